Source: an optimization exercise on an open RTL-to-GDS flow (aim: small area, a short achievable clock period and few clock cycles per item). Production flows keep margins and buffers that such runs may drop. The RTL was checked by simulation tests, not by an equivalence proof against the original design. Order is by start time. A run may have started before the one above it ended, and the first run may already hold edits. Not every run is shown, and edits may drop behaviour that the tests do not exercise. Power is estimated from default activity; no workload was simulated. The clock port is modelled as an ideal driver; clocking choices that lean on that would not hold on a real chip.

==> design.v <==
module rh_crc_step (
    input  wire [15:0] crc_in,
    input  wire [7:0]  data,
    output wire [15:0] crc_out
);
    reg [15:0] c;
    integer i;
    always @(*) begin
        c = crc_in ^ {8'h00, data};
        for (i = 0; i < 8; i = i + 1)
            c = c[0] ? ((c >> 1) ^ 16'h8408) : (c >> 1);
    end
    assign crc_out = c;
endmodule
module rh_framer (
    input  wire       clk,
    input  wire       rst,
    input  wire       cmd_valid,
    input  wire [7:0] cmd_data,
    input  wire       cmd_last,
    output wire       cmd_ready,
    output wire       rsp_valid,
    output wire [7:0] rsp_data,
    output wire       rsp_last,
    input  wire       rsp_ready
);
    localparam [7:0] DLE = 8'h10, STX = 8'h02, ETX = 8'h03;
    localparam [7:0] OP_SYS_RESET  = 8'h80, OP_CRC_UPDATE = 8'h81, OP_RX_BYTE   = 8'h82,
                     OP_RX_RESET   = 8'h83, OP_TX_ENCODE  = 8'h84, OP_DD_CHECK  = 8'h85,
                     OP_DD_FILTER  = 8'h86, OP_CFG_SETADDR = 8'h87, OP_CFG_GETADDR = 8'h88,
                     OP_CFG_SETPROM = 8'h89;
    localparam [2:0] RX_IDLE = 3'd0, RX_SAWLEAD = 3'd1, RX_INDATA = 3'd2,
                     RX_SAWDLE = 3'd3, RX_WAITHI = 3'd4, RX_WAITLO = 3'd5;
    localparam [1:0] K_SIMPLE = 2'd0, K_RXF = 2'd1, K_TX = 2'd2;
    localparam integer NB = 3;               
    localparam integer N  = 1 << NB;
    localparam integer R  = 256 / N;
    localparam integer QB = 2;               
    localparam integer QD = 1 << QB;
    reg [1:0] icnt;
    reg [8:0] ib0, ib1;                      
    wire      ipush = cmd_valid & ~icnt[1];
    wire      ipop;
    assign cmd_ready = ~icnt[1];
    always @(posedge clk) begin
        if (rst)
            icnt <= 2'd0;
        else
            icnt <= icnt + {1'b0, ipush} - {1'b0, ipop};
    end
    always @(posedge clk) begin
        if (icnt == 2'd0 || (icnt == 2'd1 && ipop)) begin
            if (ipush) ib0 <= {cmd_last, cmd_data};
        end else if (icnt == 2'd1) begin
            if (ipush) ib1 <= {cmd_last, cmd_data};
        end else if (ipop) begin
            ib0 <= ib1;
        end
    end
    wire       iv = (icnt != 2'd0);
    wire [7:0] hd = ib0[7:0];
    wire       hl = ib0[8];
    reg [8:0] cnt;                           
    reg       cdone;                         
    reg       cok;                           
    reg [7:0] op, b1, b2, b3;
    reg       f7;                            
    reg [8:0] expl;                          
    reg       badop;
    reg [6:0] tk;                            
    reg [5:0] tpn;                           
    reg [7:0] fifo [0:63];
    reg [6:0] wpt, wpc, rpt;                 
    wire      ffull = (wpt[5:0] == rpt[5:0]) && (wpt[6] != rpt[6]);
    wire is_tx_c   = (op == OP_TX_ENCODE);
    wire need_push = is_tx_c && (cnt != 9'd0) && (cnt != 9'd5) && (cnt < 9'd66);
    wire ex;                                 
    assign ipop = iv && (!cdone || ex) && !(need_push && ffull);
    wire take = ipop;
    reg op_known;
    reg [8:0] op_expl;
    always @(*) begin
        op_known = 1'b1;
        case (hd)
            OP_SYS_RESET, OP_RX_RESET, OP_CFG_GETADDR:  op_expl = 9'd0;
            OP_RX_BYTE, OP_CFG_SETADDR, OP_CFG_SETPROM: op_expl = 9'd1;
            OP_DD_CHECK:   op_expl = 9'd2;
            OP_CRC_UPDATE: op_expl = 9'd3;
            OP_DD_FILTER:  op_expl = 9'd4;
            OP_TX_ENCODE:  op_expl = 9'd5;
            default: begin op_expl = 9'd0; op_known = 1'b0; end
        endcase
    end
    reg last_ok;
    always @(*) begin
        if (cnt == 9'd0)
            last_ok = op_known && (op_expl == 9'd0);
        else if (cnt == 9'd5 && is_tx_c)
            last_ok = (hd == 8'd0);
        else
            last_ok = !badop && (cnt == expl);
    end
    always @(posedge clk) begin
        if (rst) begin
            cnt   <= 9'd0;
            cdone <= 1'b0;
        end else begin
            if (take)
                cnt <= hl ? 9'd0 : ((cnt == 9'd511) ? cnt : cnt + 9'd1);
            if (take && hl)
                cdone <= 1'b1;
            else if (ex)
                cdone <= 1'b0;
        end
    end
    always @(posedge clk) begin
        if (take) begin
            if (hl) cok <= last_ok;
            case (cnt)
                9'd0: begin
                    op    <= hd;
                    expl  <= op_expl;
                    badop <= !op_known;
                    tk    <= 7'd0;
                    tpn   <= 6'd0;
                end
                9'd1: b1 <= hd;
                9'd2: b2 <= hd;
                9'd3: b3 <= hd;
                9'd4: f7 <= hd[7];
                9'd5: if (is_tx_c) expl <= 9'd5 + {1'b0, hd};
                default: ;
            endcase
            if (need_push) begin
                fifo[wpt[5:0]] <= hd;
                if (cnt >= 9'd6) begin
                    tpn <= tpn + 6'd1;
                    if (hd == DLE) tk <= tk + 7'd1;
                end
            end
        end
    end
    reg [7:0]  this_address;
    reg        promiscuous;
    reg [2:0]  rxs;
    reg [6:0]  rx_len;
    reg [15:0] rx_fcs;
    reg [7:0]  rx_hi;
    reg [7:0]  rxb [0:63];
    reg [QB:0] qcnt;
    wire       qfull = qcnt[QB];
    wire       is_ddc  = (op == OP_DD_CHECK);
    wire [7:0] dd_from = is_ddc ? b1 : b2;
    wire [7:0] dd_id   = is_ddc ? b2 : b3;
    wire       dd_acc  = cok && (is_ddc || (op == OP_DD_FILTER && !f7 && b1 == this_address));
    reg  [NB-1:0] ph;                        
    reg  [NB:0]   clr;                       
    wire          clearing = (clr != 0);
    wire [7:0]    heads [0:R-1];
    wire [7:0]    dd_old = heads[dd_from[7:NB]];
    wire          dd_new = (dd_old != dd_id);
    wire          dd_wait = dd_acc && (clearing || ph != dd_from[NB-1:0]);
    reg  [1:0] rxf_cnt;                      
    reg  [2:0] sph;
    reg  [6:0] ssc;
    localparam [2:0] P_ST = 3'd0, P_D1 = 3'd1, P_D2 = 3'd2, P_STX = 3'd3,
                     P_HDR = 3'd4, P_PAY = 3'd5, P_TRL = 3'd6, P_BUF = 3'd7;
    wire       is_rx   = (op == OP_RX_BYTE);
    wire       rx_full = (rx_len == 7'd64);
    wire       rx_app_c = ((rxs == RX_INDATA && b1 != DLE) || (rxs == RX_SAWDLE && b1 == DLE)) && !rx_full;
    wire       rx_wait = cok && is_rx && rx_app_c && (rxf_cnt != 2'd0) &&
                         !(rxf_cnt == 2'd1 && sph == P_BUF && ssc > rx_len);
    assign ex = cdone && !qfull && !dd_wait && !rx_wait;
    wire   exo = ex && cok;
    wire [15:0] crc_op_res;
    rh_crc_step u_crc_op (.crc_in({b1, b2}), .data(b3), .crc_out(crc_op_res));
    wire [15:0] rx_fcs_app, rx_fcs_dle, rx_fcs_etx;
    rh_crc_step u_crc_rx  (.crc_in(rx_fcs),     .data(b1),  .crc_out(rx_fcs_app));
    rh_crc_step u_crc_rx1 (.crc_in(rx_fcs),     .data(DLE), .crc_out(rx_fcs_dle));
    rh_crc_step u_crc_rx2 (.crc_in(rx_fcs_dle), .data(ETX), .crc_out(rx_fcs_etx));
    wire rx_match = ({rx_hi, b1} == rx_fcs) && (rx_len >= 7'd4) &&
                    (promiscuous || rxb[0] == this_address || rxb[0] == 8'hFF);
    wire rx_emit = (rxs == RX_WAITLO) && rx_match;
    reg [1:0] dk;
    reg       derr;
    reg [1:0] dnb;
    reg [7:0] dd1, dd2;
    always @(*) begin
        dk = K_SIMPLE; derr = 1'b0; dnb = 2'd0; dd1 = 8'h00; dd2 = 8'h00;
        if (!cok) begin
            derr = 1'b1;
        end else begin
            case (op)
                OP_CRC_UPDATE: begin dnb = 2'd2; dd1 = crc_op_res[15:8]; dd2 = crc_op_res[7:0]; end
                OP_RX_BYTE: begin
                    dnb = 2'd1;
                    if (rx_emit) begin dk = K_RXF; dd1 = {1'b0, rx_len}; end
                end
                OP_TX_ENCODE: begin
                    dk = K_TX;
                    dd1 = 8'd10 + {2'b00, tpn} + {1'b0, tk};
                    dd2 = {2'b00, tpn};
                end
                OP_DD_CHECK: begin dnb = 2'd1; dd1 = {7'd0, dd_new}; end
                OP_DD_FILTER: begin
                    dnb = 2'd1;
                    if (f7)                      dd1 = 8'h00;
                    else if (b1 == this_address) dd1 = dd_new ? 8'h01 : 8'h02;
                    else if (b1 == 8'hFF)        dd1 = 8'h03;
                    else                         dd1 = 8'h04;
                end
                OP_CFG_GETADDR: begin dnb = 2'd1; dd1 = this_address; end
                default: ;
            endcase
        end
    end
    wire do_sys_reset = exo && (op == OP_SYS_RESET);
    always @(posedge clk) begin
        if (rst || do_sys_reset) begin
            this_address <= 8'h00;
            promiscuous  <= 1'b0;
        end else if (exo) begin
            if (op == OP_CFG_SETADDR) this_address <= b1;
            if (op == OP_CFG_SETPROM) promiscuous  <= b1[0];
        end
    end
    always @(posedge clk) begin
        if (rst) begin
            ph  <= {NB{1'b0}};
            clr <= N[NB:0];
        end else begin
            ph <= ph + 1'b1;
            if (do_sys_reset)
                clr <= N[NB:0];
            else if (clearing)
                clr <= clr - 1'b1;
        end
    end
    wire       dd_wr = exo && dd_acc;
    wire [7:0] dd_wd = clearing ? 8'h00 : dd_id;
    genvar gr;
    generate
        for (gr = 0; gr < R; gr = gr + 1) begin : g_ring
            reg [8*N-1:0] ring;
            wire wr = clearing || (dd_wr && dd_from[7:NB] == gr);
            assign heads[gr] = ring[8*N-1 -: 8];
            always @(posedge clk)
                ring <= {ring[8*N-9:0], wr ? dd_wd : ring[8*N-1 -: 8]};
        end
    endgenerate
    wire rx_step = exo && is_rx;
    always @(posedge clk) begin
        if (rx_step && rx_app_c)
            rxb[rx_len[5:0]] <= b1;
    end
    always @(posedge clk) begin
        if (rx_step) begin
            case (rxs)
                RX_SAWLEAD: if (b1 == STX) rx_fcs <= 16'hFFFF;
                RX_INDATA:  if (b1 != DLE && !rx_full) rx_fcs <= rx_fcs_app;
                RX_SAWDLE:  if (b1 == ETX) rx_fcs <= rx_fcs_etx;
                            else if (b1 == DLE && !rx_full) rx_fcs <= rx_fcs_app;
                RX_WAITHI:  rx_hi <= b1;
                default: ;
            endcase
        end
    end
    always @(posedge clk) begin
        if (rst || do_sys_reset || (exo && op == OP_RX_RESET)) begin
            rxs    <= RX_IDLE;
            rx_len <= 7'd0;
        end else if (rx_step) begin
            case (rxs)
                RX_IDLE:    if (b1 == DLE) rxs <= RX_SAWLEAD;
                RX_SAWLEAD: if (b1 == STX) begin
                                rx_len <= 7'd0;
                                rxs    <= RX_INDATA;
                            end else begin
                                rxs <= RX_IDLE;
                            end
                RX_INDATA:  if (b1 == DLE) rxs <= RX_SAWDLE;
                            else if (!rx_full) rx_len <= rx_len + 7'd1;
                RX_SAWDLE:  if (b1 == ETX) rxs <= RX_WAITHI;
                            else if (b1 == DLE) begin
                                if (!rx_full) rx_len <= rx_len + 7'd1;
                                rxs <= RX_INDATA;
                            end else begin
                                rxs <= RX_IDLE;
                            end
                RX_WAITHI:  rxs <= RX_WAITLO;
                RX_WAITLO:  begin
                                rx_len <= 7'd0;
                                rxs    <= RX_IDLE;
                            end
                default:    rxs <= RX_IDLE;
            endcase
        end
    end
    always @(posedge clk) begin
        if (rst) begin
            wpt <= 7'd0;
            wpc <= 7'd0;
        end else if (ex) begin
            if (cok && op == OP_TX_ENCODE)
                wpc <= wpt;
            else
                wpt <= wpc;
        end else if (take && need_push) begin
            wpt <= wpt + 7'd1;
        end
    end
    reg [20:0]   dq [0:QD-1];
    reg [QB-1:0] qw, qr;
    wire         qpop;
    wire         qv = (qcnt != 0);
    always @(posedge clk) begin
        if (ex) dq[qw] <= {dk, derr, dnb, dd1, dd2};
    end
    always @(posedge clk) begin
        if (rst) begin
            qw   <= {QB{1'b0}};
            qr   <= {QB{1'b0}};
            qcnt <= {(QB+1){1'b0}};
        end else begin
            if (ex)   qw <= qw + 1'b1;
            if (qpop) qr <= qr + 1'b1;
            qcnt <= qcnt + {{QB{1'b0}}, ex} - {{QB{1'b0}}, qpop};
        end
    end
    wire [20:0] qh   = dq[qr];
    wire [1:0]  hk   = qh[20:19];
    wire        herr = qh[18];
    wire [1:0]  hnb  = qh[17:16];
    wire [7:0]  hd1  = qh[15:8];
    wire [7:0]  hd2  = qh[7:0];
    reg [1:0]  ocnt;
    reg [8:0]  o0, o1;                       
    wire       adv = qv && !ocnt[1];
    reg        sdup;
    reg [15:0] scrc;
    wire [7:0] fbyte = fifo[rpt[5:0]];
    wire [7:0] rbyte = rxb[ssc[5:0]];
    reg [7:0] sb;                            
    reg       sl;                            
    reg       spop;                          
    reg       scu;                           
    always @(*) begin
        sb = 8'h00; sl = 1'b0; spop = 1'b0; scu = 1'b0;
        case (sph)
            P_ST: begin
                sb = herr ? 8'hE0 : 8'h00;
                sl = (hk == K_SIMPLE) && (hnb == 2'd0);
            end
            P_D1: begin
                sb = (hk == K_RXF) ? 8'h01 : hd1;
                sl = (hk == K_SIMPLE) && (hnb == 2'd1);
            end
            P_D2: begin
                sb = (hk == K_SIMPLE) ? hd2 : (hk == K_RXF) ? (hd1 - 8'd4) : DLE;
                sl = (hk == K_SIMPLE);
            end
            P_STX: sb = STX;
            P_HDR: begin sb = fbyte; spop = 1'b1; scu = 1'b1; end
            P_PAY: begin
                sb = fbyte;
                if (!(fbyte == DLE && !sdup)) begin spop = 1'b1; scu = 1'b1; end
            end
            P_TRL: begin
                case (ssc[1:0])
                    2'd0: begin sb = DLE; scu = 1'b1; end
                    2'd1: begin sb = ETX; scu = 1'b1; end
                    2'd2: sb = scrc[15:8];
                    default: begin sb = scrc[7:0]; sl = 1'b1; end
                endcase
            end
            default: begin  
                sb = rbyte;
                sl = (ssc == hd1[6:0] - 7'd1);
            end
        endcase
    end
    wire [15:0] scrc_next;
    rh_crc_step u_crc_s (.crc_in(scrc), .data(sb), .crc_out(scrc_next));
    assign qpop = adv && sl;
    always @(posedge clk) begin
        if (rst) begin
            sph  <= P_ST;
            ssc  <= 7'd0;
            sdup <= 1'b0;
            rpt  <= 7'd0;
        end else if (adv) begin
            if (spop) rpt <= rpt + 7'd1;
            if (sl) begin
                sph  <= P_ST;
                ssc  <= 7'd0;
                sdup <= 1'b0;
            end else begin
                case (sph)
                    P_ST:  sph <= P_D1;
                    P_D1:  sph <= P_D2;
                    P_D2:  sph <= (hk == K_RXF) ? P_BUF : P_STX;
                    P_STX: sph <= P_HDR;
                    P_HDR: begin
                        if (ssc[1:0] == 2'd3) begin
                            ssc <= 7'd0;
                            sph <= (hd2[5:0] == 6'd0) ? P_TRL : P_PAY;
                        end else
                            ssc <= ssc + 7'd1;
                    end
                    P_PAY: begin
                        if (spop) begin
                            sdup <= 1'b0;
                            if (ssc[5:0] == hd2[5:0] - 6'd1) begin
                                ssc <= 7'd0;
                                sph <= P_TRL;
                            end else
                                ssc <= ssc + 7'd1;
                        end else
                            sdup <= 1'b1;
                    end
                    default: ssc <= ssc + 7'd1;    
                endcase
            end
        end
    end
    always @(posedge clk) begin
        if (adv) begin
            if (sph == P_STX)
                scrc <= 16'hFFFF;
            else if (scu)
                scrc <= scrc_next;
        end
    end
    always @(posedge clk) begin
        if (rst)
            rxf_cnt <= 2'd0;
        else
            rxf_cnt <= rxf_cnt + {1'b0, (exo && is_rx && rx_emit)}
                               - {1'b0, (qpop && hk == K_RXF)};
    end
    wire opop = (ocnt != 2'd0) && rsp_ready;
    always @(posedge clk) begin
        if (rst)
            ocnt <= 2'd0;
        else
            ocnt <= ocnt + {1'b0, adv} - {1'b0, opop};
    end
    always @(posedge clk) begin
        if (ocnt == 2'd0 || (ocnt == 2'd1 && opop)) begin
            if (adv) o0 <= {sl, sb};
        end else if (ocnt == 2'd1) begin
            if (adv) o1 <= {sl, sb};
        end else if (opop) begin
            o0 <= o1;
        end
    end
    assign rsp_valid = (ocnt != 2'd0);
    assign rsp_data  = o0[7:0];
    assign rsp_last  = o0[8];
endmodule
==> run.sh <==
#!/bin/bash
# synth_recipe.tcl (not shown) runs the flow's synth.tcl, then flattens the netlist and writes it again
# the make line also repeats each setting of config.mk as NAME=value (left out here)
make -C /OpenROAD-flow-scripts/flow DESIGN_CONFIG=/design/flow/config.mk WORK_HOME=/design/flow/orfs CLKGATE_MAP_FILE= SYNTH_SCRIPT=/design/flow/synth_recipe.tcl finish
==> config.mk <==
export PLATFORM = sky130hd
export DESIGN_NAME = rh_framer
export DESIGN_NICKNAME = rh_framer
export VERILOG_FILES = /design/flow/design.v
export SDC_FILE = /design/flow/constraint.sdc
export NUM_CORES = 4
export LEC_CHECK = 0
export CAP_MARGIN = 40
export CORE_MARGIN = 2
export CORE_UTILIZATION = 30
export PLACE_DENSITY = 0.5
export SLEW_MARGIN = 40
==> constraint.sdc <==
create_clock -name core_clock -period 10.0 [get_ports {clk}]
set_input_delay 2.0000 -clock core_clock [delete_from_list [all_inputs] [get_ports {clk}]]
set_output_delay 2.0000 -clock core_clock [all_outputs]
set_load 0.01 [all_outputs]
==> results of run 1 <==
## sequential cells by signal, indices dropped and copies added, names as in the netlist, 8 cells and up, named ones only
| signal | count |
|---|---|
| g_ring.ring | 2048 |
| fifo | 512 |
| rxb | 512 |
| dq | 84 |
| rx_fcs | 16 |
| scrc | 16 |
| cnt | 9 |
| expl | 9 |
| ib0 | 9 |
| ib1 | 9 |
| o0 | 9 |
| o1 | 9 |
| b1 | 8 |
| b2 | 8 |
| b3 | 8 |
| op | 8 |
| rx_hi | 8 |
| this_address | 8 |
## area by class of cell
class / count / area share
Sequential cell: 3384 / 0.656
Multi-Input combinational cell: 3005 / 0.194
Clock inverter: 121 / 0.0103
Clock buffer: 482 / 0.0795
Antenna cell: 1 / 0.0000205
Tap cell: 4599 / 0.0471
Timing Repair Buffer: 148 / 0.0108
Inverter: 73 / 0.00224
## power by group through the flow
stage          Clock [W]  Combinational (W)  Sequential (W)
2_1_floorplan          0            0.00101          0.0151
3_3_place_gp           0            0.00175          0.0151
3_5_place_dp           0            0.00179          0.0151
4_1_cts           0.0127            0.00180          0.0148
5_1_grt           0.0133            0.00194          0.0148
6_report          0.0124            0.00179          0.0148
## layout by cell type (no fill, tap or decap), types with 41 or more instances in the layout
cell type	n
edfxtp_1	1241
buf_4	104
clkinv_2	48
ha_1	58
clkbuf_8	57
nand4_1	91
a21oi_1	240
clkbuf_1	80
clkbuf_16	345
mux4_2	268
nor2b_1	41
mux2_2	49
nor2_1	365
xnor2_1	133
nand2_1	369
inv_1	67
nor3_1	66
nand3_1	263
mux2i_1	217
xor2_1	72
nor2_2	58
o21ai_0	73
dfxtp_1	2139
a22oi_1	122
## worst max-delay path, cell delays in order, from the launching register on
cell,delay [ns]
edfxtp_1,0.41
nor4b_2,0.30
buf_4,0.43
nand3_1,0.31
mux2i_1,0.28
xor2_1,0.25
a41oi_2,0.32
a211oi_1,0.77
o21ai_4,0.32
nor2_1,0.56
nand3_1,0.54
nor2_1,0.79
## cells by family after synthesis
family	synth area share
buffers and inverters	0.0151
and+or+nand+nor	0.0662
DFF	0.763
adders and majority gates	0.00729
muxes	0.0855
xor gates and xnor gates	0.0174
AOI/OAI and AO/OA	0.0457
## routing by layer
layer | up-vias | wire length (µm) | GRT usage
li1 | 25100 | - | -
met1 | 28200 | 119000 | 0.201
met2 | 1669 | 122000 | 0.231
met3 | 470 | 14100 | 0.0233
met4 | 2 | 8550 | 0.0483
met5 | - | 13 | 0
## stage by stage
step           power [W]  hold WS (ns)
2_1_floorplan     0.0161         0.310
4_1_cts           0.0293         0.262
6_report          0.0290         0.266
3_5_place_dp      0.0169         0.312
5_1_grt           0.0300         0.270
3_3_place_gp      0.0168         0.310
## worst max-delay path by stage
| stage | cells past startpoint | from | slack (ns) | endpoint |
|---|---|---|---|---|
| after global routing | 11 | op[5] | 3.97 | fifo[45][4] |
| after detailed placement | 12 | b1[4] | 4.33 | fifo[45][7] |
| after CTS | 12 | b1[4] | 4.28 | fifo[45][1] |
| final | 11 | op[5] | 4.31 | fifo[45][7] |
| after floorplan | 10 | b1[7] | 5.01 | rx_fcs[0] |
| after global placement | 11 | b1[4] | 4.29 | fifo[25][3] |
==> flow_metrics.py, run 1 <==
metrics = {
    "outcome": {
        "status": "timing/DRC/antenna clean",
    },
    "layout": {
        "utilization": 0.350,
        "stdcell_area_um2": 122000,
        "syn2layout_area_growth_pct": 16.3,
        "layout.nets": 7020,
        "n_fill_cell": 33200,
        "fin_cells": 11800,
        "layout-drive-gt1-share": 0.150,
        "seqCellArea_um2": 80200,
        "multi_input_area_um2": 23700,
    },
    "pwr": {
        "power_density_nw_per_um2": 237,
        "switching_power_w": 0.00652,
        "leakage_nw": 41.9,
        "p_int_w": 0.0224,
        "p_comb_frac": 0.062,
        "peakVddDrop_uv": 164,
        "power_switching_share": 0.225,
        "pwr-share-clk": 0.428,
        "sequentialPowerShare": 0.510,
    },
    "yosys": {
        "synthCells": 6779,
        "yosysWarnings": 2,
        "synth_flop_cell": "dfxtp_1",
        "synth_fp_nets": 6852,
        "ys_async_sr_fraction": 0,
        "ys_top_cells_by_count": "dfxtp_1 (2143), edfxtp_1 (1241), nor2_1 (423)",
        "ys_ff_latch": 3384,
        "post_synth_num_cell_types": 94,
        "synth_edf_count": 1241,
        "ys_seq_area_frac": 0.763,
        "netlist_area_um2": 105000,
        "synthTopCellsByArea": "dfxtp_1 (41%), edfxtp_1 (35%), mux4_2 (5.7%)",
        "synth.top_cell.area_share": 0.408,
        "synth_top_cell_by_area": "dfxtp_1",
        "synth_most_common_cell": "dfxtp_1",
        "syn-mean-instance-area_um2": 15.5,
    },
    "worst_setup_path": {
        "setup.worst_path.class": "register to register",
        "worstReg2RegStart": "op[5]",
        "r2r_slack_ns": 4.31,
        "critPathArrivalTime_ns": 6.15,
        "worstReg2RegEnd": "fifo[45][7]",
        "r2r_cells": 11,
        "cp.required_ns": 10.46,
        "cp-start-kind": "register",
        "critical_path.max_fanout": 38,
        "cp-end-kind": "register",
    },
    "sta": {
        "tightest_slew_ns": 0.921,
        "max_freq_mhz": 176,
        "setup_ws_ns": 4.31,
        "slew_violations": 0,
        "relSlewSlack": 0.384,
        "setup-tns-final_ns": 0,
        "setup_viol": 0,
        "period_minus_slack_ns": 5.69,
        "hold_violations": 0,
        "fin_skew_ns": 0.0916,
        "rsz0062_at_grt": "false",
        "period_share": 0.569,
    },
    "worst_hold_path": {
        "min_from": "g_ring[23].ring[25]",
        "min_path_type": "register to register",
        "hold_depth": 0,
        "whs_endpoint": "g_ring[23].ring[33]",
    },
    "cts": {
        "htreeDepth": 5,
        "cts_setup_buffers": 0,
        "clk_pin_slew_ns": 0.06,
        "worstSkewPairLatency_ns": 0.90,
        "tritoncts": "done",
        "cts_hold_buf": 0,
        "cts.repair.resized": 0,
        "root_buffer": "clkbuf_16",
        "cts_buffers": 335,
        "ctsLongestPathBuffers": 4,
        "clkSinkCount": 3384,
    },
    "drt": {
        "vias": 55400,
        "drt_first_pass_iters": 6,
        "wire_per_inst_um": 22.3,
        "route.detailed.drc": 0,
        "ant_nets": 0,
        "drt_iter0_markers": 5159,
        "vias_per_cell": 4.69,
        "routed_wl_mm": 263,
    },
    "global_routing": {
        "grt.total_usage": 0.145,
        "grt_pass1_wl_mm": 385,
        "grt_overflow": 0,
        "grt_max_degree": 86,
        "first_global_vias": 55400,
        "antenna_found_initial": 4,
    },
    "place": {
        "dpl_worst_slack_ns": 4.33,
        "portBuffers": 23,
        "routabilityCongestion": 0.895,
        "dp_hpwl_mm": 165,
        "placedCellCount": 11200,
        "place_area_um2": 111000,
    },
    "die": {
        "ios": 24,
        "dieHeight_um": 596,
        "die-width_um": 596,
        "die-area_um2": 355000,
        "core_um2": 349000,
        "rows": 217,
        "floorplan.initialDensity": 0.301,
    },
    "flow_run": {
        "drv_cap": 0,
    },
}
Testbench counts, summed over its fixed seeds: cycles 47,380, items 12,000.
==> run 2, diff against run 1 <==
==> design.v (replaced) <==
module rh_crc_step (
    input  wire [15:0] crc_in,
    input  wire [7:0]  data,
    output wire [15:0] crc_out
);
    reg [15:0] c;
    integer i;
    always @(*) begin
        c = crc_in ^ {8'h00, data};
        for (i = 0; i < 8; i = i + 1)
            c = c[0] ? ((c >> 1) ^ 16'h8408) : (c >> 1);
    end
    assign crc_out = c;
endmodule
module rh_framer (
    input  wire       clk,
    input  wire       rst,
    input  wire       cmd_valid,
    input  wire [7:0] cmd_data,
    input  wire       cmd_last,
    output wire       cmd_ready,
    output wire       rsp_valid,
    output wire [7:0] rsp_data,
    output wire       rsp_last,
    input  wire       rsp_ready
);
    localparam [7:0] DLE = 8'h10, STX = 8'h02, ETX = 8'h03;
    localparam [7:0] OP_SYS_RESET  = 8'h80, OP_CRC_UPDATE = 8'h81, OP_RX_BYTE   = 8'h82,
                     OP_RX_RESET   = 8'h83, OP_TX_ENCODE  = 8'h84, OP_DD_CHECK  = 8'h85,
                     OP_DD_FILTER  = 8'h86, OP_CFG_SETADDR = 8'h87, OP_CFG_GETADDR = 8'h88,
                     OP_CFG_SETPROM = 8'h89;
    localparam [2:0] RX_IDLE = 3'd0, RX_SAWLEAD = 3'd1, RX_INDATA = 3'd2,
                     RX_SAWDLE = 3'd3, RX_WAITHI = 3'd4, RX_WAITLO = 3'd5;
    localparam [1:0] K_SIMPLE = 2'd0, K_RXF = 2'd1, K_TX = 2'd2;
    localparam integer NB = 3;               
    localparam integer N  = 1 << NB;
    localparam integer R  = 256 / N;
    localparam integer QB = 3;               
    localparam integer QD = 1 << QB;
    reg       f0, f1;                        
    reg       rdy;
    reg [8:0] ib0, ib1;                      
    wire      ipush = cmd_valid & rdy;
    wire      ipop;
    assign cmd_ready = rdy;
    wire [1:0] iocc   = {1'b0, f0} + {1'b0, f1};
    wire [1:0] iocc_n = iocc + {1'b0, ipush} - {1'b0, ipop};
    always @(posedge clk) begin
        if (rst) begin
            f0  <= 1'b0;
            f1  <= 1'b0;
            rdy <= 1'b1;
        end else begin
            f0  <= (iocc_n != 2'd0);
            f1  <= iocc_n[1];
            rdy <= !iocc_n[1];
        end
    end
    always @(posedge clk) begin
        if (!f0 || (!f1 && ipop))
            ib0 <= {cmd_last, cmd_data};
        else if (ipop)
            ib0 <= ib1;
        if (!f1)
            ib1 <= {cmd_last, cmd_data};
    end
    wire [7:0] hd = ib0[7:0];
    wire       hl = ib0[8];
    reg [7:0]  this_address;
    reg        promiscuous;
    reg [2:0]  rxs;
    reg [6:0]  rx_len;
    reg [15:0] rx_fcs;
    reg [7:0]  rx_hi;
    reg [7:0]  rxb [0:63];
    reg [6:0] cnt;                           
    reg [7:0] rem;                           
    reg       over;                          
    reg       badop;
    reg       cdone;                         
    reg       cok;                           
    reg       o_sr, o_crc, o_rx, o_rr, o_tx, o_ddc, o_ddf, o_sa, o_ga, o_sp;
    reg [7:0] b1, b2, b3;
    reg       f7;                            
    reg       c_toaddr, c_tobc;              
    reg       c_ddacc;                       
    reg       c_rxapp;                       
    reg       np;                            
    reg [7:0] tL;                            
    reg [5:0] tpn;                           
    reg [7:0] fifo [0:63];
    reg [6:0] wpt, wpc, rpt;                 
    reg       pfull;                         
    wire ex;                                 
    assign ipop = f0 && (!cdone || ex) && !(np && pfull);
    wire take = ipop;
    reg op_known;
    reg [7:0] op_rem;
    always @(*) begin
        op_known = 1'b1;
        case (hd)
            OP_SYS_RESET, OP_RX_RESET, OP_CFG_GETADDR:  op_rem = 8'd0;
            OP_RX_BYTE, OP_CFG_SETADDR, OP_CFG_SETPROM: op_rem = 8'd1;
            OP_DD_CHECK:   op_rem = 8'd2;
            OP_CRC_UPDATE: op_rem = 8'd3;
            OP_DD_FILTER:  op_rem = 8'd4;
            OP_TX_ENCODE:  op_rem = 8'd5;
            default: begin op_rem = 8'd0; op_known = 1'b0; end
        endcase
    end
    wire first = (cnt == 7'd0);
    wire tx_n  = o_tx && (cnt == 7'd5);      
    reg  last_ok;
    always @(*) begin
        if (first)
            last_ok = op_known && (op_rem == 8'd0);
        else if (tx_n)
            last_ok = (hd == 8'd0);
        else
            last_ok = !badop && !over && (rem == 8'd1);
    end
    wire [6:0] cnt_n  = (cnt == 7'd127) ? cnt : cnt + 7'd1;
    wire       np_n   = !hl && (first ? (hd == OP_TX_ENCODE)
                                      : (o_tx && cnt_n != 7'd5 && cnt_n < 7'd66));
    always @(posedge clk) begin
        if (rst) begin
            cnt   <= 7'd0;
            cdone <= 1'b0;
            np    <= 1'b0;
        end else begin
            if (take) begin
                cnt <= hl ? 7'd0 : cnt_n;
                np  <= np_n;
            end
            if (take && hl)
                cdone <= 1'b1;
            else if (ex)
                cdone <= 1'b0;
        end
    end
    always @(posedge clk) begin
        if (take) begin
            if (first) begin
                o_sr  <= (hd == OP_SYS_RESET);
                o_crc <= (hd == OP_CRC_UPDATE);
                o_rx  <= (hd == OP_RX_BYTE);
                o_rr  <= (hd == OP_RX_RESET);
                o_tx  <= (hd == OP_TX_ENCODE);
                o_ddc <= (hd == OP_DD_CHECK);
                o_ddf <= (hd == OP_DD_FILTER);
                o_sa  <= (hd == OP_CFG_SETADDR);
                o_ga  <= (hd == OP_CFG_GETADDR);
                o_sp  <= (hd == OP_CFG_SETPROM);
                rem   <= op_rem;
                over  <= 1'b0;
                badop <= !op_known;
                tL    <= 8'd10;
                tpn   <= 6'd0;
            end else begin
                if (tx_n)
                    rem <= hd;
                else if (rem == 8'd0)
                    over <= 1'b1;
                else
                    rem <= rem - 8'd1;
            end
            if (cnt == 7'd1) b1 <= hd;
            if (cnt == 7'd2) b2 <= hd;
            if (cnt == 7'd3) b3 <= hd;
            if (np && cnt >= 7'd6) begin
                tpn <= tpn + 6'd1;
                tL  <= tL + ((hd == DLE) ? 8'd2 : 8'd1);
            end
            if (hl) begin
                cok      <= last_ok;
                f7       <= hd[7];
                c_toaddr <= (b1 == this_address);
                c_tobc   <= (b1 == 8'hFF);
                c_ddacc  <= !first && last_ok && (o_ddc || (o_ddf && !hd[7] && b1 == this_address));
                c_rxapp  <= !first && last_ok && o_rx && !(rx_len == 7'd64) &&
                            ((rxs == RX_INDATA && hd != DLE) || (rxs == RX_SAWDLE && hd == DLE));
            end
        end
    end
    reg       fw_v;
    reg [5:0] fw_i;
    reg [7:0] fw_d;
    always @(posedge clk) begin
        fw_v <= !rst && take && np;
        fw_i <= wpt[5:0];
        fw_d <= hd;
        if (fw_v) fifo[fw_i] <= fw_d;
    end
    reg [QB:0] qcnt;
    reg        qfull, qne;
    wire [7:0] dd_from = o_ddc ? b1 : b2;
    wire [7:0] dd_id   = o_ddc ? b2 : b3;
    reg  [NB-1:0] ph;                        
    reg  [NB:0]   clr;                       
    reg           clearing;
    reg           al;                        
    wire [7:0]    heads [0:R-1];
    wire [7:0]    dd_old = heads[dd_from[7:NB]];
    wire          dd_new = (dd_old != dd_id);
    always @(posedge clk)
        al <= (ph + 1'b1 == dd_from[NB-1:0]);
    reg  [1:0] rxf_cnt;                      
    reg        rxok;                         
    reg  [2:0] sph;
    reg  [6:0] ssc;
    localparam [2:0] P_ST = 3'd0, P_D1 = 3'd1, P_D2 = 3'd2, P_STX = 3'd3,
                     P_HDR = 3'd4, P_PAY = 3'd5, P_TRL = 3'd6, P_BUF = 3'd7;
    always @(posedge clk)
        rxok <= (rxf_cnt == 2'd0) || (rxf_cnt == 2'd1 && sph == P_BUF && ssc > rx_len);
    assign ex = cdone && !qfull && !(c_ddacc && (clearing || !al)) && !(c_rxapp && !rxok);
    wire   exo = ex && cok;
    wire [15:0] crc_op_res;
    rh_crc_step u_crc_op (.crc_in({b1, b2}), .data(b3), .crc_out(crc_op_res));
    wire [15:0] rx_fcs_app, rx_fcs_dle, rx_fcs_etx;
    rh_crc_step u_crc_rx  (.crc_in(rx_fcs),     .data(b1),  .crc_out(rx_fcs_app));
    rh_crc_step u_crc_rx1 (.crc_in(rx_fcs),     .data(DLE), .crc_out(rx_fcs_dle));
    rh_crc_step u_crc_rx2 (.crc_in(rx_fcs_dle), .data(ETX), .crc_out(rx_fcs_etx));
    wire rx_match = ({rx_hi, b1} == rx_fcs) && (rx_len >= 7'd4) &&
                    (promiscuous || rxb[0] == this_address || rxb[0] == 8'hFF);
    wire rx_emit = (rxs == RX_WAITLO) && rx_match;
    reg [1:0] dk;
    reg       derr;
    reg [1:0] dnb;
    reg [7:0] dd1, dd2;
    always @(*) begin
        dk = K_SIMPLE; derr = 1'b0; dnb = 2'd0; dd1 = 8'h00; dd2 = 8'h00;
        if (!cok) begin
            derr = 1'b1;
        end else if (o_crc) begin
            dnb = 2'd2; dd1 = crc_op_res[15:8]; dd2 = crc_op_res[7:0];
        end else if (o_rx) begin
            dnb = 2'd1;
            if (rx_emit) begin dk = K_RXF; dd1 = {1'b0, rx_len}; end
        end else if (o_tx) begin
            dk = K_TX; dd1 = tL; dd2 = {2'b00, tpn};
        end else if (o_ddc) begin
            dnb = 2'd1; dd1 = {7'd0, dd_new};
        end else if (o_ddf) begin
            dnb = 2'd1;
            if (f7)            dd1 = 8'h00;
            else if (c_toaddr) dd1 = dd_new ? 8'h01 : 8'h02;
            else if (c_tobc)   dd1 = 8'h03;
            else               dd1 = 8'h04;
        end else if (o_ga) begin
            dnb = 2'd1; dd1 = this_address;
        end
    end
    wire do_sys_reset = exo && o_sr;
    always @(posedge clk) begin
        if (rst || do_sys_reset) begin
            this_address <= 8'h00;
            promiscuous  <= 1'b0;
        end else if (exo) begin
            if (o_sa) this_address <= b1;
            if (o_sp) promiscuous  <= b1[0];
        end
    end
    always @(posedge clk) begin
        if (rst) begin
            ph       <= {NB{1'b0}};
            clr      <= N[NB:0];
            clearing <= 1'b1;
        end else begin
            ph <= ph + 1'b1;
            if (do_sys_reset) begin
                clr      <= N[NB:0];
                clearing <= 1'b1;
            end else if (clearing) begin
                clr      <= clr - 1'b1;
                clearing <= (clr != 1);
            end
        end
    end
    reg            gw_v;
    reg [7-NB:0]   gw_r;
    reg [7:0]      gw_d;
    always @(posedge clk) begin
        gw_v <= exo && c_ddacc;
        gw_r <= dd_from[7:NB];
        gw_d <= dd_id;
    end
    genvar gr;
    generate
        for (gr = 0; gr < R; gr = gr + 1) begin : g_ring
            reg [8*N-1:0] ring;
            wire wr = clearing || (gw_v && gw_r == gr);
            wire [7:0] p0 = ring[7:0];
            assign heads[gr] = ring[8*N-1 -: 8];
            always @(posedge clk)
                ring <= {ring[8*N-9:8], (wr ? (clearing ? 8'h00 : gw_d) : p0), ring[8*N-1 -: 8]};
        end
    endgenerate
    wire rx_step = exo && o_rx;
    reg       rw_v;
    reg [5:0] rw_i;
    reg [7:0] rw_d;
    always @(posedge clk) begin
        rw_v <= rx_step && c_rxapp;
        rw_i <= rx_len[5:0];
        rw_d <= b1;
        if (rw_v) rxb[rw_i] <= rw_d;
    end
    always @(posedge clk) begin
        if (rx_step) begin
            case (rxs)
                RX_SAWLEAD: if (b1 == STX) rx_fcs <= 16'hFFFF;
                RX_INDATA:  if (c_rxapp) rx_fcs <= rx_fcs_app;
                RX_SAWDLE:  if (b1 == ETX) rx_fcs <= rx_fcs_etx;
                            else if (c_rxapp) rx_fcs <= rx_fcs_app;
                RX_WAITHI:  rx_hi <= b1;
                default: ;
            endcase
        end
    end
    always @(posedge clk) begin
        if (rst || do_sys_reset || (exo && o_rr)) begin
            rxs    <= RX_IDLE;
            rx_len <= 7'd0;
        end else if (rx_step) begin
            if (c_rxapp) rx_len <= rx_len + 7'd1;
            case (rxs)
                RX_IDLE:    if (b1 == DLE) rxs <= RX_SAWLEAD;
                RX_SAWLEAD: if (b1 == STX) begin
                                rx_len <= 7'd0;
                                rxs    <= RX_INDATA;
                            end else begin
                                rxs <= RX_IDLE;
                            end
                RX_INDATA:  if (b1 == DLE) rxs <= RX_SAWDLE;
                RX_SAWDLE:  if (b1 == ETX) rxs <= RX_WAITHI;
                            else if (b1 == DLE) rxs <= RX_INDATA;
                            else rxs <= RX_IDLE;
                RX_WAITHI:  rxs <= RX_WAITLO;
                RX_WAITLO:  begin
                                rx_len <= 7'd0;
                                rxs    <= RX_IDLE;
                            end
                default:    rxs <= RX_IDLE;
            endcase
        end
    end
    always @(posedge clk) begin
        if (rst) begin
            wpt <= 7'd0;
            wpc <= 7'd0;
        end else if (ex) begin
            if (cok && o_tx)
                wpc <= wpt;
            else
                wpt <= wpc;
        end else if (take && np) begin
            wpt <= wpt + 7'd1;
        end
        pfull <= !rst && ((wpt - rpt) >= 7'd63);
    end
    reg [20:0]   dq [0:QD-1];
    reg [QB-1:0] qw, qr;
    wire         qpop;
    always @(posedge clk) begin
        if (ex) dq[qw] <= {dk, derr, dnb, dd1, dd2};
    end
    wire [QB:0] qinc = qcnt + 1'b1;
    wire [QB:0] qdec = qcnt - 1'b1;
    always @(posedge clk) begin
        if (rst) begin
            qw    <= {QB{1'b0}};
            qr    <= {QB{1'b0}};
            qcnt  <= {(QB+1){1'b0}};
            qfull <= 1'b0;
            qne   <= 1'b0;
        end else begin
            if (ex)   qw <= qw + 1'b1;
            if (qpop) qr <= qr + 1'b1;
            if (ex && !qpop) begin
                qcnt  <= qinc;
                qfull <= qinc[QB];
                qne   <= 1'b1;
            end else if (!ex && qpop) begin
                qcnt  <= qdec;
                qfull <= 1'b0;
                qne   <= (qdec != 0);
            end
        end
    end
    wire [20:0] qh   = dq[qr];
    reg        cv;                           
    reg [1:0]  ck;
    reg        cerr;
    reg [1:0]  cnb;
    reg [7:0]  cd1, cd2;
    reg [6:0]  clen1;                        
    reg [5:0]  cpn1;                         
    reg        cpz;                          
    reg        v0, v1;                       
    reg [8:0]  o0, o1;                       
    wire       adv = cv && !v1;
    reg        sdup;
    reg [15:0] scrc;
    reg        pv0, pv1;
    reg [7:0]  pb0, pb1;
    wire       favail = (rpt != wpc);        
    wire       fpush  = favail && !pv1;
    wire [7:0] fnext  = fifo[rpt[5:0]];
    wire       fpop;
    wire [7:0] fbyte  = pb0;
    wire [7:0] rbyte = rxb[ssc[5:0]];
    reg [7:0] sb;                            
    reg       sl;                            
    reg       spop;                          
    reg       scu;                           
    always @(*) begin
        sb = 8'h00; sl = 1'b0; spop = 1'b0; scu = 1'b0;
        case (sph)
            P_ST: begin
                sb = cerr ? 8'hE0 : 8'h00;
                sl = (ck == K_SIMPLE) && (cnb == 2'd0);
            end
            P_D1: begin
                sb = (ck == K_RXF) ? 8'h01 : cd1;
                sl = (ck == K_SIMPLE) && (cnb == 2'd1);
            end
            P_D2: begin
                sb = cd2;
                sl = (ck == K_SIMPLE);
            end
            P_STX: sb = STX;
            P_HDR: begin sb = fbyte; spop = 1'b1; scu = 1'b1; end
            P_PAY: begin
                sb = fbyte;
                if (!(fbyte == DLE && !sdup)) begin spop = 1'b1; scu = 1'b1; end
            end
            P_TRL: begin
                case (ssc[1:0])
                    2'd0: begin sb = DLE; scu = 1'b1; end
                    2'd1: begin sb = ETX; scu = 1'b1; end
                    2'd2: sb = scrc[15:8];
                    default: begin sb = scrc[7:0]; sl = 1'b1; end
                endcase
            end
            default: begin  
                sb = rbyte;
                sl = (ssc == clen1);
            end
        endcase
    end
    wire [15:0] scrc_next;
    rh_crc_step u_crc_s (.crc_in(scrc), .data(sb), .crc_out(scrc_next));
    wire sfin = adv && sl;                   
    wire ld   = qne && (!cv || sfin);        
    assign qpop = ld;
    assign fpop = adv && spop;
    always @(posedge clk) begin
        if (rst) begin
            rpt <= 7'd0;
            pv0 <= 1'b0;
            pv1 <= 1'b0;
        end else begin
            if (fpush) rpt <= rpt + 7'd1;
            if (fpop) begin
                pv0 <= pv1 || fpush;
                pv1 <= pv1 && fpush;
            end else begin
                pv0 <= pv0 || fpush;
                pv1 <= pv1 || (pv0 && fpush);
            end
        end
    end
    always @(posedge clk) begin
        if (fpop)
            pb0 <= pv1 ? pb1 : fnext;
        else if (!pv0)
            pb0 <= fnext;
        if (!pv1)
            pb1 <= fnext;
    end
    always @(posedge clk) begin
        if (ld) begin
            ck    <= qh[20:19];
            cerr  <= qh[18];
            cnb   <= qh[17:16];
            cd1   <= qh[15:8];
            cd2   <= (qh[20:19] == K_SIMPLE) ? qh[7:0] :
                     (qh[20:19] == K_RXF) ? (qh[15:8] - 8'd4) : DLE;
            clen1 <= qh[14:8] - 7'd1;
            cpn1  <= qh[5:0] - 6'd1;
            cpz   <= (qh[5:0] == 6'd0);
        end
    end
    always @(posedge clk) begin
        if (rst) begin
            cv   <= 1'b0;
            sph  <= P_ST;
            ssc  <= 7'd0;
            sdup <= 1'b0;
        end else begin
            if (ld)
                cv <= 1'b1;
            else if (sfin)
                cv <= 1'b0;
            if (adv) begin
                if (sl) begin
                    sph  <= P_ST;
                    ssc  <= 7'd0;
                    sdup <= 1'b0;
                end else begin
                    case (sph)
                        P_ST:  sph <= P_D1;
                        P_D1:  sph <= P_D2;
                        P_D2:  sph <= (ck == K_RXF) ? P_BUF : P_STX;
                        P_STX: sph <= P_HDR;
                        P_HDR: begin
                            if (ssc[1:0] == 2'd3) begin
                                ssc <= 7'd0;
                                sph <= cpz ? P_TRL : P_PAY;
                            end else
                                ssc <= ssc + 7'd1;
                        end
                        P_PAY: begin
                            if (spop) begin
                                sdup <= 1'b0;
                                if (ssc[5:0] == cpn1) begin
                                    ssc <= 7'd0;
                                    sph <= P_TRL;
                                end else
                                    ssc <= ssc + 7'd1;
                            end else
                                sdup <= 1'b1;
                        end
                        default: ssc <= ssc + 7'd1;    
                    endcase
                end
            end
        end
    end
    always @(posedge clk) begin
        if (adv) begin
            if (sph == P_STX)
                scrc <= 16'hFFFF;
            else if (scu)
                scrc <= scrc_next;
        end
    end
    always @(posedge clk) begin
        if (rst)
            rxf_cnt <= 2'd0;
        else
            rxf_cnt <= rxf_cnt + {1'b0, (rx_step && rx_emit)}
                               - {1'b0, (sfin && ck == K_RXF)};
    end
    wire [8:0] snew = {sl, sb};
    always @(posedge clk) begin
        if (rst) begin
            v0 <= 1'b0;
            v1 <= 1'b0;
        end else if (v0 && rsp_ready) begin
            v0 <= v1 || adv;
            v1 <= 1'b0;
        end else begin
            v0 <= v0 || adv;
            v1 <= v1 || (v0 && adv);
        end
    end
    always @(posedge clk) begin
        if (v0 && rsp_ready)
            o0 <= v1 ? o1 : snew;
        else if (!v0)
            o0 <= snew;
        if (!v1)
            o1 <= snew;
    end
    assign rsp_valid = v0;
    assign rsp_data  = o0[7:0];
    assign rsp_last  = o0[8];
endmodule
==> flow_metrics.py, run 2 <==
metrics = {
    "outcome": {
        "status": "timing/DRC/antenna clean",
    },
    "worst_setup_path": {
        "path_cells": "buf_4, and3b_1, or2_2, a32o_1, nor4_1, nand4_1, xnor2_1, nor3b_1, nand4_1, a221oi_1, o22ai_1",
        "critical_path.max_fanout": 69,
        "cpPeakStageDelay_ns": 0.70,
        "crit_path_frequent_cell": "nand4_1",
        "slowest_stage": "nor4_1",
        "setup.worst_path.class": "register to register",
        "cp-end-kind": "register",
        "r2r_slack_ns": 4.66,
        "worstReg2RegStart": "o_ddc",
        "cp-start-kind": "register",
        "critPathArrivalTime_ns": 5.91,
        "cp.required_ns": 10.58,
        "worstSetupStartpoint": "o_ddc",
    },
    "yosys": {
        "synthMuxAreaShare": 0.105,
        "synth_most_common_cell": "dfxtp_1",
        "synth_fa_ha_area_frac": 0.00586,
        "synthTopCellsByArea": "dfxtp_1 (40%), edfxtp_1 (37%), mux4_2 (7.5%)",
        "syn-mean-instance-area_um2": 16.5,
        "synth_fp_nets": 6751,
        "synth_edf_count": 1366,
        "yosysWarnings": 2,
        "synthCells": 6688,
        "synth.top_cell.area_share": 0.401,
        "synth_comb_area_leader": "multiplexers",
        "netlist_area_um2": 111000,
        "synth_compound_area_frac": 0.0332,
        "synth_xor_area_frac": 0.0177,
        "synth-simple-area-share": 0.0515,
        "synth_top_cell_by_area": "dfxtp_1",
        "ys_seq_area_frac": 0.772,
        "ys_ff_latch": 3583,
        "ys_async_sr_fraction": 0,
        "ys_top_cells_by_count": "dfxtp_1 (2217), edfxtp_1 (1366), nor2_1 (526)",
        "synth_flop_cell": "dfxtp_1",
        "post_synth_num_cell_types": 100,
    },
    "sta": {
        "tightest_slew_ns": 0.900,
        "fin_skew_ns": 0.0634,
        "max_freq_mhz": 187,
        "hold_violations": 0,
        "slew_violations": 0,
        "setup-tns-final_ns": 0,
        "period_minus_slack_ns": 5.34,
        "setup_viol": 0,
        "period_share": 0.534,
        "holdWs_ns": 0.298,
        "relSlewSlack": 0.383,
        "rsz0062_at_grt": "false",
    },
    "cts": {
        "root_buffer": "clkbuf_16",
        "clkSinkCount": 3583,
        "ctsLongestPathBuffers": 4,
        "clk_pin_slew_ns": 0.06,
        "cts_buffers": 350,
        "htreeDepth": 5,
        "cts.repair.resized": 0,
        "cts_setup_buffers": 0,
        "tritoncts": "done",
        "cts_hold_buf": 0,
        "worstSkewPairLatency_ns": 0.92,
    },
    "pwr": {
        "power_density_nw_per_um2": 250,
        "leakage_nw": 43.6,
        "power_switching_share": 0.238,
        "switching_power_w": 0.00769,
        "pwr-share-clk": 0.412,
        "peakVddDrop_uv": 180,
        "p_int_w": 0.0246,
        "p_comb_frac": 0.079,
        "sequentialPowerShare": 0.509,
    },
    "global_routing": {
        "antenna_found_initial": 7,
        "grt_pass1_wl_mm": 398,
        "first_global_vias": 54900,
        "grt_max_degree": 139,
        "grt_overflow": 0,
        "grt.total_usage": 0.145,
    },
    "place": {
        "place_area_um2": 117000,
        "portBuffers": 23,
        "placedCellCount": 11300,
        "routabilityCongestion": 0.868,
        "dp_hpwl_mm": 179,
    },
    "layout": {
        "fin_cells": 12000,
        "stdcell_area_um2": 129000,
        "layout-drive-gt1-share": 0.181,
        "layout_commonest_cell": "dfxtp_1",
        "layout.nets": 6939,
        "regMostFlops": "g_ring.ring",
        "largest_reg_flops": 2048,
        "n_fill_cell": 34400,
        "syn2layout_area_growth_pct": 16.7,
        "utilization": 0.352,
        "layout_common_cells": "dfxtp_1 (2181), edfxtp_1 (1366), nor2_1 (419)",
    },
    "die": {
        "floorplan.initialDensity": 0.302,
        "core_um2": 366000,
        "ios": 24,
        "die-area_um2": 373000,
        "rows": 222,
        "die-width_um": 611,
        "dieHeight_um": 611,
    },
    "drt": {
        "drt_first_pass_iters": 5,
        "vias_per_cell": 4.52,
        "route.detailed.drc": 0,
        "routed_wl_mm": 275,
        "vias": 54200,
        "ant_nets": 0,
        "wire_per_inst_um": 23.0,
        "drt_iter0_markers": 4028,
    },
    "worst_hold_path": {
        "min_path_type": "register to register",
        "min_from": "g_ring[0].ring[33]",
    },
    "flow_run": {
        "drv_cap": 0,
    },
}
run 2: worst paths after layout:
kind	end	cells after the start
worst max-delay path	dq[2][8]	11
worst min-delay path	g_ring[0].ring[41]	0
worst max register to register	dq[2][8]	11
worst min register to register	g_ring[0].ring[41]	0
run 2: power by group through the flow:
stage	Combinational [W]	Sequential, W	Clock, W
2_1_floorplan	0.00161	0.0166	0
3_3_place_gp	0.00250	0.0168	0
3_5_place_dp	0.00260	0.0168	0
4_1_cts	0.00260	0.0164	0.0136
5_1_grt	0.00281	0.0165	0.0142
6_report	0.00256	0.0164	0.0133
run 2: critical path, delay by kind of cell, from the launching register on:
kind | cells | cell delay, ns
buffers and inverters | 1 | 0.35
flip-flops | 1 | 0.36
XOR/XNOR | 1 | 0.20
AO/OA/AOI/OAI | 3 | 1.26
AND/OR/NAND/NOR | 6 | 2.75
run 2: cell families after synthesis:
family | count (synthesis)
and+or+nand+nor | 1209
xor gates and xnor gates | 224
buffers and inverters | 384
DFF | 3583
adders and majority gates | 50
AOI/OAI and AO/OA | 549
muxes | 689
run 2: cell type report:
cell class,count,area (µm²),share of cell area
inverter,77,289,0.00224
sequential,3583,85500,0.662
timing repair buffer,143,1360,0.0105
clock buffer,490,9990,0.0774
clock inverter,148,1820,0.0141
multi-input combinational,2721,24100,0.187
antenna,3,7.51,0.0000582
tap,4816,6030,0.0467
run 2: stage by stage:
step	power, W	setup WS (ns)
finish	0.0323	4.66
global route	0.0335	4.43
CTS	0.0327	4.75
detailed placement	0.0194	4.73
global placement	0.0193	4.61
floorplan	0.0182	6.42
run 2: metal layers:
metal / vias up / part of all wire / global-route usage
met5: - / 0 / 0
met4: 0 / 0.030 / 0.0459
met3: 383 / 0.039 / 0.0177
met2: 1296 / 0.48 / 0.243
met1: 27700 / 0.45 / 0.195
li1: 24800 / - / -
Testbench counts for the RTL of run 2, summed over its fixed seeds: cycles 44,795, items 12,000.
==> run 3, diff against run 2 <==
--- a/design.v
+++ b/design.v
@@ -44,6 +44,5 @@
     wire      ipop;
     assign cmd_ready = rdy;
-    wire [1:0] iocc   = {1'b0, f0} + {1'b0, f1};
-    wire [1:0] iocc_n = iocc + {1'b0, ipush} - {1'b0, ipop};
+    wire f1_n = (f1 && !ipop) || (f0 && !f1 && ipush && !ipop);
     always @(posedge clk) begin
         if (rst) begin
@@ -52,7 +51,7 @@
             rdy <= 1'b1;
         end else begin
-            f0  <= (iocc_n != 2'd0);
-            f1  <= iocc_n[1];
-            rdy <= !iocc_n[1];
+            f0  <= f1 || ipush || (f0 && !ipop);
+            f1  <= f1_n;
+            rdy <= !f1_n;
         end
     end
@@ -165,7 +164,7 @@
                     rem <= rem - 8'd1;
             end
-            if (cnt == 7'd1) b1 <= hd;
-            if (cnt == 7'd2) b2 <= hd;
-            if (cnt == 7'd3) b3 <= hd;
+            if (cnt == 7'd1) begin if (o_ddf) b3 <= hd; else b1 <= hd; end
+            if (cnt == 7'd2) begin if (o_ddf) b1 <= hd; else b2 <= hd; end
+            if (cnt == 7'd3) begin if (o_ddf) b2 <= hd; else b3 <= hd; end
             if (np && cnt >= 7'd6) begin
                 tpn <= tpn + 6'd1;
@@ -175,7 +174,7 @@
                 cok      <= last_ok;
                 f7       <= hd[7];
-                c_toaddr <= (b1 == this_address);
-                c_tobc   <= (b1 == 8'hFF);
-                c_ddacc  <= !first && last_ok && (o_ddc || (o_ddf && !hd[7] && b1 == this_address));
+                c_toaddr <= (b3 == this_address);
+                c_tobc   <= (b3 == 8'hFF);
+                c_ddacc  <= !first && last_ok && (o_ddc || (o_ddf && !hd[7] && b3 == this_address));
                 c_rxapp  <= !first && last_ok && o_rx && !(rx_len == 7'd64) &&
                             ((rxs == RX_INDATA && hd != DLE) || (rxs == RX_SAWDLE && hd == DLE));
@@ -194,14 +193,16 @@
     reg [QB:0] qcnt;
     reg        qfull, qne;
-    wire [7:0] dd_from = o_ddc ? b1 : b2;
-    wire [7:0] dd_id   = o_ddc ? b2 : b3;
+    wire [7:0] dd_from = b1;
+    wire [7:0] dd_id   = b2;
     reg  [NB-1:0] ph;                        
     reg  [NB:0]   clr;                       
     reg           clearing;
     reg           al;                        
-    wire [7:0]    heads [0:R-1];
-    wire [7:0]    dd_old = heads[dd_from[7:NB]];
+    wire [7:0]    nexts [0:R-1];             
+    reg  [7:0]    dd_old;                    
     wire          dd_new = (dd_old != dd_id);
     always @(posedge clk)
+        dd_old <= nexts[dd_from[7:NB]];
+    always @(posedge clk)
         al <= (ph + 1'b1 == dd_from[NB-1:0]);
     reg  [1:0] rxf_cnt;                      
@@ -291,5 +292,5 @@
             wire wr = clearing || (gw_v && gw_r == gr);
             wire [7:0] p0 = ring[7:0];
-            assign heads[gr] = ring[8*N-1 -: 8];
+            assign nexts[gr] = ring[8*N-9 -: 8];
             always @(posedge clk)
                 ring <= {ring[8*N-9:8], (wr ? (clearing ? 8'h00 : gw_d) : p0), ring[8*N-1 -: 8]};
--- a/config.mk
+++ b/config.mk
@@ -6,7 +6,8 @@
 export NUM_CORES = 4
 export LEC_CHECK = 0
-export CAP_MARGIN = 40
+export CAP_MARGIN = 20
 export CORE_MARGIN = 2
-export CORE_UTILIZATION = 30
-export PLACE_DENSITY = 0.5
-export SLEW_MARGIN = 40
+export CORE_UTILIZATION = 50
+export PLACE_DENSITY = 0.6
+export SETUP_SLACK_MARGIN = 5
+export SLEW_MARGIN = 20
==> flow_metrics.py, run 3 <==
metrics = {
    "pwr": {
        "power_density_nw_per_um2": 244,
        "peakVddDrop_uv": 194,
        "sequentialPowerShare": 0.515,
        "leakage_nw": 43.4,
        "pwr-share-clk": 0.431,
        "p_comb_frac": 0.054,
        "p_int_w": 0.0240,
        "switching_power_w": 0.00666,
        "power_switching_share": 0.217,
    },
    "worst_setup_path": {
        "r2r_slack_ns": 5.19,
        "cp.required_ns": 10.68,
        "critical_path.max_fanout": 59,
        "r2r_cells": 10,
        "cp-start-kind": "register",
        "worstReg2RegEnd": "scrc[0]",
        "setup.worst_path.class": "register to register",
        "cp-end-kind": "register",
        "critPathArrivalTime_ns": 5.49,
    },
    "yosys": {
        "yosysWarnings": 2,
        "post_synth_num_cell_types": 81,
        "synth_edf_count": 1366,
        "synth.top_cell.area_share": 0.405,
        "synthTopCellsByArea": "dfxtp_1 (40%), edfxtp_1 (37%), mux4_2 (6.3%)",
        "syn-mean-instance-area_um2": 16.5,
        "ys_top_cells_by_count": "dfxtp_1 (2220), edfxtp_1 (1366), nor2_1 (564)",
        "synth_most_common_cell": "dfxtp_1",
        "ys_ff_latch": 3586,
        "synth_fp_nets": 6711,
        "ys_seq_area_frac": 0.778,
        "ys_async_sr_fraction": 0,
        "synthCells": 6648,
        "netlist_area_um2": 110000,
        "synth_top_cell_by_area": "dfxtp_1",
        "synth_flop_cell": "dfxtp_1",
    },
    "drt": {
        "wire_per_inst_um": 24.9,
        "vias": 54200,
        "drt_first_pass_iters": 7,
        "route.detailed.drc": 0,
        "drt_iter0_markers": 4695,
        "vias_per_cell": 5.41,
        "routed_wl_mm": 250,
        "ant_nets": 0,
    },
    "cts": {
        "cts_setup_buffers": 0,
        "htreeDepth": 5,
        "tritoncts": "done",
        "root_buffer": "clkbuf_16",
        "clk_pin_slew_ns": 0.07,
        "worstSkewPairLatency_ns": 0.98,
        "ctsLongestPathBuffers": 4,
        "cts_buffers": 359,
        "cts_hold_buf": 0,
        "clkSinkCount": 3586,
    },
    "die": {
        "dieHeight_um": 473,
        "rows": 172,
        "core_um2": 219000,
        "floorplan.initialDensity": 0.501,
        "die-area_um2": 223000,
        "ios": 24,
        "die-width_um": 473,
    },
    "sta": {
        "holdWs_ns": 0.257,
        "setup-tns-final_ns": 0,
        "max_freq_mhz": 208,
        "period_share": 0.481,
        "tightest_slew_ns": 1.14,
        "rsz0062_at_grt": "false",
        "setup_viol": 0,
        "period_minus_slack_ns": 4.81,
        "slew_violations": 0,
        "hold_violations": 0,
        "relSlewSlack": 0.234,
        "fin_skew_ns": 0.0851,
    },
    "place": {
        "routabilityCongestion": 0.860,
        "place_area_um2": 114000,
        "dp_hpwl_mm": 154,
        "portBuffers": 23,
        "placedCellCount": 9382,
    },
    "layout": {
        "n_fill_cell": 16800,
        "syn2layout_area_growth_pct": 14.1,
        "fin_cells": 10000,
        "regMostFlops": "g_ring.ring",
        "layout_commonest_cell": "dfxtp_1",
        "utilization": 0.572,
        "layout.nets": 6936,
        "layout_common_cells": "dfxtp_1 (2186), edfxtp_1 (1366), nor2_1 (526)",
        "layout-drive-gt1-share": 0.161,
        "stdcell_area_um2": 125000,
        "largest_reg_flops": 2048,
    },
    "global_routing": {
        "grt.total_usage": 0.223,
        "antenna_found_initial": 6,
        "first_global_vias": 54500,
        "grt_overflow": 0,
        "grt_pass1_wl_mm": 367,
        "grt_max_degree": 89,
    },
    "outcome": {
        "status": "timing/DRC/antenna clean",
    },
    "worst_hold_path": {
        "min_path_type": "register to register",
        "min_from": "g_ring[26].ring[17]",
        "hold_depth": 0,
        "whs_endpoint": "g_ring[26].ring[25]",
    },
    "flow_run": {
        "drv_cap": 0,
    },
}
run 3: what timing repair did:
action / 4_1_cts / 5_1_grt
cloned: 0 / 0
hold endpoints to repair: 0 / 0
endpoints found under the setup margin: 3 / 1
gates resized for setup: 2 / 1
run 3: power by group through the flow:
stage	clock (W)	sequential [W]	combinational, W
floorplan	0	0.0159	0.00118
global placement	0	0.0161	0.00164
detailed placement	0	0.0161	0.00166
CTS	0.0135	0.0158	0.00167
global route	0.0140	0.0158	0.00177
finish	0.0132	0.0158	0.00165
run 3: how the worst max path moves through the flow:
| stage | startpoint | endpoint | slack [ns] | cells past startpoint |
|---|---|---|---|---|
| global route | register | scrc[0] | 5.11 | 10 |
| finish | register | scrc[0] | 5.19 | 10 |
| global placement | register | scrc[3] | 5.05 | 10 |
| detailed placement | register | scrc[7] | 4.95 | 10 |
| CTS | register | scrc[3] | 5.14 | 10 |
| floorplan | clearing | dq[4][0] | 6.27 | 4 |
run 3: per-layer routing:
layer	track usage	routed length (µm)
met5	0	10
met3	0.0366	13300
met4	0.0764	8200
met1	0.314	111000
met2	0.353	117000
run 3: critical path, cell delays in order, from the launching register on:
cell,delay (ns)
dfxtp_4,0.98
buf_6,0.63
mux4_2,0.58
mux2i_1,0.26
nor2_1,0.09
a2111oi_1,0.87
buf_4,0.25
a221oi_2,0.12
xnor2_2,0.36
xnor3_1,0.28
nand2_1,0.06
run 3: per-stage QoR:
step / power, W / setup WS [ns]
after floorplan: 0.0171 / 6.27
after detailed placement: 0.0178 / 4.95
after CTS: 0.0309 / 5.14
after global routing: 0.0316 / 5.11
after global placement: 0.0177 / 5.05
final: 0.0306 / 5.19
run 3: logic make-up after synthesis:
| logic type | synth area share |
|---|---|
| AND/OR/NAND/NOR | 0.0498 |
| AO/OA/AOI/OAI | 0.0322 |
| buffers and inverters | 0.0131 |
| flip-flops | 0.778 |
| multiplexers | 0.102 |
| XOR/XNOR | 0.0189 |
| adder cells (fa/ha/maj) | 0.00583 |
run 3: final cells by class:
class,count,area [µm²],share of cell area
flip-flops and latches,3586,85500,0.683
multi-input cells,2726,23100,0.185
repair buffers,143,1150,0.00918
well taps,2871,3590,0.0287
clock buffers,479,10100,0.0808
diodes,1,2.50,0.0000200
inverters,57,214,0.00171
clock inverters,158,1570,0.0125
Testbench counts for the RTL of run 3, summed over its fixed seeds: cycles 44,795, items 12,000.
==> run 4, diff against run 3 <==
==> flow/run.sh (new file) <==
#!/bin/bash
# Layout flow: the standard flow (standard synthesis, floorplan, placement,
# CTS, routing, finish) unchanged, except that timing repair aims at a setup
# slack of 6.5 ns, i.e. it keeps optimising paths longer than 3.5 ns although
# the 10 ns clock constraint is already met. Constraints are the standard flow's.
set -euo pipefail
export SETUP_SLACK_MARGIN=6.5
bash standard.sh synth > synth.log 2>&1
bash standard.sh finish > layout.log 2>&1
==> standard.sh (new file) <==
#!/bin/bash
# synth_recipe.tcl (not shown) runs the flow's synth.tcl, then flattens the netlist and writes it again
# the make line also repeats each setting of config.mk as NAME=value (left out here)
make -C /OpenROAD-flow-scripts/flow DESIGN_CONFIG=/design/flow/config.mk WORK_HOME=/design/flow/orfs CLKGATE_MAP_FILE= SYNTH_SCRIPT=/design/flow/synth_recipe.tcl "${@:-finish}"
--- a/config.mk
+++ b/config.mk
@@ -9,5 +9,6 @@
 export CORE_MARGIN = 2
 export CORE_UTILIZATION = 50
+export CTS_CLUSTER_DIAMETER = 60
+export CTS_CLUSTER_SIZE = 25
 export PLACE_DENSITY = 0.6
-export SETUP_SLACK_MARGIN = 5
 export SLEW_MARGIN = 20
removed: run.sh
==> flow_metrics.py, run 4 <==
metrics = {
    "global_routing": {
        "grt_overflow": 0,
        "grt.total_usage": 0.222,
        "first_global_vias": 52900,
        "grt_pass1_wl_mm": 365,
        "grt_max_degree": 73,
        "antenna_found_initial": 8,
    },
    "cts": {
        "ctsLongestPathBuffers": 3,
        "clkSinkCount": 3586,
        "cts_buffers": 191,
        "cts_hold_buf": 0,
        "worstSkewPairLatency_ns": 0.89,
        "clk_pin_slew_ns": 0.09,
        "tritoncts": "done",
        "htreeDepth": 4,
        "root_buffer": "clkbuf_16",
    },
    "yosys": {
        "ys_ff_latch": 3586,
        "ys_seq_area_frac": 0.778,
        "ys_top_cells_by_count": "dfxtp_1 (2220), edfxtp_1 (1366), nor2_1 (564)",
        "synth_flop_cell": "dfxtp_1",
        "synth_edf_count": 1366,
        "yosysWarnings": 2,
        "syn-mean-instance-area_um2": 16.5,
        "synthTopCellsByArea": "dfxtp_1 (40%), edfxtp_1 (37%), mux4_2 (6.3%)",
        "synthCells": 6648,
        "synth_most_common_cell": "dfxtp_1",
        "ys_async_sr_fraction": 0,
        "synth_fp_nets": 6711,
        "synth_top_cell_by_area": "dfxtp_1",
        "synth.top_cell.area_share": 0.405,
        "post_synth_num_cell_types": 81,
        "netlist_area_um2": 110000,
    },
    "drt": {
        "wl_met3_mm": 12.8,
        "ant_nets": 0,
        "vias": 53300,
        "route.detailed.drc": 0,
        "wire_per_inst_um": 25.5,
        "wirelength_met1_mm": 111,
        "top_layer": "met5",
        "drt_first_pass_iters": 5,
        "drt_iter0_markers": 4903,
        "routed_wl_mm": 248,
        "vias_per_cell": 5.47,
        "dr_wl_met2_mm": 117,
    },
    "worst_setup_path": {
        "r2r_slack_ns": 6.49,
        "r2r_cells": 8,
        "cp.required_ns": 10.63,
        "cp-end-kind": "register",
        "cp-start-kind": "register",
        "setup.worst_path.class": "register to register",
        "critPathArrivalTime_ns": 4.14,
        "critical_path.max_fanout": 16,
        "crit_path_end": "scrc[3]",
        "worstReg2RegEnd": "scrc[3]",
    },
    "die": {
        "floorplan.initialDensity": 0.501,
        "dieHeight_um": 473,
        "die-width_um": 473,
        "ios": 24,
        "die-area_um2": 223000,
        "core_um2": 219000,
        "rows": 172,
    },
    "sta": {
        "setup-tns-final_ns": 0,
        "tightest_slew_ns": 1.18,
        "relSlewSlack": 0.210,
        "fin_skew_ns": 0.0943,
        "period_share": 0.351,
        "period_minus_slack_ns": 3.51,
        "setup_viol": 0,
        "hold_violations": 0,
        "max_freq_mhz": 285,
        "slew_violations": 0,
        "rsz0062_at_grt": "true",
    },
    "layout": {
        "layout-drive-gt1-share": 0.144,
        "layout_commonest_cell": "dfxtp_1",
        "seqCellArea_um2": 85500,
        "multi_input_area_um2": 23300,
        "utilization": 0.551,
        "layout.nets": 6814,
        "layout_common_cells": "dfxtp_1 (2179), edfxtp_1 (1366), nor2_1 (530)",
        "largest_reg_flops": 2048,
        "regMostFlops": "g_ring.ring",
        "syn2layout_area_growth_pct": 9.99,
        "n_fill_cell": 17200,
    },
    "place": {
        "routabilityCongestion": 0.856,
        "dp_hpwl_mm": 155,
        "portBuffers": 23,
    },
    "pwr": {
        "peakVddDrop_uv": 191,
        "power_density_nw_per_um2": 217,
        "leakage_nw": 41.1,
    },
    "worst_hold_path": {
        "min_path_type": "register to register",
    },
    "outcome": {
        "status": "timing/DRC/antenna clean",
    },
    "flow_run": {
        "drv_cap": 0,
    },
}
[run 4: cell counts after synthesis]
No cell type changed its count.
[run 4: worst min path at each step]
stage / startpoint / end / slack, ns / cells past startpoint
CTS: g_ring[13].ring[60] / g_ring[13].ring[4] / 0.27 / 0
global route: g_ring[13].ring[60] / g_ring[13].ring[4] / 0.28 / 0
global placement: g_ring[7].ring[24] / g_ring[7].ring[32] / 0.31 / 0
detailed placement: g_ring[14].ring[62] / g_ring[14].ring[6] / 0.31 / 0
floorplan: g_ring[0].ring[56] / g_ring[0].ring[0] / 0.31 / 0
finish: g_ring[27].ring[62] / g_ring[27].ring[6] / 0.27 / 0
[run 4: routing by layer]
| layer | vias to the layer above | track usage |
|---|---|---|
| li1 | 24200 | - |
| met1 | 27300 | 0.320 |
| met2 | 1483 | 0.356 |
| met3 | 318 | 0.0300 |
| met4 | 2 | 0.0621 |
| met5 | - | 0 |
[run 4: stage by stage]
step	hold slack [ns]	cell area (µm²)	worst slack (ns)	power, W	cells
floorplan	0.310	110000	6.52	0.0171	6648
global placement	0.310	114000	4.84	0.0177	9385
detailed placement	0.312	114000	5.54	0.0178	9390
CTS	0.273	121000	6.34	0.0265	9725
global route	0.278	121000	6.38	0.0272	9741
finish	0.266	121000	6.49	0.0263	9742
[run 4: power breakdown]
group          internal (W)  switching, W
Combinational      0.000733       0.00101
Clock               0.00394       0.00488
Sequential           0.0154      0.000273
[run 4: cell type report]
cell class / instances / share of cell area
inverters: 57 / 0.00177
multi-input cells: 2726 / 0.193
well taps: 2871 / 0.0297
flip-flops and latches: 3586 / 0.708
repair buffers: 189 / 0.0145
clock buffers: 207 / 0.0406
clock inverters: 103 / 0.0122
diodes: 3 / 0.0000622
[run 4: worst max-delay path, cell delays in order, from the launching register on]
cell     delay [ns]
dfxtp_4        0.47
buf_16         0.19
mux4_1         0.55
mux4_2         0.57
and2_0         0.21
o31a_1         0.40
xnor2_4        0.25
xnor3_1        0.41
or2_1          0.20
[run 4: cell families (layout without fill, tap and decap cells)]
family,count (synthesis),after routing,synth area share
AND/OR/NAND/NOR,1218,1218,0.0498
XOR/XNOR,226,226,0.0189
other,0,3,0
buffers and inverters,336,556,0.0131
flip-flops,3586,3586,0.778
AO/OA/AOI/OAI,511,511,0.0322
adder cells (fa/ha/maj),50,50,0.00583
multiplexers,721,721,0.102
[run 4: timing repair]
action / 4_1_cts / 5_1_grt
setup buffers: 22 / 13
resized for setup: 90 / 25
endpoints found under the setup margin: 203 / 43
pin swaps: 2 / 1
gates cloned: 3 / 0
==> run 5, diff against run 4 <==
==> run.sh (new file) <==
#!/bin/bash
# synth_recipe.tcl (not shown) runs the flow's synth.tcl, then flattens the netlist and writes it again
# the make line also repeats each setting of config.mk as NAME=value (left out here)
make -C /OpenROAD-flow-scripts/flow DESIGN_CONFIG=/design/flow/config.mk WORK_HOME=/design/flow/orfs CLKGATE_MAP_FILE= SYNTH_SCRIPT=/design/flow/synth_recipe.tcl finish
--- a/config.mk
+++ b/config.mk
@@ -12,3 +12,4 @@
 export CTS_CLUSTER_SIZE = 25
 export PLACE_DENSITY = 0.6
+export SETUP_SLACK_MARGIN = 5
 export SLEW_MARGIN = 20
removed: flow/run.sh
removed: standard.sh
==> flow_metrics.py, run 5 <==
metrics = {
    "cts": {
        "cts_hold_buf": 0,
        "tritoncts": "done",
        "htreeDepth": 4,
        "cts_buffers": 194,
        "root_buffer": "clkbuf_16",
        "clkSinkCount": 3586,
        "ctsLongestPathBuffers": 3,
        "cts_setup_buffers": 0,
        "clk_pin_slew_ns": 0.09,
        "worstSkewPairLatency_ns": 0.90,
    },
    "place": {
        "portBuffers": 23,
        "dpl_worst_slack_ns": 4.95,
        "routabilityCongestion": 0.860,
        "dp_hpwl_mm": 154,
        "place_area_um2": 114000,
    },
    "sta": {
        "period_minus_slack_ns": 4.75,
        "rsz0062_at_grt": "false",
        "setup_viol": 0,
        "tightest_slew_ns": 1.16,
        "max_freq_mhz": 211,
        "hold_violations": 0,
        "slew_violations": 0,
        "period_share": 0.475,
        "relSlewSlack": 0.227,
        "fin_skew_ns": 0.0534,
        "setup-tns-final_ns": 0,
        "setup_ws_ns": 5.25,
    },
    "yosys": {
        "yosysWarnings": 2,
        "ys_async_sr_fraction": 0,
        "ys_seq_area_frac": 0.778,
        "synth_flop_cell": "dfxtp_1",
        "netlist_area_um2": 110000,
        "synthCells": 6648,
        "synth.top_cell.area_share": 0.405,
        "ys_top_cells_by_count": "dfxtp_1 (2220), edfxtp_1 (1366), nor2_1 (564)",
        "syn-mean-instance-area_um2": 16.5,
        "synth_edf_count": 1366,
        "synth_top_cell_by_area": "dfxtp_1",
        "synth_most_common_cell": "dfxtp_1",
        "post_synth_num_cell_types": 81,
        "synthTopCellsByArea": "dfxtp_1 (40%), edfxtp_1 (37%), mux4_2 (6.3%)",
        "ys_ff_latch": 3586,
        "synth_fp_nets": 6711,
    },
    "drt": {
        "route.detailed.drc": 0,
        "ant_nets": 0,
        "vias_per_cell": 5.45,
        "vias": 52800,
        "drt_iter0_markers": 4997,
        "wire_per_inst_um": 25.2,
        "drt_first_pass_iters": 7,
        "routed_wl_mm": 244,
    },
    "global_routing": {
        "first_global_vias": 52500,
        "grt_max_degree": 89,
        "grt_overflow": 0,
        "grt.total_usage": 0.218,
        "antenna_found_initial": 6,
        "grt_pass1_wl_mm": 359,
    },
    "layout": {
        "layout.nets": 6771,
        "stdcell_area_um2": 120000,
        "layout_commonest_cell": "dfxtp_1",
        "largest_reg_flops": 2048,
        "syn2layout_area_growth_pct": 9.30,
        "utilization": 0.548,
        "layout_common_cells": "dfxtp_1 (2186), edfxtp_1 (1366), nor2_1 (525)",
        "layout-drive-gt1-share": 0.133,
        "regMostFlops": "g_ring.ring",
        "n_fill_cell": 17200,
    },
    "worst_setup_path": {
        "setup.worst_path.class": "register to register",
        "cp_num_buf_inv": 2,
        "cp-start-kind": "register",
        "path_cells": "buf_6, mux4_2, mux2i_1, nor2_1, a2111oi_1, buf_4, a221oi_2, xnor2_2, xnor3_1, nand2_1",
        "cp_top_family": "flip-flops",
        "slowest_stage": "dfxtp_4",
        "cpPeakStageDelay_ns": 0.98,
        "cp-end-kind": "register",
        "cp.required_ns": 10.75,
        "critPathArrivalTime_ns": 5.49,
        "critical_path.max_fanout": 59,
    },
    "pwr": {
        "peakVddDrop_uv": 186,
        "leakage_nw": 40.7,
        "power_density_nw_per_um2": 218,
    },
    "die": {
        "dieHeight_um": 473,
        "floorplan.initialDensity": 0.501,
        "rows": 172,
        "die-area_um2": 223000,
        "die-width_um": 473,
        "core_um2": 219000,
        "ios": 24,
    },
    "worst_hold_path": {
        "min_path_type": "register to register",
    },
    "flow_run": {
        "drv_cap": 0,
    },
    "outcome": {
        "status": "timing/DRC/antenna clean",
    },
}
[run 5: cell counts after synthesis]
No cell type changed its count.
[run 5: final timing paths]
check | to | startpoint | depth (start not counted) | slack [ns]
min reg2reg | g_ring[16].ring[45] | g_ring[16].ring[37] | 0 | 0.30
max reg2reg | scrc[0] | register | 10 | 5.25
max | scrc[0] | register | 10 | 5.25
min | g_ring[16].ring[45] | g_ring[16].ring[37] | 0 | 0.30
[run 5: area by class of cell]
class                           count  area (µm²)  share of cell area
Sequential cell                  3586       85500               0.713
Inverter                           57         214             0.00178
Clock inverter                    100        1390              0.0116
Tap cell                         2871        3590              0.0299
Clock buffer                      211        4980              0.0415
Multi-Input combinational cell   2726       23100               0.193
Antenna cell                        4        10.0           0.0000834
Timing Repair Buffer              143        1150             0.00959
[run 5: through the flow]
step,hold slack [ns],total power [W],cells
2_1_floorplan,0.310,0.0171,6648
3_3_place_gp,0.310,0.0177,9380
6_report,0.303,0.0262,9698
3_5_place_dp,0.312,0.0178,9382
5_1_grt,0.303,0.0271,9695
4_1_cts,0.304,0.0264,9693
[run 5: timing repair]
action,4_1_cts,5_1_grt
pin swaps,0,0
gates cloned,0,0
endpoints found under the setup margin,3,1
gates resized for setup,2,1
[run 5: cells by family after synthesis]
| kind of cell | count (synthesis) | share of synthesized area |
|---|---|---|
| DFF | 3586 | 0.778 |
| buffers and inverters | 336 | 0.0131 |
| adders and majority gates | 50 | 0.00583 |
| xor gates and xnor gates | 226 | 0.0189 |
| and+or+nand+nor | 1218 | 0.0498 |
| AOI/OAI and AO/OA | 511 | 0.0322 |
| muxes | 721 | 0.102 |
[run 5: power breakdown]
part           internal (W)  total [W]  switching (W)
Sequential           0.0154     0.0158       0.000325
Clock               0.00389    0.00880        0.00491
Combinational      0.000706    0.00164       0.000933
[run 5: worst reg2reg max path: cells and delay by family (launching register included)]
kind            cells  cell delay, ns
compound gates      2            0.97
xor+xnor            2            0.75
buf+inv             2            0.94
flops               1            0.98
mux                 2            0.81
simple gates        2            0.16
[run 5: routing by layer]
metal | wire length (µm) | GRT usage | share of wire
met2 | 114000 | 0.344 | 0.47
met4 | 8170 | 0.0732 | 0.033
met1 | 110000 | 0.313 | 0.45
met3 | 11700 | 0.0291 | 0.048
met5 | 10 | 0 | 0.000041
==> run 6, diff against run 5 <==
--- a/design.v
+++ b/design.v
@@ -72,5 +72,5 @@
     reg [15:0] rx_fcs;
     reg [7:0]  rx_hi;
-    reg [7:0]  rxb [0:63];
+    reg [7:0]  rx_to;                        
     reg [6:0] cnt;                           
     reg [7:0] rem;                           
@@ -88,5 +88,4 @@
     reg [7:0] tL;                            
     reg [5:0] tpn;                           
-    reg [7:0] fifo [0:63];
     reg [6:0] wpt, wpc, rpt;                 
     reg       pfull;                         
@@ -182,18 +181,43 @@
         end
     end
-    reg       fw_v;
-    reg [5:0] fw_i;
-    reg [7:0] fw_d;
-    always @(posedge clk) begin
-        fw_v <= !rst && take && np;
-        fw_i <= wpt[5:0];
-        fw_d <= hd;
-        if (fw_v) fifo[fw_i] <= fw_d;
+    reg  [5:0] rt;
+    wire [5:0] rt1 = rt + 6'd1;
+    always @(posedge clk) begin
+        if (rst) rt <= 6'd0;
+        else     rt <= rt1;
+    end
+    reg [3:0]   tp_v;
+    reg [5:0]   tp_s [0:3];
+    reg [7:0]   tp_d [0:3];
+    wire [1:0]  tka   = rt1[1:0];
+    wire        tw_v  = tp_v[tka];
+    wire [5:0]  tw_p  = rt1 - tp_s[tka];
+    wire [7:0]  tw_d  = tp_d[tka];
+    wire        tpush = take && np;
+    always @(posedge clk) begin
+        if (rst)
+            tp_v <= 4'd0;
+        else begin
+            if (tw_v)  tp_v[tka] <= 1'b0;
+            if (tpush) tp_v[wpt[1:0]] <= 1'b1;
+        end
+        if (tpush) begin
+            tp_s[wpt[1:0]] <= wpt[5:0];
+            tp_d[wpt[1:0]] <= hd;
+        end
     end
+    reg [511:0] tring, tring_n;
+    integer ti;
+    always @(*) begin
+        tring_n = {tring[503:0], tring[511:504]};
+        for (ti = 0; ti < 16; ti = ti + 1)
+            if (tw_v && tw_p[5:2] == ti) tring_n[32*ti +: 8] = tw_d;
+    end
+    always @(posedge clk) tring <= tring_n;
     reg [QB:0] qcnt;
     reg        qfull, qne;
     wire [7:0] dd_from = b1;
     wire [7:0] dd_id   = b2;
-    reg  [NB-1:0] ph;                        
+    wire [NB-1:0] ph = rt[NB-1:0];           
     reg  [NB:0]   clr;                       
     reg           clearing;
@@ -205,5 +229,5 @@
         dd_old <= nexts[dd_from[7:NB]];
     always @(posedge clk)
-        al <= (ph + 1'b1 == dd_from[NB-1:0]);
+        al <= (rt1[NB-1:0] == dd_from[NB-1:0]);
     reg  [1:0] rxf_cnt;                      
     reg        rxok;                         
@@ -223,5 +247,5 @@
     rh_crc_step u_crc_rx2 (.crc_in(rx_fcs_dle), .data(ETX), .crc_out(rx_fcs_etx));
     wire rx_match = ({rx_hi, b1} == rx_fcs) && (rx_len >= 7'd4) &&
-                    (promiscuous || rxb[0] == this_address || rxb[0] == 8'hFF);
+                    (promiscuous || rx_to == this_address || rx_to == 8'hFF);
     wire rx_emit = (rxs == RX_WAITLO) && rx_match;
     reg [1:0] dk;
@@ -264,9 +288,7 @@
     always @(posedge clk) begin
         if (rst) begin
-            ph       <= {NB{1'b0}};
             clr      <= N[NB:0];
             clearing <= 1'b1;
         end else begin
-            ph <= ph + 1'b1;
             if (do_sys_reset) begin
                 clr      <= N[NB:0];
@@ -298,13 +320,36 @@
     endgenerate
     wire rx_step = exo && o_rx;
-    reg       rw_v;
-    reg [5:0] rw_i;
-    reg [7:0] rw_d;
-    always @(posedge clk) begin
-        rw_v <= rx_step && c_rxapp;
-        rw_i <= rx_len[5:0];
-        rw_d <= b1;
-        if (rw_v) rxb[rw_i] <= rw_d;
+    reg [1:0]  rp_v;
+    reg [5:0]  rp_s [0:1];
+    reg [7:0]  rp_d [0:1];
+    wire       rw0  = rp_v[0] && (rp_s[0][1:0] == rt1[1:0]);
+    wire       rw1  = rp_v[1] && (rp_s[1][1:0] == rt1[1:0]);
+    wire       rw_v = rw0 || rw1;
+    wire [5:0] rw_p = rt1 - (rw1 ? rp_s[1] : rp_s[0]);
+    wire [7:0] rw_d = rw1 ? rp_d[1] : rp_d[0];
+    wire       rapp = rx_step && c_rxapp;
+    always @(posedge clk) begin
+        if (rst)
+            rp_v <= 2'd0;
+        else begin
+            if (rw0)  rp_v[0] <= 1'b0;
+            if (rw1)  rp_v[1] <= 1'b0;
+            if (rapp) rp_v[rx_len[0]] <= 1'b1;
+        end
+        if (rapp) begin
+            rp_s[rx_len[0]] <= rx_len[5:0];
+            rp_d[rx_len[0]] <= b1;
+        end
+        if (rapp && rx_len == 7'd0)
+            rx_to <= b1;
     end
+    reg [511:0] rring, rring_n;
+    integer ri;
+    always @(*) begin
+        rring_n = {rring[503:0], rring[511:504]};
+        for (ri = 0; ri < 16; ri = ri + 1)
+            if (rw_v && rw_p[5:2] == ri) rring_n[32*ri +: 8] = rw_d;
+    end
+    always @(posedge clk) rring <= rring_n;
     always @(posedge clk) begin
         if (rx_step) begin
@@ -400,15 +445,21 @@
     reg        v0, v1;                       
     reg [8:0]  o0, o1;                       
-    wire       adv = cv && !v1;
+    wire       adv = cv && !v1 && !(sph == P_BUF && !br_al) &&
+                     !((sph == P_HDR || sph == P_PAY) && !pv0);
     reg        sdup;
     reg [15:0] scrc;
-    reg        pv0, pv1;
-    reg [7:0]  pb0, pb1;
+    reg  [2:0] pcnt;
+    reg  [7:0] pq0, pq1, pq2, pq3;
+    wire       pv0    = (pcnt != 3'd0);
+    wire [5:0] fr_p   = rt - rpt[5:0];
     wire       favail = (rpt != wpc);        
-    wire       fpush  = favail && !pv1;
-    wire [7:0] fnext  = fifo[rpt[5:0]];
+    wire       fpush  = favail && !pcnt[2] && (fr_p[1:0] == 2'd3) &&
+                        !(tp_v[rpt[1:0]] && tp_s[rpt[1:0]] == rpt[5:0]);
+    wire [7:0] fnext  = tring[32*fr_p[5:2] + 24 +: 8];
     wire       fpop;
-    wire [7:0] fbyte  = pb0;
-    wire [7:0] rbyte = rxb[ssc[5:0]];
+    wire [7:0] fbyte  = pq0;
+    wire [5:0] br_p  = rt - ssc[5:0];        
+    wire       br_al = (br_p[1:0] == 2'd3);
+    wire [7:0] rbyte = rring[32*br_p[5:2] + 24 +: 8];
     reg [7:0] sb;                            
     reg       sl;                            
@@ -456,27 +507,17 @@
     assign qpop = ld;
     assign fpop = adv && spop;
+    wire [2:0] pidx = pcnt - {2'b00, fpop};    
     always @(posedge clk) begin
         if (rst) begin
-            rpt <= 7'd0;
-            pv0 <= 1'b0;
-            pv1 <= 1'b0;
+            rpt  <= 7'd0;
+            pcnt <= 3'd0;
         end else begin
             if (fpush) rpt <= rpt + 7'd1;
-            if (fpop) begin
-                pv0 <= pv1 || fpush;
-                pv1 <= pv1 && fpush;
-            end else begin
-                pv0 <= pv0 || fpush;
-                pv1 <= pv1 || (pv0 && fpush);
-            end
+            pcnt <= pcnt + {2'b00, fpush} - {2'b00, fpop};
         end
-    end
-    always @(posedge clk) begin
-        if (fpop)
-            pb0 <= pv1 ? pb1 : fnext;
-        else if (!pv0)
-            pb0 <= fnext;
-        if (!pv1)
-            pb1 <= fnext;
+        pq0 <= (fpush && pidx == 3'd0) ? fnext : fpop ? pq1 : pq0;
+        pq1 <= (fpush && pidx == 3'd1) ? fnext : fpop ? pq2 : pq1;
+        pq2 <= (fpush && pidx == 3'd2) ? fnext : fpop ? pq3 : pq2;
+        pq3 <= (fpush && pidx == 3'd3) ? fnext : pq3;
     end
     always @(posedge clk) begin
==> flow/run.sh (new file) <==
#!/bin/bash
# Layout flow: the standard flow (standard synthesis, floorplan, placement,
# CTS, routing, finish) unchanged, except that timing repair aims at a setup
# slack of 6.5 ns, i.e. it keeps optimising paths longer than 3.5 ns although
# the 10 ns clock constraint is already met. Constraints are the standard flow's.
set -euo pipefail
export SETUP_SLACK_MARGIN=6.5
bash standard.sh synth > synth.log 2>&1
bash standard.sh finish > layout.log 2>&1
==> standard.sh (new file) <==
#!/bin/bash
# synth_recipe.tcl (not shown) runs the flow's synth.tcl, then flattens the netlist and writes it again
# the make line also repeats each setting of config.mk as NAME=value (left out here)
make -C /OpenROAD-flow-scripts/flow DESIGN_CONFIG=/design/flow/config.mk WORK_HOME=/design/flow/orfs CLKGATE_MAP_FILE= SYNTH_SCRIPT=/design/flow/synth_recipe.tcl "${@:-finish}"
--- a/config.mk
+++ b/config.mk
@@ -12,4 +12,3 @@
 export CTS_CLUSTER_SIZE = 25
 export PLACE_DENSITY = 0.6
-export SETUP_SLACK_MARGIN = 5
 export SLEW_MARGIN = 20
removed: run.sh
==> flow_metrics.py, run 6 <==
metrics = {
    "yosys": {
        "synthCells": 7024,
        "ys_seq_area_frac": 0.762,
        "synth_flop_cell": "dfxtp_1",
        "synth.top_cell.area_share": 0.628,
        "synth_edf_count": 458,
        "yosysWarnings": 2,
        "synth_fp_nets": 7119,
        "syn-mean-instance-area_um2": 14.6,
        "synth_most_common_cell": "dfxtp_1",
        "netlist_area_um2": 102000,
        "post_synth_num_cell_types": 99,
        "synthTopCellsByArea": "dfxtp_1 (63%), edfxtp_1 (13%), mux2_2 (3.7%)",
        "ys_async_sr_fraction": 0,
        "synth_top_cell_by_area": "dfxtp_1",
        "ys_top_cells_by_count": "dfxtp_1 (3211), edfxtp_1 (458), nor2_1 (457)",
        "ys_ff_latch": 3669,
    },
    "drt": {
        "drt_iter0_markers": 3822,
        "routed_wl_mm": 229,
        "ant_nets": 0,
        "wire_per_inst_um": 22.9,
        "vias_per_cell": 5.19,
        "route.detailed.drc": 0,
        "vias": 51900,
        "drt_first_pass_iters": 7,
    },
    "layout": {
        "multi_input_area_um2": 24100,
        "regMostFlops": "g_ring.ring",
        "n_fill_cell": 16400,
        "fin_cells": 10000,
        "syn2layout_area_growth_pct": 12.0,
        "seqCellArea_um2": 78100,
        "largest_reg_flops": 2048,
        "layout_commonest_cell": "dfxtp_1",
        "layout-drive-gt1-share": 0.163,
        "layout_common_cells": "dfxtp_1 (3185), edfxtp_1 (458), nor2_1 (430)",
        "layout.nets": 7304,
        "stdcell_area_um2": 115000,
    },
    "worst_setup_path": {
        "cp.required_ns": 10.59,
        "cp-start-kind": "register",
        "cp-end-kind": "register",
        "setup.worst_path.class": "register to register",
        "critical_path.max_fanout": 7,
        "worstReg2RegStart": "rt[0]",
        "worstSetupStartpoint": "rt[0]",
        "critPathArrivalTime_ns": 4.19,
    },
    "sta": {
        "period_share": 0.360,
        "slew_violations": 0,
        "relSlewSlack": 0.252,
        "setup_viol": 0,
        "fin_skew_ns": 0.0353,
        "max_freq_mhz": 278,
        "period_minus_slack_ns": 3.60,
        "tightest_slew_ns": 1.11,
        "hold_violations": 0,
        "setup-tns-final_ns": 0,
        "rsz0062_at_grt": "true",
    },
    "place": {
        "placedCellCount": 9562,
        "dp_hpwl_mm": 146,
        "routabilityCongestion": 0.856,
        "portBuffers": 23,
        "place_area_um2": 106000,
    },
    "cts": {
        "htreeDepth": 4,
        "tritoncts": "done",
        "clkSinkCount": 3669,
        "clk_pin_slew_ns": 0.09,
        "root_buffer": "clkbuf_16",
        "ctsLongestPathBuffers": 3,
        "cts_buffers": 192,
        "worstSkewPairLatency_ns": 0.87,
    },
    "worst_hold_path": {
        "min_path_type": "register to register",
        "min_from": "g_ring[7].ring[10]",
    },
    "die": {
        "floorplan.initialDensity": 0.502,
        "rows": 166,
        "die-area_um2": 209000,
        "ios": 24,
        "dieHeight_um": 457,
        "die-width_um": 457,
        "core_um2": 204000,
    },
    "global_routing": {
        "grt_max_degree": 77,
        "grt_overflow": 0,
        "first_global_vias": 50700,
        "grt_pass1_wl_mm": 336,
        "grt.total_usage": 0.216,
        "antenna_found_initial": 3,
    },
    "pwr": {
        "peakVddDrop_uv": 202,
        "power_density_nw_per_um2": 220,
        "leakage_nw": 43.3,
    },
    "outcome": {
        "status": "timing/DRC/antenna clean",
    },
    "flow_run": {
        "drv_cap": 0,
    },
}
## run 6: where the power goes
part | switching [W] | internal [W] | leakage [nW] | total, W
Clock | 0.00477 | 0.00392 | 2.99 | 0.00870
Sequential | 0.000168 | 0.0151 | 30.1 | 0.0152
Combinational | 0.000817 | 0.000538 | 10.2 | 0.00135
Total | 0.00576 | 0.0195 | 43.3 | 0.0253
## run 6: worst paths after layout
check                                          end  slack, ns  cells past startpoint
worst max-delay path                       scrc[8]       6.40                     14
worst min-delay path            g_ring[7].ring[18]       0.30                      0
worst max register to register             scrc[8]       6.40                     14
worst min register to register  g_ring[7].ring[18]       0.30                      0
## run 6: through the flow
step / setup WS (ns) / util / power (W) / hold slack [ns]
5_1_grt: 6.32 / 0.562 / 0.0261 / 0.305
2_1_floorplan: 6.47 / - / 0.0163 / 0.310
3_5_place_dp: 4.73 / 0.519 / 0.0167 / 0.312
3_3_place_gp: 4.89 / 0.519 / 0.0167 / 0.310
6_report: 6.40 / 0.562 / 0.0253 / 0.297
4_1_cts: 6.45 / 0.558 / 0.0254 / 0.310
## run 6: final cells by class
cell class	count	share of cell area
clock buffers	222	0.0446
clock inverters	76	0.00893
well taps	2688	0.0293
diodes	3	0.0000655
repair buffers	244	0.0221
inverters	129	0.00443
flip-flops and latches	3669	0.681
multi-input cells	2973	0.210
## run 6: timing repair
action / in CTS / in global routing
hold buffers: 0 / 0
endpoints found under the hold margin: 0 / 0
setup buffers: 87 / 35
cloned: 14 / 5
resized for setup: 207 / 94
setup endpoints to repair: 569 / 344
pin swaps: 49 / 32
## run 6: critical path, cell delays in order, from the launching register on
cell and delay, ns:
dfxtp_4 0.39, inv_8 0.07, ha_4 0.13, inv_2 0.04, fa_2 0.46, buf_6 0.16, xnor2_4 0.16, buf_12 0.16
buf_16 0.14, or4_4 0.50, nand4_1 0.12, a41oi_2 0.22, xnor2_2 0.20, xnor3_2 0.42, mux2i_1 0.14
## run 6: kinds of logic after synthesis
family,after synthesis,synth area share
DFF,3669,0.762
and+or+nand+nor,1293,0.0604
muxes,732,0.0881
AOI/OAI and AO/OA,608,0.0410
buffers and inverters,386,0.0152
xor gates and xnor gates,254,0.0231
adders and majority gates,82,0.0104
## run 6: layer usage
metal / wire [µm] / global-route usage
met1: 106000 / 0.302
met2: 106000 / 0.349
met3: 8910 / 0.0268
met4: 7610 / 0.0685
met5: 0 / 0
Testbench counts for the RTL of run 6, summed over its fixed seeds: cycles 45,306, items 12,000.
==> run 7, diff against run 6 <==
--- a/flow/run.sh
+++ b/flow/run.sh
@@ -5,5 +5,5 @@
 # the 10 ns clock constraint is already met. Constraints are the standard flow's.
 set -euo pipefail
-export SETUP_SLACK_MARGIN=6.5
+export SETUP_SLACK_MARGIN=7.2
 bash standard.sh synth > synth.log 2>&1
 bash standard.sh finish > layout.log 2>&1
==> flow_metrics.py, run 7 <==
metrics = {
    "outcome": {
        "status": "timing/DRC/antenna clean",
    },
    "worst_setup_path": {
        "critical_path.max_fanout": 6,
        "r2r_slack_ns": 6.38,
        "worstSetupStartpoint": "rt[0]",
        "cpPeakStageDelay_ns": 0.55,
        "cp.required_ns": 10.59,
        "worstReg2RegStart": "rt[0]",
        "critPathArrivalTime_ns": 4.22,
        "setup.worst_path.class": "register to register",
        "cp-start-kind": "register",
        "crit_path_end": "scrc[8]",
        "path_cells": "inv_8, ha_4, inv_2, fa_2, xor2_4, buf_12, buf_12, mux4_2, o21a_1, a21boi_4, xnor3_2, mux2i_1",
        "r2r_cells": 12,
        "slowest_stage": "mux4_2",
        "crit_path_frequent_cell": "buf_12",
        "cp-end-kind": "register",
        "worstReg2RegEnd": "scrc[8]",
    },
    "pwr": {
        "power_switching_share": 0.231,
        "sequentialPowerShare": 0.594,
        "leakage_nw": 44.8,
        "p_int_w": 0.0197,
        "pwr-share-clk": 0.342,
        "peakVddDrop_uv": 193,
        "power_w": 0.0256,
        "p_comb_frac": 0.064,
        "switching_power_w": 0.00591,
        "power_density_nw_per_um2": 216,
    },
    "die": {
        "core_um2": 204000,
        "rows": 166,
        "ios": 24,
        "floorplan.initialDensity": 0.502,
        "die-area_um2": 209000,
        "die-width_um": 457,
        "dieHeight_um": 457,
    },
    "cts": {
        "root_buffer": "clkbuf_16",
        "cts_buffers": 191,
        "cts_hold_buf": 0,
        "htreeDepth": 4,
        "clkSinkCount": 3669,
        "clk_pin_slew_ns": 0.10,
        "tritoncts": "done",
        "worstSkewPairLatency_ns": 0.87,
        "ctsLongestPathBuffers": 3,
    },
    "yosys": {
        "syn-mean-instance-area_um2": 14.6,
        "synth.top_cell.area_share": 0.628,
        "synth_most_common_cell": "dfxtp_1",
        "synth_compound_area_frac": 0.0410,
        "synth-simple-area-share": 0.0604,
        "synth_edf_count": 458,
        "synth_flop_cell": "dfxtp_1",
        "ys_ff_latch": 3669,
        "synth_xor_area_frac": 0.0231,
        "yosysWarnings": 2,
        "synthCells": 7024,
        "synth_top_cell_by_area": "dfxtp_1",
        "synth_comb_area_leader": "multiplexers",
        "netlist_area_um2": 102000,
        "ys_top_cells_by_count": "dfxtp_1 (3211), edfxtp_1 (458), nor2_1 (457)",
        "synthMuxAreaShare": 0.0881,
        "synth_fp_nets": 7119,
        "synth_fa_ha_area_frac": 0.0104,
        "post_synth_num_cell_types": 99,
        "synthTopCellsByArea": "dfxtp_1 (63%), edfxtp_1 (13%), mux2_2 (3.7%)",
        "ys_seq_area_frac": 0.762,
        "ys_async_sr_fraction": 0,
    },
    "sta": {
        "fin_skew_ns": 0.0431,
        "relSlewSlack": 0.237,
        "hold_violations": 0,
        "period_share": 0.362,
        "setup-tns-final_ns": 0,
        "slew_violations": 0,
        "tightest_slew_ns": 1.14,
        "max_freq_mhz": 276,
        "period_minus_slack_ns": 3.62,
        "setup_viol": 0,
        "rsz0062_at_grt": "true",
    },
    "layout": {
        "fin_cells": 10200,
        "regMostFlops": "g_ring.ring",
        "largest_reg_flops": 2048,
        "layout_common_cells": "dfxtp_1 (3185), edfxtp_1 (458), nor2_1 (417)",
        "layout.nets": 7469,
        "n_fill_cell": 16000,
        "layout_commonest_cell": "dfxtp_1",
        "syn2layout_area_growth_pct": 15.6,
        "layout-drive-gt1-share": 0.202,
    },
    "drt": {
        "routed_wl_mm": 235,
        "drt_iter0_markers": 4068,
        "vias_per_cell": 5.18,
        "wire_per_inst_um": 23.1,
        "vias": 52700,
        "ant_nets": 0,
        "drt_first_pass_iters": 5,
        "route.detailed.drc": 0,
    },
    "place": {
        "routabilityCongestion": 0.883,
        "dp_hpwl_mm": 148,
        "placedCellCount": 9571,
        "portBuffers": 23,
    },
    "worst_hold_path": {
        "min_path_type": "register to register",
    },
    "flow_run": {
        "drv_cap": 0,
    },
    "global_routing": {
        "grt_max_degree": 65,
        "grt.total_usage": 0.221,
        "grt_overflow": 0,
        "first_global_vias": 52100,
        "grt_pass1_wl_mm": 345,
        "antenna_found_initial": 4,
    },
}
## run 7: changes by cell type in the layout (fill, tap and decap cells not counted), moves of 12 or more
cell / delta
a221oi_1: -17
buf_12: +18
buf_4: +86
buf_6: +56
ha_1: -13
inv_1: -19
inv_2: +16
mux2_2: -174
mux2_4: +174
mux2i_1: -13
mux2i_4: +12
nor2_1: -13
nor2_4: +12
o21ai_0: -19
## run 7: metrics by stage
step | hold slack [ns] | util | instance area [µm²] | worst slack (ns)
finish | 0.304 | 0.580 | 118000 | 6.38
detailed placement | 0.312 | 0.524 | 107000 | 5.00
CTS | 0.291 | 0.574 | 117000 | 6.37
global route | 0.298 | 0.580 | 118000 | 6.31
floorplan | 0.310 | - | 104000 | 6.35
global placement | 0.310 | 0.523 | 107000 | 5.09
## run 7: critical path, delay by kind of cell (launching register included)
family	cells	cell delay, ns
buf+inv	4	0.44
compound gates	2	0.46
xor+xnor	2	0.74
flops	1	0.40
mux	2	0.69
fa+ha+maj	2	0.62
## run 7: cells by family after synthesis
group / after synthesis
AOI/OAI and AO/OA: 608
adders and majority gates: 82
and+or+nand+nor: 1293
buffers and inverters: 386
xor gates and xnor gates: 254
muxes: 732
DFF: 3669
## run 7: metal layers
layer	part of all wire	global-route usage	vias to the layer above
li1	-	-	24800
met4	0.033	0.0725	4
met5	0.00011	0	-
met2	0.47	0.360	1097
met3	0.036	0.0297	370
met1	0.46	0.306	26400
## run 7: repair_timing
item | CTS | global route
pin swaps | 117 | 81
setup buffers | 188 | 91
setup endpoints to repair | 920 | 589
resized for setup | 502 | 122
gates cloned | 14 | 5
## run 7: layout make-up
type | count | area, µm² | area share
flip-flops and latches | 3669 | 78100 | 0.659
clock inverters | 79 | 1180 | 0.00994
repair buffers | 408 | 4240 | 0.0358
clock buffers | 224 | 5040 | 0.0425
multi-input cells | 2974 | 26000 | 0.220
inverters | 129 | 517 | 0.00436
diodes | 2 | 5.00 | 0.0000423
well taps | 2688 | 3360 | 0.0284
repair inverters | 1 | 7.51 | 0.0000634
## run 7: worst min path at each step
stage / startpoint / endpoint / slack, ns / cells past startpoint
2_1_floorplan: g_ring[0].ring[56] / g_ring[0].ring[0] / 0.31 / 0
3_3_place_gp: g_ring[2].ring[62] / g_ring[2].ring[6] / 0.31 / 0
3_5_place_dp: g_ring[19].ring[43] / g_ring[19].ring[51] / 0.31 / 0
4_1_cts: rring[41] / rring[49] / 0.29 / 0
5_1_grt: rring[41] / rring[49] / 0.30 / 0
6_report: g_ring[23].ring[13] / g_ring[23].ring[21] / 0.30 / 0
## run 7: power by group through the flow
stage	Sequential [W]	Clock (W)	Combinational (W)
global route	0.0152	0.00949	0.00174
CTS	0.0152	0.00894	0.00151
floorplan	0.0155	0	0.000865
finish	0.0152	0.00874	0.00164
global placement	0.0156	0	0.00119
detailed placement	0.0156	0	0.00121
==> run 8, diff against run 7 <==
--- a/design.v
+++ b/design.v
@@ -188,10 +188,19 @@
     end
     reg [3:0]   tp_v;
-    reg [5:0]   tp_s [0:3];
+    reg [3:0]   tp_s [0:3];                  
     reg [7:0]   tp_d [0:3];
     wire [1:0]  tka   = rt1[1:0];
     wire        tw_v  = tp_v[tka];
-    wire [5:0]  tw_p  = rt1 - tp_s[tka];
-    wire [7:0]  tw_d  = tp_d[tka];
+    wire [5:0]  tw_p  = rt1 - {tp_s[tka], tka};
+    reg         twq_v;                       
+    reg  [3:0]  twq_m;
+    reg  [5:0]  twq_s;
+    reg  [7:0]  twq_d;
+    always @(posedge clk) begin
+        twq_v <= !rst && tw_v;
+        twq_m <= tw_p[5:2];
+        twq_s <= {tp_s[tka], tka};
+        twq_d <= tp_d[tka];
+    end
     wire        tpush = take && np;
     always @(posedge clk) begin
@@ -203,5 +212,5 @@
         end
         if (tpush) begin
-            tp_s[wpt[1:0]] <= wpt[5:0];
+            tp_s[wpt[1:0]] <= wpt[5:2];
             tp_d[wpt[1:0]] <= hd;
         end
@@ -212,5 +221,5 @@
         tring_n = {tring[503:0], tring[511:504]};
         for (ti = 0; ti < 16; ti = ti + 1)
-            if (tw_v && tw_p[5:2] == ti) tring_n[32*ti +: 8] = tw_d;
+            if (twq_v && twq_m == ti) tring_n[32*ti + 8 +: 8] = twq_d;
     end
     always @(posedge clk) tring <= tring_n;
@@ -321,11 +330,18 @@
     wire rx_step = exo && o_rx;
     reg [1:0]  rp_v;
-    reg [5:0]  rp_s [0:1];
+    reg [4:0]  rp_s [0:1];                   
     reg [7:0]  rp_d [0:1];
-    wire       rw0  = rp_v[0] && (rp_s[0][1:0] == rt1[1:0]);
-    wire       rw1  = rp_v[1] && (rp_s[1][1:0] == rt1[1:0]);
+    wire       rw0  = rp_v[0] && ({rp_s[0][0], 1'b0} == rt1[1:0]);
+    wire       rw1  = rp_v[1] && ({rp_s[1][0], 1'b1} == rt1[1:0]);
     wire       rw_v = rw0 || rw1;
-    wire [5:0] rw_p = rt1 - (rw1 ? rp_s[1] : rp_s[0]);
-    wire [7:0] rw_d = rw1 ? rp_d[1] : rp_d[0];
+    wire [5:0] rw_p = rt1 - (rw1 ? {rp_s[1], 1'b1} : {rp_s[0], 1'b0});
+    reg        rwq_v;                        
+    reg  [3:0] rwq_m;
+    reg  [7:0] rwq_d;
+    always @(posedge clk) begin
+        rwq_v <= !rst && rw_v;
+        rwq_m <= rw_p[5:2];
+        rwq_d <= rw1 ? rp_d[1] : rp_d[0];
+    end
     wire       rapp = rx_step && c_rxapp;
     always @(posedge clk) begin
@@ -338,5 +354,5 @@
         end
         if (rapp) begin
-            rp_s[rx_len[0]] <= rx_len[5:0];
+            rp_s[rx_len[0]] <= rx_len[5:1];
             rp_d[rx_len[0]] <= b1;
         end
@@ -349,5 +365,5 @@
         rring_n = {rring[503:0], rring[511:504]};
         for (ri = 0; ri < 16; ri = ri + 1)
-            if (rw_v && rw_p[5:2] == ri) rring_n[32*ri +: 8] = rw_d;
+            if (rwq_v && rwq_m == ri) rring_n[32*ri + 8 +: 8] = rwq_d;
     end
     always @(posedge clk) rring <= rring_n;
@@ -408,6 +424,8 @@
     reg [QB-1:0] qw, qr;
     wire         qpop;
+    wire         byp;                        
+    wire         qpush = ex && !byp;
     always @(posedge clk) begin
-        if (ex) dq[qw] <= {dk, derr, dnb, dd1, dd2};
+        if (qpush) dq[qw] <= {dk, derr, dnb, dd1, dd2};
     end
     wire [QB:0] qinc = qcnt + 1'b1;
@@ -421,11 +439,11 @@
             qne   <= 1'b0;
         end else begin
-            if (ex)   qw <= qw + 1'b1;
+            if (qpush) qw <= qw + 1'b1;
             if (qpop) qr <= qr + 1'b1;
-            if (ex && !qpop) begin
+            if (qpush && !qpop) begin
                 qcnt  <= qinc;
                 qfull <= qinc[QB];
                 qne   <= 1'b1;
-            end else if (!ex && qpop) begin
+            end else if (!qpush && qpop) begin
                 qcnt  <= qdec;
                 qfull <= 1'b0;
@@ -452,14 +470,15 @@
     reg  [7:0] pq0, pq1, pq2, pq3;
     wire       pv0    = (pcnt != 3'd0);
-    wire [5:0] fr_p   = rt - rpt[5:0];
+    reg  [5:0] fd;                           
     wire       favail = (rpt != wpc);        
-    wire       fpush  = favail && !pcnt[2] && (fr_p[1:0] == 2'd3) &&
-                        !(tp_v[rpt[1:0]] && tp_s[rpt[1:0]] == rpt[5:0]);
-    wire [7:0] fnext  = tring[32*fr_p[5:2] + 24 +: 8];
+    wire       fpush  = favail && !pcnt[2] && (fd[1:0] == 2'd3) &&
+                        !(tp_v[rpt[1:0]] && tp_s[rpt[1:0]] == rpt[5:2]) &&
+                        !(twq_v && twq_s == rpt[5:0]);
+    wire [7:0] fnext  = tring[32*fd[5:2] + 24 +: 8];
     wire       fpop;
     wire [7:0] fbyte  = pq0;
-    wire [5:0] br_p  = rt - ssc[5:0];        
-    wire       br_al = (br_p[1:0] == 2'd3);
-    wire [7:0] rbyte = rring[32*br_p[5:2] + 24 +: 8];
+    reg  [5:0] bd;                           
+    wire       br_al = (bd[1:0] == 2'd3);
+    wire [7:0] rbyte = rring[32*bd[5:2] + 24 +: 8];
     reg [7:0] sb;                            
     reg       sl;                            
@@ -501,9 +520,18 @@
         endcase
     end
+    wire [7:0]  scd = (sph == P_TRL) ? (ssc[0] ? ETX : DLE) : fbyte;
     wire [15:0] scrc_next;
-    rh_crc_step u_crc_s (.crc_in(scrc), .data(sb), .crc_out(scrc_next));
+    rh_crc_step u_crc_s (.crc_in(scrc), .data(scd), .crc_out(scrc_next));
+    always @(posedge clk) begin
+        if (sph != P_BUF)
+            bd <= rt1;
+        else if (!adv)
+            bd <= bd + 6'd1;
+    end
     wire sfin = adv && sl;                   
     wire ld   = qne && (!cv || sfin);        
+    assign byp  = ex && !qne && (!cv || sfin);
     assign qpop = ld;
+    wire [20:0] src = ld ? qh : {dk, derr, dnb, dd1, dd2};
     assign fpop = adv && spop;
     wire [2:0] pidx = pcnt - {2'b00, fpop};    
@@ -511,7 +539,9 @@
         if (rst) begin
             rpt  <= 7'd0;
+            fd   <= 6'd0;
             pcnt <= 3'd0;
         end else begin
             if (fpush) rpt <= rpt + 7'd1;
+            fd   <= fpush ? fd : fd + 6'd1;
             pcnt <= pcnt + {2'b00, fpush} - {2'b00, fpop};
         end
@@ -522,14 +552,14 @@
     end
     always @(posedge clk) begin
-        if (ld) begin
-            ck    <= qh[20:19];
-            cerr  <= qh[18];
-            cnb   <= qh[17:16];
-            cd1   <= qh[15:8];
-            cd2   <= (qh[20:19] == K_SIMPLE) ? qh[7:0] :
-                     (qh[20:19] == K_RXF) ? (qh[15:8] - 8'd4) : DLE;
-            clen1 <= qh[14:8] - 7'd1;
-            cpn1  <= qh[5:0] - 6'd1;
-            cpz   <= (qh[5:0] == 6'd0);
+        if (ld || byp) begin
+            ck    <= src[20:19];
+            cerr  <= src[18];
+            cnb   <= src[17:16];
+            cd1   <= src[15:8];
+            cd2   <= (src[20:19] == K_SIMPLE) ? src[7:0] :
+                     (src[20:19] == K_RXF) ? (src[15:8] - 8'd4) : DLE;
+            clen1 <= src[14:8] - 7'd1;
+            cpn1  <= src[5:0] - 6'd1;
+            cpz   <= (src[5:0] == 6'd0);
         end
     end
@@ -541,5 +571,5 @@
             sdup <= 1'b0;
         end else begin
-            if (ld)
+            if (ld || byp)
                 cv <= 1'b1;
             else if (sfin)
--- a/flow/run.sh
+++ b/flow/run.sh
@@ -5,5 +5,5 @@
 # the 10 ns clock constraint is already met. Constraints are the standard flow's.
 set -euo pipefail
-export SETUP_SLACK_MARGIN=7.2
+export SETUP_SLACK_MARGIN=6.5
 bash standard.sh synth > synth.log 2>&1
 bash standard.sh finish > layout.log 2>&1
==> flow_metrics.py, run 8 <==
metrics = {
    "pwr": {
        "power_density_nw_per_um2": 227,
        "power_switching_share": 0.225,
        "p_comb_frac": 0.049,
        "p_int_w": 0.0196,
        "peakVddDrop_uv": 217,
        "switching_power_w": 0.00567,
        "sequentialPowerShare": 0.613,
        "pwr-share-clk": 0.338,
        "leakage_nw": 41.8,
    },
    "sta": {
        "relSlewSlack": 0.248,
        "rsz0062_at_grt": "true",
        "holdWs_ns": 0.290,
        "setup-tns-final_ns": 0,
        "slew_violations": 0,
        "max_freq_mhz": 285,
        "setup_ws_ns": 6.49,
        "hold_violations": 0,
        "period_share": 0.351,
        "setup_viol": 0,
        "tightest_slew_ns": 1.13,
        "fin_skew_ns": 0.0527,
        "period_minus_slack_ns": 3.51,
    },
    "layout": {
        "layout_common_cells": "dfxtp_1 (3230), edfxtp_1 (454), nor2_1 (410)",
        "layout_commonest_cell": "dfxtp_1",
        "layout.nets": 6892,
        "syn2layout_area_growth_pct": 9.90,
        "layout-drive-gt1-share": 0.146,
        "regMostFlops": "g_ring.ring",
        "largest_reg_flops": 2048,
    },
    "worst_setup_path": {
        "slowest_stage": "or4b_4",
        "critPathArrivalTime_ns": 4.10,
        "worstReg2RegStart": "b1[4]",
        "crit_path_end": "cd2[4]",
        "worstSetupStartpoint": "b1[4]",
        "cp.required_ns": 10.59,
        "critical_path.max_fanout": 3,
        "path_cells": "buf_6, xor2_1, or4b_1, or4_4, or4b_4, a31oi_4, inv_1, ha_2, inv_2, o31a_1, a22oi_1, or2_2",
        "setup.worst_path.class": "register to register",
        "r2r_slack_ns": 6.49,
        "worstReg2RegEnd": "cd2[4]",
        "cp-start-kind": "register",
        "cpPeakStageDelay_ns": 0.54,
        "r2r_cells": 12,
        "cp-end-kind": "register",
    },
    "yosys": {
        "syn-mean-instance-area_um2": 15.1,
        "ys_ff_latch": 3703,
        "yosysWarnings": 2,
        "synth_top_cell_by_area": "dfxtp_1",
        "synth_fp_nets": 6782,
        "ys_top_cells_by_count": "dfxtp_1 (3249), edfxtp_1 (454), nor2_1 (444)",
        "synth_edf_count": 454,
        "synthTopCellsByArea": "dfxtp_1 (64%), edfxtp_1 (13%), mux2_2 (3.8%)",
        "synth_compound_area_frac": 0.0340,
        "ys_async_sr_fraction": 0,
        "synthMuxAreaShare": 0.0940,
        "synth_fa_ha_area_frac": 0.00925,
        "ys_seq_area_frac": 0.778,
        "synth_flop_cell": "dfxtp_1",
        "synth_comb_area_leader": "multiplexers",
        "synth_xor_area_frac": 0.0227,
        "synth.top_cell.area_share": 0.643,
        "synth-simple-area-share": 0.0503,
        "post_synth_num_cell_types": 84,
        "synthCells": 6696,
        "synth_most_common_cell": "dfxtp_1",
        "netlist_area_um2": 101000,
    },
    "place": {
        "portBuffers": 23,
        "dpl_worst_slack_ns": 5.83,
        "routabilityCongestion": 0.853,
        "dp_hpwl_mm": 135,
    },
    "flow_run": {
        "drv_cap": 0,
    },
    "worst_hold_path": {
        "hold_depth": 0,
        "min_path_type": "register to register",
    },
    "die": {
        "ios": 24,
        "die-width_um": 454,
        "dieHeight_um": 454,
        "rows": 165,
        "floorplan.initialDensity": 0.502,
        "die-area_um2": 206000,
        "core_um2": 202000,
    },
    "global_routing": {
        "grt_pass1_wl_mm": 315,
        "grt_overflow": 0,
        "first_global_vias": 48000,
        "grt_max_degree": 169,
        "grt.total_usage": 0.205,
        "use_met1": 0.286,
        "use_met3": 0.0274,
        "top_usage_layer": "met2",
        "met2_usage": 0.336,
        "antenna_found_initial": 2,
    },
    "drt": {
        "routed_wl_mm": 211,
        "vias": 48700,
        "vias_per_cell": 5.08,
        "route.detailed.drc": 0,
        "drt_iter0_markers": 3658,
        "drt_first_pass_iters": 5,
        "ant_nets": 0,
        "wire_per_inst_um": 22.1,
    },
    "cts": {
        "clk_pin_slew_ns": 0.09,
        "htreeDepth": 4,
        "cts_hold_buf": 0,
        "tritoncts": "done",
        "root_buffer": "clkbuf_16",
        "ctsLongestPathBuffers": 3,
        "cts_buffers": 189,
        "clkSinkCount": 3703,
        "worstSkewPairLatency_ns": 0.88,
    },
    "outcome": {
        "status": "timing/DRC/antenna clean",
    },
}
[run 8: cell families after synthesis]
kind of cell | count (synthesis)
mux | 732
xor+xnor | 259
fa+ha+maj | 73
compound gates | 510
simple gates | 1099
buf+inv | 320
flops | 3703
[run 8: power by group through the flow]
stage	sequential, W	clock [W]	combinational, W
after global routing	0.0155	0.00927	0.00135
final	0.0155	0.00853	0.00124
after floorplan	0.0157	0	0.000828
after global placement	0.0158	0	0.00117
after detailed placement	0.0158	0	0.00118
after CTS	0.0155	0.00874	0.00122
[run 8: critical path, delay by kind of cell (launching register included)]
family / cells / cell delay (ns)
and+or+nand+nor: 4 / 1.82
AOI/OAI and AO/OA: 3 / 0.36
xor gates and xnor gates: 1 / 0.16
DFF: 1 / 0.42
buffers and inverters: 3 / 0.28
adders and majority gates: 1 / 0.18
[run 8: final cells by class]
type | instances | area (µm²)
Tap cell | 2672 | 3340
Multi-Input combinational cell | 2674 | 21700
Timing Repair Buffer | 154 | 1240
Fill cell | 16200 | 90500
Inverter | 84 | 332
Clock inverter | 63 | 863
Sequential cell | 3703 | 78700
Clock buffer | 225 | 5040
Antenna cell | 2 | 5.00
[run 8: metrics by stage]
stage | std cells | area [µm²] | total power, W | utilization
floorplan | 6696 | 101000 | 0.0165 | -
global placement | 9251 | 105000 | 0.0170 | 0.520
detailed placement | 9252 | 105000 | 0.0170 | 0.520
CTS | 9566 | 111000 | 0.0254 | 0.550
global route | 9576 | 111000 | 0.0261 | 0.551
finish | 9577 | 111000 | 0.0252 | 0.551
[run 8: how the worst min path moves through the flow]
stage | startpoint | end | slack [ns]
5_1_grt | g_ring[12].ring[23] | g_ring[12].ring[31] | 0.31
6_report | g_ring[6].ring[39] | g_ring[6].ring[47] | 0.29
3_3_place_gp | g_ring[29].ring[14] | g_ring[29].ring[22] | 0.31
2_1_floorplan | g_ring[0].ring[56] | g_ring[0].ring[0] | 0.31
4_1_cts | g_ring[22].ring[14] | g_ring[22].ring[22] | 0.30
3_5_place_dp | g_ring[0].ring[8] | g_ring[0].ring[16] | 0.31
[run 8: metal layers]
metal  share of wire  vias to the layer above
met1            0.47                    24400
li1                -                    23100
met4           0.025                        0
met3           0.038                      294
met2            0.47                      896
met5               0                        -
[run 8: timing repair]
item                       CTS  global route
gates cloned                 1             0
pin swaps                   10             8
gates resized for setup     69            26
setup buffers               25             8
setup endpoints to repair  209           168
Testbench counts for the RTL of run 8, summed over its fixed seeds: cycles 45,188, items 12,000.
==> run 9, diff against run 8 <==
--- a/design.v
+++ b/design.v
@@ -497,5 +497,5 @@
             end
             P_D2: begin
-                sb = cd2;
+                sb = (ck == K_SIMPLE) ? cd2 : (ck == K_RXF) ? (cd1 - 8'd4) : DLE;
                 sl = (ck == K_SIMPLE);
             end
@@ -557,9 +557,10 @@
             cnb   <= src[17:16];
             cd1   <= src[15:8];
-            cd2   <= (src[20:19] == K_SIMPLE) ? src[7:0] :
-                     (src[20:19] == K_RXF) ? (src[15:8] - 8'd4) : DLE;
-            clen1 <= src[14:8] - 7'd1;
-            cpn1  <= src[5:0] - 6'd1;
-            cpz   <= (src[5:0] == 6'd0);
+            cd2   <= src[7:0];
+        end
+        if (sph != P_BUF) clen1 <= cd1[6:0] - 7'd1;
+        if (sph != P_PAY) begin
+            cpn1 <= cd2[5:0] - 6'd1;
+            cpz  <= (cd2[5:0] == 6'd0);
         end
     end
--- a/config.mk
+++ b/config.mk
@@ -9,6 +9,6 @@
 export CORE_MARGIN = 2
 export CORE_UTILIZATION = 50
-export CTS_CLUSTER_DIAMETER = 60
-export CTS_CLUSTER_SIZE = 25
+export CTS_CLUSTER_DIAMETER = 80
+export CTS_CLUSTER_SIZE = 30
 export PLACE_DENSITY = 0.6
 export SLEW_MARGIN = 20
==> flow_metrics.py, run 9 <==
metrics = {
    "outcome": {
        "status": "timing/DRC/antenna clean",
    },
    "sta": {
        "hold_violations": 0,
        "tightest_slew_ns": 1.14,
        "fin_skew_ns": 0.0431,
        "relSlewSlack": 0.238,
        "period_share": 0.341,
        "setup_viol": 0,
        "slew_violations": 0,
        "setup_ws_ns": 6.59,
        "rsz0062_at_grt": "true",
        "period_minus_slack_ns": 3.41,
        "setup-tns-final_ns": 0,
        "max_freq_mhz": 293,
    },
    "worst_setup_path": {
        "path_cells": "clkdlybuf4s15_2",
        "cpPeakStageDelay_ns": 0.37,
        "cp-start-kind": "register",
        "setup.worst_path.class": "register to primary output",
        "critical_path.max_fanout": 1,
        "cp-end-kind": "primary output",
        "cp_num_buf_inv": 1,
        "r2r_slack_ns": 6.63,
        "slowest_stage": "edfxtp_1",
        "worstReg2RegEnd": "cd1[1]",
        "r2r_cells": 8,
        "critPathArrivalTime_ns": 1.41,
        "cp_top_family": "flip-flops",
        "worstReg2RegStart": "b1[6]",
        "cp.required_ns": 8.00,
    },
    "worst_hold_path": {
        "min_from": "tring[373]",
        "hold_depth": 0,
        "whs_endpoint": "tring[381]",
        "min_path_type": "register to register",
    },
    "cts": {
        "cts_hold_buf": 0,
        "root_buffer": "clkbuf_16",
        "tritoncts": "done",
        "clkSinkCount": 3703,
        "worstSkewPairLatency_ns": 0.84,
        "htreeDepth": 4,
        "cts_buffers": 158,
        "clk_pin_slew_ns": 0.10,
        "ctsLongestPathBuffers": 3,
    },
    "global_routing": {
        "grt.total_usage": 0.209,
        "grt_overflow": 0,
        "grt_pass1_wl_mm": 320,
        "first_global_vias": 47600,
        "grt_max_degree": 79,
        "antenna_found_initial": 4,
    },
    "yosys": {
        "ys_ff_latch": 3703,
        "ys_top_cells_by_count": "dfxtp_1 (3249), edfxtp_1 (454), nor2_1 (446)",
        "ys_async_sr_fraction": 0,
        "synth.top_cell.area_share": 0.641,
        "yosysWarnings": 2,
        "netlist_area_um2": 101000,
        "syn-mean-instance-area_um2": 15.0,
        "synth_most_common_cell": "dfxtp_1",
        "post_synth_num_cell_types": 86,
        "synth_edf_count": 454,
        "synthTopCellsByArea": "dfxtp_1 (64%), edfxtp_1 (13%), mux2_2 (3.6%)",
        "synth_fp_nets": 6862,
        "ys_seq_area_frac": 0.776,
        "synth_top_cell_by_area": "dfxtp_1",
        "synth_flop_cell": "dfxtp_1",
        "synthCells": 6774,
    },
    "place": {
        "placedCellCount": 9316,
        "dpl_worst_slack_ns": 6.12,
        "dp_hpwl_mm": 144,
        "portBuffers": 23,
        "routabilityCongestion": 0.958,
    },
    "drt": {
        "drt_first_pass_iters": 6,
        "vias": 48900,
        "route.detailed.drc": 0,
        "vias_per_cell": 5.12,
        "routed_wl_mm": 216,
        "ant_nets": 0,
        "wire_per_inst_um": 22.6,
        "drt_iter0_markers": 4074,
    },
    "pwr": {
        "p_int_w": 0.0189,
        "power_switching_share": 0.224,
        "sequentialPowerShare": 0.637,
        "power_w": 0.0244,
        "peakVddDrop_uv": 180,
        "switching_power_w": 0.00546,
        "p_comb_frac": 0.045,
        "power_density_nw_per_um2": 221,
        "pwr-share-clk": 0.318,
        "leakage_nw": 41.1,
    },
    "die": {
        "ios": 24,
        "rows": 165,
        "die-width_um": 454,
        "dieHeight_um": 454,
        "die-area_um2": 206000,
        "core_um2": 202000,
        "floorplan.initialDensity": 0.502,
    },
    "layout": {
        "largest_reg_flops": 2048,
        "layout_commonest_cell": "dfxtp_1",
        "layout-drive-gt1-share": 0.128,
        "layout_common_cells": "dfxtp_1 (3230), edfxtp_1 (454), nor2_1 (423)",
        "syn2layout_area_growth_pct": 8.43,
        "layout.nets": 6899,
        "regMostFlops": "g_ring.ring",
        "fin_cells": 9554,
    },
    "flow_run": {
        "drv_cap": 0,
    },
}
run 9: cell families after synthesis:
family | share of synthesized area
DFF | 0.776
and+or+nand+nor | 0.0525
muxes | 0.0929
AOI/OAI and AO/OA | 0.0342
buffers and inverters | 0.0130
xor gates and xnor gates | 0.0224
adders and majority gates | 0.00947
run 9: final cells by class:
| class | instances | area [µm²] |
|---|---|---|
| sequential | 3703 | 78700 |
| tap | 2672 | 3340 |
| clock inverter | 52 | 776 |
| multi-input combinational | 2740 | 21700 |
| timing repair buffer | 122 | 990 |
| inverter | 86 | 323 |
| fill | 16400 | 91900 |
| antenna | 1 | 2.50 |
| clock buffer | 178 | 4150 |
run 9: metrics by stage:
stage | hold slack (ns) | area [µm²] | utilization
6_report | 0.300 | 110000 | 0.545
3_3_place_gp | 0.310 | 105000 | 0.519
3_5_place_dp | 0.312 | 105000 | 0.520
5_1_grt | 0.305 | 110000 | 0.545
4_1_cts | 0.300 | 110000 | 0.544
2_1_floorplan | 0.310 | 101000 | -
run 9: per-layer routing:
layer,track usage,part of all wire,up-vias
met1,0.287,0.45,24300
met4,0.0713,0.036,0
li1,-,-,23100
met2,0.343,0.47,1133
met5,0,0,-
met3,0.0259,0.041,345
run 9: timing repair:
action / 4_1_cts / 5_1_grt
cloned: 1 / 0
setup endpoints to repair: 177 / 123
gates resized for setup: 47 / 16
pin swaps: 3 / 1
setup buffers: 3 / 3
run 9: how the worst max path moves through the flow:
stage           start  slack [ns]     endpoint  cells after the start
3_3_place_gp   sph[2]        6.01     dq[4][4]                      6
2_1_floorplan   rt[0]        6.49     rwq_m[3]                     16
3_5_place_dp   sph[2]        6.12     dq[0][7]                      6
5_1_grt        sph[2]        6.46       pq0[4]                     10
4_1_cts            v0        6.17    rsp_valid                      1
6_report        o0[4]        6.59  rsp_data[4]                      1
run 9: power groups by stage:
stage / Combinational [W] / Clock (W) / Sequential, W
after global placement: 0.00109 / 0 / 0.0159
after CTS: 0.00110 / 0.00794 / 0.0155
after floorplan: 0.000791 / 0 / 0.0157
final: 0.00110 / 0.00775 / 0.0155
after global routing: 0.00120 / 0.00846 / 0.0155
after detailed placement: 0.00110 / 0 / 0.0159
Testbench counts for the RTL of run 9, summed over its fixed seeds: cycles 45,188, items 12,000.
==> run 10, diff against run 9 <==
--- a/design.v
+++ b/design.v
@@ -32,5 +32,6 @@
     localparam [2:0] RX_IDLE = 3'd0, RX_SAWLEAD = 3'd1, RX_INDATA = 3'd2,
                      RX_SAWDLE = 3'd3, RX_WAITHI = 3'd4, RX_WAITLO = 3'd5;
-    localparam [1:0] K_SIMPLE = 2'd0, K_RXF = 2'd1, K_TX = 2'd2;
+    localparam [2:0] T_ERR = 3'd0, T_OK0 = 3'd1, T_OK1 = 3'd2, T_CRC = 3'd3,
+                     T_RXF = 3'd4, T_TX = 3'd5;
     localparam integer NB = 3;               
     localparam integer N  = 1 << NB;
@@ -85,7 +86,7 @@
     reg       c_ddacc;                       
     reg       c_rxapp;                       
+    reg       c_crc;                         
     reg       np;                            
     reg [7:0] tL;                            
-    reg [5:0] tpn;                           
     reg [6:0] wpt, wpc, rpt;                 
     reg       pfull;                         
@@ -154,5 +155,4 @@
                 badop <= !op_known;
                 tL    <= 8'd10;
-                tpn   <= 6'd0;
             end else begin
                 if (tx_n)
@@ -167,5 +167,4 @@
             if (cnt == 7'd3) begin if (o_ddf) b2 <= hd; else b3 <= hd; end
             if (np && cnt >= 7'd6) begin
-                tpn <= tpn + 6'd1;
                 tL  <= tL + ((hd == DLE) ? 8'd2 : 8'd1);
             end
@@ -176,4 +175,5 @@
                 c_tobc   <= (b3 == 8'hFF);
                 c_ddacc  <= !first && last_ok && (o_ddc || (o_ddf && !hd[7] && b3 == this_address));
+                c_crc    <= !first && last_ok && o_crc;
                 c_rxapp  <= !first && last_ok && o_rx && !(rx_len == 7'd64) &&
                             ((rxs == RX_INDATA && hd != DLE) || (rxs == RX_SAWDLE && hd == DLE));
@@ -247,8 +247,35 @@
     always @(posedge clk)
         rxok <= (rxf_cnt == 2'd0) || (rxf_cnt == 2'd1 && sph == P_BUF && ssc > rx_len);
-    assign ex = cdone && !qfull && !(c_ddacc && (clearing || !al)) && !(c_rxapp && !rxok);
+    assign ex = cdone && !qfull && !(c_crc && cqfull) && !(c_ddacc && (clearing || !al)) && !(c_rxapp && !rxok);
     wire   exo = ex && cok;
     wire [15:0] crc_op_res;
     rh_crc_step u_crc_op (.crc_in({b1, b2}), .data(b3), .crc_out(crc_op_res));
+    reg  [15:0] cq0, cq1;
+    reg         cqw, cqr;
+    reg  [1:0]  cqn;
+    reg         cqfull;
+    wire        cq_push = exo && o_crc;
+    wire        cq_pop;
+    wire [15:0] cqh = cqr ? cq1 : cq0;
+    always @(posedge clk) begin
+        if (cq_push && !cqw) cq0 <= crc_op_res;
+        if (cq_push &&  cqw) cq1 <= crc_op_res;
+        if (rst) begin
+            cqw    <= 1'b0;
+            cqr    <= 1'b0;
+            cqn    <= 2'd0;
+            cqfull <= 1'b0;
+        end else begin
+            if (cq_push) cqw <= !cqw;
+            if (cq_pop)  cqr <= !cqr;
+            if (cq_push && !cq_pop) begin
+                cqn    <= cqn + 2'd1;
+                cqfull <= (cqn == 2'd1);
+            end else if (!cq_push && cq_pop) begin
+                cqn    <= cqn - 2'd1;
+                cqfull <= 1'b0;
+            end
+        end
+    end
     wire [15:0] rx_fcs_app, rx_fcs_dle, rx_fcs_etx;
     rh_crc_step u_crc_rx  (.crc_in(rx_fcs),     .data(b1),  .crc_out(rx_fcs_app));
@@ -258,29 +285,27 @@
                     (promiscuous || rx_to == this_address || rx_to == 8'hFF);
     wire rx_emit = (rxs == RX_WAITLO) && rx_match;
-    reg [1:0] dk;
-    reg       derr;
-    reg [1:0] dnb;
-    reg [7:0] dd1, dd2;
+    reg [2:0] dt;
+    reg [7:0] dv;
     always @(*) begin
-        dk = K_SIMPLE; derr = 1'b0; dnb = 2'd0; dd1 = 8'h00; dd2 = 8'h00;
-        if (!cok) begin
-            derr = 1'b1;
-        end else if (o_crc) begin
-            dnb = 2'd2; dd1 = crc_op_res[15:8]; dd2 = crc_op_res[7:0];
-        end else if (o_rx) begin
-            dnb = 2'd1;
-            if (rx_emit) begin dk = K_RXF; dd1 = {1'b0, rx_len}; end
+        dt = T_OK0; dv = 8'h00;
+        if (!cok)
+            dt = T_ERR;
+        else if (o_crc)
+            dt = T_CRC;
+        else if (o_rx) begin
+            if (rx_emit) begin dt = T_RXF; dv = {1'b0, rx_len}; end
+            else         dt = T_OK1;
         end else if (o_tx) begin
-            dk = K_TX; dd1 = tL; dd2 = {2'b00, tpn};
+            dt = T_TX; dv = tL;
         end else if (o_ddc) begin
-            dnb = 2'd1; dd1 = {7'd0, dd_new};
+            dt = T_OK1; dv = {7'd0, dd_new};
         end else if (o_ddf) begin
-            dnb = 2'd1;
-            if (f7)            dd1 = 8'h00;
-            else if (c_toaddr) dd1 = dd_new ? 8'h01 : 8'h02;
-            else if (c_tobc)   dd1 = 8'h03;
-            else               dd1 = 8'h04;
+            dt = T_OK1;
+            if (f7)            dv = 8'h00;
+            else if (c_toaddr) dv = dd_new ? 8'h01 : 8'h02;
+            else if (c_tobc)   dv = 8'h03;
+            else               dv = 8'h04;
         end else if (o_ga) begin
-            dnb = 2'd1; dd1 = this_address;
+            dt = T_OK1; dv = this_address;
         end
     end
@@ -419,7 +444,6 @@
             wpt <= wpt + 7'd1;
         end
-        pfull <= !rst && ((wpt - rpt) >= 7'd63);
     end
-    reg [20:0]   dq [0:QD-1];
+    reg [10:0]   dq [0:QD-1];
     reg [QB-1:0] qw, qr;
     wire         qpop;
@@ -427,5 +451,5 @@
     wire         qpush = ex && !byp;
     always @(posedge clk) begin
-        if (qpush) dq[qw] <= {dk, derr, dnb, dd1, dd2};
+        if (qpush) dq[qw] <= {dt, dv};
     end
     wire [QB:0] qinc = qcnt + 1'b1;
@@ -452,12 +476,10 @@
         end
     end
-    wire [20:0] qh   = dq[qr];
+    wire [10:0] qh   = dq[qr];
     reg        cv;                           
-    reg [1:0]  ck;
-    reg        cerr;
-    reg [1:0]  cnb;
-    reg [7:0]  cd1, cd2;
+    reg [2:0]  ct;
+    reg [7:0]  cd1;
     reg [6:0]  clen1;                        
-    reg [5:0]  cpn1;                         
+    reg [6:0]  cpo1;                         
     reg        cpz;                          
     reg        v0, v1;                       
@@ -489,14 +511,14 @@
         case (sph)
             P_ST: begin
-                sb = cerr ? 8'hE0 : 8'h00;
-                sl = (ck == K_SIMPLE) && (cnb == 2'd0);
+                sb = (ct == T_ERR) ? 8'hE0 : 8'h00;
+                sl = (ct == T_ERR) || (ct == T_OK0);
             end
             P_D1: begin
-                sb = (ck == K_RXF) ? 8'h01 : cd1;
-                sl = (ck == K_SIMPLE) && (cnb == 2'd1);
+                sb = (ct == T_RXF) ? 8'h01 : (ct == T_CRC) ? cqh[15:8] : cd1;
+                sl = (ct == T_OK1);
             end
             P_D2: begin
-                sb = (ck == K_SIMPLE) ? cd2 : (ck == K_RXF) ? (cd1 - 8'd4) : DLE;
-                sl = (ck == K_SIMPLE);
+                sb = (ct == T_CRC) ? cqh[7:0] : (ct == T_RXF) ? (cd1 - 8'd4) : DLE;
+                sl = (ct == T_CRC);
             end
             P_STX: sb = STX;
@@ -505,4 +527,5 @@
                 sb = fbyte;
                 if (!(fbyte == DLE && !sdup)) begin spop = 1'b1; scu = 1'b1; end
+                sl = 1'b0;
             end
             P_TRL: begin
@@ -533,6 +556,11 @@
     assign byp  = ex && !qne && (!cv || sfin);
     assign qpop = ld;
-    wire [20:0] src = ld ? qh : {dk, derr, dnb, dd1, dd2};
+    wire [10:0] src = ld ? qh : {dt, dv};
+    assign cq_pop = sfin && (ct == T_CRC);
     assign fpop = adv && spop;
+    wire [6:0] wpt_n = ex ? ((cok && o_tx) ? wpt : wpc) : ((take && np) ? wpt + 7'd1 : wpt);
+    wire [6:0] rpt_n = fpush ? rpt + 7'd1 : rpt;
+    always @(posedge clk)
+        pfull <= !rst && ((wpt_n - rpt_n) == 7'd64);
     wire [2:0] pidx = pcnt - {2'b00, fpop};    
     always @(posedge clk) begin
@@ -553,14 +581,11 @@
     always @(posedge clk) begin
         if (ld || byp) begin
-            ck    <= src[20:19];
-            cerr  <= src[18];
-            cnb   <= src[17:16];
-            cd1   <= src[15:8];
-            cd2   <= src[7:0];
+            ct    <= src[10:8];
+            cd1   <= src[7:0];
         end
         if (sph != P_BUF) clen1 <= cd1[6:0] - 7'd1;
         if (sph != P_PAY) begin
-            cpn1 <= cd2[5:0] - 6'd1;
-            cpz  <= (cd2[5:0] == 6'd0);
+            cpo1 <= cd1[6:0] - 7'd11;
+            cpz  <= (cd1 == 8'd10);
         end
     end
@@ -585,5 +610,5 @@
                         P_ST:  sph <= P_D1;
                         P_D1:  sph <= P_D2;
-                        P_D2:  sph <= (ck == K_RXF) ? P_BUF : P_STX;
+                        P_D2:  sph <= (ct == T_RXF) ? P_BUF : P_STX;
                         P_STX: sph <= P_HDR;
                         P_HDR: begin
@@ -595,13 +620,10 @@
                         end
                         P_PAY: begin
-                            if (spop) begin
-                                sdup <= 1'b0;
-                                if (ssc[5:0] == cpn1) begin
-                                    ssc <= 7'd0;
-                                    sph <= P_TRL;
-                                end else
-                                    ssc <= ssc + 7'd1;
+                            sdup <= !spop;
+                            if (ssc == cpo1) begin
+                                ssc <= 7'd0;
+                                sph <= P_TRL;
                             end else
-                                sdup <= 1'b1;
+                                ssc <= ssc + 7'd1;
                         end
                         default: ssc <= ssc + 7'd1;    
@@ -624,5 +646,5 @@
         else
             rxf_cnt <= rxf_cnt + {1'b0, (rx_step && rx_emit)}
-                               - {1'b0, (sfin && ck == K_RXF)};
+                               - {1'b0, (sfin && ct == T_RXF)};
     end
     wire [8:0] snew = {sl, sb};
==> flow_metrics.py, run 10 <==
metrics = {
    "cts": {
        "worstSkewPairLatency_ns": 0.85,
        "cts_buffers": 154,
        "tritoncts": "done",
        "clkSinkCount": 3644,
        "clk_pin_slew_ns": 0.11,
        "htreeDepth": 4,
        "cts_hold_buf": 0,
        "root_buffer": "clkbuf_16",
        "ctsLongestPathBuffers": 3,
    },
    "yosys": {
        "netlist_area_um2": 99100,
        "synth_flop_cell": "dfxtp_1",
        "syn-mean-instance-area_um2": 14.9,
        "ys_seq_area_frac": 0.775,
        "synth_xor_area_frac": 0.0234,
        "post_synth_num_cell_types": 86,
        "synthMuxAreaShare": 0.0927,
        "synth_edf_count": 392,
        "yosysWarnings": 2,
        "synth_top_cell_by_area": "dfxtp_1",
        "synthCells": 6665,
        "ys_async_sr_fraction": 0,
        "synth.top_cell.area_share": 0.657,
        "synth-simple-area-share": 0.0532,
        "synth_compound_area_frac": 0.0333,
        "ys_ff_latch": 3644,
        "synth_fa_ha_area_frac": 0.00962,
        "synth_comb_area_leader": "multiplexers",
        "synthTopCellsByArea": "dfxtp_1 (66%), edfxtp_1 (12%), mux2_2 (3.8%)",
        "ys_top_cells_by_count": "dfxtp_1 (3252), nor2_1 (454), edfxtp_1 (392)",
        "synth_most_common_cell": "dfxtp_1",
        "synth_fp_nets": 6753,
    },
    "sta": {
        "period_minus_slack_ns": 3.44,
        "slew_violations": 0,
        "fin_skew_ns": 0.0426,
        "setup_ws_ns": 6.56,
        "rsz0062_at_grt": "true",
        "relSlewSlack": 0.222,
        "hold_violations": 0,
        "setup_viol": 0,
        "tightest_slew_ns": 1.17,
        "max_freq_mhz": 291,
        "setup-tns-final_ns": 0,
        "period_share": 0.344,
    },
    "layout": {
        "regMostFlops": "g_ring.ring",
        "layout_common_cells": "dfxtp_1 (3232), nor2_1 (434), edfxtp_1 (392)",
        "largest_reg_flops": 2048,
        "layout_commonest_cell": "dfxtp_1",
        "syn2layout_area_growth_pct": 8.47,
        "layout.nets": 6795,
        "layout-drive-gt1-share": 0.132,
        "n_fill_cell": 16200,
    },
    "drt": {
        "vias_per_cell": 5.09,
        "ant_nets": 0,
        "wire_per_inst_um": 22.2,
        "drt_first_pass_iters": 6,
        "route.detailed.drc": 0,
        "drt_iter0_markers": 3824,
        "vias": 47900,
        "routed_wl_mm": 209,
    },
    "pwr": {
        "pwr-share-clk": 0.321,
        "power_switching_share": 0.218,
        "switching_power_w": 0.00508,
        "power_density_nw_per_um2": 217,
        "p_comb_frac": 0.033,
        "power_w": 0.0233,
        "p_int_w": 0.0182,
        "leakage_nw": 40.3,
        "sequentialPowerShare": 0.646,
        "peakVddDrop_uv": 189,
    },
    "worst_setup_path": {
        "worstReg2RegStart": "rpt[0]",
        "cp_top_family": "simple AND/OR/NAND/NOR gates",
        "cp_num_buf_inv": 1,
        "slowest_stage": "mux4_2",
        "setup.worst_path.class": "register to register",
        "cp.required_ns": 10.75,
        "critPathArrivalTime_ns": 4.19,
        "path_cells": "mux4_2, xnor2_1, nand3_1, nor2_4, buf_4, nor4_2, xnor2_1, ha_1, or2_2, a2111oi_1, a21oi_1, nor4_2",
        "cp-start-kind": "register",
        "critical_path.max_fanout": 8,
        "cpPeakStageDelay_ns": 0.53,
        "worstSetupStartpoint": "rpt[0]",
        "cp-end-kind": "register",
    },
    "global_routing": {
        "first_global_vias": 47300,
        "grt_max_degree": 73,
        "antenna_found_initial": 3,
        "grt.total_usage": 0.205,
        "grt_overflow": 0,
        "grt_pass1_wl_mm": 311,
    },
    "place": {
        "portBuffers": 23,
        "dpl_worst_slack_ns": 5.33,
        "dp_hpwl_mm": 138,
        "routabilityCongestion": 0.930,
    },
    "die": {
        "ios": 24,
        "dieHeight_um": 449,
        "die-width_um": 449,
        "die-area_um2": 202000,
        "floorplan.initialDensity": 0.503,
        "core_um2": 197000,
        "rows": 163,
    },
    "outcome": {
        "status": "timing/DRC/antenna clean",
    },
    "flow_run": {
        "drv_cap": 0,
    },
    "worst_hold_path": {
        "min_from": "rring[50]",
        "min_path_type": "register to register",
    },
}
-- run 10: area by class of cell --
cell class              count  area, µm²  area share
well taps                2640       3300      0.0307
repair buffers            130       1040     0.00969
inverters                  72        273     0.00254
flip-flops and latches   3644      76900       0.715
diodes                      2       5.00   0.0000465
multi-input cells        2705      21300       0.198
clock inverters            43        596     0.00554
clock buffers             173       4080      0.0380
-- run 10: final timing paths --
| check | to | slack, ns | depth (start not counted) |
|---|---|---|---|
| max | pfull | 6.56 | 12 |
| min | rring[58] | 0.32 | 0 |
| max reg2reg | pfull | 6.56 | 12 |
| min reg2reg | rring[58] | 0.32 | 0 |
-- run 10: per-layer routing --
layer,GRT usage,part of all wire,vias up
met2,0.330,0.46,1061
met4,0.0794,0.040,0
met5,0,0,-
met1,0.281,0.46,23800
li1,-,-,22700
met3,0.0297,0.040,346
-- run 10: stage by stage --
stage / instance area [µm²] / util / hold WS [ns] / cells
after floorplan: 99200 / - / 0.310 / 6665
after global placement: 103000 / 0.520 / 0.309 / 9172
after detailed placement: 103000 / 0.520 / 0.312 / 9173
after CTS: 107000 / 0.545 / 0.315 / 9403
after global routing: 108000 / 0.545 / 0.317 / 9407
final: 108000 / 0.545 / 0.315 / 9409
-- run 10: kinds of logic (layout without fill, tap and decap cells) --
group,count (synthesis),in the layout
other,0,2
xor gates and xnor gates,263,263
DFF,3644,3644
buffers and inverters,316,418
adders and majority gates,75,75
and+or+nand+nor,1138,1138
muxes,723,723
AOI/OAI and AO/OA,506,506
-- run 10: power groups by stage --
| stage | Clock [W] | Combinational, W | Sequential, W |
|---|---|---|---|
| 2_1_floorplan | 0 | 0.000528 | 0.0153 |
| 3_3_place_gp | 0 | 0.000750 | 0.0154 |
| 3_5_place_dp | 0 | 0.000761 | 0.0154 |
| 4_1_cts | 0.00767 | 0.000766 | 0.0151 |
| 5_1_grt | 0.00820 | 0.000827 | 0.0151 |
| 6_report | 0.00748 | 0.000764 | 0.0151 |
-- run 10: repair_timing --
action	4_1_cts	5_1_grt
gates cloned	0	0
setup buffers	14	4
setup endpoints to repair	150	57
gates resized for setup	73	17
pin swaps	8	9
Testbench counts for the RTL of run 10, summed over its fixed seeds: cycles 45,196, items 12,000.
==> run 11, diff against run 10 <==
--- a/design.v
+++ b/design.v
@@ -278,8 +278,7 @@
         end
     end
-    wire [15:0] rx_fcs_app, rx_fcs_dle, rx_fcs_etx;
-    rh_crc_step u_crc_rx  (.crc_in(rx_fcs),     .data(b1),  .crc_out(rx_fcs_app));
-    rh_crc_step u_crc_rx1 (.crc_in(rx_fcs),     .data(DLE), .crc_out(rx_fcs_dle));
-    rh_crc_step u_crc_rx2 (.crc_in(rx_fcs_dle), .data(ETX), .crc_out(rx_fcs_etx));
+    wire [7:0]  rx_cd = (rxs == RX_WAITHI) ? ETX : (rxs == RX_SAWDLE && b1 == ETX) ? DLE : b1;
+    wire [15:0] rx_fcs_nx;
+    rh_crc_step u_crc_rx (.crc_in(rx_fcs), .data(rx_cd), .crc_out(rx_fcs_nx));
     wire rx_match = ({rx_hi, b1} == rx_fcs) && (rx_len >= 7'd4) &&
                     (promiscuous || rx_to == this_address || rx_to == 8'hFF);
@@ -397,8 +396,10 @@
             case (rxs)
                 RX_SAWLEAD: if (b1 == STX) rx_fcs <= 16'hFFFF;
-                RX_INDATA:  if (c_rxapp) rx_fcs <= rx_fcs_app;
-                RX_SAWDLE:  if (b1 == ETX) rx_fcs <= rx_fcs_etx;
-                            else if (c_rxapp) rx_fcs <= rx_fcs_app;
-                RX_WAITHI:  rx_hi <= b1;
+                RX_INDATA:  if (c_rxapp) rx_fcs <= rx_fcs_nx;
+                RX_SAWDLE:  if (b1 == ETX || c_rxapp) rx_fcs <= rx_fcs_nx;
+                RX_WAITHI:  begin
+                                rx_hi  <= b1;
+                                rx_fcs <= rx_fcs_nx;
+                            end
                 default: ;
             endcase
@@ -559,8 +560,15 @@
     assign cq_pop = sfin && (ct == T_CRC);
     assign fpop = adv && spop;
-    wire [6:0] wpt_n = ex ? ((cok && o_tx) ? wpt : wpc) : ((take && np) ? wpt + 7'd1 : wpt);
-    wire [6:0] rpt_n = fpush ? rpt + 7'd1 : rpt;
+    wire [6:0] wpt1 = wpt + 7'd1;
+    wire [6:0] rpt1 = rpt + 7'd1;
+    wire fA0 = (wpt1[5:0] == rpt[5:0])  && (wpt1[6] != rpt[6]);
+    wire fA1 = (wpt1[5:0] == rpt1[5:0]) && (wpt1[6] != rpt1[6]);
+    wire fB0 = (wpt[5:0]  == rpt[5:0])  && (wpt[6]  != rpt[6]);
+    wire fB1 = (wpt[5:0]  == rpt1[5:0]) && (wpt[6]  != rpt1[6]);
+    wire fC0 = (wpc[5:0]  == rpt[5:0])  && (wpc[6]  != rpt[6]);
+    wire fC1 = (wpc[5:0]  == rpt1[5:0]) && (wpc[6]  != rpt1[6]);
     always @(posedge clk)
-        pfull <= !rst && ((wpt_n - rpt_n) == 7'd64);
+        pfull <= !rst && (ex ? ((cok && o_tx) ? (fpush ? fB1 : fB0) : (fpush ? fC1 : fC0))
+                             : ((take && np) ? (fpush ? fA1 : fA0) : (fpush ? fB1 : fB0)));
     wire [2:0] pidx = pcnt - {2'b00, fpop};    
     always @(posedge clk) begin
==> flow/run.sh (replaced) <==
#!/bin/bash
# Layout flow: the standard flow (standard synthesis, floorplan, placement,
# CTS, routing, finish) unchanged, except that timing repair aims at a setup
# slack of 6.8 ns, i.e. it keeps optimising paths longer than 3.2 ns although
# the 10 ns clock constraint is already met. Constraints are the standard flow's.
set -euo pipefail
export SETUP_SLACK_MARGIN=6.8
bash standard.sh synth > synth.log 2>&1
bash standard.sh finish > layout.log 2>&1
==> flow_metrics.py, run 11 <==
metrics = {
    "outcome": {
        "status": "timing/DRC/antenna clean",
    },
    "sta": {
        "max_freq_mhz": 299,
        "tightest_slew_ns": 1.12,
        "slew_violations": 0,
        "fin_skew_ns": 0.0386,
        "setup-tns-final_ns": 0,
        "period_minus_slack_ns": 3.35,
        "relSlewSlack": 0.252,
        "hold_violations": 0,
        "rsz0062_at_grt": "true",
        "setup_viol": 0,
        "period_share": 0.335,
    },
    "worst_setup_path": {
        "slowest_stage": "edfxtp_1",
        "path_cells": "buf_2",
        "cp.required_ns": 8.00,
        "cp-end-kind": "primary output",
        "cp-start-kind": "register",
        "cp_top_family": "flip-flops",
        "cpPeakStageDelay_ns": 0.37,
        "setup.worst_path.class": "register to primary output",
        "cp_num_buf_inv": 1,
        "critPathArrivalTime_ns": 1.35,
        "critical_path.max_fanout": 1,
    },
    "place": {
        "routabilityCongestion": 0.918,
        "place_area_um2": 102000,
        "portBuffers": 23,
        "dp_hpwl_mm": 135,
    },
    "layout": {
        "layout_commonest_cell": "dfxtp_1",
        "layout-drive-gt1-share": 0.139,
        "syn2layout_area_growth_pct": 9.04,
        "layout.nets": 6760,
        "largest_reg_flops": 2048,
        "utilization": 0.547,
        "regMostFlops": "g_ring.ring",
        "layout_common_cells": "dfxtp_1 (3231), nor2_1 (428), edfxtp_1 (392)",
        "stdcell_area_um2": 108000,
    },
    "yosys": {
        "synthCells": 6593,
        "post_synth_num_cell_types": 92,
        "ys_async_sr_fraction": 0,
        "yosysWarnings": 2,
        "synth_flop_cell": "dfxtp_1",
        "synth_fp_nets": 6676,
        "ys_ff_latch": 3646,
        "netlist_area_um2": 98600,
        "ys_seq_area_frac": 0.780,
        "synth_most_common_cell": "dfxtp_1",
        "syn-mean-instance-area_um2": 15.0,
        "synthTopCellsByArea": "dfxtp_1 (66%), edfxtp_1 (12%), mux2_2 (3.8%)",
        "ys_top_cells_by_count": "dfxtp_1 (3254), nor2_1 (461), edfxtp_1 (392)",
        "synth.top_cell.area_share": 0.660,
        "synth_edf_count": 392,
        "synth_top_cell_by_area": "dfxtp_1",
    },
    "pwr": {
        "power_density_nw_per_um2": 218,
        "power_w": 0.0234,
        "leakage_nw": 40.7,
        "peakVddDrop_uv": 185,
    },
    "die": {
        "dieHeight_um": 448,
        "die-width_um": 448,
        "rows": 163,
        "ios": 24,
        "die-area_um2": 201000,
        "floorplan.initialDensity": 0.502,
        "core_um2": 197000,
    },
    "drt": {
        "route.detailed.drc": 0,
        "vias": 47400,
        "wire_per_inst_um": 22.0,
        "ant_nets": 0,
        "routed_wl_mm": 207,
        "drt_first_pass_iters": 8,
        "drt_iter0_markers": 3480,
        "vias_per_cell": 5.05,
    },
    "global_routing": {
        "antenna_found_initial": 2,
        "grt.total_usage": 0.206,
        "first_global_vias": 47000,
        "grt_overflow": 0,
        "grt_max_degree": 84,
        "grt_pass1_wl_mm": 307,
    },
    "cts": {
        "htreeDepth": 4,
        "worstSkewPairLatency_ns": 0.85,
        "cts_buffers": 154,
        "clk_pin_slew_ns": 0.11,
        "root_buffer": "clkbuf_16",
        "clkSinkCount": 3646,
        "tritoncts": "done",
        "ctsLongestPathBuffers": 3,
    },
    "flow_run": {
        "drv_cap": 0,
    },
    "worst_hold_path": {
        "min_path_type": "register to register",
    },
}
[run 11: cell types whose count changed after synthesis, sizes merged, moves of 8 or more]
cell / previous run / this run
nand2: 260 / 252
xnor2: 184 / 146
a22oi: 37 / 56
a21oi: 174 / 161
o211ai: 18 / 6
nor2b: 30 / 18
clkbuf: 197 / 183
a22o: 18 / 28
xor2: 78 / 109
o21ai: 90 / 69
[run 11: kinds of logic (layout without fill, tap and decap cells)]
logic type | count (synthesis) | after routing | synth area share
other | 0 | 2 | 0
xor gates and xnor gates | 255 | 255 | 0.0226
adders and majority gates | 70 | 70 | 0.00903
and+or+nand+nor | 1118 | 1118 | 0.0522
AOI/OAI and AO/OA | 481 | 481 | 0.0323
DFF | 3646 | 3646 | 0.780
buffers and inverters | 312 | 458 | 0.0127
muxes | 711 | 711 | 0.0915
[run 11: timing repair]
item,in CTS,in global routing
setup buffers,33,11
setup endpoints to repair,293,179
pin swaps,9,7
hold endpoints to repair,0,0
hold buffers,0,0
resized for setup,96,29
gates cloned,2,0
[run 11: path summary, 6_finish.rpt]
| kind | startpoint | to | slack (ns) | cells after the start |
|---|---|---|---|---|
| max | o0[8] | rsp_last | 6.65 | 1 |
| max reg2reg | ct[1] | dq[3][4] | 6.85 | 10 |
| min reg2reg | tring[183] | tring[191] | 0.32 | 0 |
| min | tring[183] | tring[191] | 0.32 | 0 |
[run 11: final cells by class]
type	instances	area, µm²
fill	16000	89000
sequential	3646	77000
multi-input combinational	2635	21000
clock buffer	167	3970
tap	2640	3300
timing repair buffer	162	1350
clock inverter	51	717
inverter	77	312
timing repair inverter	1	8.76
antenna	2	5.00
[run 11: routing by layer]
| metal | vias to the layer above | part of all wire | global-route usage |
|---|---|---|---|
| met2 | 1052 | 0.47 | 0.335 |
| met1 | 23500 | 0.46 | 0.285 |
| met3 | 323 | 0.039 | 0.0279 |
| met5 | - | 0 | 0 |
| li1 | 22500 | - | - |
| met4 | 0 | 0.033 | 0.0691 |
[run 11: power by group]
group	switching (W)	total (W)	internal, W
Sequential	0.000164	0.0151	0.0149
Clock	0.00446	0.00751	0.00305
Combinational	0.000534	0.000832	0.000298
Total	0.00516	0.0234	0.0183
[run 11: through the flow]
step	worst slack (ns)	hold slack, ns	instances
after floorplan	6.69	0.310	6593
after global placement	6.13	0.310	9114
after detailed placement	6.09	0.312	9114
after CTS	6.57	0.311	9367
after global routing	6.56	0.318	9381
final	6.65	0.316	9381
Testbench counts for the RTL of run 11, summed over its fixed seeds: cycles 45,196, items 12,000.
==> run 12, diff against run 11 <==
--- a/design.v
+++ b/design.v
@@ -251,30 +251,17 @@
     wire [15:0] crc_op_res;
     rh_crc_step u_crc_op (.crc_in({b1, b2}), .data(b3), .crc_out(crc_op_res));
-    reg  [15:0] cq0, cq1;
-    reg         cqw, cqr;
-    reg  [1:0]  cqn;
+    reg  [15:0] cq0;
     reg         cqfull;
     wire        cq_push = exo && o_crc;
     wire        cq_pop;
-    wire [15:0] cqh = cqr ? cq1 : cq0;
+    wire [15:0] cqh = cq0;
     always @(posedge clk) begin
-        if (cq_push && !cqw) cq0 <= crc_op_res;
-        if (cq_push &&  cqw) cq1 <= crc_op_res;
-        if (rst) begin
-            cqw    <= 1'b0;
-            cqr    <= 1'b0;
-            cqn    <= 2'd0;
+        if (cq_push) cq0 <= crc_op_res;
+        if (rst)
+            cqfull <= 1'b0;
+        else if (cq_push)
+            cqfull <= 1'b1;
+        else if (cq_pop)
             cqfull <= 1'b0;
-        end else begin
-            if (cq_push) cqw <= !cqw;
-            if (cq_pop)  cqr <= !cqr;
-            if (cq_push && !cq_pop) begin
-                cqn    <= cqn + 2'd1;
-                cqfull <= (cqn == 2'd1);
-            end else if (!cq_push && cq_pop) begin
-                cqn    <= cqn - 2'd1;
-                cqfull <= 1'b0;
-            end
-        end
     end
     wire [7:0]  rx_cd = (rxs == RX_WAITHI) ? ETX : (rxs == RX_SAWDLE && b1 == ETX) ? DLE : b1;
==> flow_metrics.py, run 12 <==
metrics = {
    "die": {
        "rows": 162,
        "core_um2": 195000,
        "die-area_um2": 199000,
        "ios": 24,
        "floorplan.initialDensity": 0.503,
        "dieHeight_um": 446,
        "die-width_um": 446,
    },
    "drt": {
        "wire_per_inst_um": 21.8,
        "drt_first_pass_iters": 6,
        "route.detailed.drc": 0,
        "drt_iter0_markers": 3681,
        "ant_nets": 0,
        "routed_wl_mm": 201,
        "vias_per_cell": 5.06,
        "vias": 46800,
    },
    "layout": {
        "largest_reg_flops": 2048,
        "fin_cells": 9234,
        "layout.nets": 6711,
        "layout_commonest_cell": "dfxtp_1",
        "layout-drive-gt1-share": 0.141,
        "syn2layout_area_growth_pct": 8.98,
        "layout_common_cells": "dfxtp_1 (3224), nor2_1 (432), edfxtp_1 (376)",
        "utilization": 0.548,
        "regMostFlops": "g_ring.ring",
    },
    "yosys": {
        "synth_flop_cell": "dfxtp_1",
        "syn-mean-instance-area_um2": 15.0,
        "ys_seq_area_frac": 0.781,
        "synthTopCellsByArea": "dfxtp_1 (67%), edfxtp_1 (12%), mux2_2 (3.7%)",
        "ys_ff_latch": 3626,
        "synth_top_cell_by_area": "dfxtp_1",
        "synth_most_common_cell": "dfxtp_1",
        "ys_top_cells_by_count": "dfxtp_1 (3250), nor2_1 (456), edfxtp_1 (376)",
        "synth.top_cell.area_share": 0.665,
        "yosysWarnings": 2,
        "synth_edf_count": 376,
        "ys_async_sr_fraction": 0,
        "synthCells": 6524,
        "synth_fp_nets": 6604,
        "netlist_area_um2": 97800,
        "post_synth_num_cell_types": 92,
    },
    "place": {
        "placedCellCount": 8969,
        "dp_hpwl_mm": 130,
        "routabilityCongestion": 0.864,
        "portBuffers": 23,
    },
    "worst_setup_path": {
        "path_cells": "buf_2",
        "cp-end-kind": "primary output",
        "slowest_stage": "edfxtp_1",
        "critPathArrivalTime_ns": 1.37,
        "cp_num_buf_inv": 1,
        "cp_top_family": "flip-flops",
        "critical_path.max_fanout": 1,
        "cp.required_ns": 8.00,
        "cp-start-kind": "register",
        "cpPeakStageDelay_ns": 0.39,
        "setup.worst_path.class": "register to primary output",
    },
    "cts": {
        "worstSkewPairLatency_ns": 0.85,
        "root_buffer": "clkbuf_16",
        "tritoncts": "done",
        "htreeDepth": 4,
        "cts_buffers": 152,
        "ctsLongestPathBuffers": 3,
        "cts_hold_buf": 0,
        "clk_pin_slew_ns": 0.10,
        "clkSinkCount": 3626,
    },
    "sta": {
        "period_share": 0.337,
        "holdWs_ns": 0.309,
        "slew_violations": 0,
        "setup-tns-final_ns": 0,
        "hold_violations": 0,
        "rsz0062_at_grt": "true",
        "setup_viol": 0,
        "fin_skew_ns": 0.0420,
        "period_minus_slack_ns": 3.37,
        "relSlewSlack": 0.252,
        "tightest_slew_ns": 1.12,
        "max_freq_mhz": 297,
    },
    "pwr": {
        "peakVddDrop_uv": 212,
        "power_density_nw_per_um2": 217,
        "power_w": 0.0231,
        "leakage_nw": 40.4,
    },
    "global_routing": {
        "grt_pass1_wl_mm": 300,
        "use_met3": 0.0253,
        "first_global_vias": 46200,
        "grt.total_usage": 0.202,
        "use_met1": 0.282,
        "grt_max_degree": 153,
        "top_usage_layer": "met2",
        "antenna_found_initial": 4,
        "met2_usage": 0.330,
        "grt_overflow": 0,
    },
    "flow_run": {
        "drv_cap": 0,
    },
    "outcome": {
        "status": "timing/DRC/antenna clean",
    },
    "worst_hold_path": {
        "min_path_type": "register to register",
    },
}
[run 12: cells by family (layout without fill, tap and decap cells)]
| group | Yosys count | in the layout | share of synthesized area |
|---|---|---|---|
| adders and majority gates | 67 | 67 | 0.00872 |
| muxes | 696 | 696 | 0.0907 |
| xor gates and xnor gates | 247 | 247 | 0.0223 |
| and+or+nand+nor | 1120 | 1121 | 0.0532 |
| DFF | 3626 | 3626 | 0.781 |
| AOI/OAI and AO/OA | 471 | 471 | 0.0328 |
| other | 0 | 3 | 0 |
| buffers and inverters | 297 | 461 | 0.0118 |
[run 12: power by group]
part / internal (W) / total (W) / switching [W]
clock network: 0.00298 / 0.00735 / 0.00437
registers: 0.0148 / 0.0150 / 0.000159
logic: 0.000284 / 0.000808 / 0.000524
total: 0.0181 / 0.0231 / 0.00506
[run 12: worst paths after layout]
path | start | slack [ns] | cells past startpoint | to
worst max register to register | bd[0] | 6.89 | 11 | pq2[2]
worst max-delay path | o0[5] | 6.63 | 1 | rsp_data[5]
worst min register to register | g_ring[6].ring[10] | 0.31 | 0 | g_ring[6].ring[18]
worst min-delay path | g_ring[6].ring[10] | 0.31 | 0 | g_ring[6].ring[18]
[run 12: metrics by stage]
stage,instance area (µm²),setup WS [ns]
floorplan,98000,6.75
global placement,101000,5.76
detailed placement,101000,5.60
CTS,106000,6.55
global route,107000,6.56
finish,107000,6.63
[run 12: repair_timing]
item / CTS / global route
setup buffers: 18 / 29
gates resized for setup: 76 / 32
setup endpoints to repair: 296 / 186
pin swaps: 9 / 10
gates cloned: 1 / 2
[run 12: cell type report]
type                       instances  area, µm²
clock buffer                     170       3980
clock inverter                    42        573
sequential                      3626      76400
multi-input combinational       2602      20800
timing repair inverter             1       5.00
inverter                          71        277
tap                             2542       3180
timing repair buffer             177       1400
fill                           15700      88000
antenna                            3       7.51
[run 12: layer usage]
metal  share of wire  up-vias  wire (µm)
li1                -    22300          -
met1            0.47    23200      94100
met2            0.47      924      94500
met3           0.036      255       7280
met4           0.027        0       5440
met5               0        -          0
[run 12: worst register-to-register path, delay by kind of cell, from the launching register on]
| kind | cells | cell delay (ns) |
|---|---|---|
| simple gates | 4 | 1.24 |
| fa+ha+maj | 3 | 0.54 |
| flops | 1 | 0.39 |
| mux | 1 | 0.31 |
| buf+inv | 2 | 0.28 |
| xor+xnor | 1 | 0.10 |
Testbench counts for the RTL of run 12, summed over its fixed seeds: cycles 45,308, items 12,000.
==> run 13, diff against run 12 <==
==> flow/run.sh (replaced) <==
#!/bin/bash
set -euo pipefail
export SETUP_SLACK_MARGIN=6.8
export CTS_ARGS="-sink_clustering_enable -repair_clock_nets -sink_clustering_size 30 -sink_clustering_max_diameter 80 -dont_use_dummy_load"
bash standard.sh synth > synth.log 2>&1
bash standard.sh finish > layout.log 2>&1
==> flow_metrics.py, run 13 <==
metrics = {
    "worst_setup_path": {
        "slowest_stage": "edfxtp_1",
        "critical_path.max_fanout": 1,
        "cpPeakStageDelay_ns": 0.39,
        "cp_top_family": "flip-flops",
        "setup.worst_path.class": "register to primary output",
        "critPathArrivalTime_ns": 1.33,
        "cp-start-kind": "register",
        "worstReg2RegStart": "sph[1]",
        "cp_num_buf_inv": 1,
        "worstSetupStartpoint": "o0[5]",
        "cp.required_ns": 8.00,
        "cp-end-kind": "primary output",
        "path_cells": "buf_2",
    },
    "cts": {
        "ctsLongestPathBuffers": 3,
        "root_buffer": "clkbuf_16",
        "clk_pin_slew_ns": 0.10,
        "htreeDepth": 4,
        "worstSkewPairLatency_ns": 0.85,
        "cts_buffers": 152,
        "tritoncts": "done",
        "cts_hold_buf": 0,
        "clkSinkCount": 3626,
    },
    "sta": {
        "relSlewSlack": 0.243,
        "setup-tns-final_ns": 0,
        "rsz0062_at_grt": "true",
        "tightest_slew_ns": 1.13,
        "setup_viol": 0,
        "max_freq_mhz": 300,
        "hold_violations": 0,
        "period_minus_slack_ns": 3.33,
        "fin_skew_ns": 0.0906,
        "slew_violations": 0,
        "period_share": 0.333,
    },
    "drt": {
        "drt_iter0_markers": 3641,
        "vias_per_cell": 5.06,
        "wire_per_inst_um": 21.9,
        "vias": 46500,
        "routed_wl_mm": 201,
        "ant_nets": 0,
        "route.detailed.drc": 0,
        "drt_first_pass_iters": 6,
    },
    "pwr": {
        "p_int_w": 0.0178,
        "power_switching_share": 0.211,
        "peakVddDrop_uv": 211,
        "leakage_nw": 40.0,
        "sequentialPowerShare": 0.663,
        "power_density_nw_per_um2": 213,
        "switching_power_w": 0.00476,
        "pwr-share-clk": 0.301,
        "p_comb_frac": 0.036,
    },
    "outcome": {
        "status": "timing/DRC/antenna clean",
    },
    "layout": {
        "layout.nets": 6713,
        "largest_reg_flops": 2048,
        "layout-drive-gt1-share": 0.135,
        "stdcell_area_um2": 106000,
        "layout_common_cells": "dfxtp_1 (3224), nor2_1 (432), edfxtp_1 (376)",
        "syn2layout_area_growth_pct": 8.24,
        "regMostFlops": "g_ring.ring",
        "layout_commonest_cell": "dfxtp_1",
    },
    "yosys": {
        "netlist_area_um2": 97800,
        "synth_top_cell_by_area": "dfxtp_1",
        "synth_most_common_cell": "dfxtp_1",
        "yosysWarnings": 2,
        "syn-mean-instance-area_um2": 15.0,
        "synth_flop_cell": "dfxtp_1",
        "synthTopCellsByArea": "dfxtp_1 (67%), edfxtp_1 (12%), mux2_2 (3.7%)",
        "synthCells": 6524,
        "ys_seq_area_frac": 0.781,
        "ys_async_sr_fraction": 0,
        "synth_fp_nets": 6604,
        "post_synth_num_cell_types": 92,
        "ys_top_cells_by_count": "dfxtp_1 (3250), nor2_1 (456), edfxtp_1 (376)",
        "synth_edf_count": 376,
        "synth.top_cell.area_share": 0.665,
        "ys_ff_latch": 3626,
    },
    "flow_run": {
        "drv_cap": 0,
    },
    "global_routing": {
        "grt_pass1_wl_mm": 300,
        "first_global_vias": 46100,
        "grt_overflow": 0,
        "grt_max_degree": 153,
        "grt.total_usage": 0.201,
        "antenna_found_initial": 4,
    },
    "die": {
        "dieHeight_um": 446,
        "ios": 24,
        "die-area_um2": 199000,
        "die-width_um": 446,
        "rows": 162,
        "floorplan.initialDensity": 0.503,
        "core_um2": 195000,
    },
    "place": {
        "place_area_um2": 101000,
        "portBuffers": 23,
        "dp_hpwl_mm": 130,
        "routabilityCongestion": 0.864,
    },
    "worst_hold_path": {
        "min_path_type": "register to register",
        "min_from": "g_ring[25].ring[28]",
    },
}
==> run 13: cell counts after synthesis <==
No cell type changed its count.
==> run 13: area by class of cell <==
type | instances | area, µm²
clock buffer | 152 | 3800
tap | 2542 | 3180
inverter | 71 | 279
timing repair buffer | 179 | 1420
sequential | 3626 | 76400
multi-input combinational | 2602 | 20800
timing repair inverter | 1 | 5.00
fill | 15800 | 88700
antenna | 4 | 10.0
==> run 13: logic make-up (layout without fill, tap and decap cells) <==
kind of cell / Yosys count / after routing / share of synthesized area
flip-flops: 3626 / 3626 / 0.781
AO/OA/AOI/OAI: 471 / 471 / 0.0328
adder cells (fa/ha/maj): 67 / 67 / 0.00872
XOR/XNOR: 247 / 247 / 0.0223
multiplexers: 696 / 696 / 0.0907
other: 0 / 4 / 0
buffers and inverters: 297 / 403 / 0.0118
AND/OR/NAND/NOR: 1120 / 1121 / 0.0532
==> run 13: layer usage <==
| metal | track usage | wire length, µm | vias to the layer above |
|---|---|---|---|
| li1 | - | - | 22300 |
| met1 | 0.281 | 94200 | 23100 |
| met2 | 0.330 | 94300 | 826 |
| met3 | 0.0256 | 7110 | 236 |
| met4 | 0.0577 | 5200 | 0 |
| met5 | 0 | 0 | - |
==> run 13: path summary, 6_finish.rpt <==
kind / endpoint / slack, ns / cells after the start
worst max-delay path: rsp_data[5] / 6.67 / 1
worst min-delay path: g_ring[25].ring[36] / 0.27 / 0
worst min register to register: g_ring[25].ring[36] / 0.27 / 0
worst max register to register: pq0[6] / 6.89 / 13
==> run 13: what timing repair did <==
action	CTS	global route
pin swaps	9	9
setup endpoints to repair	299	175
setup buffers	22	27
resized for setup	77	31
gates cloned	1	2
==> run 13: power by group through the flow <==
stage | sequential (W) | combinational [W] | clock (W)
final | 0.0150 | 0.000807 | 0.00681
after global placement | 0.0153 | 0.000767 | 0
after global routing | 0.0150 | 0.000870 | 0.00751
after CTS | 0.0150 | 0.000794 | 0.00699
after floorplan | 0.0152 | 0.000543 | 0
after detailed placement | 0.0153 | 0.000774 | 0
==> run 13: metrics by stage <==
| stage | instances | hold WS [ns] | power [W] | setup slack, ns | utilization |
|---|---|---|---|---|---|
| finish | 9177 | 0.275 | 0.0226 | 6.67 | 0.544 |
| global route | 9175 | 0.269 | 0.0234 | 6.60 | 0.544 |
| CTS | 9144 | 0.274 | 0.0228 | 6.59 | 0.542 |
| detailed placement | 8969 | 0.312 | 0.0161 | 5.60 | 0.521 |
| global placement | 8968 | 0.309 | 0.0161 | 5.76 | 0.521 |
| floorplan | 6524 | 0.310 | 0.0158 | 6.75 | - |
==> run 14, diff against run 13 <==
--- a/design.v
+++ b/design.v
@@ -473,4 +473,5 @@
     reg        v0, v1;                       
     reg [8:0]  o0, o1;                       
+    reg [8:0]  ohn;                          
     wire       adv = cv && !v1 && !(sph == P_BUF && !br_al) &&
                      !((sph == P_HDR || sph == P_PAY) && !pv0);
@@ -656,9 +657,8 @@
         end
     end
+    wire [8:0] o0_n = (v0 && rsp_ready) ? (v1 ? o1 : snew) : (v0 ? ~ohn : snew);
     always @(posedge clk) begin
-        if (v0 && rsp_ready)
-            o0 <= v1 ? o1 : snew;
-        else if (!v0)
-            o0 <= snew;
+        o0  <= o0_n;
+        ohn <= ~o0_n;
         if (!v1)
             o1 <= snew;
==> flow_metrics.py, run 14 <==
metrics = {
    "worst_setup_path": {
        "critical_path.max_fanout": 2,
        "worstReg2RegEnd": "pcnt[2]",
        "slowest_stage": "dfxtp_4",
        "cp.required_ns": 8.00,
        "cp_num_buf_inv": 1,
        "cpPeakStageDelay_ns": 0.37,
        "worstSetupStartpoint": "rdy",
        "critPathArrivalTime_ns": 1.28,
        "worstReg2RegStart": "rpt[0]",
        "cp_top_family": "flip-flops",
        "r2r_slack_ns": 6.90,
        "path_cells": "buf_6",
        "r2r_cells": 14,
        "setup.worst_path.class": "register to primary output",
        "cp-start-kind": "register",
        "cp-end-kind": "primary output",
    },
    "global_routing": {
        "grt.total_usage": 0.208,
        "grt_overflow": 0,
        "first_global_vias": 46800,
        "grt_max_degree": 150,
        "grt_pass1_wl_mm": 310,
        "antenna_found_initial": 2,
    },
    "yosys": {
        "synth_top_cell_by_area": "dfxtp_1",
        "synthCells": 6634,
        "synth_flop_cell": "dfxtp_1",
        "synth_edf_count": 367,
        "ys_top_cells_by_count": "dfxtp_1 (3268), nor2_1 (443), edfxtp_1 (367)",
        "post_synth_num_cell_types": 88,
        "ys_async_sr_fraction": 0,
        "yosysWarnings": 2,
        "ys_seq_area_frac": 0.777,
        "synth_most_common_cell": "dfxtp_1",
        "synth.top_cell.area_share": 0.665,
        "synthTopCellsByArea": "dfxtp_1 (66%), edfxtp_1 (11%), mux2_2 (3.7%)",
        "syn-mean-instance-area_um2": 14.8,
        "synth_fp_nets": 6715,
        "netlist_area_um2": 98400,
        "ys_ff_latch": 3635,
    },
    "pwr": {
        "leakage_nw": 40.1,
        "peakVddDrop_uv": 192,
        "power_density_nw_per_um2": 213,
    },
    "place": {
        "dp_hpwl_mm": 138,
        "routabilityCongestion": 0.922,
        "place_area_um2": 102000,
        "portBuffers": 23,
    },
    "outcome": {
        "status": "timing/DRC/antenna clean",
    },
    "worst_hold_path": {
        "min_path_type": "register to register",
        "hold_depth": 0,
        "whs_endpoint": "g_ring[9].ring[52]",
        "min_from": "g_ring[9].ring[44]",
    },
    "sta": {
        "max_freq_mhz": 305,
        "period_share": 0.328,
        "rsz0062_at_grt": "true",
        "setup-tns-final_ns": 0,
        "hold_violations": 0,
        "tightest_slew_ns": 1.18,
        "relSlewSlack": 0.208,
        "period_minus_slack_ns": 3.28,
        "slew_violations": 0,
        "setup_viol": 0,
        "fin_skew_ns": 0.112,
    },
    "cts": {
        "clk_pin_slew_ns": 0.10,
        "root_buffer": "clkbuf_16",
        "worstSkewPairLatency_ns": 0.87,
        "ctsLongestPathBuffers": 3,
        "clkSinkCount": 3635,
        "cts_buffers": 151,
        "htreeDepth": 4,
        "cts_hold_buf": 0,
        "tritoncts": "done",
    },
    "layout": {
        "layout_common_cells": "dfxtp_1 (3241), nor2_1 (411), edfxtp_1 (367)",
        "largest_reg_flops": 2048,
        "regMostFlops": "g_ring.ring",
        "syn2layout_area_growth_pct": 8.18,
        "n_fill_cell": 15900,
        "layout-drive-gt1-share": 0.132,
        "layout.nets": 6792,
        "stdcell_area_um2": 106000,
        "layout_commonest_cell": "dfxtp_1",
    },
    "die": {
        "die-area_um2": 200000,
        "die-width_um": 448,
        "core_um2": 195000,
        "ios": 24,
        "rows": 162,
        "floorplan.initialDensity": 0.504,
        "dieHeight_um": 448,
    },
    "drt": {
        "drt_first_pass_iters": 6,
        "route.detailed.drc": 0,
        "drt_iter0_markers": 3702,
        "vias": 47700,
        "wire_per_inst_um": 22.4,
        "ant_nets": 0,
        "routed_wl_mm": 209,
        "vias_per_cell": 5.11,
    },
    "flow_run": {
        "drv_cap": 0,
    },
}
-- run 14: layout make-up --
cell class	instances	area (µm²)	area share
inverter	76	305	0.00287
antenna	1	2.50	0.0000235
timing repair buffer	166	1460	0.0137
clock buffer	151	3780	0.0355
multi-input combinational	2681	21100	0.198
sequential	3635	76500	0.719
tap	2624	3280	0.0308
-- run 14: per-stage QoR --
stage          power (W)   util  hold slack (ns)  setup WS, ns  cells
6_report          0.0226  0.545            0.264          6.72   9334
5_1_grt           0.0234  0.545            0.278          6.65   9333
3_3_place_gp      0.0161  0.522            0.310          6.05   9127
4_1_cts           0.0228  0.543            0.269          6.64   9311
2_1_floorplan     0.0158      -            0.310          6.66   6634
3_5_place_dp      0.0161  0.522            0.312          5.80   9128
-- run 14: worst reg2reg max path: cells and delay by family (launching register included) --
| family | cells | cell delay (ns) |
|---|---|---|
| AO/OA/AOI/OAI | 1 | 0.60 |
| XOR/XNOR | 3 | 0.45 |
| adder cells (fa/ha/maj) | 3 | 0.80 |
| buffers and inverters | 3 | 0.17 |
| flip-flops | 1 | 0.47 |
| AND/OR/NAND/NOR | 4 | 0.46 |
-- run 14: worst max-delay path by stage --
stage	slack, ns	cells after the start	to
finish	6.72	1	cmd_ready
global route	6.65	14	pcnt[2]
CTS	6.64	1	cmd_ready
detailed placement	5.80	10	pq3[7]
global placement	6.05	11	qcnt[3]
floorplan	6.66	16	rwq_m[3]
-- run 14: logic make-up after synthesis --
kind of cell             synth area share
adder cells (fa/ha/maj)           0.00880
buffers and inverters              0.0128
multiplexers                       0.0896
XOR/XNOR                           0.0215
AO/OA/AOI/OAI                      0.0352
AND/OR/NAND/NOR                    0.0550
flip-flops                          0.777
-- run 14: metal layers --
| metal | global-route usage | wire (µm) | vias up | share of wire |
|---|---|---|---|---|
| met5 | 0 | 19 | - | 0.000091 |
| met4 | 0.0672 | 6630 | 2 | 0.032 |
| met3 | 0.0265 | 8150 | 315 | 0.039 |
| met2 | 0.341 | 98700 | 976 | 0.47 |
| met1 | 0.288 | 95200 | 23800 | 0.46 |
| li1 | - | - | 22600 | - |
-- run 14: what timing repair did --
item | CTS | global route
setup buffers | 32 | 20
setup endpoints to repair | 271 | 100
gates resized for setup | 97 | 35
pin swaps | 12 | 10
-- run 14: report_power, final --
| group | internal (W) | switching [W] | total, W |
|---|---|---|---|
| sequential | 0.0149 | 0.000174 | 0.0150 |
| clock | 0.00272 | 0.00407 | 0.00679 |
| combinational | 0.000300 | 0.000515 | 0.000815 |
| total | 0.0179 | 0.00476 | 0.0226 |
Testbench counts for the RTL of run 14, summed over its fixed seeds: cycles 45,308, items 12,000.
==> run 15, diff against run 14 <==
--- a/design.v
+++ b/design.v
@@ -34,5 +34,5 @@
     localparam [2:0] T_ERR = 3'd0, T_OK0 = 3'd1, T_OK1 = 3'd2, T_CRC = 3'd3,
                      T_RXF = 3'd4, T_TX = 3'd5;
-    localparam integer NB = 3;               
+    localparam integer NB = 4;               
     localparam integer N  = 1 << NB;
     localparam integer R  = 256 / N;
==> flow_metrics.py, run 15 <==
metrics = {
    "drt": {
        "drt_iter0_markers": 3070,
        "routed_wl_mm": 175,
        "vias_per_cell": 4.94,
        "wire_per_inst_um": 19.9,
        "vias": 43300,
        "route.detailed.drc": 0,
        "drt_first_pass_iters": 6,
        "ant_nets": 0,
    },
    "yosys": {
        "synth_fp_nets": 6277,
        "synthCells": 6197,
        "ys_ff_latch": 3635,
        "synth_top_cell_by_area": "dfxtp_1",
        "synth_flop_cell": "dfxtp_1",
        "ys_async_sr_fraction": 0,
        "syn-mean-instance-area_um2": 15.5,
        "synth_most_common_cell": "dfxtp_1",
        "post_synth_num_cell_types": 85,
        "yosysWarnings": 2,
        "netlist_area_um2": 95800,
        "synth.top_cell.area_share": 0.683,
        "ys_seq_area_frac": 0.798,
        "synthTopCellsByArea": "dfxtp_1 (68%), edfxtp_1 (12%), mux2_2 (4.0%)",
        "ys_top_cells_by_count": "dfxtp_1 (3268), edfxtp_1 (367), nor2_1 (350)",
        "synth_edf_count": 367,
    },
    "global_routing": {
        "grt_pass1_wl_mm": 265,
        "first_global_vias": 42400,
        "grt_overflow": 0,
        "antenna_found_initial": 4,
        "grt.total_usage": 0.178,
        "grt_max_degree": 79,
    },
    "cts": {
        "htreeDepth": 4,
        "cts_buffers": 148,
        "clk_pin_slew_ns": 0.10,
        "ctsLongestPathBuffers": 3,
        "tritoncts": "done",
        "clkSinkCount": 3635,
        "root_buffer": "clkbuf_16",
        "worstSkewPairLatency_ns": 0.83,
    },
    "layout": {
        "multi_input_area_um2": 18600,
        "syn2layout_area_growth_pct": 7.91,
        "layout_commonest_cell": "dfxtp_1",
        "n_fill_cell": 15500,
        "layout.nets": 6345,
        "layout-drive-gt1-share": 0.130,
        "largest_reg_flops": 2048,
        "utilization": 0.543,
        "seqCellArea_um2": 76500,
        "regMostFlops": "g_ring.ring",
        "layout_common_cells": "dfxtp_1 (3247), edfxtp_1 (367), nor2_1 (338)",
    },
    "sta": {
        "period_minus_slack_ns": 3.30,
        "rsz0062_at_grt": "true",
        "tightest_slew_ns": 1.12,
        "slew_violations": 0,
        "setup_viol": 0,
        "hold_violations": 0,
        "setup-tns-final_ns": 0,
        "period_share": 0.330,
        "relSlewSlack": 0.250,
        "fin_skew_ns": 0.0653,
        "max_freq_mhz": 303,
    },
    "worst_setup_path": {
        "cpPeakStageDelay_ns": 0.37,
        "critPathArrivalTime_ns": 1.30,
        "cp-start-kind": "register",
        "cp.required_ns": 8.00,
        "critical_path.max_fanout": 2,
        "cp_num_buf_inv": 1,
        "cp_top_family": "flip-flops",
        "slowest_stage": "dfxtp_4",
        "cp-end-kind": "primary output",
        "path_cells": "buf_6",
        "setup.worst_path.class": "register to primary output",
    },
    "pwr": {
        "leakage_nw": 39.1,
        "power_w": 0.0226,
        "peakVddDrop_uv": 204,
        "power_density_nw_per_um2": 219,
    },
    "die": {
        "rows": 160,
        "die-width_um": 442,
        "die-area_um2": 195000,
        "ios": 24,
        "floorplan.initialDensity": 0.504,
        "dieHeight_um": 442,
        "core_um2": 190000,
    },
    "worst_hold_path": {
        "min_path_type": "register to register",
    },
    "outcome": {
        "status": "timing/DRC/antenna clean",
    },
    "flow_run": {
        "drv_cap": 0,
    },
    "place": {
        "portBuffers": 23,
        "dp_hpwl_mm": 113,
        "routabilityCongestion": 0.848,
    },
}
-- run 15: changes by cell type after synthesis, sizes merged, moves of 44 or more --
cell,delta
nor2,-95
nand3,-44
a21oi,-51
a22oi,-44
mux2i,-75
-- run 15: worst paths after layout --
check | start | end | slack, ns | depth (start not counted)
min | g_ring[3].ring[38] | g_ring[3].ring[46] | 0.28 | 0
max | v0 | rsp_valid | 6.70 | 1
max reg2reg | pq0[2] | pq2[6] | 6.82 | 11
min reg2reg | g_ring[3].ring[38] | g_ring[3].ring[46] | 0.28 | 0
-- run 15: logic make-up (layout without fill, tap and decap cells) --
family                     count (synthesis)  after routing  synth area share
DFF                                     3635           3635             0.798
and+or+nand+nor                          924            924            0.0450
muxes                                    629            629            0.0860
buffers and inverters                    283            348            0.0114
xor gates and xnor gates                 251            251            0.0230
other                                      0              8                 0
adders and majority gates                 67             67           0.00891
AOI/OAI and AO/OA                        408            409            0.0277
-- run 15: area by class of cell --
class	instances	area share
diodes	8	0.000194
clock buffers	148	0.0358
inverters	78	0.00298
multi-input cells	2280	0.180
flip-flops and latches	3635	0.740
well taps	2511	0.0304
repair buffers	121	0.0101
repair inverters	1	0.0000605
-- run 15: repair_timing --
action                                  in CTS  in global routing
gates cloned                                 3                  1
hold buffers                                 0                  0
pin swaps                                   12                  8
endpoints found under the hold margin        0                  0
gates resized for setup                     90                 22
endpoints found under the setup margin     302                 92
setup buffers                               33                 12
-- run 15: routing by layer --
metal | part of all wire | vias up | routed length (µm) | track usage
met5 | 0 | - | 0 | 0
met4 | 0.024 | 0 | 4160 | 0.0481
met3 | 0.033 | 237 | 5810 | 0.0239
met2 | 0.46 | 689 | 80600 | 0.288
met1 | 0.48 | 21500 | 84400 | 0.253
li1 | - | 20900 | - | -
-- run 15: metrics by stage --
stage                     worst slack (ns)  hold WS [ns]  instance area [µm²]  instances
after floorplan                       6.67         0.310                95900       6197
after global placement                5.48         0.309                99000       8577
after detailed placement              5.41         0.312                99000       8577
after CTS                             6.63         0.288               103000       8761
after global routing                  6.64         0.288               103000       8776
final                                 6.70         0.284               103000       8782
-- run 15: power by group --
part           switching [W]  internal [W]  total (W)
combinational       0.000513      0.000332   0.000845
clock                0.00402       0.00267    0.00669
sequential          0.000196        0.0149     0.0151
Testbench counts for the RTL of run 15, summed over its fixed seeds: cycles 46,086, items 12,000.
==> run 16, diff against run 15 <==
--- a/design.v
+++ b/design.v
@@ -34,5 +34,5 @@
     localparam [2:0] T_ERR = 3'd0, T_OK0 = 3'd1, T_OK1 = 3'd2, T_CRC = 3'd3,
                      T_RXF = 3'd4, T_TX = 3'd5;
-    localparam integer NB = 4;               
+    localparam integer NB = 3;               
     localparam integer N  = 1 << NB;
     localparam integer R  = 256 / N;
@@ -40,7 +40,8 @@
     localparam integer QD = 1 << QB;
     reg       f0, f1;                        
-    reg       rdy;
+    reg       rdy;                           
+    reg       rdyn;                          
     reg [8:0] ib0, ib1;                      
-    wire      ipush = cmd_valid & rdy;
+    wire      ipush = cmd_valid & !rdyn;
     wire      ipop;
     assign cmd_ready = rdy;
@@ -50,9 +51,11 @@
             f0  <= 1'b0;
             f1  <= 1'b0;
-            rdy <= 1'b1;
+            rdy  <= 1'b1;
+            rdyn <= 1'b0;
         end else begin
             f0  <= f1 || ipush || (f0 && !ipop);
             f1  <= f1_n;
-            rdy <= !f1_n;
+            rdy  <= !f1_n;
+            rdyn <= f1_n;
         end
     end
@@ -472,4 +475,5 @@
     reg        cpz;                          
     reg        v0, v1;                       
+    reg        v0n;                          
     reg [8:0]  o0, o1;                       
     reg [8:0]  ohn;                          
@@ -647,15 +651,18 @@
     always @(posedge clk) begin
         if (rst) begin
-            v0 <= 1'b0;
+            v0  <= 1'b0;
+            v0n <= 1'b1;
             v1 <= 1'b0;
-        end else if (v0 && rsp_ready) begin
-            v0 <= v1 || adv;
+        end else if (!v0n && rsp_ready) begin
+            v0  <= v1 || adv;
+            v0n <= !(v1 || adv);
             v1 <= 1'b0;
         end else begin
-            v0 <= v0 || adv;
-            v1 <= v1 || (v0 && adv);
+            v0  <= !v0n || adv;
+            v0n <= v0n && !adv;
+            v1  <= v1 || (!v0n && adv);
         end
     end
-    wire [8:0] o0_n = (v0 && rsp_ready) ? (v1 ? o1 : snew) : (v0 ? ~ohn : snew);
+    wire [8:0] o0_n = (!v0n && rsp_ready) ? (v1 ? o1 : snew) : (!v0n ? ~ohn : snew);
     always @(posedge clk) begin
         o0  <= o0_n;
==> flow_metrics.py, run 16 <==
metrics = {
    "outcome": {
        "status": "timing/DRC/antenna clean",
    },
    "layout": {
        "layout.nets": 6772,
        "layout_common_cells": "dfxtp_1 (3247), nor2_1 (440), edfxtp_1 (367)",
        "layout_commonest_cell": "dfxtp_1",
        "fin_cells": 9315,
        "n_fill_cell": 15800,
        "regMostFlops": "g_ring.ring",
        "syn2layout_area_growth_pct": 8.60,
        "largest_reg_flops": 2048,
        "layout-drive-gt1-share": 0.134,
    },
    "worst_setup_path": {
        "cpPeakStageDelay_ns": 0.38,
        "critical_path.max_fanout": 1,
        "cp-end-kind": "primary output",
        "setup.worst_path.class": "register to primary output",
        "critPathArrivalTime_ns": 1.31,
        "cp.required_ns": 8.00,
        "cp-start-kind": "register",
        "slowest_stage": "dfxtp_4",
        "cp_top_family": "flip-flops",
        "path_cells": "buf_6",
        "cp_num_buf_inv": 1,
    },
    "yosys": {
        "post_synth_num_cell_types": 78,
        "yosysWarnings": 2,
        "synthTopCellsByArea": "dfxtp_1 (67%), edfxtp_1 (11%), mux2_2 (3.8%)",
        "synth_flop_cell": "dfxtp_1",
        "ys_ff_latch": 3636,
        "synth_top_cell_by_area": "dfxtp_1",
        "synth_fp_nets": 6667,
        "ys_top_cells_by_count": "dfxtp_1 (3269), nor2_1 (470), edfxtp_1 (367)",
        "ys_async_sr_fraction": 0,
        "netlist_area_um2": 98000,
        "syn-mean-instance-area_um2": 14.9,
        "ys_seq_area_frac": 0.780,
        "synthCells": 6586,
        "synth_edf_count": 367,
        "synth.top_cell.area_share": 0.668,
        "synth_most_common_cell": "dfxtp_1",
    },
    "die": {
        "rows": 162,
        "ios": 24,
        "die-area_um2": 200000,
        "die-width_um": 447,
        "dieHeight_um": 447,
        "floorplan.initialDensity": 0.503,
        "core_um2": 195000,
    },
    "place": {
        "placedCellCount": 9084,
        "dp_hpwl_mm": 133,
        "dpl_worst_slack_ns": 5.48,
        "routabilityCongestion": 0.882,
        "portBuffers": 23,
    },
    "global_routing": {
        "grt_max_degree": 151,
        "grt_pass1_wl_mm": 306,
        "first_global_vias": 46700,
        "grt.total_usage": 0.206,
        "grt_overflow": 0,
        "antenna_found_initial": 2,
    },
    "cts": {
        "htreeDepth": 4,
        "ctsLongestPathBuffers": 3,
        "tritoncts": "done",
        "cts_hold_buf": 0,
        "clkSinkCount": 3636,
        "root_buffer": "clkbuf_16",
        "cts_buffers": 152,
        "worstSkewPairLatency_ns": 0.84,
        "clk_pin_slew_ns": 0.11,
    },
    "sta": {
        "period_share": 0.331,
        "fin_skew_ns": 0.0881,
        "setup_viol": 0,
        "setup-tns-final_ns": 0,
        "setup_ws_ns": 6.69,
        "slew_violations": 0,
        "period_minus_slack_ns": 3.31,
        "max_freq_mhz": 302,
        "tightest_slew_ns": 1.15,
        "relSlewSlack": 0.229,
        "hold_violations": 0,
        "rsz0062_at_grt": "true",
    },
    "drt": {
        "drt_iter0_markers": 3664,
        "route.detailed.drc": 0,
        "ant_nets": 0,
        "vias_per_cell": 5.07,
        "vias": 47200,
        "wire_per_inst_um": 22.1,
        "routed_wl_mm": 205,
        "drt_first_pass_iters": 6,
    },
    "worst_hold_path": {
        "min_path_type": "register to register",
    },
    "pwr": {
        "peakVddDrop_uv": 200,
        "leakage_nw": 40.3,
        "power_density_nw_per_um2": 213,
    },
    "flow_run": {
        "drv_cap": 0,
    },
}
-- run 16: changes by cell type after synthesis, moves of 10 or more --
cell,before,now
nand3_1,72,122
a22oi_1,17,66
mux2_2,337,327
a21oi_1,118,173
nand4_1,18,47
o21ai_0,103,61
a221oi_1,15,30
nand2_1,224,253
a22o_1,4,18
mux2i_1,169,238
nor2_1,350,470
clkbuf_1,165,207
-- run 16: path summary, 6_finish.rpt --
kind	startpoint	endpoint	slack (ns)	depth (start not counted)
worst max register to register	b1[7]	dq[3][4]	6.83	10
worst min-delay path	g_ring[17].ring[15]	g_ring[17].ring[23]	0.27	0
worst max-delay path	rdy	cmd_ready	6.69	1
worst min register to register	g_ring[17].ring[15]	g_ring[17].ring[23]	0.27	0
-- run 16: power by group --
part	internal (W)	switching [W]	leakage (nW)
logic	0.000305	0.000518	8.60
registers	0.0149	0.000161	29.8
clock network	0.00274	0.00410	1.87
-- run 16: timing repair --
action / CTS / global route
gates resized for setup: 114 / 26
setup buffers: 45 / 27
cloned: 4 / 1
endpoints found under the setup margin: 398 / 252
endpoints found under the hold margin: 0 / 0
pin swaps: 22 / 11
-- run 16: stage by stage --
| stage | instance area [µm²] | total power (W) | hold WS, ns | util |
|---|---|---|---|---|
| after global routing | 106000 | 0.0234 | 0.269 | 0.546 |
| after detailed placement | 102000 | 0.0161 | 0.312 | 0.521 |
| after CTS | 106000 | 0.0228 | 0.272 | 0.544 |
| after global placement | 101000 | 0.0161 | 0.310 | 0.521 |
| after floorplan | 98200 | 0.0158 | 0.310 | - |
| final | 106000 | 0.0227 | 0.271 | 0.546 |
-- run 16: area by class of cell --
class / instances / area [µm²] / share of cell area
Timing Repair Buffer: 187 / 1680 / 0.0158
Multi-Input combinational cell: 2632 / 20800 / 0.195
Antenna cell: 2 / 5.00 / 0.0000470
Tap cell: 2624 / 3280 / 0.0309
Inverter: 81 / 330 / 0.00310
Timing Repair inverter: 1 / 8.76 / 0.0000823
Sequential cell: 3636 / 76500 / 0.719
Clock buffer: 152 / 3800 / 0.0357
-- run 16: cells by family (layout without fill, tap and decap cells) --
logic type      after synthesis  in the layout  synth area share
flops                      3636           3636             0.780
simple gates               1149           1149            0.0539
mux                         685            685            0.0895
compound gates              482            482            0.0329
buf+inv                     318            421            0.0124
xor+xnor                    248            248            0.0222
fa+ha+maj                    68             68           0.00884
other cells                   0              2                 0
-- run 16: layer usage --
layer,vias to the layer above,GRT usage,wire [µm]
li1,22400,-,-
met1,23500,0.285,94800
met2,999,0.336,96000
met3,305,0.0268,8330
met4,2,0.0646,6270
met5,-,0,13
Testbench counts for the RTL of run 16, summed over its fixed seeds: cycles 45,308, items 12,000.
==> run 17, diff against run 16 <==
--- a/design.v
+++ b/design.v
@@ -34,5 +34,5 @@
     localparam [2:0] T_ERR = 3'd0, T_OK0 = 3'd1, T_OK1 = 3'd2, T_CRC = 3'd3,
                      T_RXF = 3'd4, T_TX = 3'd5;
-    localparam integer NB = 3;               
+    localparam integer NB = 4;               
     localparam integer N  = 1 << NB;
     localparam integer R  = 256 / N;
--- a/config.mk
+++ b/config.mk
@@ -8,7 +8,7 @@
 export CAP_MARGIN = 20
 export CORE_MARGIN = 2
-export CORE_UTILIZATION = 50
+export CORE_UTILIZATION = 62
 export CTS_CLUSTER_DIAMETER = 80
 export CTS_CLUSTER_SIZE = 30
-export PLACE_DENSITY = 0.6
+export PLACE_DENSITY = 0.72
 export SLEW_MARGIN = 20
==> flow_metrics.py, run 17 <==
metrics = {
    "sta": {
        "tightest_slew_ns": 1.14,
        "period_minus_slack_ns": 3.26,
        "rsz0062_at_grt": "true",
        "fin_skew_ns": 0.0974,
        "setup-tns-final_ns": 0,
        "period_share": 0.326,
        "setup_viol": 0,
        "max_freq_mhz": 307,
        "setup_ws_ns": 6.74,
        "relSlewSlack": 0.237,
        "hold_violations": 0,
        "slew_violations": 0,
    },
    "pwr": {
        "leakage_nw": 39.1,
        "peakVddDrop_uv": 199,
        "power_density_nw_per_um2": 218,
    },
    "drt": {
        "vias": 43600,
        "drt_first_pass_iters": 6,
        "top_layer": "met5",
        "wirelength_met1_mm": 79.6,
        "routed_wl_mm": 170,
        "ant_nets": 0,
        "dr_wl_met2_mm": 78.1,
        "wl_met3_mm": 8.08,
        "drt_iter0_markers": 3166,
        "vias_per_cell": 5.26,
        "wire_per_inst_um": 20.6,
        "route.detailed.drc": 0,
    },
    "yosys": {
        "synth.top_cell.area_share": 0.683,
        "synth_flop_cell": "dfxtp_1",
        "synth_top_cell_by_area": "dfxtp_1",
        "ys_ff_latch": 3636,
        "ys_top_cells_by_count": "dfxtp_1 (3269), edfxtp_1 (367), nor2_1 (355)",
        "synthTopCellsByArea": "dfxtp_1 (68%), edfxtp_1 (12%), mux2_2 (3.9%)",
        "ys_seq_area_frac": 0.798,
        "synthCells": 6189,
        "post_synth_num_cell_types": 85,
        "ys_async_sr_fraction": 0,
        "yosysWarnings": 2,
        "syn-mean-instance-area_um2": 15.5,
        "netlist_area_um2": 95800,
        "synth_edf_count": 367,
        "synth_most_common_cell": "dfxtp_1",
        "synth_fp_nets": 6270,
    },
    "global_routing": {
        "grt.total_usage": 0.216,
        "grt_max_degree": 81,
        "first_global_vias": 42600,
        "grt_pass1_wl_mm": 258,
        "antenna_found_initial": 4,
        "grt_overflow": 0,
    },
    "die": {
        "die-area_um2": 158000,
        "rows": 144,
        "ios": 24,
        "die-width_um": 397,
        "core_um2": 154000,
        "dieHeight_um": 397,
        "floorplan.initialDensity": 0.623,
    },
    "cts": {
        "worstSkewPairLatency_ns": 0.82,
        "root_buffer": "clkbuf_16",
        "tritoncts": "done",
        "cts_hold_buf": 0,
        "htreeDepth": 4,
        "clk_pin_slew_ns": 0.10,
        "clkSinkCount": 3636,
        "cts_buffers": 147,
        "ctsLongestPathBuffers": 3,
    },
    "worst_setup_path": {
        "cp-start-kind": "register",
        "cp_num_buf_inv": 1,
        "cp_top_family": "flip-flops",
        "worstReg2RegStart": "b1[6]",
        "cp.required_ns": 8.00,
        "critPathArrivalTime_ns": 1.26,
        "slowest_stage": "dfxtp_4",
        "cp-end-kind": "primary output",
        "critical_path.max_fanout": 1,
        "cpPeakStageDelay_ns": 0.40,
        "setup.worst_path.class": "register to primary output",
        "worstReg2RegEnd": "cd1[0]",
        "r2r_cells": 8,
        "r2r_slack_ns": 6.85,
        "path_cells": "buf_6",
    },
    "place": {
        "dp_hpwl_mm": 107,
        "dpl_worst_slack_ns": 5.61,
        "routabilityCongestion": 0.896,
        "place_area_um2": 98400,
        "placedCellCount": 8109,
        "portBuffers": 23,
    },
    "layout": {
        "layout_commonest_cell": "dfxtp_1",
        "layout.nets": 6331,
        "syn2layout_area_growth_pct": 7.10,
        "regMostFlops": "g_ring.ring",
        "fin_cells": 8293,
        "largest_reg_flops": 2048,
        "layout_common_cells": "dfxtp_1 (3256), edfxtp_1 (367), nor2_1 (340)",
        "stdcell_area_um2": 103000,
        "layout-drive-gt1-share": 0.127,
    },
    "worst_hold_path": {
        "min_from": "tring[87]",
        "min_path_type": "register to register",
        "whs_endpoint": "tring[95]",
        "hold_depth": 0,
    },
    "outcome": {
        "status": "timing/DRC/antenna clean",
    },
    "flow_run": {
        "drv_cap": 0,
    },
}
[run 17: changes by cell type in the layout (fill, tap and decap cells not counted), moves of 13 or more]
cell	before	now
xor2_1	102	115
mux2_2	319	333
mux2i_1	238	167
o22ai_1	12	25
a22oi_1	66	21
a21oi_1	172	138
a21o_1	17	4
nand3_1	120	59
a221oi_1	30	8
nand4_1	47	26
nand2_1	247	207
nor2_1	440	340
buf_4	140	81
[run 17: layout make-up]
cell class	count	area, µm²
Clock buffer	147	3680
Timing Repair Buffer	112	920
Tap cell	2044	2560
Multi-Input combinational cell	2269	18600
Antenna cell	1	2.50
Sequential cell	3636	76500
Fill cell	10500	51100
Timing Repair inverter	1	8.76
Inverter	83	333
[run 17: cells by family (layout without fill, tap and decap cells)]
family,Yosys count,in the layout,synth area share
compound gates,409,410,0.0276
buf+inv,288,343,0.0118
fa+ha+maj,68,68,0.00904
flops,3636,3636,0.798
xor+xnor,255,255,0.0233
other cells,0,1,0
simple gates,906,909,0.0444
mux,627,627,0.0860
[run 17: through the flow]
step	hold slack [ns]	power (W)	util
after floorplan	0.310	0.0158	-
after global placement	0.309	0.0160	0.640
after detailed placement	0.312	0.0160	0.640
after CTS	0.228	0.0225	0.666
after global routing	0.245	0.0231	0.668
final	0.232	0.0224	0.668
[run 17: worst max path at each step]
| stage | startpoint | end | slack [ns] | cells past startpoint |
|---|---|---|---|---|
| global route | rdy | cmd_ready | 6.72 | 1 |
| detailed placement | sph[1] | qcnt[3] | 5.61 | 10 |
| global placement | sph[1] | qcnt[3] | 5.64 | 10 |
| CTS | ssc[2] | qcnt[3] | 6.63 | 11 |
| floorplan | rt[0] | rwq_m[3] | 6.78 | 16 |
| finish | rdy | cmd_ready | 6.74 | 1 |
[run 17: worst register-to-register path: cells and delay by family (launching register included)]
family | cells | cell delay [ns]
xor+xnor | 1 | 0.21
flops | 1 | 0.38
simple gates | 4 | 1.55
buf+inv | 1 | 0.26
compound gates | 2 | 0.59
[run 17: what timing repair did]
item,4_1_cts,5_1_grt
cloned,1,4
resized for setup,86,25
hold endpoints to repair,0,0
endpoints found under the setup margin,328,150
pin swaps,6,11
setup buffers,11,20
[run 17: layer usage]
layer  global-route usage  up-vias
li1                     -    20900
met1                0.310    21500
met2                0.342      985
met3               0.0333      263
met4               0.0637        2
met5                    0        -
[run 17: power breakdown]
part	internal, W	switching, W	total, W
clock	0.00265	0.00400	0.00665
sequential	0.0148	0.000171	0.0150
combinational	0.000273	0.000425	0.000697
total	0.0178	0.00459	0.0224
Testbench counts for the RTL of run 17, summed over its fixed seeds: cycles 46,086, items 12,000.
==> run 18, diff against run 17 <==
--- a/design.v
+++ b/design.v
@@ -34,5 +34,5 @@
     localparam [2:0] T_ERR = 3'd0, T_OK0 = 3'd1, T_OK1 = 3'd2, T_CRC = 3'd3,
                      T_RXF = 3'd4, T_TX = 3'd5;
-    localparam integer NB = 4;               
+    localparam integer NB = 3;               
     localparam integer N  = 1 << NB;
     localparam integer R  = 256 / N;
==> flow_metrics.py, run 18 <==
metrics = {
    "pwr": {
        "power_density_nw_per_um2": 213,
        "leakage_nw": 40.1,
        "power_switching_share": 0.209,
        "power_w": 0.0225,
        "pwr-share-clk": 0.296,
        "p_comb_frac": 0.035,
        "switching_power_w": 0.00469,
        "peakVddDrop_uv": 210,
        "p_int_w": 0.0178,
        "sequentialPowerShare": 0.669,
    },
    "global_routing": {
        "grt_max_degree": 69,
        "antenna_found_initial": 3,
        "first_global_vias": 47300,
        "grt_overflow": 0,
        "use_met1": 0.343,
        "use_met3": 0.0378,
        "top_usage_layer": "met2",
        "met2_usage": 0.396,
        "grt.total_usage": 0.247,
        "grt_pass1_wl_mm": 299,
    },
    "worst_setup_path": {
        "cp_top_family": "flip-flops",
        "slowest_stage": "dfxtp_4",
        "cp-end-kind": "primary output",
        "critPathArrivalTime_ns": 1.27,
        "cp-start-kind": "register",
        "setup.worst_path.class": "register to primary output",
        "cpPeakStageDelay_ns": 0.40,
        "path_cells": "buf_6",
        "cp_num_buf_inv": 1,
        "critical_path.max_fanout": 1,
        "cp.required_ns": 8.00,
    },
    "die": {
        "dieHeight_um": 402,
        "rows": 145,
        "die-width_um": 402,
        "ios": 24,
        "die-area_um2": 161000,
        "floorplan.initialDensity": 0.626,
        "core_um2": 157000,
    },
    "yosys": {
        "yosysWarnings": 2,
        "synth.top_cell.area_share": 0.668,
        "synth_xor_area_frac": 0.0222,
        "synthTopCellsByArea": "dfxtp_1 (67%), edfxtp_1 (11%), mux2_2 (3.8%)",
        "post_synth_num_cell_types": 78,
        "ys_seq_area_frac": 0.780,
        "synth_flop_cell": "dfxtp_1",
        "ys_ff_latch": 3636,
        "synthMuxAreaShare": 0.0895,
        "synthCells": 6586,
        "synth-simple-area-share": 0.0539,
        "synth_fa_ha_area_frac": 0.00884,
        "syn-mean-instance-area_um2": 14.9,
        "synth_fp_nets": 6667,
        "synth_edf_count": 367,
        "synth_compound_area_frac": 0.0329,
        "ys_top_cells_by_count": "dfxtp_1 (3269), nor2_1 (470), edfxtp_1 (367)",
        "ys_async_sr_fraction": 0,
        "synth_top_cell_by_area": "dfxtp_1",
        "synth_comb_area_leader": "multiplexers",
        "netlist_area_um2": 98000,
        "synth_most_common_cell": "dfxtp_1",
    },
    "place": {
        "portBuffers": 23,
        "dpl_worst_slack_ns": 5.56,
        "placedCellCount": 8524,
        "dp_hpwl_mm": 129,
        "routabilityCongestion": 0.899,
    },
    "cts": {
        "clkSinkCount": 3636,
        "ctsLongestPathBuffers": 3,
        "htreeDepth": 4,
        "tritoncts": "done",
        "worstSkewPairLatency_ns": 0.81,
        "cts_hold_buf": 0,
        "cts_buffers": 145,
        "root_buffer": "clkbuf_16",
        "clk_pin_slew_ns": 0.11,
    },
    "sta": {
        "tightest_slew_ns": 1.17,
        "setup-tns-final_ns": 0,
        "holdWs_ns": 0.269,
        "period_share": 0.327,
        "rsz0062_at_grt": "true",
        "period_minus_slack_ns": 3.27,
        "slew_violations": 0,
        "setup_ws_ns": 6.73,
        "hold_violations": 0,
        "max_freq_mhz": 306,
        "setup_viol": 0,
        "fin_skew_ns": 0.0967,
        "relSlewSlack": 0.221,
    },
    "drt": {
        "wire_per_inst_um": 22.8,
        "route.detailed.drc": 0,
        "drt_first_pass_iters": 6,
        "routed_wl_mm": 200,
        "ant_nets": 0,
        "vias_per_cell": 5.46,
        "drt_iter0_markers": 3729,
        "vias": 47700,
    },
    "layout": {
        "fin_cells": 8739,
        "layout.nets": 6764,
        "layout_common_cells": "dfxtp_1 (3245), nor2_1 (447), edfxtp_1 (367)",
        "syn2layout_area_growth_pct": 7.60,
        "layout_commonest_cell": "dfxtp_1",
        "largest_reg_flops": 2048,
        "layout-drive-gt1-share": 0.134,
        "diodes": 0,
        "regMostFlops": "g_ring.ring",
    },
    "outcome": {
        "status": "timing/DRC/antenna clean",
    },
    "flow_run": {
        "drv_cap": 0,
    },
    "worst_hold_path": {
        "min_path_type": "register to register",
    },
}
-- run 18: routing by layer --
layer  part of all wire  routed length, µm
met4              0.037               7470
met1               0.44              88800
met5            0.00018                 36
met3              0.055              10900
met2               0.46              92400
-- run 18: kinds of logic after synthesis --
family                     Yosys count
AOI/OAI and AO/OA                  482
buffers and inverters              318
muxes                              685
and+or+nand+nor                   1149
xor gates and xnor gates           248
DFF                               3636
adders and majority gates           68
-- run 18: what timing repair did --
item                                    CTS  global route
endpoints found under the hold margin     0             0
cloned                                    1             0
pin swaps                                17            12
setup buffers                            35            33
endpoints found under the setup margin  353           251
gates resized for setup                 117            31
-- run 18: layout make-up --
cell class,count,area [µm²]
Clock buffer,145,3630
Timing Repair inverter,1,6.26
Fill cell,10800,51100
Tap cell,2058,2570
Inverter,81,325
Timing Repair Buffer,186,1530
Sequential cell,3636,76500
Multi-Input combinational cell,2632,20900
-- run 18: power groups by stage --
stage               registers (W)  logic, W  clock network, W
finish                     0.0150  0.000795           0.00664
global route               0.0151  0.000854           0.00726
CTS                        0.0150  0.000770           0.00675
detailed placement         0.0154  0.000740                 0
global placement           0.0154  0.000731                 0
floorplan                  0.0153  0.000545                 0
-- run 18: per-stage QoR --
stage	utilization	area [µm²]
2_1_floorplan	-	98200
3_3_place_gp	0.644	101000
3_5_place_dp	0.644	101000
4_1_cts	0.671	105000
5_1_grt	0.673	105000
6_report	0.673	105000
-- run 18: final timing paths --
path,endpoint,start,slack (ns),depth (start not counted)
max,cmd_ready,rdy,6.73,1
max reg2reg,dd_old[2],b1[3],6.89,10
min,g_ring[14].ring[39],g_ring[14].ring[31],0.27,0
min reg2reg,g_ring[14].ring[39],g_ring[14].ring[31],0.27,0
Testbench counts for the RTL of run 18, summed over its fixed seeds: cycles 45,308, items 12,000.
==> run 19, diff against run 18 <==
--- a/design.v
+++ b/design.v
@@ -34,5 +34,5 @@
     localparam [2:0] T_ERR = 3'd0, T_OK0 = 3'd1, T_OK1 = 3'd2, T_CRC = 3'd3,
                      T_RXF = 3'd4, T_TX = 3'd5;
-    localparam integer NB = 3;               
+    localparam integer NB = 4;               
     localparam integer N  = 1 << NB;
     localparam integer R  = 256 / N;
==> flow/run.sh (replaced) <==
#!/bin/bash
set -euo pipefail
export SETUP_SLACK_MARGIN=7.0
export CTS_ARGS="-sink_clustering_enable -repair_clock_nets -sink_clustering_size 30 -sink_clustering_max_diameter 80 -dont_use_dummy_load"
bash standard.sh synth > synth.log 2>&1
bash standard.sh finish > layout.log 2>&1
==> flow_metrics.py, run 19 <==
metrics = {
    "drt": {
        "vias": 43700,
        "routed_wl_mm": 172,
        "ant_nets": 0,
        "wire_per_inst_um": 20.7,
        "drt_first_pass_iters": 6,
        "vias_per_cell": 5.24,
        "drt_iter0_markers": 3587,
        "route.detailed.drc": 0,
    },
    "yosys": {
        "post_synth_num_cell_types": 85,
        "synth_compound_area_frac": 0.0276,
        "ys_async_sr_fraction": 0,
        "netlist_area_um2": 95800,
        "ys_top_cells_by_count": "dfxtp_1 (3269), edfxtp_1 (367), nor2_1 (355)",
        "yosysWarnings": 2,
        "ys_ff_latch": 3636,
        "ys_seq_area_frac": 0.798,
        "synth_xor_area_frac": 0.0233,
        "synth_most_common_cell": "dfxtp_1",
        "synth_edf_count": 367,
        "synth-simple-area-share": 0.0444,
        "synth.top_cell.area_share": 0.683,
        "synth_flop_cell": "dfxtp_1",
        "synth_comb_area_leader": "multiplexers",
        "syn-mean-instance-area_um2": 15.5,
        "synthCells": 6189,
        "synth_fa_ha_area_frac": 0.00904,
        "synth_fp_nets": 6270,
        "synthMuxAreaShare": 0.0860,
        "synth_top_cell_by_area": "dfxtp_1",
        "synthTopCellsByArea": "dfxtp_1 (68%), edfxtp_1 (12%), mux2_2 (3.9%)",
    },
    "sta": {
        "tightest_slew_ns": 1.17,
        "period_share": 0.328,
        "setup-tns-final_ns": 0,
        "relSlewSlack": 0.218,
        "period_minus_slack_ns": 3.28,
        "hold_violations": 0,
        "slew_violations": 0,
        "fin_skew_ns": 0.101,
        "rsz0062_at_grt": "true",
        "max_freq_mhz": 305,
        "setup_viol": 0,
    },
    "worst_setup_path": {
        "cp-end-kind": "primary output",
        "cp.required_ns": 8.00,
        "r2r_slack_ns": 7.01,
        "setup.worst_path.class": "register to primary output",
        "worstSetupStartpoint": "rdy",
        "critPathArrivalTime_ns": 1.28,
        "r2r_cells": 12,
        "cp_num_buf_inv": 1,
        "crit_path_end": "cmd_ready",
        "worstReg2RegEnd": "pq0[6]",
        "path_cells": "buf_6",
        "worstReg2RegStart": "sph[1]",
        "cp_top_family": "flip-flops",
        "slowest_stage": "dfxtp_4",
        "cpPeakStageDelay_ns": 0.42,
        "cp-start-kind": "register",
        "crit_cells": 1,
        "critical_path.max_fanout": 1,
    },
    "pwr": {
        "p_comb_frac": 0.033,
        "power_switching_share": 0.206,
        "leakage_nw": 39.5,
        "pwr-share-clk": 0.297,
        "sequentialPowerShare": 0.670,
        "p_int_w": 0.0178,
        "power_w": 0.0224,
        "power_density_nw_per_um2": 217,
        "peakVddDrop_uv": 250,
        "switching_power_w": 0.00461,
    },
    "cts": {
        "ctsLongestPathBuffers": 3,
        "tritoncts": "done",
        "root_buffer": "clkbuf_16",
        "htreeDepth": 4,
        "cts_buffers": 147,
        "clk_pin_slew_ns": 0.11,
        "clkSinkCount": 3636,
        "worstSkewPairLatency_ns": 0.81,
    },
    "layout": {
        "layout-drive-gt1-share": 0.138,
        "regMostFlops": "g_ring.ring",
        "syn2layout_area_growth_pct": 7.85,
        "largest_reg_flops": 2048,
        "layout.nets": 6383,
        "utilization": 0.672,
        "layout_commonest_cell": "dfxtp_1",
        "layout_common_cells": "dfxtp_1 (3252), edfxtp_1 (367), nor2_1 (336)",
        "n_fill_cell": 10400,
    },
    "global_routing": {
        "grt_overflow": 0,
        "first_global_vias": 43600,
        "grt.total_usage": 0.218,
        "antenna_found_initial": 4,
        "grt_pass1_wl_mm": 261,
        "grt_max_degree": 64,
    },
    "place": {
        "dp_hpwl_mm": 108,
        "routabilityCongestion": 0.876,
        "portBuffers": 23,
    },
    "outcome": {
        "status": "timing/DRC/antenna clean",
    },
    "die": {
        "die-area_um2": 158000,
        "rows": 144,
        "floorplan.initialDensity": 0.623,
        "ios": 24,
        "dieHeight_um": 397,
        "core_um2": 154000,
        "die-width_um": 397,
    },
    "worst_hold_path": {
        "min_from": "rring[468]",
        "min_path_type": "register to register",
    },
    "flow_run": {
        "drv_cap": 0,
    },
}
run 19: worst min path at each step:
stage,end,cells after the start
after global routing,rring[476],0
after floorplan,g_ring[0].ring[0],0
after CTS,rring[444],0
after global placement,rring[305],0
after detailed placement,g_ring[10].ring[33],0
final,rring[476],0
run 19: logic make-up (layout without fill, tap and decap cells):
kind of cell,Yosys count,count (layout)
compound gates,409,410
xor+xnor,255,255
fa+ha+maj,68,68
buf+inv,288,395
flops,3636,3636
mux,627,627
other cells,0,1
simple gates,906,909
run 19: timing repair:
action,4_1_cts,5_1_grt
hold buffers,0,0
endpoints found under the setup margin,318,291
resized for setup,103,48
pin swaps,18,13
cloned,6,2
setup buffers,31,42
run 19: stage by stage:
stage	cells	setup WS (ns)	hold WS [ns]	cell area [µm²]
finish	8345	6.72	0.249	103000
detailed placement	8116	6.28	0.312	98500
floorplan	6189	6.86	0.310	96000
global placement	8115	6.31	0.310	98500
global route	8344	6.70	0.243	103000
CTS	8300	6.69	0.243	103000
run 19: area by class of cell:
| type | count | area [µm²] | share of cell area |
|---|---|---|---|
| Tap cell | 2044 | 2560 | 0.0247 |
| Timing Repair Buffer | 164 | 1460 | 0.0141 |
| Timing Repair inverter | 1 | 8.76 | 0.0000847 |
| Multi-Input combinational cell | 2269 | 18800 | 0.182 |
| Antenna cell | 1 | 2.50 | 0.0000242 |
| Clock buffer | 147 | 3680 | 0.0356 |
| Inverter | 83 | 340 | 0.00329 |
| Sequential cell | 3636 | 76500 | 0.740 |
run 19: per-layer routing:
| layer | vias to the layer above | GRT usage | wire length [µm] |
|---|---|---|---|
| met5 | - | 0 | 12 |
| met4 | 2 | 0.0688 | 5310 |
| met3 | 292 | 0.0297 | 7800 |
| met2 | 945 | 0.351 | 80100 |
| met1 | 21600 | 0.309 | 79100 |
| li1 | 20900 | - | - |
run 19: worst register-to-register path: stages, from the launching register on:
cell and delay (ns):
dfxtp_4 0.36, and3_4 0.22, inv_12 0.08, nor2_1 0.06, or4b_4 0.54, or2_4 0.29, inv_4 0.08, ha_4 0.13
ha_4 0.14, xnor2_4 0.14, buf_12 0.17, nand4_4 0.17, mux2_4 0.34
run 19: power groups by stage:
stage	sequential, W	clock, W	combinational, W
CTS	0.0150	0.00680	0.000704
global placement	0.0153	0	0.000667
detailed placement	0.0154	0	0.000679
global route	0.0150	0.00728	0.000808
finish	0.0150	0.00664	0.000747
floorplan	0.0153	0	0.000504
Testbench counts for the RTL of run 19, summed over its fixed seeds: cycles 46,086, items 12,000.
==> run 20, diff against run 19 <==
==> flow/run.sh (replaced) <==
#!/bin/bash
set -euo pipefail
export SETUP_SLACK_MARGIN=6.8
export CTS_ARGS="-sink_clustering_enable -repair_clock_nets -sink_clustering_size 30 -sink_clustering_max_diameter 80 -dont_use_dummy_load"
bash standard.sh synth > synth.log 2>&1
bash standard.sh finish > layout.log 2>&1
--- a/config.mk
+++ b/config.mk
@@ -8,7 +8,7 @@
 export CAP_MARGIN = 20
 export CORE_MARGIN = 2
-export CORE_UTILIZATION = 62
+export CORE_UTILIZATION = 66
 export CTS_CLUSTER_DIAMETER = 80
 export CTS_CLUSTER_SIZE = 30
-export PLACE_DENSITY = 0.72
+export PLACE_DENSITY = 0.76
 export SLEW_MARGIN = 20
==> flow_metrics.py, run 20 <==
metrics = {
    "pwr": {
        "leakage_nw": 39.2,
        "pwr-share-clk": 0.296,
        "p_comb_frac": 0.032,
        "switching_power_w": 0.00459,
        "sequentialPowerShare": 0.672,
        "p_int_w": 0.0177,
        "power_w": 0.0223,
        "power_switching_share": 0.206,
        "peakVddDrop_uv": 214,
        "power_density_nw_per_um2": 218,
    },
    "die": {
        "rows": 139,
        "die-area_um2": 148000,
        "die-width_um": 385,
        "floorplan.initialDensity": 0.666,
        "core_um2": 144000,
        "dieHeight_um": 385,
        "ios": 24,
    },
    "yosys": {
        "synth_flop_cell": "dfxtp_1",
        "netlist_area_um2": 95800,
        "synthTopCellsByArea": "dfxtp_1 (68%), edfxtp_1 (12%), mux2_2 (3.9%)",
        "syn-mean-instance-area_um2": 15.5,
        "ys_top_cells_by_count": "dfxtp_1 (3269), edfxtp_1 (367), nor2_1 (355)",
        "synth_top_cell_by_area": "dfxtp_1",
        "synth_most_common_cell": "dfxtp_1",
        "ys_seq_area_frac": 0.798,
        "post_synth_num_cell_types": 85,
        "yosysWarnings": 2,
        "ys_async_sr_fraction": 0,
        "synth.top_cell.area_share": 0.683,
        "ys_ff_latch": 3636,
        "synth_fp_nets": 6270,
        "synthCells": 6189,
        "synth_edf_count": 367,
    },
    "worst_setup_path": {
        "cp.required_ns": 8.00,
        "cpPeakStageDelay_ns": 0.39,
        "cp-end-kind": "primary output",
        "cp_num_buf_inv": 1,
        "critPathArrivalTime_ns": 1.23,
        "slowest_stage": "dfxtp_4",
        "cp_top_family": "flip-flops",
        "cp-start-kind": "register",
        "critical_path.max_fanout": 1,
        "setup.worst_path.class": "register to primary output",
        "path_cells": "buf_6",
    },
    "cts": {
        "tritoncts": "done",
        "clkSinkCount": 3636,
        "worstSkewPairLatency_ns": 0.77,
        "htreeDepth": 4,
        "ctsLongestPathBuffers": 3,
        "cts_buffers": 145,
        "root_buffer": "clkbuf_16",
        "clk_pin_slew_ns": 0.10,
    },
    "worst_hold_path": {
        "min_path_type": "register to register",
    },
    "sta": {
        "max_freq_mhz": 310,
        "period_share": 0.323,
        "tightest_slew_ns": 1.16,
        "setup_viol": 0,
        "slew_violations": 0,
        "setup_ws_ns": 6.77,
        "hold_violations": 0,
        "fin_skew_ns": 0.0920,
        "period_minus_slack_ns": 3.23,
        "rsz0062_at_grt": "true",
        "holdWs_ns": 0.288,
        "setup-tns-final_ns": 0,
        "relSlewSlack": 0.226,
    },
    "layout": {
        "largest_reg_flops": 2048,
        "syn2layout_area_growth_pct": 7.00,
        "regMostFlops": "g_ring.ring",
        "layout_commonest_cell": "dfxtp_1",
        "layout.nets": 6339,
        "diodes": 0,
        "layout-drive-gt1-share": 0.129,
        "layout_common_cells": "dfxtp_1 (3251), edfxtp_1 (367), nor2_1 (341)",
    },
    "place": {
        "dpl_worst_slack_ns": 5.54,
        "routabilityCongestion": 0.908,
        "portBuffers": 23,
        "dp_hpwl_mm": 110,
    },
    "global_routing": {
        "antenna_found_initial": 3,
        "grt_max_degree": 80,
        "grt.total_usage": 0.236,
        "grt_overflow": 0,
        "first_global_vias": 43500,
        "grt_pass1_wl_mm": 264,
    },
    "drt": {
        "drt_first_pass_iters": 8,
        "wire_per_inst_um": 21.5,
        "routed_wl_mm": 175,
        "vias_per_cell": 5.37,
        "route.detailed.drc": 0,
        "vias": 43800,
        "drt_iter0_markers": 3271,
        "ant_nets": 0,
    },
    "flow_run": {
        "drv_cap": 0,
    },
    "outcome": {
        "status": "timing/DRC/antenna clean",
    },
}
-- run 20: cell types whose count changed in the layout (fill, tap and decap cells not counted), sizes merged --
cell | previous run | this run
buf | 149 | 109
clkbuf | 150 | 147
a211oi | 18 | 17
a41oi | 5 | 6
bufbuf | 1 | 0
clkdlybuf4s50 | 10 | 11
clkinvlp | 1 | 0
diode | 1 | 0
dlymetal6s2s | 1 | 0
inv | 82 | 83
-- run 20: layer usage --
layer	global-route usage	vias to the layer above	routed length (µm)
met1	0.339	21600	80400
met4	0.0654	0	4680
met2	0.379	1075	81700
li1	-	20900	-
met3	0.0343	252	8500
met5	0	-	0
-- run 20: worst reg2reg max path: stages, from the launching register on --
cell and delay, ns:
edfxtp_1 0.49, or4_1 0.45, o21ai_0 0.19, a41o_2 0.25, and2_2 0.32, a21o_4 0.23, inv_2 0.10, ha_1 0.28
or4_1 0.41, a21oi_1 0.18, xnor2_1 0.14, nor2_1 0.05
-- run 20: cell families after synthesis --
family	after synthesis	synth area share
and+or+nand+nor	906	0.0444
DFF	3636	0.798
xor gates and xnor gates	255	0.0233
muxes	627	0.0860
AOI/OAI and AO/OA	409	0.0276
buffers and inverters	288	0.0118
adders and majority gates	68	0.00904
-- run 20: what timing repair did --
action,in CTS,in global routing
gates cloned,4,1
setup buffers,10,35
pin swaps,6,12
setup endpoints to repair,329,208
hold buffers,0,0
gates resized for setup,94,31
-- run 20: final timing paths --
path / start / to / slack, ns / cells past startpoint
min reg2reg: g_ring[14].ring[56] / g_ring[14].ring[64] / 0.29 / 0
max: rdy / cmd_ready / 6.77 / 1
min: g_ring[14].ring[56] / g_ring[14].ring[64] / 0.29 / 0
max reg2reg: ct[2] / qcnt[3] / 6.78 / 11
-- run 20: cell type report --
| cell class | instances | area, µm² |
|---|---|---|
| clock buffers | 145 | 3630 |
| repair buffers | 122 | 1020 |
| repair inverters | 1 | 6.26 |
| fillers | 9038 | 41300 |
| inverters | 83 | 324 |
| multi-input cells | 2269 | 18700 |
| well taps | 1903 | 2380 |
| flip-flops and latches | 3636 | 76500 |
-- run 20: stage by stage --
step	std cells	instance area, µm²	util
global placement	7964	98200	0.682
CTS	8123	102000	0.710
finish	8159	103000	0.713
detailed placement	7964	98200	0.682
global route	8159	103000	0.713
floorplan	6189	95900	-
-- run 20: power groups by stage --
stage | Combinational (W) | Clock, W | Sequential [W]
final | 0.000705 | 0.00661 | 0.0150
after global routing | 0.000760 | 0.00720 | 0.0150
after CTS | 0.000675 | 0.00674 | 0.0150
after detailed placement | 0.000654 | 0 | 0.0154
after global placement | 0.000641 | 0 | 0.0154
after floorplan | 0.000501 | 0 | 0.0153

==> static timing again, ports no longer ideal <==
The flow's constraints put no driver on any port. The routed layouts listed below were extracted and timed again, unchanged, in two steps. Step 1 (the two cells are an assumption about what drives the block):
set clk [get_ports {clk}]
set_driving_cell -lib_cell sky130_fd_sc_hd__clkbuf_16 $clk
set_driving_cell -lib_cell sky130_fd_sc_hd__buf_2 [delete_from_list [all_inputs] $clk]
Step 2 also shifts input and output timing later by t, the mid clock arrival at the registers, as if the neighbouring blocks saw the same clock. Three values: no drivers, after step 1, after step 2; two values: the first two.
| run | t (ns) | setup slack, ns | hold WS [ns] | pins driven straight from the clock port |
|---|---|---|---|---|
| run 1 | 0.954 | 4.311 / 4.311 / 4.311 | 0.266 / 0.266 / 0.266 | 1 |
| run 2 | 1.002 | 4.665 / 4.665 / 4.665 | 0.298 / 0.298 / 0.298 | 1 |
| run 3 | 1.030 | 5.188 / 5.188 / 5.188 | 0.257 / 0.257 / 0.257 | 1 |
| run 4 | 0.933 | 6.489 / 6.437 / 6.243 | 0.266 / 0.266 / 0.266 | 1 |
| run 5 | 0.955 | 5.253 / 5.253 / 5.253 | 0.303 / 0.303 / 0.303 | 1 |
| run 6 | 0.938 | 6.405 / 6.405 / 6.100 | 0.297 / 0.297 / 0.297 | 1 |
| run 7 | 0.940 | 6.378 / 6.378 / 6.378 | 0.304 / 0.304 / 0.304 | 1 |
| run 8 | 0.936 | 6.485 / 6.485 / 6.411 | 0.290 / 0.290 / 0.290 | 1 |
| run 9 | 0.911 | 6.586 / 6.498 / 6.348 | 0.300 / 0.300 / 0.300 | 1 |
| run 10 | 0.916 | 6.565 / 6.495 / 6.317 | 0.315 / 0.315 / 0.315 | 1 |
| run 11 | 0.920 | 6.655 / 6.569 / 6.467 | 0.316 / 0.316 / 0.316 | 1 |
| run 12 | 0.918 | 6.631 / 6.547 / 6.251 | 0.309 / 0.309 / 0.309 | 1 |
| run 13 | 0.896 | 6.669 / 6.584 / 6.228 | 0.275 / 0.275 / 0.275 | 1 |
| run 14 | 0.891 | 6.723 / 6.643 / 6.206 | 0.264 / 0.264 / 0.264 | 1 |
| run 15 | 0.885 | 6.705 / 6.623 / 6.299 | 0.284 / 0.284 / 0.284 | 1 |
| run 16 | 0.881 | 6.690 / 6.603 / 6.154 | 0.271 / 0.271 / 0.271 | 1 |
| run 17 | 0.857 | 6.741 / 6.660 / 6.145 | 0.232 / 0.232 / 0.232 | 1 |
| run 18 | 0.845 | 6.732 / 6.654 / 6.211 | 0.269 / 0.269 / 0.269 | 1 |
| run 19 | 0.839 | 6.719 / 6.642 / 6.356 | 0.249 / 0.249 / 0.249 | 1 |
| run 20 | 0.831 | 6.774 / 6.695 / 6.213 | 0.288 / 0.288 / 0.288 | 1 |
After both steps setup and hold are still met in every run listed. For run 17, which loses most, drivers alone change the setup slack by -0.081 ns; drivers and shift together by -0.596 ns.
